This design comes from an exercise in tuning for small area on the open sky130 flow, not from production work. RTL that was checked went through simulation tests only; none was proved equivalent to the original. Order is by start time. A run may have started before the one above it ended, and the first run may already hold edits. Not every run is shown, and edits may drop behaviour that the tests do not exercise. The RTL of runs 3 and 4 was laid out without a check of its function. Power figures rest on the tool's default switching activity, not on a simulated workload.

`design/flow/config.mk`:
```
export PLATFORM = sky130hd
export DESIGN_NAME = ow_master
export DESIGN_NICKNAME = ow_master
export VERILOG_FILES = /design/flow/design.v
export SDC_FILE = /design/flow/constraint.sdc
export NUM_CORES = 4
export LEC_CHECK = 0
export CAP_MARGIN = 20
export CORE_MARGIN = 2
export CORE_UTILIZATION = 40
export SLEW_MARGIN = 20
```
`design/flow/constraint.sdc`:
```
create_clock -name core_clock -period 10.0 [get_ports {clk}]
set_input_delay 2.0000 -clock core_clock [delete_from_list [all_inputs] [get_ports {clk}]]
set_output_delay 2.0000 -clock core_clock [all_outputs]
set_load 0.01 [all_outputs]
```
`design/flow/run.sh`:
```
#!/bin/bash
# synth_recipe.tcl (not shown) runs the flow's synth.tcl, then flattens the netlist and writes it again
# the make line also repeats each setting of config.mk as NAME=value (left out here)
make -C /OpenROAD-flow-scripts/flow DESIGN_CONFIG=/design/flow/config.mk WORK_HOME=/design/flow/orfs CLKGATE_MAP_FILE= SYNTH_SCRIPT=/design/flow/synth_recipe.tcl finish
```
`design/flow/design.v`:
```
module ow_slot (
    input  wire       clk,
    input  wire       rst,
    input  wire       start,
    input  wire [1:0] op,         
    input  wire       wbit,       
    input  wire [1:0] pin,
    output reg        done,       
    output reg        rbit,       
    output reg        ev_valid,
    input  wire       ev_ready,
    output reg  [2:0] ev_kind,
    output wire [1:0] ev_pin,
    output reg  [8:0] ev_arg,
    input  wire       smp_level
);
    localparam OP_RST = 2'd0, OP_RD = 2'd1;   
    localparam EV_LOW = 3'd1, EV_REL = 3'd2, EV_SMP = 3'd3, EV_WAIT = 3'd4;
    localparam [8:0] RST_LOW  = 9'd480;
    localparam [8:0] RST_HIGH = 9'd480;
    localparam [5:0] PRES_POLLS = 6'd48;
    localparam [8:0] PRES_INT = 9'd5;
    localparam [8:0] W1_LOW = 9'd6,  W1_REL = 9'd64;
    localparam [8:0] W0_LOW = 9'd60, W0_REL = 9'd10;
    localparam [8:0] R_LOW  = 9'd6,  R_WAIT = 9'd9, R_IDLE = 9'd55;
    localparam S_IDLE  = 4'd0,
               S_LOW   = 4'd1,
               S_WLOW  = 4'd2,
               S_REL   = 4'd3,
               S_WREL  = 4'd4,
               S_SMP   = 4'd5,
               S_WIDLE = 4'd6,
               S_PWAIT = 4'd7,
               S_PSMP  = 4'd8,
               S_PAD   = 4'd9,
               S_DONE  = 4'd10;
    reg [3:0] state;
    reg [1:0] op_r;
    reg       wbit_r;
    reg [1:0] pin_r;
    reg [5:0] polls;
    reg       present;
    assign ev_pin = pin_r;
    wire fire = ev_valid && ev_ready;
    always @(*) begin
        ev_valid = 1'b1;
        ev_kind  = EV_WAIT;
        ev_arg   = 9'd0;
        case (state)
            S_LOW:   ev_kind = EV_LOW;
            S_WLOW: begin
                case (op_r)
                    OP_RST:  ev_arg = RST_LOW;
                    OP_RD:   ev_arg = R_LOW;
                    default: ev_arg = wbit_r ? W1_LOW : W0_LOW;
                endcase
            end
            S_REL:   ev_kind = EV_REL;
            S_WREL:  ev_arg = (op_r == OP_RD) ? R_WAIT : (wbit_r ? W1_REL : W0_REL);
            S_SMP:   ev_kind = EV_SMP;
            S_WIDLE: ev_arg = R_IDLE;
            S_PWAIT: ev_arg = PRES_INT;
            S_PSMP:  ev_kind = EV_SMP;
            S_PAD:   ev_arg = RST_HIGH - polls * PRES_INT;
            default: ev_valid = 1'b0;
        endcase
    end
    always @(posedge clk) begin
        if (rst) begin
            state   <= S_IDLE;
            done    <= 1'b0;
            rbit    <= 1'b0;
            op_r    <= 2'd0;
            wbit_r  <= 1'b0;
            pin_r   <= 2'd0;
            polls   <= 6'd0;
            present <= 1'b0;
        end else begin
            done <= 1'b0;
            case (state)
                S_IDLE: begin
                    if (start) begin
                        op_r    <= op;
                        wbit_r  <= wbit;
                        pin_r   <= pin;
                        polls   <= 6'd0;
                        present <= 1'b0;
                        state   <= S_LOW;
                    end
                end
                S_LOW:  if (fire) state <= S_WLOW;
                S_WLOW: if (fire) state <= S_REL;
                S_REL: begin
                    if (fire) state <= (op_r == OP_RST) ? S_PWAIT : S_WREL;
                end
                S_WREL: begin
                    if (fire) state <= (op_r == OP_RD) ? S_SMP : S_DONE;
                end
                S_SMP: begin
                    if (fire) begin
                        rbit  <= smp_level;
                        state <= S_WIDLE;
                    end
                end
                S_WIDLE: if (fire) state <= S_DONE;
                S_PWAIT: if (fire) state <= S_PSMP;
                S_PSMP: begin
                    if (fire) begin
                        polls <= polls + 6'd1;
                        if (!smp_level) begin
                            present <= 1'b1;
                            state   <= S_PAD;
                        end else if (polls + 6'd1 == PRES_POLLS) begin
                            state   <= S_PAD;
                        end else begin
                            state   <= S_PWAIT;
                        end
                    end
                end
                S_PAD: begin
                    if (fire) begin
                        rbit  <= present;
                        state <= S_DONE;
                    end
                end
                S_DONE: begin
                    done  <= 1'b1;
                    state <= S_IDLE;
                end
                default: state <= S_IDLE;
            endcase
        end
    end
endmodule
module ow_master (
    input  wire        clk,
    input  wire        rst,
    input  wire        cmd_valid,
    output wire        cmd_ready,
    input  wire [31:0] cmd,
    output reg         done,
    output reg  [7:0]  status,
    output reg  [7:0]  result,
    output reg         faulted,
    output reg  [7:0]  fault_reason,
    output wire        ev_valid,
    input  wire        ev_ready,
    output wire [2:0]  ev_kind,
    output wire [1:0]  ev_pin,
    output wire [8:0]  ev_arg,
    input  wire        smp_level,
    output reg  [63:0] prev_rom,
    output reg  [6:0]  last_disc,
    output reg         last_dev,
    output reg  [2:0]  dev_count,
    input  wire [1:0]  dl_idx,
    output wire [63:0] dl_rom,
    output wire [1:0]  dl_pin,
    output reg  [63:0] rx_rom
);
    localparam NUM_PINS = 4;
    localparam MAX_DEV  = 4;
    localparam [7:0] OW_INIT = 8'h20, OW_RESET = 8'h21, OW_READ_BIT = 8'h22,
                     OW_WRITE_BIT = 8'h23, OW_READ = 8'h24, OW_WRITE = 8'h25,
                     OW_CRC8 = 8'h28, OW_MATCH_DEVICE = 8'h2A, OW_READ_ROM = 8'h2B,
                     OW_SEARCH_PASS = 8'h2C, OW_SEARCH = 8'h2D,
                     OW_SEARCH_FAMILY = 8'h2E, OW_FREE = 8'h2F;
    localparam [7:0] READ_ROM = 8'h33, MATCH_ROM = 8'h55,
                     SEARCH_ROM = 8'hF0, ALARM_SEARCH = 8'hEC;
    localparam [7:0] ST_OK = 8'h00, ST_BAD_COMMAND = 8'h02, ST_BAD_CRC = 8'h06,
                     ST_PIN_FLAPPING = 8'h07, ST_NO_DEVICE = 8'h08,
                     ST_ROOT_NOT_EMPTY = 8'h0A, ST_OUT_OF_MEMORY = 8'h0B;
    localparam [7:0] UF_ILLEGAL_OPCODE = 8'h01, UF_RESERVED_FIELD = 8'h02,
                     UF_BAD_PIN = 8'h05, UF_OW_NOT_INIT = 8'h08,
                     UF_BAD_INDEX = 8'h0B;
    localparam EV_CFG = 3'd0;
    localparam T_IDLE  = 4'd0,
               T_CFG   = 4'd1,
               T_RST   = 4'd2,    
               T_WBYTE = 4'd3,    
               T_RBITS = 4'd4,    
               T_WBIT  = 4'd5,    
               T_ID    = 4'd6,    
               T_CMP   = 4'd7,    
               T_DIR   = 4'd8,    
               T_PEND  = 4'd9,    
               T_FILT  = 4'd10,   
               T_FAULT = 4'd11;
    function [7:0] crc8;
        input [7:0] c;
        input [7:0] x;
        integer i;
        reg [7:0] cc;
        reg [7:0] xx;
        reg mix;
        begin
            cc = c;
            xx = x;
            for (i = 0; i < 8; i = i + 1) begin
                mix = cc[0] ^ xx[0];
                cc = cc >> 1;
                if (mix) cc = cc ^ 8'h8C;
                xx = xx >> 1;
            end
            crc8 = cc;
        end
    endfunction
    function [7:0] crc_rom;
        input [63:0] r;
        integer k;
        reg [7:0] c;
        begin
            c = 8'h00;
            for (k = 0; k < 8; k = k + 1)
                c = crc8(c, r[8*k +: 8]);
            crc_rom = c;
        end
    endfunction
    reg [3:0]  state;
    reg        issued;        
    reg [7:0]  op;
    reg [7:0]  opb, opc;
    reg [1:0]  pin;
    reg [3:0]  pin_mode;      
    reg [7:0]  txbyte;
    reg [2:0]  bitcnt;        
    reg [3:0]  bytecnt;       
    reg [6:0]  rcnt;          
    reg [6:0]  nbits;         
    reg [1:0]  midx;          
    reg [63:0] rom_acc;
    reg [6:0]  last_zero;
    reg [6:0]  n;             
    reg        id_bit;
    reg        cmp_bit;
    reg        dir_bit;
    reg        dir_conflict;
    reg [2:0]  fi, fj;        
    wire [5:0] nm1 = n[5:0] - 6'd1;    
    reg [63:0] dl_rom_m [0:MAX_DEV-1];
    reg [1:0]  dl_pin_m [0:MAX_DEV-1];
    assign dl_rom = dl_rom_m[dl_idx];
    assign dl_pin = dl_pin_m[dl_idx];
    assign cmd_ready = (state == T_IDLE) && !faulted;
    wire [7:0] c_op = cmd[31:24];
    wire [7:0] c_a  = cmd[23:16];
    wire [7:0] c_b  = cmd[15:8];
    wire [7:0] c_c  = cmd[7:0];
    reg        c_legal;
    reg        c_reserved;
    reg        c_haspin;
    always @(*) begin
        c_legal    = 1'b1;
        c_reserved = 1'b0;
        c_haspin   = 1'b1;
        case (c_op)
            OW_INIT, OW_RESET, OW_READ_BIT, OW_READ, OW_READ_ROM:
                c_reserved = (cmd[15:0] != 16'd0);
            OW_WRITE_BIT:
                c_reserved = (cmd[15:9] != 7'd0) || (c_c != 8'd0);
            OW_WRITE, OW_SEARCH:
                c_reserved = (c_c != 8'd0);
            OW_CRC8: begin
                c_reserved = (c_c != 8'd0);
                c_haspin   = 1'b0;
            end
            OW_MATCH_DEVICE: begin
                c_reserved = (cmd[15:0] != 16'd0);
                c_haspin   = 1'b0;
            end
            OW_SEARCH_PASS:
                c_reserved = (c_c[7:1] != 7'd0);
            OW_SEARCH_FAMILY:
                c_reserved = 1'b0;
            OW_FREE: begin
                c_reserved = (cmd[23:0] != 24'd0);
                c_haspin   = 1'b0;
            end
            default: begin
                c_legal  = 1'b0;
                c_haspin = 1'b0;
            end
        endcase
    end
    wire c_badpin   = c_haspin && (c_a >= NUM_PINS);
    wire c_notinit  = c_haspin && (c_op != OW_INIT) && !pin_mode[c_a[1:0]];
    wire c_badidx   = ({5'd0, dev_count} <= c_a);
    wire c_recinit  = pin_mode[dl_pin_m[c_a[1:0]]];
    wire c_badcmd   = (c_b != SEARCH_ROM) && (c_b != ALARM_SEARCH);
    reg        slot_start;
    reg [1:0]  slot_op;
    reg        slot_wbit;
    wire       slot_done;
    wire       slot_rbit;
    wire       s_ev_valid;
    wire [2:0] s_ev_kind;
    wire [1:0] s_ev_pin;
    wire [8:0] s_ev_arg;
    always @(*) begin
        slot_start = 1'b0;
        slot_op    = 2'd0;
        slot_wbit  = 1'b0;
        case (state)
            T_RST:   begin slot_start = !issued; slot_op = 2'd0; end
            T_WBYTE: begin slot_start = !issued; slot_op = 2'd2; slot_wbit = txbyte[bitcnt]; end
            T_RBITS: begin slot_start = !issued; slot_op = 2'd1; end
            T_WBIT:  begin slot_start = !issued; slot_op = 2'd2; slot_wbit = opb[0]; end
            T_ID:    begin slot_start = !issued; slot_op = 2'd1; end
            T_CMP:   begin slot_start = !issued; slot_op = 2'd1; end
            T_DIR:   begin slot_start = !issued; slot_op = 2'd2; slot_wbit = dir_bit; end
            default: ;
        endcase
    end
    ow_slot u_slot (
        .clk       (clk),
        .rst       (rst),
        .start     (slot_start),
        .op        (slot_op),
        .wbit      (slot_wbit),
        .pin       (pin),
        .done      (slot_done),
        .rbit      (slot_rbit),
        .ev_valid  (s_ev_valid),
        .ev_ready  (ev_ready),
        .ev_kind   (s_ev_kind),
        .ev_pin    (s_ev_pin),
        .ev_arg    (s_ev_arg),
        .smp_level (smp_level)
    );
    assign ev_valid = (state == T_CFG) ? 1'b1   : s_ev_valid;
    assign ev_kind  = (state == T_CFG) ? EV_CFG : s_ev_kind;
    assign ev_pin   = (state == T_CFG) ? pin    : s_ev_pin;
    assign ev_arg   = (state == T_CFG) ? 9'd1   : s_ev_arg;
    always @(*) begin
        dir_conflict = 1'b0;
        if (id_bit != cmp_bit) begin
            dir_bit = id_bit;
        end else begin
            dir_conflict = 1'b1;
            if (n < last_disc)
                dir_bit = prev_rom[nm1];
            else if (n == last_disc)
                dir_bit = 1'b1;
            else
                dir_bit = 1'b0;
        end
    end
    wire is_list_search = (op == OW_SEARCH) || (op == OW_SEARCH_FAMILY);
    always @(posedge clk) begin
        if (rst) begin
            state        <= T_IDLE;
            issued       <= 1'b0;
            done         <= 1'b0;
            status       <= ST_OK;
            result       <= 8'd0;
            faulted      <= 1'b0;
            fault_reason <= 8'd0;
            op           <= 8'd0;
            opb          <= 8'd0;
            opc          <= 8'd0;
            pin          <= 2'd0;
            pin_mode     <= 4'd0;
            txbyte       <= 8'd0;
            bitcnt       <= 3'd0;
            bytecnt      <= 4'd0;
            rcnt         <= 7'd0;
            nbits        <= 7'd0;
            midx         <= 2'd0;
            rom_acc      <= 64'd0;
            last_zero    <= 7'd0;
            n            <= 7'd0;
            id_bit       <= 1'b0;
            cmp_bit      <= 1'b0;
            fi           <= 3'd0;
            fj           <= 3'd0;
            prev_rom     <= 64'd0;
            last_disc    <= 7'd0;
            last_dev     <= 1'b0;
            dev_count    <= 3'd0;
            rx_rom       <= 64'd0;
        end else begin
            done <= 1'b0;
            if (slot_start)
                issued <= 1'b1;
            if (slot_done)
                issued <= 1'b0;
            case (state)
            T_IDLE: begin
                if (cmd_valid && !faulted) begin
                    op  <= c_op;
                    opb <= c_b;
                    opc <= c_c;
                    pin <= c_a[1:0];
                    if (!c_legal) begin
                        fault_reason <= UF_ILLEGAL_OPCODE;
                        faulted      <= 1'b1;
                        state        <= T_FAULT;
                    end else if (c_reserved) begin
                        fault_reason <= UF_RESERVED_FIELD;
                        faulted      <= 1'b1;
                        state        <= T_FAULT;
                    end else if (c_badpin) begin
                        fault_reason <= UF_BAD_PIN;
                        faulted      <= 1'b1;
                        state        <= T_FAULT;
                    end else if (c_notinit) begin
                        fault_reason <= UF_OW_NOT_INIT;
                        faulted      <= 1'b1;
                        state        <= T_FAULT;
                    end else begin
                        case (c_op)
                            OW_INIT: state <= T_CFG;
                            OW_RESET: state <= T_RST;
                            OW_READ_BIT: begin
                                rcnt  <= 7'd0;
                                nbits <= 7'd1;
                                state <= T_RBITS;
                            end
                            OW_WRITE_BIT: state <= T_WBIT;
                            OW_READ: begin
                                rcnt   <= 7'd0;
                                nbits  <= 7'd8;
                                result <= 8'd0;
                                state  <= T_RBITS;
                            end
                            OW_WRITE: begin
                                txbyte <= c_b;
                                bitcnt <= 3'd0;
                                state  <= T_WBYTE;
                            end
                            OW_CRC8: begin
                                result <= crc8(c_a, c_b);
                                status <= ST_OK;
                                done   <= 1'b1;
                            end
                            OW_MATCH_DEVICE: begin
                                if (c_badidx) begin
                                    fault_reason <= UF_BAD_INDEX;
                                    faulted      <= 1'b1;
                                    state        <= T_FAULT;
                                end else if (!c_recinit) begin
                                    fault_reason <= UF_OW_NOT_INIT;
                                    faulted      <= 1'b1;
                                    state        <= T_FAULT;
                                end else begin
                                    midx    <= c_a[1:0];
                                    pin     <= dl_pin_m[c_a[1:0]];
                                    txbyte  <= MATCH_ROM;
                                    bitcnt  <= 3'd0;
                                    bytecnt <= 4'd0;
                                    state   <= T_WBYTE;
                                end
                            end
                            OW_READ_ROM: begin
                                txbyte <= READ_ROM;
                                bitcnt <= 3'd0;
                                state  <= T_WBYTE;
                            end
                            OW_SEARCH_PASS, OW_SEARCH, OW_SEARCH_FAMILY: begin
                                if (c_badcmd) begin
                                    status <= ST_BAD_COMMAND;
                                    done   <= 1'b1;
                                end else if (c_op != OW_SEARCH_PASS && dev_count != 3'd0) begin
                                    status <= ST_ROOT_NOT_EMPTY;
                                    done   <= 1'b1;
                                end else begin
                                    if (c_op != OW_SEARCH_PASS || c_c[0]) begin
                                        prev_rom  <= 64'd0;
                                        last_disc <= 7'd0;
                                        last_dev  <= 1'b0;
                                    end
                                    state <= T_RST;
                                end
                            end
                            OW_FREE: begin
                                dev_count <= 3'd0;
                                status    <= ST_OK;
                                done      <= 1'b1;
                            end
                            default: ;
                        endcase
                    end
                end
            end
            T_CFG: begin
                if (ev_ready) begin
                    pin_mode[pin] <= 1'b1;
                    status        <= ST_OK;
                    done          <= 1'b1;
                    state         <= T_IDLE;
                end
            end
            T_RST: begin
                if (slot_done) begin
                    if (op == OW_RESET) begin
                        result <= {7'd0, slot_rbit};
                        status <= ST_OK;
                        done   <= 1'b1;
                        state  <= T_IDLE;
                    end else if (!slot_rbit) begin
                        if (is_list_search)
                            dev_count <= 3'd0;
                        status <= ST_NO_DEVICE;
                        done   <= 1'b1;
                        state  <= T_IDLE;
                    end else begin
                        txbyte <= opb;
                        bitcnt <= 3'd0;
                        state  <= T_WBYTE;
                    end
                end
            end
            T_WBYTE: begin
                if (slot_done) begin
                    bitcnt <= bitcnt + 3'd1;
                    if (bitcnt == 3'd7) begin
                        case (op)
                            OW_WRITE: begin
                                status <= ST_OK;
                                done   <= 1'b1;
                                state  <= T_IDLE;
                            end
                            OW_MATCH_DEVICE: begin
                                bytecnt <= bytecnt + 4'd1;
                                if (bytecnt == 4'd8) begin
                                    status <= ST_OK;
                                    done   <= 1'b1;
                                    state  <= T_IDLE;
                                end else begin
                                    txbyte <= dl_rom_m[midx][8*bytecnt[2:0] +: 8];
                                end
                            end
                            OW_READ_ROM: begin
                                rcnt  <= 7'd0;
                                nbits <= 7'd64;
                                state <= T_RBITS;
                            end
                            default: begin
                                rom_acc   <= 64'd0;
                                last_zero <= 7'd0;
                                n         <= 7'd1;
                                state     <= T_ID;
                            end
                        endcase
                    end
                end
            end
            T_RBITS: begin
                if (slot_done) begin
                    rcnt <= rcnt + 7'd1;
                    case (op)
                        OW_READ_BIT: result <= {7'd0, slot_rbit};
                        OW_READ:     result[rcnt[2:0]] <= slot_rbit;
                        default:     rx_rom[rcnt[5:0]] <= slot_rbit;
                    endcase
                    if (rcnt + 7'd1 == nbits) begin
                        if (op == OW_READ_ROM) begin
                            state <= T_PEND;
                        end else begin
                            status <= ST_OK;
                            done   <= 1'b1;
                            state  <= T_IDLE;
                        end
                    end
                end
            end
            T_WBIT: begin
                if (slot_done) begin
                    status <= ST_OK;
                    done   <= 1'b1;
                    state  <= T_IDLE;
                end
            end
            T_ID: begin
                if (slot_done) begin
                    id_bit <= slot_rbit;
                    state  <= T_CMP;
                end
            end
            T_CMP: begin
                if (slot_done) begin
                    cmp_bit <= slot_rbit;
                    if (id_bit && slot_rbit) begin
                        if (is_list_search)
                            dev_count <= 3'd0;
                        status <= ST_NO_DEVICE;
                        done   <= 1'b1;
                        state  <= T_IDLE;
                    end else begin
                        state <= T_DIR;
                    end
                end
            end
            T_DIR: begin
                if (slot_start) begin
                    rom_acc[nm1] <= dir_bit;
                    if (dir_conflict && !dir_bit)
                        last_zero <= n;
                end
                if (slot_done) begin
                    n <= n + 7'd1;
                    if (n == 7'd64)
                        state <= T_PEND;
                    else
                        state <= T_ID;
                end
            end
            T_PEND: begin
                state <= T_IDLE;
                done  <= 1'b1;
                if (op == OW_READ_ROM) begin
                    status <= (crc_rom(rx_rom) != 8'h00) ? ST_BAD_CRC : ST_OK;
                end else if (rom_acc == 64'd0) begin
                    if (is_list_search)
                        dev_count <= 3'd0;
                    status <= ST_PIN_FLAPPING;
                end else if (crc_rom(rom_acc) != 8'h00) begin
                    if (is_list_search)
                        dev_count <= 3'd0;
                    status <= ST_BAD_CRC;
                end else begin
                    prev_rom  <= rom_acc;
                    last_disc <= last_zero;
                    last_dev  <= (last_zero == 7'd0);
                    if (op == OW_SEARCH_PASS) begin
                        status <= ST_OK;
                    end else if (dev_count == MAX_DEV) begin
                        dev_count <= 3'd0;
                        status    <= ST_OUT_OF_MEMORY;
                    end else begin
                        dl_rom_m[dev_count[1:0]] <= rom_acc;
                        dl_pin_m[dev_count[1:0]] <= pin;
                        dev_count <= dev_count + 3'd1;
                        if (last_zero != 7'd0) begin
                            done  <= 1'b0;
                            state <= T_RST;
                        end else if (op == OW_SEARCH) begin
                            result <= {5'd0, dev_count + 3'd1};
                            status <= ST_OK;
                        end else begin
                            done  <= 1'b0;
                            fi    <= 3'd0;
                            fj    <= 3'd0;
                            state <= T_FILT;
                        end
                    end
                end
            end
            T_FILT: begin
                if (fi < dev_count) begin
                    if (dl_rom_m[fi[1:0]][7:0] == opc) begin
                        dl_rom_m[fj[1:0]] <= dl_rom_m[fi[1:0]];
                        dl_pin_m[fj[1:0]] <= dl_pin_m[fi[1:0]];
                        fj <= fj + 3'd1;
                    end
                    fi <= fi + 3'd1;
                end else begin
                    dev_count <= fj;
                    done      <= 1'b1;
                    state     <= T_IDLE;
                    if (fj == 3'd0) begin
                        status <= ST_NO_DEVICE;
                    end else begin
                        result <= {5'd0, fj};
                        status <= ST_OK;
                    end
                end
            end
            T_FAULT: ;
            default: state <= T_IDLE;
            endcase
        end
    end
endmodule
```
==> run summary, run 1 <==
Synthesis:
- The mean instance size in the synthesized netlist is ~11 um^2.
- The number of enable-type register cells in the synthesized netlist is around 260.
- Synthesis inferred 591 register bits.
- The synthesized netlist occupies a cell area of roughly 0.036 mm^2.
- In this run, distinct cell masters in the synthesized netlist total 92.
- The post-synthesis cell count is 3397.
- The register area share after synthesis is 0.4046.
- The total number of yosys warnings is 2.
- For this run, the leading register cell type out of synthesis is sky130_fd_sc_hd__dfxtp_1.
- Counting flops with an async set or reset pin after synthesis yields a share of 0.

Final layout:
- The proportion of layout cells with a drive suffix above 1 is 0.1306.
- Once layout is done, the placed cells without fillers occupy 0.04196 mm^2.
- The fill cell instance count of the final layout is around 8100.
- The area added between synthesis and finish is 17.30%.
- For this run, the post-layout net count is between 3000 and 4000.

Floorplanning:
- In this run the horizontal extent of the chip is 303.0 um.
- 286 I/O pins were placed.
- For this configuration, the core starts out at a cell density of 0.4041.
- The die is 303.0 um tall.
- The floorplan has 109 rows.
- The total die area is just over 0.09 mm^2.
- The placeable core region is 0.08851 mm^2.

STA:
- The top achievable clock speed is approximately 0.13 GHz.
- The number of hold violations in the final report is 0.
- The worst-case clock skew is 0.06722 ns.
- In the final timing run, aggregate negative setup slack is 0 ns.
- After layout, the minimum clock period comes to 7.655 ns.
- Setup violations remaining at the end of the flow were counted as 0.
- For the pin with the worst max-slew slack, the measured transition is 1.127 ns.
- The worst max-slew margin expressed relative to the limit is 0.2490.
- The count of pins over their slew limit is 0.
- The part of the cycle the worst path needs is 0.7655.
- Setup repair after global routing left no endpoint under its margin.

Route:
- Dividing the detail-routed wire length by the instance count gives 25.30 um.
- The remaining number of nets flagged by the antenna check after routing is 0.
- The DRC violation count after routing is 0.
- In this run, the number of DRC markers left after iteration 0 of detailed routing was ~3300.
- The routed via count divided by cell count is 5.988.
- The routed design has 121000 um of wire.
- The count of TritonRoute iterations in the first routing pass is 6.
- Detailed routing inserted a total of 28650 vias.

Global routing:
- The overall global routing resource usage is 0.2591.
- Entering global routing, the biggest net connects 101 pins.
- The wire length of the first global-routing pass is 179500 um.
- The via count of the first global-routing pass was 27020.
- The initial antenna violation count is 8.
- The total overflow left after global routing is 0.

Clocking:
- In this run the deepest clock path goes through 3 buffers.
- Post-CTS repair changed the size of 0 cells.
- After clock tree synthesis, the clock-pin slew on the worst setup and hold paths is 0.06 ns.
- TritonCTS built the clock tree.
- The number of buffers inserted during clock tree synthesis is 71.
- The post-CTS setup-driven buffer insertion count is 0.
- The number of hold buffers added after CTS was 0.
- The insertion delay to the later sink of the worst-skew pair is 0.65 ns.
- The H-tree was split into 3 levels.
- Clock tree synthesis found a total of 591 sinks.
- CTS placed an instance of sky130_fd_sc_hd__clkbuf_16 at the clock tree root.

Worst setup path:
- The required time at the endpoint of the critical path is 10.27 ns.
- In this run the worst path has a maximum fanout of 37.
- STA classifies the critical path endpoint as a flip-flop.
- The worst setup path is of the flip-flop to flip-flop kind.
- The data arrival time of the worst path is roughly 7.9 ns.
- The worst setup path is launched from a flip-flop.

Run:
- The number of maximum-capacitance constraint violations is 0.

Pwr:
- The switching part of the total power is 0.2978.
- Of the total power, combinational logic draws 0.176.
- The net switching power of the design is 1.955 mW.
- The share of total power dissipated in the clock network is 0.411.
- The portion of total power attributed to sequential cells is 0.413.
- The total power consumption of the routed design is 6.566 mW.
- For this design the static power due to leakage is approximately 15 nW.
- Power spread over the standard cell area amounts to approximately 160 mW/mm^2.
- The worst ir drop on vdd is 0.1170 mV.
- The internal power of the cells is 4.611 mW.

Outcome:
- The run finished with no timing, DRC or antenna violations.

Place:
- In this run the tool buffered the top-level ports with 277 buffer cells.
- Once detailed placement completed, the half-perimeter wirelength came to around 85000 um.
- The weighted congestion reported at the end of routability-driven placement is 0.9314.
- The cell area reported after detailed placement is 0.03949 mm^2.

Worst hold path:
- The tightest min-delay check is of the flip-flop to flip-flop type.
cell type report:
cell class,instances,area (um^2),area share
Clock inverter,35,475.5,0.01133
Clock buffer,94,1969,0.04694
Sequential cell,591,14490,0.3453
Antenna cell,5,12.51,0.0002982
Multi-Input combinational cell,2515,20240,0.4824
Tap cell,1165,1458,0.03474
Inverter,60,225.2,0.005368
Timing Repair Buffer,319,3088,0.07360
final timing paths:
path / start / endpoint / slack (ns) / cells past startpoint
worst max-delay path: rom_acc[0]$_SDFFE_PP0P_ / dl_rom_m[1][44]$_DFFE_PP_ / 2.35 / 18
worst min-delay path: u_slot.pin_r[1]$_SDFFE_PP0P_ / u_slot.pin_r[1]$_SDFFE_PP0P_ / 0.46 / 2
worst max register to register: rom_acc[0]$_SDFFE_PP0P_ / dl_rom_m[1][44]$_DFFE_PP_ / 2.35 / 18
worst min register to register: u_slot.pin_r[1]$_SDFFE_PP0P_ / u_slot.pin_r[1]$_SDFFE_PP0P_ / 0.46 / 2
cells in the mapped netlist (all sizes together), types with 10 or more instances:
master | n | share of area
nor2 | 211 | 0.022
nand4 | 86 | 0.015
mux2i | 33 | 0.0092
inv | 60 | 0.0063
or3 | 17 | 0.0031
nor2b | 13 | 0.0023
nand2b | 23 | 0.0040
edfxtp | 264 | 0.22
and3 | 18 | 0.0032
xnor3 | 89 | 0.056
o22ai | 10 | 0.0017
a21oi | 376 | 0.053
a211oi | 20 | 0.0045
xnor2 | 168 | 0.042
and2 | 14 | 0.0024
nor3 | 48 | 0.0067
xor2 | 70 | 0.018
a22oi | 15 | 0.0031
clkbuf | 180 | 0.019
o21ai | 181 | 0.026
mux4 | 237 | 0.15
buf | 58 | 0.0088
nor4 | 31 | 0.0054
nand3 | 59 | 0.0083
xor3 | 18 | 0.012
nand2 | 568 | 0.060
ha | 49 | 0.017
a31oi | 11 | 0.0019
dfxtp | 327 | 0.18
critical path, cell delays in order, from the launching register on:
cell                        delay [ns]
sky130_fd_sc_hd__dfxtp_1          0.42
sky130_fd_sc_hd__inv_1            0.09
sky130_fd_sc_hd__ha_1             0.47
sky130_fd_sc_hd__xnor2_2          0.33
sky130_fd_sc_hd__xnor3_1          0.47
sky130_fd_sc_hd__xnor3_2          0.31
sky130_fd_sc_hd__xnor3_2          0.49
sky130_fd_sc_hd__xnor3_1          0.27
sky130_fd_sc_hd__xnor3_2          0.47
sky130_fd_sc_hd__xnor3_1          0.45
sky130_fd_sc_hd__xnor3_1          0.40
sky130_fd_sc_hd__or3b_4           0.39
sky130_fd_sc_hd__a2111oi_4        0.60
sky130_fd_sc_hd__nand4b_2         0.24
sky130_fd_sc_hd__or3_4            0.42
sky130_fd_sc_hd__a211o_1          0.34
sky130_fd_sc_hd__o31ai_4          0.06
sky130_fd_sc_hd__buf_4            0.46
sky130_fd_sc_hd__buf_4            0.60
kinds of logic after synthesis:
kind of cell,synth area share
adders and majority gates,0.01826
buffers and inverters,0.03407
other,0.0001048
xor gates and xnor gates,0.1287
AOI/OAI and AO/OA,0.1117
muxes,0.1607
and+or+nand+nor,0.1419
DFF,0.4046
per-stage QoR:
| stage | hold WS (ns) | utilization | worst slack [ns] | cells |
|---|---|---|---|---|
| after global routing | 0.4787 | 0.4740 | 2.012 | 4783 |
| final | 0.4568 | 0.4740 | 2.345 | 4784 |
| after global placement | 0.4421 | 0.4460 | 2.490 | 4649 |
| after CTS | 0.4537 | 0.4737 | 2.396 | 4779 |
| after floorplan | 0.4360 | - | -0.6645 | 3404 |
| after detailed placement | 0.4465 | 0.4461 | 2.393 | 4650 |
registers in the layout, summed over array words and instances, names as in the netlist, 4 cells and up, named ones only:
signal	cells
result	8
opc	8
u_slot.state	4
fault_reason	4
rcnt	7
last_zero	7
status	4
pin_mode	4
opb	8
last_disc	7
op	8
bytecnt	4
dl_pin_m	8
rx_rom	64
u_slot.polls	6
n	7
state	4
prev_rom	64
dl_rom_m	256
rom_acc	64
txbyte	8
cells in the final DEF, fill, tap and decap left out, types with 86 or more instances in the layout:
master | Yosys | layout
sky130_fd_sc_hd__a21oi_1 | 374 | 372
sky130_fd_sc_hd__clkdlybuf4s50_1 | 0 | 274
sky130_fd_sc_hd__dfxtp_1 | 327 | 322
sky130_fd_sc_hd__edfxtp_1 | 264 | 264
sky130_fd_sc_hd__mux4_2 | 237 | 237
sky130_fd_sc_hd__nand2_1 | 568 | 568
sky130_fd_sc_hd__nand4_1 | 86 | 86
sky130_fd_sc_hd__nor2_1 | 211 | 209
sky130_fd_sc_hd__o21ai_0 | 177 | 175
sky130_fd_sc_hd__xnor2_1 | 164 | 164
routing by layer:
| metal | routed length, um | share of wire | global-route usage | vias up |
|---|---|---|---|---|
| met2 | 56860 | 0.47 | 0.4124 | 1407 |
| met3 | 10560 | 0.087 | 0.04783 | 236 |
| met4 | 4338 | 0.036 | 0.08632 | 8 |
| li1 | - | - | - | 12850 |
| met5 | 48 | 0.00040 | 0 | - |
| met1 | 49210 | 0.41 | 0.3569 | 14150 |
power by group through the flow:
stage	registers (mW)	clock network [mW]	logic, mW
after floorplan	2.69	0	0.778
after global placement	2.75	0	1.13
after detailed placement	2.75	0	1.13
after CTS	2.70	2.75	1.14
after global routing	2.72	2.85	1.25
final	2.71	2.70	1.16
==> run 2: changes to the inputs <==
==> design/flow/design.v (replaced) <==
module ow_slot (
    input  wire [2:0] ph,
    input  wire       rs,         
    input  wire       wr,         
    input  wire       wbit,       
    input  wire [5:0] polls,      
    output wire [2:0] ev_kind,
    output reg  [8:0] ev_arg
);
    assign ev_kind = ph[0] ? 3'd4 : {1'b0, ph[2:1] + 2'd1};
    always @(*) begin
        case (ph[2:1])
            2'd0:    ev_arg = rs ? 9'd480 : (wr && !wbit) ? 9'd60 : 9'd6;
            2'd1:    ev_arg = rs ? 9'd5 : wr ? (wbit ? 9'd64 : 9'd10) : 9'd9;
            default: ev_arg = rs ? 9'd480 - {polls, 2'b00} - {3'd0, polls} : 9'd55;
        endcase
    end
endmodule
module ow_master (
    input  wire        clk,
    input  wire        rst,
    input  wire        cmd_valid,
    output wire        cmd_ready,
    input  wire [31:0] cmd,
    output reg         done,
    output wire [7:0]  status,
    output reg  [7:0]  result,
    output reg         faulted,
    output wire [7:0]  fault_reason,
    output wire        ev_valid,
    input  wire        ev_ready,
    output wire [2:0]  ev_kind,
    output wire [1:0]  ev_pin,
    output wire [8:0]  ev_arg,
    input  wire        smp_level,
    output reg  [63:0] prev_rom,
    output reg  [6:0]  last_disc,
    output reg         last_dev,
    output reg  [2:0]  dev_count,
    input  wire [1:0]  dl_idx,
    output wire [63:0] dl_rom,
    output wire [1:0]  dl_pin,
    output reg  [63:0] rx_rom
);
    localparam [7:0] OW_INIT = 8'h20, OW_RESET = 8'h21, OW_READ_BIT = 8'h22,
                     OW_WRITE_BIT = 8'h23, OW_READ = 8'h24, OW_WRITE = 8'h25,
                     OW_CRC8 = 8'h28, OW_MATCH_DEVICE = 8'h2A, OW_READ_ROM = 8'h2B,
                     OW_SEARCH_PASS = 8'h2C, OW_SEARCH = 8'h2D,
                     OW_SEARCH_FAMILY = 8'h2E, OW_FREE = 8'h2F;
    localparam [7:0] READ_ROM = 8'h33, MATCH_ROM = 8'h55,
                     SEARCH_ROM = 8'hF0, ALARM_SEARCH = 8'hEC;
    localparam [3:0] ST_OK = 4'h0, ST_BAD_COMMAND = 4'h2, ST_BAD_CRC = 4'h6,
                     ST_PIN_FLAPPING = 4'h7, ST_NO_DEVICE = 4'h8,
                     ST_ROOT_NOT_EMPTY = 4'hA, ST_OUT_OF_MEMORY = 4'hB;
    localparam [3:0] UF_ILLEGAL_OPCODE = 4'h1, UF_RESERVED_FIELD = 4'h2,
                     UF_BAD_PIN = 4'h5, UF_OW_NOT_INIT = 4'h8,
                     UF_BAD_INDEX = 4'hB;
    localparam [2:0] S_IDLE = 3'd0,
                     S_CFG  = 3'd1,    
                     S_RST  = 3'd2,    
                     S_HDR  = 3'd3,    
                     S_BODY = 3'd4,    
                     S_END  = 3'd5,    
                     S_ROT  = 3'd6,    
                     S_CRC  = 3'd7;    
    function [7:0] crc_step;
        input [7:0] c;
        input       b;
        begin
            crc_step = {1'b0, c[7:1]} ^ ((c[0] ^ b) ? 8'h8C : 8'h00);
        end
    endfunction
    reg  [2:0]  st;
    reg  [2:0]  ph;           
    reg  [1:0]  sub;          
    reg  [6:0]  cnt;          
    reg  [3:0]  op;           
    reg  [1:0]  pin;
    reg  [7:0]  ob;           
    reg  [7:0]  oc;           
    reg  [7:0]  crc;
    reg  [6:0]  lz;           
    reg         nz;           
    reg         idb;          
    reg         conf;         
    reg  [63:0] bk;           
    reg  [3:0]  stat;         
    reg  [3:0]  fr;
    reg  [3:0]  pin_mode;     
    reg  [63:0] dl_m  [0:3];
    reg  [1:0]  dlp_m [0:3];
    assign status       = {4'd0, stat};
    assign fault_reason = {4'd0, fr};
    assign dl_rom       = dl_m[dl_idx];
    assign dl_pin       = dlp_m[dl_idx];
    assign cmd_ready    = (st == S_IDLE) && !faulted;
    wire [7:0] c_op = cmd[31:24];
    wire [7:0] c_a  = cmd[23:16];
    wire [7:0] c_b  = cmd[15:8];
    wire [7:0] c_c  = cmd[7:0];
    reg        c_legal;
    reg        c_reserved;
    reg        c_haspin;
    always @(*) begin
        c_legal    = 1'b1;
        c_reserved = 1'b0;
        c_haspin   = 1'b1;
        case (c_op)
            OW_INIT, OW_RESET, OW_READ_BIT, OW_READ, OW_READ_ROM:
                c_reserved = (cmd[15:0] != 16'd0);
            OW_WRITE_BIT:
                c_reserved = (cmd[15:9] != 7'd0) || (c_c != 8'd0);
            OW_WRITE, OW_SEARCH:
                c_reserved = (c_c != 8'd0);
            OW_CRC8: begin
                c_reserved = (c_c != 8'd0);
                c_haspin   = 1'b0;
            end
            OW_MATCH_DEVICE: begin
                c_reserved = (cmd[15:0] != 16'd0);
                c_haspin   = 1'b0;
            end
            OW_SEARCH_PASS:
                c_reserved = (c_c[7:1] != 7'd0);
            OW_SEARCH_FAMILY:
                c_reserved = 1'b0;
            OW_FREE: begin
                c_reserved = (cmd[23:0] != 24'd0);
                c_haspin   = 1'b0;
            end
            default: begin
                c_legal  = 1'b0;
                c_haspin = 1'b0;
            end
        endcase
    end
    wire c_badpin  = c_haspin && (c_a[7:2] != 6'd0);
    wire c_notinit = c_haspin && (c_op != OW_INIT) && !pin_mode[c_a[1:0]];
    wire c_badidx  = (c_a[7:2] != 6'd0) || ({1'b0, c_a[1:0]} >= dev_count);
    wire c_recinit = pin_mode[dlp_m[c_a[1:0]]];
    wire c_badcmd  = (c_b != SEARCH_ROM) && (c_b != ALARM_SEARCH);
    wire in_search = (op == OW_SEARCH_PASS[3:0]) || (op == OW_SEARCH[3:0]) ||
                     (op == OW_SEARCH_FAMILY[3:0]);
    wire in_list   = (op == OW_SEARCH[3:0]) || (op == OW_SEARCH_FAMILY[3:0]);
    wire is_match  = (op == OW_MATCH_DEVICE[3:0]);
    wire b_srch    = (st == S_BODY) && in_search;
    wire b_match   = (st == S_BODY) && is_match;
    wire dconf = (cnt < last_disc) ? prev_rom[0] : (cnt == last_disc);
    wire dir   = conf ? dconf : idb;
    wire mbit  = dl_m[oc[1:0]][0];
    wire rs    = (st == S_RST);
    wire wr    = (st == S_HDR) || b_match || (b_srch && sub[1]);
    wire wbit  = (st == S_HDR) ? ob[0] : is_match ? mbit : dir;
    assign ev_valid = (st == S_CFG) || (st == S_RST) || (st == S_HDR) || (st == S_BODY);
    assign ev_pin   = pin;
    ow_slot u_slot (
        .ph      (ph),
        .rs      (rs),
        .wr      (wr),
        .wbit    (wbit),
        .polls   (cnt[5:0]),
        .ev_kind (ev_kind),
        .ev_arg  (ev_arg)
    );
    wire fire     = ev_valid && ev_ready;
    wire slot_end = fire && ((ph == 3'd5) || (ph == 3'd3 && wr));
    wire sh_pass  = slot_end && b_srch && (sub == 2'd2);
    wire abort    = slot_end && b_srch && (sub == 2'd1) && conf && idb;
    wire end_fail = (st == S_END) && in_search && (!nz || (crc != 8'd0));
    wire rot      = abort || end_fail || (st == S_ROT);
    wire ring_en  = sh_pass || rot;
    wire ring_in  = rot ? bk[0] : dir;
    wire       keep   = (op == OW_SEARCH[3:0]) || (prev_rom[7:0] == oc);
    wire [2:0] kept_n = dev_count + {2'd0, keep};
    integer k;
    always @(posedge clk) begin
        if (ring_en)
            bk <= {prev_rom[0], bk[63:1]};
        for (k = 0; k < 4; k = k + 1) begin
            if ((sh_pass && in_list && dev_count[1:0] == k) ||
                (slot_end && b_match && oc[1:0] == k))
                dl_m[k] <= {in_list ? dir : dl_m[k][0], dl_m[k][63:1]};
        end
        if (st == S_END && in_list && !end_fail && !stat[2] && keep)
            dlp_m[dev_count[1:0]] <= pin;
    end
    always @(posedge clk) begin
        if (rst) begin
            st        <= S_IDLE;
            done      <= 1'b0;
            stat      <= ST_OK;
            result    <= 8'd0;
            faulted   <= 1'b0;
            fr        <= 4'd0;
            pin_mode  <= 4'd0;
            prev_rom  <= 64'd0;
            last_disc <= 7'd0;
            last_dev  <= 1'b0;
            dev_count <= 3'd0;
            rx_rom    <= 64'd0;
        end else begin
            done <= 1'b0;
            if (ring_en)
                prev_rom <= {ring_in, prev_rom[63:1]};
            if (fire) begin
                case (ph)
                    3'd3: ph <= wr ? 3'd0 : 3'd4;
                    3'd4: ph <= (rs && smp_level && cnt[5:0] != 6'd47) ? 3'd3 : 3'd5;
                    3'd5: ph <= 3'd0;
                    default: ph <= ph + 3'd1;
                endcase
            end
            if (fire && ph == 3'd4) begin
                if (rs)
                    cnt <= cnt + 7'd1;
                if (b_srch && sub[0])
                    conf <= (idb == smp_level);
                else
                    idb <= smp_level;
                case (op)
                    OW_RESET[3:0]:    result <= {7'd0, !smp_level};
                    OW_READ_BIT[3:0]: result <= {7'd0, smp_level};
                    OW_READ[3:0]:     result <= {smp_level, result[7:1]};
                    OW_READ_ROM[3:0]: begin
                        rx_rom <= {smp_level, rx_rom[63:1]};
                        crc    <= crc_step(crc, smp_level);
                    end
                    default: ;
                endcase
            end
            case (st)
            S_IDLE: begin
                if (cmd_valid && !faulted) begin
                    op  <= c_op[3:0];
                    pin <= c_a[1:0];
                    ob  <= c_b;
                    oc  <= c_c;
                    cnt <= 7'd0;
                    ph  <= 3'd0;
                    if (!c_legal) begin
                        fr      <= UF_ILLEGAL_OPCODE;
                        faulted <= 1'b1;
                    end else if (c_reserved) begin
                        fr      <= UF_RESERVED_FIELD;
                        faulted <= 1'b1;
                    end else if (c_badpin) begin
                        fr      <= UF_BAD_PIN;
                        faulted <= 1'b1;
                    end else if (c_notinit) begin
                        fr      <= UF_OW_NOT_INIT;
                        faulted <= 1'b1;
                    end else begin
                        case (c_op)
                            OW_INIT: begin
                                ph <= 3'd6;
                                st <= S_CFG;
                            end
                            OW_RESET: st <= S_RST;
                            OW_READ_BIT, OW_READ: st <= S_BODY;
                            OW_WRITE_BIT, OW_WRITE: st <= S_HDR;
                            OW_CRC8: begin
                                crc <= c_a;
                                st  <= S_CRC;
                            end
                            OW_MATCH_DEVICE: begin
                                if (c_badidx) begin
                                    fr      <= UF_BAD_INDEX;
                                    faulted <= 1'b1;
                                end else if (!c_recinit) begin
                                    fr      <= UF_OW_NOT_INIT;
                                    faulted <= 1'b1;
                                end else begin
                                    pin <= dlp_m[c_a[1:0]];
                                    oc  <= c_a;
                                    ob  <= MATCH_ROM;
                                    st  <= S_HDR;
                                end
                            end
                            OW_READ_ROM: begin
                                ob <= READ_ROM;
                                st <= S_HDR;
                            end
                            OW_SEARCH_PASS, OW_SEARCH, OW_SEARCH_FAMILY: begin
                                if (c_badcmd) begin
                                    stat <= ST_BAD_COMMAND;
                                    done <= 1'b1;
                                end else if (c_op != OW_SEARCH_PASS && dev_count != 3'd0) begin
                                    stat <= ST_ROOT_NOT_EMPTY;
                                    done <= 1'b1;
                                end else begin
                                    if (c_op != OW_SEARCH_PASS || c_c[0]) begin
                                        prev_rom  <= 64'd0;
                                        last_disc <= 7'd0;
                                        last_dev  <= 1'b0;
                                    end
                                    stat <= 4'd0;
                                    st   <= S_RST;
                                end
                            end
                            OW_FREE: begin
                                dev_count <= 3'd0;
                                stat      <= ST_OK;
                                done      <= 1'b1;
                            end
                            default: ;
                        endcase
                    end
                end
            end
            S_CFG: begin
                if (fire) begin
                    pin_mode[pin] <= 1'b1;
                    stat          <= ST_OK;
                    done          <= 1'b1;
                    st            <= S_IDLE;
                end
            end
            S_RST: begin
                if (slot_end) begin
                    cnt <= 7'd0;
                    if (op == OW_RESET[3:0]) begin
                        stat <= ST_OK;
                        done <= 1'b1;
                        st   <= S_IDLE;
                    end else if (idb) begin
                        if (in_list)
                            dev_count <= 3'd0;
                        stat <= ST_NO_DEVICE;
                        done <= 1'b1;
                        st   <= S_IDLE;
                    end else begin
                        st <= S_HDR;
                    end
                end
            end
            S_HDR: begin
                if (slot_end) begin
                    ob  <= {ob[0], ob[7:1]};
                    cnt <= cnt + 7'd1;
                    if (op == OW_WRITE_BIT[3:0] || cnt[2:0] == 3'd7) begin
                        if (op == OW_WRITE_BIT[3:0] || op == OW_WRITE[3:0]) begin
                            stat <= ST_OK;
                            done <= 1'b1;
                            st   <= S_IDLE;
                        end else begin
                            cnt <= in_search ? 7'd1 : 7'd0;
                            sub <= 2'd0;
                            crc <= 8'd0;
                            nz  <= 1'b0;
                            lz  <= 7'd0;
                            st  <= S_BODY;
                        end
                    end
                end
            end
            S_BODY: begin
                if (slot_end) begin
                    if (in_search) begin
                        case (sub)
                            2'd0: sub <= 2'd1;
                            2'd1: begin
                                if (conf && idb) begin
                                    if (in_list)
                                        dev_count <= 3'd0;
                                    stat <= ST_NO_DEVICE;
                                    st   <= S_ROT;
                                end else begin
                                    sub <= 2'd2;
                                end
                            end
                            default: begin
                                crc <= crc_step(crc, dir);
                                if (dir)
                                    nz <= 1'b1;
                                if (conf && !dir)
                                    lz <= cnt;
                                cnt <= cnt + 7'd1;
                                sub <= 2'd0;
                                if (cnt[6])
                                    st <= S_END;
                            end
                        endcase
                    end else begin
                        cnt <= cnt + 7'd1;
                        if (op == OW_READ_BIT[3:0] ||
                            (op == OW_READ[3:0] && cnt[2:0] == 3'd7) ||
                            (is_match && cnt[5:0] == 6'd63)) begin
                            stat <= ST_OK;
                            done <= 1'b1;
                            st   <= S_IDLE;
                        end
                        if (op == OW_READ_ROM[3:0] && cnt[5:0] == 6'd63)
                            st <= S_END;
                    end
                end
            end
            S_END: begin
                if (!in_search) begin
                    stat <= (crc != 8'd0) ? ST_BAD_CRC : ST_OK;
                    done <= 1'b1;
                    st   <= S_IDLE;
                end else if (end_fail) begin
                    if (in_list)
                        dev_count <= 3'd0;
                    stat <= !nz ? ST_PIN_FLAPPING : ST_BAD_CRC;
                    st   <= S_ROT;
                end else begin
                    last_disc <= lz;
                    last_dev  <= (lz == 7'd0);
                    if (!in_list) begin
                        stat <= ST_OK;
                        done <= 1'b1;
                        st   <= S_IDLE;
                    end else if (stat[2]) begin
                        dev_count <= 3'd0;
                        stat      <= ST_OUT_OF_MEMORY;
                        done      <= 1'b1;
                        st        <= S_IDLE;
                    end else begin
                        stat      <= stat + 4'd1;
                        dev_count <= kept_n;
                        if (lz != 7'd0) begin
                            cnt <= 7'd0;
                            st  <= S_RST;
                        end else begin
                            done <= 1'b1;
                            st   <= S_IDLE;
                            if (kept_n == 3'd0) begin
                                stat <= ST_NO_DEVICE;
                            end else begin
                                stat   <= ST_OK;
                                result <= {5'd0, kept_n};
                            end
                        end
                    end
                end
            end
            S_ROT: begin
                cnt <= cnt + 7'd1;
                if (cnt == 7'd127) begin
                    done <= 1'b1;
                    st   <= S_IDLE;
                end
            end
            S_CRC: begin
                crc <= crc_step(crc, ob[0]);
                ob  <= {ob[0], ob[7:1]};
                cnt <= cnt + 7'd1;
                if (cnt[2:0] == 3'd7) begin
                    result <= crc_step(crc, ob[0]);
                    stat   <= ST_OK;
                    done   <= 1'b1;
                    st     <= S_IDLE;
                end
            end
            default: st <= S_IDLE;
            endcase
        end
    end
endmodule
==> run summary, run 2 <==
Floorplanning:
- The floorplan has 88 rows.
- The top-level I/O count is 286.
- The chip height is 244.3 um.
- For this configuration, the core starts out at a cell density of 0.4026.
- The die covers 0.05968 mm^2.
- In this run the horizontal extent of the chip is 244.3 um.
- The total area inside the core boundary comes to 0.05737 mm^2.

Synthesis:
- The fraction of synthesis flops using an asynchronous set or reset pin is 0.
- A synthesized cell averages 12.39 um^2.
- The most used flip-flop cell after synthesis is sky130_fd_sc_hd__edfxtp_1.
- The number of enable-type register cells in the synthesized netlist is 380.
- The library cell occupying the most area in the post-synthesis netlist is sky130_fd_sc_hd__edfxtp_1.
- Counting every instance in the synthesized netlist gives 1864.
- In the post-synthesis netlist, the cell with the most instances is sky130_fd_sc_hd__edfxtp_1.
- The cell area after technology mapping is 0.02309 mm^2.
- After synthesis, the most frequently instantiated cells are sky130_fd_sc_hd__edfxtp_1 (380), sky130_fd_sc_hd__nand2_1 (340), sky130_fd_sc_hd__a21oi_1 (188).
- Ranked by total cell area, the synthesized netlist is headed by sky130_fd_sc_hd__edfxtp_1 (49%), sky130_fd_sc_hd__dfxtp_1 (14%), sky130_fd_sc_hd__mux4_2 (6.9%), sky130_fd_sc_hd__nand2_1 (5.5%), sky130_fd_sc_hd__a21oi_1 (4.1%).
- For this run, the number of Yosys warnings is 3.
- The synthesized design contains 544 register bits.
- The fraction of synthesized cell area taken by the top area cell type is 0.4941.
- Counting distinct cell types in the post-synthesis netlist gives 86.
- The register area share after synthesis is 0.6363.

Global routing:
- The total grt overflow is 0.
- The overall global routing resource usage is 0.2089.
- Entering global routing, the biggest net connects 82 pins.
- The initial antenna violation count is 3.
- The first global-routing pass estimated a little under 100000 um of wire.
- The via count of the first global-routing pass is 15780.

Worst hold path:
- In this run the most critical hold path is launched from bk[60]$_DFFE_PP_.
- The path class of the tightest hold or removal check is flip-flop to flip-flop.

Pwr:
- The switching part of the total power is 0.2113.
- In this run the static leakage power is 9.059 nW.
- The analysis attributes to net switching a power of approximately 1.0 mW.
- The internal power of the cells is 3.897 mW.
- The worst ir drop on vdd is 0.1309 mV.
- The share of total power dissipated in sequential elements is 0.488.
- The power density over the cells is between 150 and 200 mW/mm^2.
- The clock power share is 0.467.
- Of the total power, combinational logic draws 0.045.

Final layout:
- The final net count is 2178.
- The number of standard cells in the layout, taps in and fillers out is 2923.
- The most frequent standard cell in the layout excluding fill and tap cells is sky130_fd_sc_hd__edfxtp_1.
- The register with the most flip-flops in the layout has 256 of them.
- In the layout the commonest cells are sky130_fd_sc_hd__edfxtp_1 (380), sky130_fd_sc_hd__nand2_1 (339), sky130_fd_sc_hd__clkdlybuf4s50_1 (274), sky130_fd_sc_hd__a21oi_1 (188), sky130_fd_sc_hd__dfxtp_1 (164).
- Once layout is complete, the utilization of the core stands at 0.4990.
- In the final layout, the share of cells above drive strength 1 is 0.1011.
- Relative to the synthesized area, the layout overhead comes to 23.95%.

Clocking:
- The tree is rooted in a sky130_fd_sc_hd__clkbuf_16.
- The post-CTS setup-driven buffer insertion count is 0.
- The number of buffers inserted during clock tree synthesis is 59.
- The number of hold buffers added after CTS was 0.
- No sink is reached through more buffers than the 3 on the longest clock path.
- The TritonCTS clock tree is built.
- The number of H-tree levels is 2.
- The insertion delay to the later sink of the worst-skew pair is between 0.6 and 0.7 ns.
- The post-cts sizing count is 0.
- The clock net sink count is 544.
- After clock tree synthesis, the clock-pin slew on the worst setup and hold paths is 0.05 ns.

Route:
- The DRC violation total after the first TritonRoute iteration is around 1300.
- The count of TritonRoute iterations in the first routing pass is 6.
- The wire length after detailed routing is 63860 um.
- The routed via count divided by cell count is between 5 and 6.
- The remaining number of nets flagged by the antenna check after routing is 0.
- The detailed router placed around 16000 vias in this run.
- After detailed routing, the number of remaining DRC violations is 0.
- The final routed wire length divided by cell count is 21.85 um.

STA:
- The final setup violation count is 0.
- The worst hold-check slack is 0.4169 ns.
- The count of pins over their slew limit is 0.
- The final setup slack of the worst path is 3.702 ns.
- Setup repair after global routing left no endpoint under its margin.
- Setup total negative slack on the finished layout was measured at 0 ns.
- The routed design could run at a clock period as short as 6.298 ns.
- The top achievable clock speed is 0.1588 GHz.
- The worst-case clock skew is 0.02641 ns.
- At the pin with the least slew margin, the transition time is 0.9835 ns.
- The part of the cycle the worst path needs is 0.6298.
- The worst max-slew margin expressed relative to the limit is 0.3383.
- The number of hold violations in the final report is 0.

Worst setup path:
- In this run the worst setup path begins at dl_idx[0].
- The worst setup path is captured at a primary output.
- STA classifies the critical path startpoint as an input pin.
- The required time at the endpoint of the critical path is approximately 8 ns.
- Along the worst path, the maximum fanout reaches 37.
- The worst setup path is of the input pin to primary output kind.
- In this run the register-to-register setup slack is 5.36 ns.
- Data arrives at the worst endpoint at 4.30 ns.
- The launch point of the worst reg-to-reg path is op[2]$_DFFE_PP_.

Place:
- During placement, the flow inserted port buffers numbering roughly 280.
- The number of cells in the design after placement is 2812.
- The worst setup slack after placement is 3.621 ns.
- The weighted congestion reported at the end of routability-driven placement is 0.9494.
- The half-perimeter wire length of the detailed placement result is roughly 44000 um.

Run:
- Across the run, the number of max-cap violations was 0.

Outcome:
- The run finished with no timing, DRC or antenna violations.
[run 2: path summary, 6_finish.rpt]
kind	end	cells past startpoint
worst max register to register	prev_rom[0]$_SDFF_PP0_	10
worst max-delay path	dl_rom[58]	4
worst min register to register	bk[59]$_DFFE_PP_	0
worst min-delay path	bk[59]$_DFFE_PP_	0
[run 2: worst max-delay path: stages]
cell,delay (ns)
sky130_fd_sc_hd__buf_4,0.46
sky130_fd_sc_hd__buf_4,0.67
sky130_fd_sc_hd__mux4_2,0.61
sky130_fd_sc_hd__clkdlybuf4s50_1,0.49
[run 2: power by group through the flow]
stage | sequential (mW) | combinational, mW | clock, mW
floorplan | 2.45 | 0.143 | 0
global placement | 2.46 | 0.219 | 0
detailed placement | 2.46 | 0.223 | 0
CTS | 2.41 | 0.225 | 2.35
global route | 2.41 | 0.243 | 2.45
finish | 2.41 | 0.224 | 2.31
[run 2: final cells by class]
| type | instances | area, um^2 |
|---|---|---|
| inverters | 46 | 175.2 |
| multi-input cells | 1159 | 7804 |
| diodes | 1 | 2.502 |
| flip-flops and latches | 544 | 14690 |
| repair buffers | 298 | 2920 |
| clock inverters | 37 | 503.0 |
| clock buffers | 73 | 1569 |
| well taps | 765 | 957.2 |
| fillers | 4932 | 28740 |
[run 2: per-layer routing]
metal | track usage | up-vias | wire (um)
met3 | 0.03830 | 117 | 4343
li1 | - | 7413 | -
met5 | 0 | - | 21
met2 | 0.3489 | 661 | 31090
met4 | 0.07156 | 4 | 2096
met1 | 0.2743 | 8026 | 26310
[run 2: per-stage QoR]
stage,power (mW),cell area [um^2]
floorplan,2.593,23120
global placement,2.678,26550
detailed placement,2.682,26550
CTS,4.987,28620
global route,5.108,28620
finish,4.940,28630
[run 2: logic make-up (layout without fill, tap and decap cells)]
| family | count (synthesis) | in the layout | synth area share |
|---|---|---|---|
| AOI/OAI and AO/OA | 406 | 406 | 0.1104 |
| xor gates and xnor gates | 27 | 27 | 0.01024 |
| adders and majority gates | 32 | 32 | 0.01723 |
| buffers and inverters | 168 | 454 | 0.03121 |
| DFF | 544 | 544 | 0.6363 |
| muxes | 89 | 89 | 0.07731 |
| other | 1 | 9 | 0.0001624 |
| and+or+nand+nor | 597 | 597 | 0.1172 |
==> run 3: changes to the inputs <==
--- a/design/flow/design.v
+++ b/design/flow/design.v
@@ -3,7 +3,7 @@
     input  wire       rs,         
     input  wire       wr,         
     input  wire       wbit,       
-    input  wire [5:0] polls,      
+    input  wire [8:0] pad,        
     output wire [2:0] ev_kind,
     output reg  [8:0] ev_arg
 );
@@ -12,7 +12,7 @@
         case (ph[2:1])
             2'd0:    ev_arg = rs ? 9'd480 : (wr && !wbit) ? 9'd60 : 9'd6;
             2'd1:    ev_arg = rs ? 9'd5 : wr ? (wbit ? 9'd64 : 9'd10) : 9'd9;
-            default: ev_arg = rs ? 9'd480 - {polls, 2'b00} - {3'd0, polls} : 9'd55;
+            default: ev_arg = rs ? pad : 9'd55;
         endcase
     end
 endmodule
@@ -25,7 +25,7 @@
     output reg         done,
     output wire [7:0]  status,
     output reg  [7:0]  result,
-    output reg         faulted,
+    output wire        faulted,
     output wire [7:0]  fault_reason,
     output wire        ev_valid,
     input  wire        ev_ready,
@@ -73,17 +73,17 @@
     reg  [2:0]  st;
     reg  [2:0]  ph;           
     reg  [1:0]  sub;          
-    reg  [6:0]  cnt;          
+    reg  [8:0]  cnt;          
     reg  [3:0]  op;           
     reg  [1:0]  pin;
     reg  [7:0]  ob;           
-    reg  [7:0]  oc;           
+    reg         alm;          
     reg  [7:0]  crc;
     reg  [6:0]  lz;           
     reg         nz;           
     reg         idb;          
     reg         conf;         
-    reg  [63:0] bk;           
+    reg  [55:0] bk;           
     reg  [3:0]  stat;         
     reg  [3:0]  fr;
     reg  [3:0]  pin_mode;     
@@ -91,6 +91,7 @@
     reg  [1:0]  dlp_m [0:3];
     assign status       = {4'd0, stat};
     assign fault_reason = {4'd0, fr};
+    assign faulted      = (fr != 4'd0);
     assign dl_rom       = dl_m[dl_idx];
     assign dl_pin       = dlp_m[dl_idx];
     assign cmd_ready    = (st == S_IDLE) && !faulted;
@@ -145,12 +146,23 @@
     wire is_match  = (op == OW_MATCH_DEVICE[3:0]);
     wire b_srch    = (st == S_BODY) && in_search;
     wire b_match   = (st == S_BODY) && is_match;
-    wire dconf = (cnt < last_disc) ? prev_rom[0] : (cnt == last_disc);
+    wire [6:0] cnt_inc = cnt[6:0] + 7'd1;
+    wire dconf = (cnt_inc < last_disc) ? prev_rom[0] : (cnt_inc == last_disc);
     wire dir   = conf ? dconf : idb;
-    wire mbit  = dl_m[oc[1:0]][0];
+    wire mbit  = dl_m[sub][0];
+    reg hbit;
+    always @(*) begin
+        case (op)
+            OW_READ_ROM[3:0]:     hbit = !cnt[1];
+            OW_MATCH_DEVICE[3:0]: hbit = !cnt[0];
+            OW_SEARCH_PASS[3:0], OW_SEARCH[3:0], OW_SEARCH_FAMILY[3:0]:
+                hbit = alm ? (cnt[2] ? (cnt[1:0] != 2'd0) : cnt[1]) : cnt[2];
+            default:              hbit = ob[0];
+        endcase
+    end
     wire rs    = (st == S_RST);
     wire wr    = (st == S_HDR) || b_match || (b_srch && sub[1]);
-    wire wbit  = (st == S_HDR) ? ob[0] : is_match ? mbit : dir;
+    wire wbit  = (st == S_HDR) ? hbit : is_match ? mbit : dir;
     assign ev_valid = (st == S_CFG) || (st == S_RST) || (st == S_HDR) || (st == S_BODY);
     assign ev_pin   = pin;
     ow_slot u_slot (
@@ -158,27 +170,28 @@
         .rs      (rs),
         .wr      (wr),
         .wbit    (wbit),
-        .polls   (cnt[5:0]),
+        .pad     (cnt),
         .ev_kind (ev_kind),
         .ev_arg  (ev_arg)
     );
     wire fire     = ev_valid && ev_ready;
     wire slot_end = fire && ((ph == 3'd5) || (ph == 3'd3 && wr));
     wire sh_pass  = slot_end && b_srch && (sub == 2'd2);
-    wire abort    = slot_end && b_srch && (sub == 2'd1) && conf && idb;
     wire end_fail = (st == S_END) && in_search && (!nz || (crc != 8'd0));
-    wire rot      = abort || end_fail || (st == S_ROT);
+    wire rot      = (st == S_ROT);
     wire ring_en  = sh_pass || rot;
-    wire ring_in  = rot ? bk[0] : dir;
-    wire       keep   = (op == OW_SEARCH[3:0]) || (prev_rom[7:0] == oc);
+    wire rcrc     = cnt[6] && (cnt[5:3] == 3'd7);
+    wire ring_in  = !rot ? dir : rcrc ? crc[0] : bk[0];
+    wire bk_en    = ring_en && (cnt[6] || (cnt[5:3] != 3'd7));
+    wire       keep   = (op == OW_SEARCH[3:0]) || (prev_rom[7:0] == ob);
     wire [2:0] kept_n = dev_count + {2'd0, keep};
     integer k;
     always @(posedge clk) begin
-        if (ring_en)
-            bk <= {prev_rom[0], bk[63:1]};
+        if (bk_en)
+            bk <= {prev_rom[0], bk[55:1]};
         for (k = 0; k < 4; k = k + 1) begin
             if ((sh_pass && in_list && dev_count[1:0] == k) ||
-                (slot_end && b_match && oc[1:0] == k))
+                (slot_end && b_match && sub == k))
                 dl_m[k] <= {in_list ? dir : dl_m[k][0], dl_m[k][63:1]};
         end
         if (st == S_END && in_list && !end_fail && !stat[2] && keep)
@@ -190,7 +203,6 @@
             done      <= 1'b0;
             stat      <= ST_OK;
             result    <= 8'd0;
-            faulted   <= 1'b0;
             fr        <= 4'd0;
             pin_mode  <= 4'd0;
             prev_rom  <= 64'd0;
@@ -205,14 +217,14 @@
             if (fire) begin
                 case (ph)
                     3'd3: ph <= wr ? 3'd0 : 3'd4;
-                    3'd4: ph <= (rs && smp_level && cnt[5:0] != 6'd47) ? 3'd3 : 3'd5;
+                    3'd4: ph <= (rs && smp_level && cnt != 9'd245) ? 3'd3 : 3'd5;
                     3'd5: ph <= 3'd0;
                     default: ph <= ph + 3'd1;
                 endcase
             end
             if (fire && ph == 3'd4) begin
                 if (rs)
-                    cnt <= cnt + 7'd1;
+                    cnt <= cnt - 9'd5;
                 if (b_srch && sub[0])
                     conf <= (idb == smp_level);
                 else
@@ -234,21 +246,17 @@
                     op  <= c_op[3:0];
                     pin <= c_a[1:0];
                     ob  <= c_b;
-                    oc  <= c_c;
-                    cnt <= 7'd0;
+                    sub <= c_a[1:0];
+                    cnt <= 9'd480;
                     ph  <= 3'd0;
                     if (!c_legal) begin
                         fr      <= UF_ILLEGAL_OPCODE;
-                        faulted <= 1'b1;
                     end else if (c_reserved) begin
                         fr      <= UF_RESERVED_FIELD;
-                        faulted <= 1'b1;
                     end else if (c_badpin) begin
                         fr      <= UF_BAD_PIN;
-                        faulted <= 1'b1;
                     end else if (c_notinit) begin
                         fr      <= UF_OW_NOT_INIT;
-                        faulted <= 1'b1;
                     end else begin
                         case (c_op)
                             OW_INIT: begin
@@ -265,21 +273,14 @@
                             OW_MATCH_DEVICE: begin
                                 if (c_badidx) begin
                                     fr      <= UF_BAD_INDEX;
-                                    faulted <= 1'b1;
-                                end else if (!c_recinit) begin
+                                            end else if (!c_recinit) begin
                                     fr      <= UF_OW_NOT_INIT;
-                                    faulted <= 1'b1;
-                                end else begin
+                                            end else begin
                                     pin <= dlp_m[c_a[1:0]];
-                                    oc  <= c_a;
-                                    ob  <= MATCH_ROM;
                                     st  <= S_HDR;
                                 end
                             end
-                            OW_READ_ROM: begin
-                                ob <= READ_ROM;
-                                st <= S_HDR;
-                            end
+                            OW_READ_ROM: st <= S_HDR;
                             OW_SEARCH_PASS, OW_SEARCH, OW_SEARCH_FAMILY: begin
                                 if (c_badcmd) begin
                                     stat <= ST_BAD_COMMAND;
@@ -293,6 +294,8 @@
                                         last_disc <= 7'd0;
                                         last_dev  <= 1'b0;
                                     end
+                                    ob   <= c_c;
+                                    alm  <= (c_b == ALARM_SEARCH);
                                     stat <= 4'd0;
                                     st   <= S_RST;
                                 end
@@ -317,7 +320,7 @@
             end
             S_RST: begin
                 if (slot_end) begin
-                    cnt <= 7'd0;
+                    cnt <= 9'd0;
                     if (op == OW_RESET[3:0]) begin
                         stat <= ST_OK;
                         done <= 1'b1;
@@ -336,15 +339,16 @@
             S_HDR: begin
                 if (slot_end) begin
                     ob  <= {ob[0], ob[7:1]};
-                    cnt <= cnt + 7'd1;
+                    cnt <= cnt + 9'd1;
                     if (op == OW_WRITE_BIT[3:0] || cnt[2:0] == 3'd7) begin
                         if (op == OW_WRITE_BIT[3:0] || op == OW_WRITE[3:0]) begin
                             stat <= ST_OK;
                             done <= 1'b1;
                             st   <= S_IDLE;
                         end else begin
-                            cnt <= in_search ? 7'd1 : 7'd0;
-                            sub <= 2'd0;
+                            cnt <= 9'd0;
+                            if (in_search)
+                                sub <= 2'd0;
                             crc <= 8'd0;
                             nz  <= 1'b0;
                             lz  <= 7'd0;
@@ -373,15 +377,15 @@
                                 if (dir)
                                     nz <= 1'b1;
                                 if (conf && !dir)
-                                    lz <= cnt;
-                                cnt <= cnt + 7'd1;
+                                    lz <= cnt_inc;
+                                cnt <= {2'd0, cnt_inc};
                                 sub <= 2'd0;
-                                if (cnt[6])
+                                if (cnt[5:0] == 6'd63)
                                     st <= S_END;
                             end
                         endcase
                     end else begin
-                        cnt <= cnt + 7'd1;
+                        cnt <= cnt + 9'd1;
                         if (op == OW_READ_BIT[3:0] ||
                             (op == OW_READ[3:0] && cnt[2:0] == 3'd7) ||
                             (is_match && cnt[5:0] == 6'd63)) begin
@@ -403,6 +407,7 @@
                     if (in_list)
                         dev_count <= 3'd0;
                     stat <= !nz ? ST_PIN_FLAPPING : ST_BAD_CRC;
+                    crc  <= 8'd0;
                     st   <= S_ROT;
                 end else begin
                     last_disc <= lz;
@@ -420,7 +425,7 @@
                         stat      <= stat + 4'd1;
                         dev_count <= kept_n;
                         if (lz != 7'd0) begin
-                            cnt <= 7'd0;
+                            cnt <= 9'd480;
                             st  <= S_RST;
                         end else begin
                             done <= 1'b1;
@@ -436,8 +441,9 @@
                 end
             end
             S_ROT: begin
-                cnt <= cnt + 7'd1;
-                if (cnt == 7'd127) begin
+                cnt <= cnt + 9'd1;
+                crc <= cnt[6] ? crc_step(crc, ring_in) : 8'd0;
+                if (cnt[6:0] == 7'd127) begin
                     done <= 1'b1;
                     st   <= S_IDLE;
                 end
@@ -445,7 +451,7 @@
             S_CRC: begin
                 crc <= crc_step(crc, ob[0]);
                 ob  <= {ob[0], ob[7:1]};
-                cnt <= cnt + 7'd1;
+                cnt <= cnt + 9'd1;
                 if (cnt[2:0] == 3'd7) begin
                     result <= crc_step(crc, ob[0]);
                     stat   <= ST_OK;
==> design/flow/flow/run.sh (new file) <==
#!/bin/bash
# Layout flow: the standard ORFS flow (standard.sh) with three changes:
# - synthesis maps the logic with an area-oriented ABC script
#   (flow/abc_area_nf.script) instead of ORFS's delay-oriented one; the
#   registers are mapped before ABC runs, so they are the same as the
#   standard synthesis's;
# - the port buffers are the smallest buffer (buf_1);
# - clock tree synthesis uses clkbuf_8 buffers and no dummy loads.
set -euo pipefail
here=$(pwd)
{
  echo 'proc synth {args} { yosys synth -nofsm -noshare {*}$args }'
  echo "proc abc {args} { set i [lsearch \$args -script]; lset args [expr {\$i+1}] $here/flow/abc_area_nf.script; yosys abc {*}\$args }"
  tail -n +2 synth_recipe.tcl
} > synth_area.tcl
bash standard.sh \
  SYNTH_SCRIPT="$here/synth_area.tcl" \
  BUFFER_PORTS_ARGS="-buffer_cell sky130_fd_sc_hd__buf_1" \
  CTS_ARGS="-sink_clustering_enable -repair_clock_nets -dont_use_dummy_load -buf_list sky130_fd_sc_hd__clkbuf_8 -sink_clustering_size 16 -sink_clustering_max_diameter 60" \
  finish > make_finish.log 2>&1
==> design/flow/flow/abc_area_nf.script (new file) <==
&get -n
&st
&dch
&nf -R 1000
&put
==> design/flow/standard.sh (new file) <==
#!/bin/bash
# synth_recipe.tcl (not shown) runs the flow's synth.tcl, then flattens the netlist and writes it again
# the make line also repeats each setting of config.mk as NAME=value (left out here)
make -C /OpenROAD-flow-scripts/flow DESIGN_CONFIG=/design/flow/config.mk WORK_HOME=/design/flow/orfs CLKGATE_MAP_FILE= SYNTH_SCRIPT=/design/flow/synth_recipe.tcl "${@:-finish}"
removed: design/flow/run.sh
==> run summary, run 3 <==
Outcome:
- The run finished with no timing, DRC or antenna violations.

Global routing:
- The via count of the first global-routing pass is 15200.
- For this run, the total global-route usage over all layers was measured as 0.2092.
- The first global-routing pass estimated roughly 92000 um of wire.
- The initial antenna violation count is 1.
- The maximum number of pins on one net before global-route repair is just under 90.
- The total grt overflow is 0.

Synthesis:
- The mean instance size in the synthesized netlist is 12.06 um^2.
- The flip-flop and latch count after synthesis is 530.
- The fraction of synthesized cell area taken by the top area cell type is 0.5158.
- Ranked by total cell area, the synthesized netlist is headed by sky130_fd_sc_hd__edfxtp_1 (52%), sky130_fd_sc_hd__dfxtp_1 (15%), sky130_fd_sc_hd__nor2_1 (5.4%), sky130_fd_sc_hd__nand2_1 (4.4%), sky130_fd_sc_hd__mux2i_1 (3.6%).
- Among all cell types in the netlist, the one instantiated most often is sky130_fd_sc_hd__edfxtp_1.
- The number of enable-type register cells in the synthesized netlist is 367.
- In this run the cell area of the synthesized design comes to 0.02137 mm^2.
- The total number of yosys warnings is 3.
- By count the netlist is led by sky130_fd_sc_hd__edfxtp_1 (367), sky130_fd_sc_hd__nor2_1 (308), sky130_fd_sc_hd__nand2_1 (250).
- For this run, asynchronously set or reset flops after synthesis account for 0.
- For this run, the register share of the synthesized area comes to 0.6685.
- The largest total area in the synthesized netlist belongs to sky130_fd_sc_hd__edfxtp_1.
- In the synthesized netlist the dominant register cell turns out to be sky130_fd_sc_hd__edfxtp_1.
- The post-synthesis cell count is 1772.
- The number of distinct library cell variants in the gate-level netlist after synthesis is 53.

Worst setup path:
- On the critical path, the stage with the largest delay is an instance of sky130_fd_sc_hd__edfxtp_1.
- At the worst endpoint, the required time is 8.00 ns.
- The slack of the worst reg-to-reg path is 4.75 ns.
- Traced cell by cell, the critical path runs through ha_1 > nand3_1 > nor2_1 > xnor2_1 > clkinv_1 > ha_1 > nand4_1 > a21oi_1 > a2111oi_0 > mux2i_1 > clkinv_1 > mux2i_1 > nor2_1 > a21oi_1 > o21ai_0 > nor2_1 > nand2_1 > o211ai_1 > nand2_1 > buf_1.
- For this run, the slowest stage of the critical path takes approximately 0.53 ns.
- The launch point of the worst reg-to-reg path is cnt[0]$_DFFE_PN_.
- The cell that appears most often on the critical path is sky130_fd_sc_hd__nor2_1.
- The data arrival time of the worst path is approximately 5.3 ns.
- In this run the worst path has a maximum fanout of 9.
- The setup path with the least slack is of type flip-flop to primary output.
- The worst reg-to-reg path cell count is 17.
- The worst setup path is launched from a flip-flop.
- The category of the worst setup path capture point is a primary output.
- The worst register-to-register path ends at crc[7]$_DFFE_PN_.

Pwr:
- The part of the total power dissipated in combinational logic is 0.063.
- Of the total power, the clock network draws 0.295.
- The share of total power dissipated in sequential elements is 0.642.
- The switching part of the total power is 0.2314.
- Dividing total power by cell area gives a power density of roughly 150 mW/mm^2.
- Internal power comes to 2.816 mW.
- The net switching power of the design is ~850 uW.
- The total power consumption of the routed design is between 3 and 4 mW.
- The analysis attributes to cell leakage a power of 8.450 nW.
- The worst ir drop on vdd is 0.1155 mV.

Route:
- The first detailed-routing pass ran for 8 iterations.
- The DRC violation total after the first TritonRoute iteration is 1725.
- The via total after detailed routing is around 16000.
- The wire length after detailed routing is 59600 um.
- The DRC violation count after routing is 0.
- Dividing the detail-routed wire length by the instance count gives 21.24 um.
- The count of nets left with antenna violations once routing finished came out at 0.
- Using the TritonRoute via totals, the vias-per-cell ratio works out to 5.663.

Clocking:
- The clock net sink count is 530.
- The cell at the root of the clock tree is sky130_fd_sc_hd__clkbuf_8.
- The number of hold buffers added after CTS was 0.
- The post-CTS setup-driven buffer insertion count is 0.
- No sink is reached through more buffers than the 3 on the longest clock path.
- Once the clock tree was built, the resizer swapped 0 gates to a different size.
- The insertion delay to the later sink of the worst-skew pair is 0.67 ns.
- The clock input transition at the sequential cells of the worst setup and hold paths is 0.09 ns.
- The H-tree was split into 2 levels.
- TritonCTS built the clock tree.
- The number of buffers inserted during clock tree synthesis is 46.

STA:
- The part of the cycle the worst path needs is 0.7279.
- The clock arrives with roughly 0.097 ns of skew.
- The number of hold violations in the final report is 0.
- The worst path needs approximately 7.3 ns of the cycle, external delays included.
- The final setup violation count is 0.
- The count of pins over their slew limit came to 0.
- Setup repair after global routing left no endpoint under its margin.
- The worst-margin pin slew is about 0.98 ns.
- Based on the critical path, the design can be clocked at up to 0.1374 GHz.
- The worst max-slew margin expressed relative to the limit is 0.3448.
- After routing, the total negative slack on setup checks comes to 0 ns.

Final layout:
- The area taken by flip-flops and latches is 0.01428 mm^2.
- The register with the most flip-flops in the layout has 256 of them.
- Of the cells placed in the final design, the portion with a size suffix greater than 1 is 0.04249.
- In the final layout, the registers with the most flip-flops are dl_m: 256 flops, prev_rom: 64 flops, rx_rom: 64 flops.
- The multi-input combinational cell area is 0.007043 mm^2.
- The total inserted antenna cells is 0.
- Once layout is complete, the cells apart from fillers number 2806.
- Compared with the post-synthesis result, the final layout area differs by 13.16%.
- Fill cells in the final layout number 4860.
- The final net count is 2182.
- The library cells used most frequently in the layout, excluding fill and tap cells, are sky130_fd_sc_hd__edfxtp_1 (367), sky130_fd_sc_hd__nor2_1 (305), sky130_fd_sc_hd__buf_1 (276), sky130_fd_sc_hd__nand2_1 (248), sky130_fd_sc_hd__dfxtp_1 (163).
- The most frequent standard cell in the layout excluding fill and tap cells is sky130_fd_sc_hd__edfxtp_1.

Floorplanning:
- The cell row count is 84.
- The die is 235.1 um tall.
- The initial utilization of the core area, before any placement, comes to 0.4058.
- The top-level I/O count is between 200 and 300.
- The chip width is 235.1 um.
- The die covers ~0.055 mm^2.
- The core region is 0.05266 mm^2.

Worst hold path:
- The path with the worst hold slack has its endpoint at dl_m[2][6]$_DFFE_PP_.
- In this run the worst hold path is classified as flip-flop to flip-flop.
- The worst hold path begins at dl_m[2][7]$_DFFE_PP_.
- Counting instances, the worst hold path has a depth of 0.

Place:
- The weighted congestion reported at the end of routability-driven placement is 0.9602.
- The number of cells in the design after placement is approximately 2800.
- The half-perimeter wire length of the detailed placement result is roughly 40000 um.
- The count of buffers added on input and output ports is 277.

Run:
- The tool flagged a number of max-cap violations equal to 0.
## run 3: cell types whose count changed after synthesis, moves of 11 or more
| cell | delta |
|---|---|
| sky130_fd_sc_hd__a222oi_1 | +63 |
| sky130_fd_sc_hd__nand2_1 | -90 |
| sky130_fd_sc_hd__buf_1 | -18 |
| sky130_fd_sc_hd__o21ai_0 | +54 |
| sky130_fd_sc_hd__buf_2 | -33 |
| sky130_fd_sc_hd__mux2i_1 | +64 |
| sky130_fd_sc_hd__mux4_2 | -67 |
| sky130_fd_sc_hd__nor2_1 | +221 |
| sky130_fd_sc_hd__clkinv_1 | +29 |
| sky130_fd_sc_hd__edfxtp_1 | -13 |
| sky130_fd_sc_hd__inv_1 | -45 |
| sky130_fd_sc_hd__clkbuf_1 | -60 |
| sky130_fd_sc_hd__a21oi_1 | -125 |
| sky130_fd_sc_hd__xnor2_1 | +11 |
## run 3: final cells by class
| cell class | count | share of cell area |
|---|---|---|
| multi-input combinational | 1211 | 0.2913 |
| tap | 688 | 0.03560 |
| timing repair buffer | 302 | 0.05165 |
| clock buffer | 46 | 0.02619 |
| sequential | 530 | 0.5908 |
| inverter | 29 | 0.004502 |
## run 3: worst max path at each step
stage / from / to / slack [ns] / depth (start not counted)
6_report: cnt[0]$_DFFE_PN_ / ev_arg[1] / 2.72 / 20
2_1_floorplan: ev_ready / dl_m[0][0]$_DFFE_PP_ / 1.23 / 6
3_5_place_dp: cnt[0]$_DFFE_PN_ / ev_arg[1] / 3.40 / 20
5_1_grt: cnt[0]$_DFFE_PN_ / ev_arg[1] / 2.31 / 20
4_1_cts: cnt[0]$_DFFE_PN_ / ev_arg[1] / 2.72 / 20
3_3_place_gp: cnt[0]$_DFFE_PN_ / ev_arg[1] / 3.54 / 20
## run 3: metal layers
metal,vias to the layer above,track usage,share of wire
li1,7339,-,-
met1,7816,0.2937,0.44
met2,627,0.3223,0.45
met3,107,0.04913,0.077
met4,2,0.06387,0.026
met5,-,0,0.00020
## run 3: critical path: cells and delay by family (launching register included)
family | cells | cell delay [ns]
mux | 2 | 0.77
flops | 1 | 0.53
fa+ha+maj | 2 | 0.55
compound gates | 5 | 1.02
buf+inv | 3 | 0.35
simple gates | 7 | 1.21
xor+xnor | 1 | 0.24
## run 3: power groups by stage
stage                     Clock (mW)  Sequential (mW)  Combinational, mW
after CTS                       1.14             2.35              0.230
after global placement             0             2.40              0.228
final                           1.08             2.35              0.230
after global routing            1.21             2.35              0.252
after floorplan                    0             2.40              0.138
after detailed placement           0             2.40              0.229
## run 3: through the flow
step / hold WS, ns / worst slack [ns] / instance area [um^2] / utilization
after global routing: 0.3661 / 2.308 / 24180 / 0.4592
after CTS: 0.3539 / 2.721 / 24150 / 0.4586
after floorplan: 0.4003 / 1.234 / 21390 / -
final: 0.3708 / 2.721 / 24180 / 0.4592
after global placement: 0.4047 / 3.539 / 23510 / 0.4465
after detailed placement: 0.4045 / 3.401 / 23510 / 0.4465
## run 3: cell families (layout without fill, tap and decap cells)
kind of cell	after synthesis	in the layout	synth area share
and+or+nand+nor	710	710	0.1412
DFF	530	530	0.6685
AOI/OAI and AO/OA	354	354	0.1137
muxes	81	81	0.04029
buffers and inverters	38	377	0.008257
xor gates and xnor gates	35	35	0.01435
adders and majority gates	23	23	0.01347
other	1	8	0.0001755
==> run 4: changes to the inputs <==
--- a/design/flow/flow/run.sh
+++ b/design/flow/flow/run.sh
@@ -5,7 +5,7 @@
 #   registers are mapped before ABC runs, so they are the same as the
 #   standard synthesis's;
 # - the port buffers are the smallest buffer (buf_1);
-# - clock tree synthesis uses clkbuf_8 buffers and no dummy loads.
+# - clock tree synthesis uses clkbuf_16 buffers and no dummy loads.
 set -euo pipefail
 here=$(pwd)
 {
@@ -16,5 +16,5 @@
 bash standard.sh \
   SYNTH_SCRIPT="$here/synth_area.tcl" \
   BUFFER_PORTS_ARGS="-buffer_cell sky130_fd_sc_hd__buf_1" \
-  CTS_ARGS="-sink_clustering_enable -repair_clock_nets -dont_use_dummy_load -buf_list sky130_fd_sc_hd__clkbuf_8 -sink_clustering_size 16 -sink_clustering_max_diameter 60" \
+  CTS_ARGS="-sink_clustering_enable -repair_clock_nets -dont_use_dummy_load -buf_list sky130_fd_sc_hd__clkbuf_16 -sink_clustering_size 30 -sink_clustering_max_diameter 100" \
   finish > make_finish.log 2>&1
==> run summary, run 4 <==
Final layout:
- The register with the most flip-flops in the layout has between 200 and 300 of them.
- 0 antenna diodes ended up in the layout.
- In the layout the commonest cells are sky130_fd_sc_hd__edfxtp_1 (367), sky130_fd_sc_hd__nor2_1 (305), sky130_fd_sc_hd__buf_1 (276), sky130_fd_sc_hd__nand2_1 (248), sky130_fd_sc_hd__dfxtp_1 (163).
- Of the cells placed in the final design, the portion with a size suffix greater than 1 is 0.03244.
- Leaving out fill and tap cells, the most frequent cell in the layout is sky130_fd_sc_hd__edfxtp_1.
- The area growth from synthesis to layout is 13.01%.
- Summing all multi-input logic gate instances after layout gives 0.007043 mm^2.
- The largest registers in the layout are dl_m: 256 flops, prev_rom: 64 flops, rx_rom: 64 flops.
- The area taken by flip-flops and latches is 0.01428 mm^2.
- After routing the design area is 0.02415 mm^2.
- Fill cells in the final layout number 4861.
- The final net count is 2160.

Clocking:
- For the worst-skew pair, the clock arrives at the later sink with an insertion delay of 0.59 ns.
- The TritonCTS clock tree is built.
- The cell at the root of the clock tree is sky130_fd_sc_hd__clkbuf_16.
- Counting the buffers created by CTS gives 24.
- The clock drives 530 sinks.
- The number of H-tree levels is 1.
- The number of hold buffers added after CTS is 0.
- The number of buffers on the longest clock path is 3.
- Once the clock tree was built, the resizer swapped 0 gates to a different size.
- Clock-pin slew was measured on the worst setup and hold paths at 0.10 ns.
- Post-CTS timing repair inserted 0 buffers for setup.

Worst setup path:
- The endpoint of the lowest-slack register-to-register path is crc[3]$_DFFE_PN_.
- The required time at the endpoint of the critical path is 8.00 ns.
- Along the worst path, the maximum fanout reaches 9.
- By startpoint and endpoint, the worst setup path is classified as flip-flop to primary output.
- The worst setup path is launched from a flip-flop.
- The slack of the worst reg-to-reg path is 4.79 ns.
- The startpoint identified for the worst register-to-register timing path is cnt[0]$_DFFE_PN_.
- The category of the worst setup path capture point is a primary output.
- STA puts the critical path data arrival time at approximately 5.2 ns.
- The worst reg-to-reg path cell count is 17.

Floorplanning:
- In this run the horizontal extent of the chip is 235.1 um.
- The effective utilization at floorplan is 0.4058.
- The initialized floorplan defines between 80 and 90 standard-cell rows.
- The die is 235.1 um tall.
- The floorplan step defined a die boundary enclosing approximately 0.055 mm^2.
- The placeable core region is 0.05266 mm^2.
- In this run the count of I/O pins placed on the die edge is around 290.

Pwr:
- The power density over the cells is 151.5 mW/mm^2.
- The total leakage power is approximately 8.4 nW.
- IR analysis of the VDD net gives a maximum drop of between 0.1 and 0.15 mV.
- The analysis attributes to net switching a power of between 800 and 900 uW.
- The internal power of the cells totals 2.836 mW.
- Of the total power, the clock network draws 0.294.
- Of the total power, the share spent switching nets is 0.2249.
- The portion of total power attributed to sequential cells is 0.643.
- The part of the total power dissipated in combinational logic is 0.063.

Route:
- The via total after detailed routing is between 15000 and 20000.
- The count of TritonRoute iterations in the first routing pass is 8.
- The routed via count divided by cell count is 5.653.
- After detailed routing, the total wire length is 58940 um.
- In this run, the number of DRC markers left after iteration 0 of detailed routing was 1661.
- In this run the remaining antenna-violating nets after routing total 0.
- Dividing the detail-routed wire length by the instance count gives 21.17 um.
- For this run, design rule violations remaining after detail routing come to 0.

Synthesis:
- Yosys instantiated no cell more often than sky130_fd_sc_hd__edfxtp_1.
- The library cell occupying the most area in the post-synthesis netlist is sky130_fd_sc_hd__edfxtp_1.
- For this run, the register share of the synthesized area comes to 0.6685.
- Of all flip-flops after synthesis, the portion carrying an async set or reset was 0.
- In this run the cell area of the synthesized design comes to 0.02137 mm^2.
- The post-synthesis cell count is 1772.
- The mean instance size in the synthesized netlist is 12.06 um^2.
- By count the netlist is led by sky130_fd_sc_hd__edfxtp_1 (367), sky130_fd_sc_hd__nor2_1 (308), sky130_fd_sc_hd__nand2_1 (250).
- Of the post-synthesis cell area, the dominant cell type holds 0.5158.
- The total number of yosys warnings is 3.
- Yosys mapped a number of flops with a built-in enable equal to 367.
- In the synthesized netlist the dominant register cell turns out to be sky130_fd_sc_hd__edfxtp_1.
- In the post-synthesis netlist, the biggest area contributors are sky130_fd_sc_hd__edfxtp_1 (52%), sky130_fd_sc_hd__dfxtp_1 (15%), sky130_fd_sc_hd__nor2_1 (5.4%), sky130_fd_sc_hd__nand2_1 (4.4%), sky130_fd_sc_hd__mux2i_1 (3.6%).
- In this run, distinct cell masters in the synthesized netlist total 53.
- The flip-flop and latch count after synthesis is 530.

STA:
- The accumulated negative setup slack is 0 ns.
- For this run, the top clock speed supported by timing is between 0.1 and 0.15 GHz.
- The number of hold violations in the final report is 0.
- Between clock sinks in the finished design, the worst skew comes to 0.06384 ns.
- Setup violations remaining at the end of the flow were counted as 0.
- Setup repair after global routing left no endpoint under its margin.
- The routed design could run at a clock period as short as 7.219 ns.
- The worst max-slew margin expressed relative to the limit is 0.3238.
- The worst hold-check slack is 0.4137 ns.
- The count of pins over their slew limit came to 0.
- The worst-margin pin slew is roughly 1.0 ns.
- In the finished design, the share of the clock period the worst path needs comes to 0.7219.

Worst hold path:
- In this run the most critical hold path is launched from bk[52]$_DFFE_PP_.
- The number of cells traversed by the worst hold path is 0.
- The min-delay analysis places its worst path in the category flip-flop to flip-flop.
- The worst min-delay path endpoint is bk[51]$_DFFE_PP_.

Global routing:
- The total grt overflow is 0.
- The via count of the first global-routing pass was 14970.
- The overall global routing resource usage is 0.2054.
- Entering global routing, the biggest net connects 87 pins.
- The initial antenna violation count is 1.
- The first global-routing pass estimated 90630 um of wire.

Place:
- The weighted congestion reported at the end of routability-driven placement is slightly below 1.
- Summing all placed instances gives a cell area of 0.02351 mm^2.
- The half-perimeter wire length of the detailed placement result is approximately 40000 um.
- In this run the tool buffered the top-level ports with around 280 buffer cells.

Run:
- The tool flagged a number of max-cap violations equal to 0.

Outcome:
- The flow ran to the end and the layout has no timing, DRC or antenna violations.
## run 4: metal layers
metal  part of all wire  wire length [um]  vias to the layer above  global-route usage
met2               0.45             26670                      604              0.3234
met3              0.080              4732                       88             0.03940
met5            0.00020                12                        -                   0
met1               0.45             26240                     7741              0.2925
li1                   -                 -                     7304                   -
met4              0.022              1283                        2             0.05236
## run 4: power groups by stage
stage	sequential, mW	combinational (mW)	clock [mW]
after detailed placement	2.40	0.229	0
final	2.35	0.230	1.08
after CTS	2.35	0.230	1.13
after floorplan	2.40	0.138	0
after global routing	2.35	0.252	1.19
after global placement	2.40	0.228	0
## run 4: how the worst max path moves through the flow
stage / slack, ns / endpoint / from
after floorplan: 1.23 / dl_m[0][0]$_DFFE_PP_ / ev_ready
after global placement: 3.54 / ev_arg[1] / cnt[0]$_DFFE_PN_
after detailed placement: 3.40 / ev_arg[1] / cnt[0]$_DFFE_PN_
after CTS: 2.77 / ev_arg[1] / cnt[0]$_DFFE_PN_
after global routing: 2.36 / ev_arg[1] / cnt[0]$_DFFE_PN_
final: 2.78 / ev_arg[1] / cnt[0]$_DFFE_PN_
## run 4: layout make-up
class                           instances  area share
Timing Repair Buffer                  302     0.05172
Tap cell                              688     0.03565
Inverter                               29    0.004508
Sequential cell                       530      0.5916
Clock buffer                           24     0.02487
Multi-Input combinational cell       1211      0.2917
## run 4: per-stage QoR
stage	total power, mW	util	setup WS, ns	instances
floorplan	2.534	-	1.234	1779
detailed placement	2.630	0.4465	3.401	2759
finish	3.658	0.4586	2.781	2784
global placement	2.628	0.4465	3.539	2759
CTS	3.709	0.4579	2.769	2783
global route	3.794	0.4586	2.359	2784
## run 4: critical path, cell delays in order (launching register included)
cell	delay [ns]
sky130_fd_sc_hd__edfxtp_1	0.54
sky130_fd_sc_hd__ha_1	0.24
sky130_fd_sc_hd__nand3_1	0.15
sky130_fd_sc_hd__nor2_1	0.47
sky130_fd_sc_hd__xnor2_1	0.24
sky130_fd_sc_hd__clkinv_1	0.11
sky130_fd_sc_hd__ha_1	0.31
sky130_fd_sc_hd__nand4_1	0.10
sky130_fd_sc_hd__a21oi_1	0.05
sky130_fd_sc_hd__a2111oi_0	0.50
sky130_fd_sc_hd__mux2i_1	0.31
sky130_fd_sc_hd__clkinv_1	0.09
sky130_fd_sc_hd__mux2i_1	0.43
sky130_fd_sc_hd__nor2_1	0.10
sky130_fd_sc_hd__a21oi_1	0.15
sky130_fd_sc_hd__o21ai_0	0.20
sky130_fd_sc_hd__nor2_1	0.21
sky130_fd_sc_hd__nand2_1	0.12
sky130_fd_sc_hd__o211ai_1	0.12
sky130_fd_sc_hd__nand2_1	0.07
sky130_fd_sc_hd__buf_1	0.14
## run 4: kinds of logic after synthesis
logic type / Yosys count / share of synthesized area
DFF: 530 / 0.6685
muxes: 81 / 0.04029
xor gates and xnor gates: 35 / 0.01435
buffers and inverters: 38 / 0.008257
and+or+nand+nor: 710 / 0.1412
AOI/OAI and AO/OA: 354 / 0.1137
other: 1 / 0.0001755
adders and majority gates: 23 / 0.01347
==> run 5: changes to the inputs <==
--- a/design/flow/design.v
+++ b/design/flow/design.v
@@ -183,6 +183,9 @@
     wire rcrc     = cnt[6] && (cnt[5:3] == 3'd7);
     wire ring_in  = !rot ? dir : rcrc ? crc[0] : bk[0];
     wire bk_en    = ring_en && (cnt[6] || (cnt[5:3] != 3'd7));
+    wire       crc_bit  = (st == S_CRC) ? ob[0] :
+                          (op == OW_READ_ROM[3:0]) ? smp_level : ring_in;
+    wire [7:0] crc_next = crc_step(crc, crc_bit);
     wire       keep   = (op == OW_SEARCH[3:0]) || (prev_rom[7:0] == ob);
     wire [2:0] kept_n = dev_count + {2'd0, keep};
     integer k;
@@ -230,12 +233,12 @@
                 else
                     idb <= smp_level;
                 case (op)
-                    OW_RESET[3:0]:    result <= {7'd0, !smp_level};
-                    OW_READ_BIT[3:0]: result <= {7'd0, smp_level};
+                    OW_RESET[3:0], OW_READ_BIT[3:0]:
+                        result <= {7'd0, smp_level ^ !op[1]};
                     OW_READ[3:0]:     result <= {smp_level, result[7:1]};
                     OW_READ_ROM[3:0]: begin
                         rx_rom <= {smp_level, rx_rom[63:1]};
-                        crc    <= crc_step(crc, smp_level);
+                        crc    <= crc_next;
                     end
                     default: ;
                 endcase
@@ -373,7 +376,7 @@
                                 end
                             end
                             default: begin
-                                crc <= crc_step(crc, dir);
+                                crc <= crc_next;
                                 if (dir)
                                     nz <= 1'b1;
                                 if (conf && !dir)
@@ -442,18 +445,18 @@
             end
             S_ROT: begin
                 cnt <= cnt + 9'd1;
-                crc <= cnt[6] ? crc_step(crc, ring_in) : 8'd0;
+                crc <= cnt[6] ? crc_next : 8'd0;
                 if (cnt[6:0] == 7'd127) begin
                     done <= 1'b1;
                     st   <= S_IDLE;
                 end
             end
             S_CRC: begin
-                crc <= crc_step(crc, ob[0]);
+                crc <= crc_next;
                 ob  <= {ob[0], ob[7:1]};
                 cnt <= cnt + 9'd1;
                 if (cnt[2:0] == 3'd7) begin
-                    result <= crc_step(crc, ob[0]);
+                    result <= crc_next;
                     stat   <= ST_OK;
                     done   <= 1'b1;
                     st     <= S_IDLE;
--- a/design/flow/flow/run.sh
+++ b/design/flow/flow/run.sh
@@ -5,7 +5,7 @@
 #   registers are mapped before ABC runs, so they are the same as the
 #   standard synthesis's;
 # - the port buffers are the smallest buffer (buf_1);
-# - clock tree synthesis uses clkbuf_16 buffers and no dummy loads.
+# - clock tree synthesis uses clkbuf_8 buffers and no dummy loads.
 set -euo pipefail
 here=$(pwd)
 {
@@ -16,5 +16,5 @@
 bash standard.sh \
   SYNTH_SCRIPT="$here/synth_area.tcl" \
   BUFFER_PORTS_ARGS="-buffer_cell sky130_fd_sc_hd__buf_1" \
-  CTS_ARGS="-sink_clustering_enable -repair_clock_nets -dont_use_dummy_load -buf_list sky130_fd_sc_hd__clkbuf_16 -sink_clustering_size 30 -sink_clustering_max_diameter 100" \
+  CTS_ARGS="-sink_clustering_enable -repair_clock_nets -dont_use_dummy_load -buf_list sky130_fd_sc_hd__clkbuf_8 -sink_clustering_size 16 -sink_clustering_max_diameter 60" \
   finish > make_finish.log 2>&1
==> run summary, run 5 <==
Floorplanning:
- The die covers 0.05496 mm^2.
- The effective utilization at floorplan is 0.4042.
- The cell row count is 84.
- From bottom edge to top edge, the die measures around 230 um.
- The region available for standard cell placement spans 0.05255 mm^2.
- The top-level I/O count is 286.
- The chip width is ~230 um.

Final layout:
- The final layout contains about 2200 nets.
- The finished layout holds 2799 standard cells, fillers aside.
- The final design utilization is 0.4576.
- The register with the most flip-flops in the layout has 256 of them.
- Of the cells placed in the final design, the portion with a size suffix greater than 1 is 0.04313.
- The most frequent standard cell in the layout excluding fill and tap cells is sky130_fd_sc_hd__edfxtp_1.
- In the final layout, the registers with the most flip-flops are dl_m: 256 flops, prev_rom: 64 flops, rx_rom: 64 flops.
- The area of all placed cells without fillers is 0.02405 mm^2.
- The area added between synthesis and finish is 13.20%.
- Leaving out fill and tap cells, the most frequent cells in the layout are sky130_fd_sc_hd__edfxtp_1 (367), sky130_fd_sc_hd__nor2_1 (295), sky130_fd_sc_hd__buf_1 (276), sky130_fd_sc_hd__nand2_1 (244), sky130_fd_sc_hd__dfxtp_1 (163).

Clocking:
- The H-tree was split into 2 levels.
- The later pin in the worst-skew pair is clocked with a latency of 0.64 ns.
- The number of buffers inserted during clock tree synthesis is 46.
- Once the clock tree was built, the resizer swapped 0 gates to a different size.
- The post-CTS setup-driven buffer insertion count is 0.
- No sink is reached through more buffers than the 3 on the longest clock path.
- The number of hold buffers added after CTS was 0.
- The clock input transition at the sequential cells of the worst setup and hold paths is 0.09 ns.
- Clock tree synthesis found a total of 530 sinks.
- TritonCTS built the clock tree.
- The cell at the root of the clock tree is sky130_fd_sc_hd__clkbuf_8.

Worst setup path:
- The required time at the endpoint of the critical path is approximately 8.0 ns.
- The endpoint of the lowest-slack register-to-register path is dl_m[0][54]$_DFFE_PP_.
- The cell with the most instances on the worst path is sky130_fd_sc_hd__nand2_1.
- On the worst path, the slowest cell contributes a delay of 0.55 ns.
- The launch point of the worst reg-to-reg path is st[2]$_SDFFE_PP0P_.
- The worst setup path is captured at a primary output.
- The critical path goes through ha_1 > nand3_1 > nor2_1 > xnor2_1 > clkinv_1 > ha_1 > a21oi_1 > o221ai_1 > a21boi_0 > o21ai_0 > o21a_1 > nand2_1 > a22oi_1 > nor2_1 > nand2_1 > o211ai_1 > nand2_1 > buf_1.
- The slack of the worst reg-to-reg path is 4.46 ns.
- On the critical path, the stage with the largest delay is an instance of sky130_fd_sc_hd__edfxtp_1.
- The worst reg-to-reg path cell count is 10.
- Along the worst path, the maximum fanout reaches 9.
- The worst setup path is launched from a flip-flop.
- The data arrival time of the worst path is 4.85 ns.
- The category of the most critical setup path is flip-flop to primary output.
- In this design, the largest share of critical-path delay is due to compound AO/OA/AOI/OAI gates.
- The buffering stage count on the worst path with inverters included is 2.

Route:
- The first TritonRoute pass finished after 8 iterations.
- Detailed routing inserted a total of 15690 vias.
- The DRC violation count after routing is 0.
- The final routed wire length divided by cell count is 20.99 um.
- The detailed router finished its first iteration with 1389 violations.
- The routed via count divided by cell count is 5.607.
- The wire length after detailed routing is slightly below 60000 um.
- Once detail routing completed, the nets flagged for antenna violations numbered 0.

Synthesis:
- By area the synthesized netlist is led by sky130_fd_sc_hd__edfxtp_1 (52%), sky130_fd_sc_hd__dfxtp_1 (15%), sky130_fd_sc_hd__nor2_1 (5.3%), sky130_fd_sc_hd__nand2_1 (4.3%), sky130_fd_sc_hd__mux2i_1 (3.4%).
- In the synthesized netlist the async set-or-reset flop fraction comes to 0.
- The share of the synthesized netlist area taken by xor and xnor gates is 0.01072.
- The number of enable-type register cells in the synthesized netlist is between 300 and 400.
- The flip-flop and latch count after synthesis is 530.
- In the synthesized netlist, the cells that appear most often are sky130_fd_sc_hd__edfxtp_1 (367), sky130_fd_sc_hd__nor2_1 (299), sky130_fd_sc_hd__nand2_1 (245).
- Of the synthesized area, sequential elements account for 0.6724.
- Synthesis produced 1764 cells.
- Of the total synthesized cell area, the portion taken by full adders, half adders and majority gates is 0.01355.
- The library cell occupying the most area in the post-synthesis netlist is sky130_fd_sc_hd__edfxtp_1.
- The total number of yosys warnings is 3.
- The share of cell area taken by muxes after synthesis is 0.03864.
- The area fraction in compound gates after synthesis is 0.1138.
- After synthesis, the largest family of logic cells by area is simple AND/OR/NAND/NOR gates.
- A synthesized cell averages 12.04 um^2.
- The cell area that synthesis handed to floorplanning was 0.02124 mm^2.
- Of the total synthesized cell area, the portion taken by AND, OR, NAND and NOR gates is 0.1418.
- Of the post-synthesis cell area, the dominant cell type holds 0.5188.
- The number of distinct library cell variants in the gate-level netlist after synthesis is 55.
- The most used flip-flop cell after synthesis is sky130_fd_sc_hd__edfxtp_1.
- sky130_fd_sc_hd__edfxtp_1 is the most common cell in the netlist.

Worst hold path:
- The worst hold path terminates at bk[17]$_DFFE_PP_.
- The number of cells traversed by the worst hold path is 0.
- The path class of the tightest hold or removal check is flip-flop to flip-flop.
- The startpoint identified for the worst hold timing path is bk[18]$_DFFE_PP_.

Pwr:
- The part of the total power dissipated in combinational logic is 0.064.
- For this design the total switching power over the nets is 858.5 uW.
- The share of total power dissipated in the clock network is 0.296.
- The worst-case IR drop observed on VDD is 0.09355 mV.
- The share of total power dissipated in sequential elements is 0.640.
- The analysis attributes to cell leakage a power of 8.438 nW.
- The switching part of the total power is 0.2336.
- The power density over the cells is 152.8 mW/mm^2.
- Internal power comes to 2.817 mW.

STA:
- The final critical-path required period is 6.845 ns.
- Between clock sinks in the finished design, the worst skew comes to 0.07991 ns.
- Setup repair after global routing left no endpoint under its margin.
- Setup violations remaining at the end of the flow were counted as 0.
- The count of pins over their slew limit is 0.
- Headroom to the max-slew limit came out at 0.2637.
- The number of hold violations in the final report is 0.
- Static timing analysis puts the maximum clock frequency at 0.1461 GHz.
- The accumulated negative setup slack is 0 ns.
- The worst-margin pin slew is 1.096 ns.
- In the finished design, the share of the clock period the worst path needs comes to 0.6845.

Place:
- The number of cells in the design after placement is roughly 2800.
- Summing all placed instances gives a cell area of 0.02340 mm^2.
- The weighted congestion reported at the end of routability-driven placement is 0.9703.
- The count of buffers added on input and output ports is 277.
- The half-perimeter wire length of the detailed placement result is 38760 um.

Run:
- The number of maximum-capacitance constraint violations is 0.

Global routing:
- The first global-routing pass estimated between 80000 and 90000 um of wire.
- The via count of the first global-routing pass is around 15000.
- The maximum number of pins on one net before global-route repair is 87.
- The total grt overflow is 0.
- The initial antenna violation count is 1.
- For this run, the total global-route usage over all layers was measured as 0.2092.

Outcome:
- The run finished with no timing, DRC or antenna violations.
## run 5: cell types whose count changed in the layout (fill, tap and decap cells not counted), sizes merged, moves of 6 or more
cell,change
a22oi,+8
a32oi,-6
clkbuf,+22
nor2,-9
nor3,+8
o21ai,+19
xnor2,-11
## run 5: metal layers
| layer | track usage | share of wire | wire length [um] | up-vias |
|---|---|---|---|---|
| li1 | - | - | - | 7290 |
| met1 | 0.2887 | 0.43 | 25420 | 7630 |
| met2 | 0.3274 | 0.46 | 26770 | 666 |
| met3 | 0.04530 | 0.082 | 4811 | 108 |
| met4 | 0.07174 | 0.030 | 1745 | 0 |
| met5 | 0 | 0 | 0 | - |
## run 5: final cells by class
class	count	area [um^2]
Sequential cell	530	14280
Timing Repair Buffer	302	1229
Clock buffer	46	633.1
Multi-Input combinational cell	1200	6917
Antenna cell	1	2.502
Tap cell	688	860.8
Inverter	32	120.1
Fill cell	4937	28500
## run 5: how the worst max path moves through the flow
stage                           startpoint                       to  slack [ns]  cells past startpoint
after floorplan                    cmd[29]   prev_rom[0]$_SDFF_PP0_        1.59                     14
after global placement             cmd[20]  prev_rom[39]$_SDFF_PP0_        3.95                     15
after detailed placement           cmd[20]  prev_rom[23]$_SDFF_PP0_        3.76                     15
after CTS                 cnt[0]$_DFFE_PN_                ev_arg[1]        3.16                     18
after global routing      cnt[0]$_DFFE_PN_                ev_arg[1]        2.87                     18
final                     cnt[0]$_DFFE_PN_                ev_arg[1]        3.15                     18
## run 5: logic make-up after synthesis
logic type / after synthesis
simple gates: 705
flops: 530
compound gates: 361
mux: 77
buf+inv: 41
xor+xnor: 26
fa+ha+maj: 23
other cells: 1
## run 5: stage by stage
stage          worst slack [ns]  total power [mW]  hold WS, ns
4_1_cts                   3.165             3.723       0.3707
5_1_grt                   2.865             3.822       0.3842
6_report                  3.155             3.675       0.3800
2_1_floorplan             1.590             2.537       0.4003
3_5_place_dp              3.757             2.638       0.4045
3_3_place_gp              3.945             2.637       0.4049
## run 5: power by group through the flow
| stage | Clock (mW) | Sequential [mW] | Combinational (mW) |
|---|---|---|---|
| 2_1_floorplan | 0 | 2.40 | 0.141 |
| 3_3_place_gp | 0 | 2.40 | 0.235 |
| 3_5_place_dp | 0 | 2.40 | 0.235 |
| 4_1_cts | 1.13 | 2.35 | 0.236 |
| 5_1_grt | 1.21 | 2.36 | 0.260 |
| 6_report | 1.09 | 2.35 | 0.236 |
## run 5: worst reg2reg max path: cells and delay by family (launching register included)
kind	cells	cell delay [ns]
simple gates	3	1.59
buf+inv	3	1.52
flops	1	0.78
compound gates	4	1.17
==> run 6: changes to the inputs <==
--- a/design/flow/flow/run.sh
+++ b/design/flow/flow/run.sh
@@ -17,4 +17,5 @@
   SYNTH_SCRIPT="$here/synth_area.tcl" \
   BUFFER_PORTS_ARGS="-buffer_cell sky130_fd_sc_hd__buf_1" \
   CTS_ARGS="-sink_clustering_enable -repair_clock_nets -dont_use_dummy_load -buf_list sky130_fd_sc_hd__clkbuf_8 -sink_clustering_size 16 -sink_clustering_max_diameter 60" \
+  RECOVER_POWER=100 CORE_UTILIZATION=60 \
   finish > make_finish.log 2>&1
==> run summary, run 6 <==
Outcome:
- The run finished, with violations left.
- The layout checks failed on capacitance limit, slew limit.

Synthesis:
- The fraction of synthesized cell area taken by the top area cell type is 0.5188.
- Counting instances in the post-synthesis netlist gives the leading cell types as sky130_fd_sc_hd__edfxtp_1 (367), sky130_fd_sc_hd__nor2_1 (299), sky130_fd_sc_hd__nand2_1 (245).
- Counting distinct cell types in the post-synthesis netlist gives 55.
- Yosys instantiated no cell more often than sky130_fd_sc_hd__edfxtp_1.
- The total number of yosys warnings is 3.
- The most used flip-flop cell after synthesis is sky130_fd_sc_hd__edfxtp_1.
- The mean instance size in the synthesized netlist is 12.04 um^2.
- The fraction of synthesis flops using an asynchronous set or reset pin is 0.
- In the post-synthesis netlist, the biggest area contributors are sky130_fd_sc_hd__edfxtp_1 (52%), sky130_fd_sc_hd__dfxtp_1 (15%), sky130_fd_sc_hd__nor2_1 (5.3%), sky130_fd_sc_hd__nand2_1 (4.3%), sky130_fd_sc_hd__mux2i_1 (3.4%).
- The post-synthesis cell count is 1764.
- The synthesized netlist occupies a cell area of 0.02124 mm^2.
- Counting flops with a built-in enable in the synthesized netlist gives 367.
- The biggest area contributor in the post-synthesis netlist is sky130_fd_sc_hd__edfxtp_1.
- The flip-flop and latch count after synthesis is 530.
- The register area share after synthesis is 0.6724.

Route:
- The via total after detailed routing is 15690.
- Wires add up to 53630 um.
- After detailed routing, the average wire length per cell comes to 20.96 um.
- The remaining number of nets flagged by the antenna check after routing is 0.
- Before antenna repair, the detailed router went through 8 iterations.
- The routed via count divided by cell count is around 6.
- The DRC violation count after routing is 0.
- For this block, the initial DRC count from the detailed router was 1897.

Worst hold path:
- The number of cells traversed by the worst hold path is 0.
- The origin of the worst min-delay path is bk[1]$_DFFE_PP_.
- The worst min-delay path endpoint is bk[0]$_DFFE_PP_.
- The tightest min-delay check is of the flip-flop to flip-flop type.

STA:
- The number of hold violations in the final report was 0.
- Setup violations remaining at the end of the flow were counted as 0.
- The top achievable clock speed is ~0.13 GHz.
- The part of the cycle the worst path needs is 0.7851.
- The accumulated negative setup slack is 0 ns.
- The worst-case clock skew is 0.1029 ns.
- For the pin with the worst max-slew slack, the measured transition is approximately 4.0 ns.
- Setup repair after global routing left no endpoint under its margin.
- The final critical-path required period is 7.851 ns.
- The worst max-slew margin expressed relative to the limit is -1.654.
- The count of pins over their slew limit was roughly 580.

Worst setup path:
- The worst register-to-register path begins at st[0]$_SDFFE_PP0P_.
- Data on the critical path is required at its endpoint by 8.00 ns.
- The endpoint of the lowest-slack register-to-register path is dl_m[0][24]$_DFFE_PP_.
- The critical path is of the input pin to primary output type.
- Counting stages on the worst path, the most repeated cell is sky130_fd_sc_hd__clkbuf_1.
- The slowest stage of the critical path is the sky130_fd_sc_hd__clkbuf_1 cell.
- Traced cell by cell, the critical path runs through clkbuf_1 > and2_2 > clkbuf_1 > a222oi_1 > nand2_1 > buf_1.
- The beginning of the critical path is dl_idx[0].
- The element type at the critical path start is an input pin.
- The worst reg-to-reg path cell count is 11.
- STA puts the critical path data arrival time at 5.85 ns.
- The critical path's largest stage delay is about 2.4 ns.
- STA classifies the critical path endpoint as a primary output.
- In this run the worst path has a maximum fanout of 66.
- The slack of the worst reg-to-reg path is 2.31 ns.

Clocking:
- At the later pin of the worst-skew pair, clock insertion delay measures between 0.6 and 0.7 ns.
- In this run, post-CTS repair resized a total of 0 instances.
- The clock net sink count is 530.
- In this run, post-CTS hold repair placed 0 buffers.
- The TritonCTS clock tree is built.
- The cell at the root of the clock tree is sky130_fd_sc_hd__clkbuf_8.
- The number of buffers on the longest clock path is 3.
- The number of H-tree levels is 2.
- After clock tree synthesis, the clock-pin slew on the worst setup and hold paths is 0.09 ns.
- The number of clock buffers added by TritonCTS is 42.
- The post-CTS setup-driven buffer insertion count is 0.

Final layout:
- The final net count is 2168.
- The register with the most flip-flops in the layout has 256 of them.
- In the final layout, the registers with the most flip-flops are dl_m: 256 flops, prev_rom: 64 flops, rx_rom: 64 flops.
- The area added between synthesis and finish is 11.20%.
- In the final layout, the share of cells above drive strength 1 is 0.03279.
- The number of antenna diodes in the final layout is 0.
- In the layout the commonest cells are sky130_fd_sc_hd__edfxtp_1 (367), sky130_fd_sc_hd__nor2_1 (296), sky130_fd_sc_hd__buf_1 (271), sky130_fd_sc_hd__nand2_1 (244), sky130_fd_sc_hd__dfxtp_1 (163).
- The library cell used most frequently in the layout, excluding fill and tap cells, is sky130_fd_sc_hd__edfxtp_1.

Floorplanning:
- The total die area is approximately 0.037 mm^2.
- The cell row count is 68.
- The effective utilization at floorplan is 0.6119.
- Measured along the y axis, the die boundary spans 192.2 um.
- Pin placement for this block handled 286 I/O pins.
- The chip width is 192.2 um.
- After floorplanning, the core was sized to cover 0.03471 mm^2.

Place:
- Summed over all nets, the half-perimeter wirelength after detailed placement is 35580 um.
- The weighted congestion reported at the end of routability-driven placement is 0.9415.
- Port buffering added between 200 and 300 buffers.

Pwr:
- The power density over the cells is 152.3 mW/mm^2.
- The total power consumption of the routed design is 3.597 mW.
- Across the VDD grid, the largest voltage drop is 0.1321 mV.
- The analysis attributes to cell leakage a power of 8.346 nW.

Global routing:
- In the global route stage, overall resource usage came out at 0.2850.
- The via count of the first global-routing pass is approximately 15000.
- The maximum number of pins on one net before global-route repair is 88.
- The total grt overflow is 0.
- The initial antenna violation count came to 0.
- The wire length of the first global-routing pass is 81930 um.

Run:
- The number of maximum-capacitance constraint violations is 9.
-- run 6: cell types whose count changed in the layout (fill, tap and decap cells not counted), sizes merged --
cell and change:
buf -20, clkinv +1, inv -1, diode -1
clkbuf +14
-- run 6: how the worst max path moves through the flow --
stage	cells past startpoint	slack (ns)	to
3_5_place_dp	17	3.86	prev_rom[52]$_SDFF_PP0_
2_1_floorplan	14	1.59	prev_rom[0]$_SDFF_PP0_
3_3_place_gp	17	4.05	prev_rom[50]$_SDFF_PP0_
5_1_grt	7	1.87	prev_rom[39]$_SDFF_PP0_
4_1_cts	18	3.38	ev_arg[1]
6_report	6	2.15	dl_rom[29]
-- run 6: routing by layer --
metal,up-vias,track usage,wire (um)
met2,811,0.4401,24520
met5,-,0,0
met3,98,0.06158,5343
li1,7279,-,-
met1,7505,0.4143,22590
met4,0,0.07046,1175
-- run 6: cells by family after synthesis --
group	synth area share
xor gates and xnor gates	0.01072
buffers and inverters	0.008835
and+or+nand+nor	0.1418
AOI/OAI and AO/OA	0.1138
other	0.0001765
muxes	0.03864
DFF	0.6724
adders and majority gates	0.01355
-- run 6: area by class of cell --
class | count | area (um^2)
fillers | 2619 | 11090
multi-input cells | 1200 | 6904
inverters | 32 | 120.1
well taps | 455 | 569.3
flip-flops and latches | 530 | 14280
clock buffers | 42 | 578.1
repair buffers | 300 | 1165
-- run 6: stage by stage --
step	std cells	cell area [um^2]	worst slack [ns]	hold WS [ns]	util
6_report	2559	23620	2.149	0.4205	0.6804
3_5_place_dp	2517	23100	3.859	0.4054	0.6654
2_1_floorplan	1771	21270	1.590	0.4003	-
5_1_grt	2559	23620	1.865	0.4325	0.6804
4_1_cts	2559	23680	3.385	0.4212	0.6821
3_3_place_gp	2517	23100	4.046	0.4036	0.6654
-- run 6: worst max-delay path: cells and delay by family --
| family | cells | cell delay (ns) |
|---|---|---|
| buffers and inverters | 3 | 2.80 |
| AOI/OAI and AO/OA | 1 | 0.62 |
| and+or+nand+nor | 2 | 0.40 |
-- run 6: power by group --
part           switching, mW  leakage (nW)  total [mW]  internal [mW]
combinational          0.156          3.65       0.230         0.0739
clock                  0.637         0.302        1.01          0.377
sequential            0.0213          4.39        2.35           2.33
total                  0.814          8.35        3.60           2.78
==> run 7: changes to the inputs <==
--- a/design/flow/design.v
+++ b/design/flow/design.v
@@ -84,6 +84,7 @@
     reg         idb;          
     reg         conf;         
     reg  [55:0] bk;           
+    reg  [5:0]  bph;          
     reg  [3:0]  stat;         
     reg  [3:0]  fr;
     reg  [3:0]  pin_mode;     
@@ -163,7 +164,8 @@
     wire rs    = (st == S_RST);
     wire wr    = (st == S_HDR) || b_match || (b_srch && sub[1]);
     wire wbit  = (st == S_HDR) ? hbit : is_match ? mbit : dir;
-    assign ev_valid = (st == S_CFG) || (st == S_RST) || (st == S_HDR) || (st == S_BODY);
+    assign ev_valid = (st == S_CFG) || (st == S_RST) || (st == S_HDR) ||
+                      ((st == S_BODY) && !(in_search && sub == 2'd3));
     assign ev_pin   = pin;
     ow_slot u_slot (
         .ph      (ph),
@@ -176,13 +178,15 @@
     );
     wire fire     = ev_valid && ev_ready;
     wire slot_end = fire && ((ph == 3'd5) || (ph == 3'd3 && wr));
-    wire sh_pass  = slot_end && b_srch && (sub == 2'd2);
+    wire ph_ok    = (cnt[5:3] == 3'd7) || (bph == cnt[5:0]);
+    wire sh_pass  = b_srch && (sub == 2'd3) && ph_ok;
     wire end_fail = (st == S_END) && in_search && (!nz || (crc != 8'd0));
     wire rot      = (st == S_ROT);
-    wire ring_en  = sh_pass || rot;
+    wire rot_sh   = rot && ph_ok && (cnt[6] || (cnt[5:3] != 3'd7));
+    wire ring_en  = sh_pass || rot_sh;
     wire rcrc     = cnt[6] && (cnt[5:3] == 3'd7);
     wire ring_in  = !rot ? dir : rcrc ? crc[0] : bk[0];
-    wire bk_en    = ring_en && (cnt[6] || (cnt[5:3] != 3'd7));
+    wire bk_wr    = ring_en && !cnt[6] && (cnt[5:3] != 3'd7);
     wire       crc_bit  = (st == S_CRC) ? ob[0] :
                           (op == OW_READ_ROM[3:0]) ? smp_level : ring_in;
     wire [7:0] crc_next = crc_step(crc, crc_bit);
@@ -190,8 +194,7 @@
     wire [2:0] kept_n = dev_count + {2'd0, keep};
     integer k;
     always @(posedge clk) begin
-        if (bk_en)
-            bk <= {prev_rom[0], bk[55:1]};
+        bk <= {bk_wr ? prev_rom[0] : bk[0], bk[55:1]};
         for (k = 0; k < 4; k = k + 1) begin
             if ((sh_pass && in_list && dev_count[1:0] == k) ||
                 (slot_end && b_match && sub == k))
@@ -213,7 +216,9 @@
             last_dev  <= 1'b0;
             dev_count <= 3'd0;
             rx_rom    <= 64'd0;
+            bph       <= 6'd0;
         end else begin
+            bph <= (bph == 6'd55) ? 6'd0 : bph + 6'd1;
             done <= 1'b0;
             if (ring_en)
                 prev_rom <= {ring_in, prev_rom[63:1]};
@@ -361,6 +366,17 @@
                 end
             end
             S_BODY: begin
+                if (sh_pass) begin
+                    crc <= crc_next;
+                    if (dir)
+                        nz <= 1'b1;
+                    if (conf && !dir)
+                        lz <= cnt_inc;
+                    cnt <= {2'd0, cnt_inc};
+                    sub <= 2'd0;
+                    if (cnt[5:0] == 6'd63)
+                        st <= S_END;
+                end
                 if (slot_end) begin
                     if (in_search) begin
                         case (sub)
@@ -375,17 +391,7 @@
                                     sub <= 2'd2;
                                 end
                             end
-                            default: begin
-                                crc <= crc_next;
-                                if (dir)
-                                    nz <= 1'b1;
-                                if (conf && !dir)
-                                    lz <= cnt_inc;
-                                cnt <= {2'd0, cnt_inc};
-                                sub <= 2'd0;
-                                if (cnt[5:0] == 6'd63)
-                                    st <= S_END;
-                            end
+                            default: sub <= 2'd3;
                         endcase
                     end else begin
                         cnt <= cnt + 9'd1;
@@ -444,11 +450,19 @@
                 end
             end
             S_ROT: begin
-                cnt <= cnt + 9'd1;
-                crc <= cnt[6] ? crc_next : 8'd0;
-                if (cnt[6:0] == 7'd127) begin
-                    done <= 1'b1;
-                    st   <= S_IDLE;
+                if (!cnt[6]) begin
+                    crc <= 8'd0;
+                    if (cnt[5:3] == 3'd7 || (ph_ok && cnt[5:0] == 6'd55))
+                        cnt <= 9'd64;
+                    else if (ph_ok)
+                        cnt <= cnt + 9'd1;
+                end else if (ph_ok) begin
+                    crc <= crc_next;
+                    cnt <= cnt + 9'd1;
+                    if (cnt[5:0] == 6'd63) begin
+                        done <= 1'b1;
+                        st   <= S_IDLE;
+                    end
                 end
             end
             S_CRC: begin
--- a/design/flow/flow/run.sh
+++ b/design/flow/flow/run.sh
@@ -17,5 +17,4 @@
   SYNTH_SCRIPT="$here/synth_area.tcl" \
   BUFFER_PORTS_ARGS="-buffer_cell sky130_fd_sc_hd__buf_1" \
   CTS_ARGS="-sink_clustering_enable -repair_clock_nets -dont_use_dummy_load -buf_list sky130_fd_sc_hd__clkbuf_8 -sink_clustering_size 16 -sink_clustering_max_diameter 60" \
-  RECOVER_POWER=100 CORE_UTILIZATION=60 \
   finish > make_finish.log 2>&1
==> run summary, run 7 <==
Floorplanning:
- The chip height is 234.2 um.
- The placeable core region is approximately 0.052 mm^2.
- The top-level I/O count is 286.
- For this configuration, the core starts out at a cell density of 0.4040.
- The die covers 0.05483 mm^2.
- The chip width is roughly 230 um.
- The cell row count is 84.

Final layout:
- At the end of the flow, the number of nets in the layout was 2237.
- In the layout the commonest cells are sky130_fd_sc_hd__nor2_1 (320), sky130_fd_sc_hd__edfxtp_1 (311), sky130_fd_sc_hd__buf_1 (276), sky130_fd_sc_hd__nand2_1 (253), sky130_fd_sc_hd__dfxtp_1 (225).
- The area added between synthesis and finish is 12.97%.
- In the final layout, the multi-input gates occupy 0.007311 mm^2.
- The proportion of layout cells with a drive suffix above 1 is 0.03915.
- The largest registers in the layout are dl_m: 256 flops, prev_rom: 64 flops, rx_rom: 64 flops.
- Summing all flip-flop and latch instances after layout gives 0.01384 mm^2.
- The number of antenna diodes in the final layout is 0.
- The final design utilization is 0.4564.
- The number of flip-flops in the largest register is 256.
- Fill cells in the final layout number 4909.
- The library cell used most frequently in the layout, excluding fill and tap cells, is sky130_fd_sc_hd__nor2_1.

Clocking:
- After clock tree synthesis, the repair step resized 0 gates.
- The tree is rooted in a sky130_fd_sc_hd__clkbuf_8.
- The number of buffers on the longest clock path is 3.
- Clock tree synthesis inserted a total of 44 buffers.
- The insertion delay to the later sink of the worst-skew pair is slightly below 0.7 ns.
- The H-tree was split into 2 levels.
- TritonCTS built the clock tree.
- The clock net sink count is 536.
- The post-CTS setup-driven buffer insertion count is 0.
- The number of hold buffers added after CTS is 0.
- Clock-pin slew was measured on the worst setup and hold paths at 0.10 ns.

Place:
- The number of buffers added on ports is roughly 280.
- The weighted congestion reported at the end of routability-driven placement is 0.9315.
- The HPWL after detailed placement is around 40000 um.
- The worst setup slack after placement is 3.972 ns.

Worst setup path:
- The category of the worst setup path capture point is a primary output.
- For the worst flop-to-flop path, the logic depth is 14.
- The worst setup path is of the flip-flop to primary output kind.
- The data arrival time of the worst path is about 4.5 ns.
- STA puts the critical path data required time at 8.00 ns.
- The element type at the critical path start is a flip-flop.
- Of all nets on the critical path, the largest fanout is 10.

Global routing:
- Global routing finished with a remaining overflow of 0.
- The maximum number of pins on one net before global-route repair is 90.
- The first global-routing pass estimated ~90000 um of wire.
- The via count of the first global-routing pass is 15150.
- The initial antenna violation count is 0.
- Across every metal layer, demand over resource in global routing totals 0.2123.

Synthesis:
- During synthesis, Yosys emitted a total of 3 warnings.
- The number of different library cells used by synthesis comes to 56.
- In the post-synthesis netlist, the cell with the most instances is sky130_fd_sc_hd__nor2_1.
- The fraction of synthesized cell area taken by the top area cell type is 0.4408.
- The mean instance size in the synthesized netlist is between 10 and 15 um^2.
- The post-synthesis cell count is 1831.
- The flip-flop and latch count after synthesis is 536.
- For this run, asynchronously set or reset flops after synthesis account for 0.
- By count the netlist is led by sky130_fd_sc_hd__nor2_1 (322), sky130_fd_sc_hd__edfxtp_1 (311), sky130_fd_sc_hd__nand2_1 (254).
- Of all cell types, the one taking the most synthesized area is sky130_fd_sc_hd__edfxtp_1.
- The number of enable-type register cells in the synthesized netlist is 311.
- The register area share after synthesis is 0.6534.
- After synthesis, the cell types taking the most area are sky130_fd_sc_hd__edfxtp_1 (44%), sky130_fd_sc_hd__dfxtp_1 (21%), sky130_fd_sc_hd__nor2_1 (5.7%), sky130_fd_sc_hd__nand2_1 (4.5%), sky130_fd_sc_hd__mux2i_1 (3.4%).
- The most used flip-flop cell after synthesis is sky130_fd_sc_hd__edfxtp_1.
- The mapped netlist covers 0.02119 mm^2.

Worst hold path:
- The number of cells traversed by the worst hold path is 0.
- The path class of the tightest hold or removal check is flip-flop to flip-flop.

STA:
- The worst-case clock skew is 0.1198 ns.
- For the pin with the worst max-slew slack, the measured transition is 1.121 ns.
- The final setup violation count is 0.
- Setup slack closes at around 3.5 ns.
- Derived from the worst setup path, the maximum achievable clock frequency is 0.1548 GHz.
- In the finished design, the share of the clock period the worst path needs comes to 0.6460.
- The worst path needs 6.460 ns of the cycle, external delays included.
- The number of hold violations in the final report is 0.
- The worst max-slew margin expressed relative to the limit is 0.2528.
- Setup repair after global routing left no endpoint under its margin.
- The accumulated negative setup slack is 0 ns.
- The worst hold-check slack is 0.3080 ns.
- The count of pins over their slew limit is 0.

Run:
- The tool flagged a number of max-cap violations equal to 0.

Pwr:
- In this run the power spent charging and discharging nets is 864.0 uW.
- The total leakage power is around 7.9 nW.
- The internal power of the cells totals ~2.8 mW.
- The part of the total power dissipated in combinational logic is 0.064.
- In this run the power density over the cells is 152.7 mW/mm^2.
- The clock power share is 0.294.
- The worst ir drop on vdd is 0.08856 mV.
- Of the total power, registers draw 0.642.
- The switching part of the total power is 0.2363.

Route:
- The routed via count divided by cell count is 5.590.
- The final routed wire length divided by cell count is around 21 um.
- In the routed design, unresolved DRC markers number 0.
- The remaining number of nets flagged by the antenna check after routing is 0.
- The DRC violation total after the first TritonRoute iteration is between 1000 and 1500.
- Across all layers, the routed design uses 15980 vias.
- The wire length after detailed routing is 59720 um.
- The count of TritonRoute iterations in the first routing pass is 7.

Outcome:
- The flow ran to the end and the layout has no timing, DRC or antenna violations.
==> run 7: final cells by class <==
type                            count  share of cell area
Sequential cell                   536              0.5783
Multi-Input combinational cell   1262              0.3054
Timing Repair Buffer              298             0.05008
Tap cell                          688             0.03596
Clock buffer                       44             0.02530
Inverter                           31            0.004914
==> run 7: cells by family (layout without fill, tap and decap cells) <==
kind of cell	Yosys count	in the layout	share of synthesized area
compound gates	373	373	0.1204
xor+xnor	36	36	0.01488
fa+ha+maj	25	25	0.01476
buf+inv	40	373	0.008680
flops	536	536	0.6534
mux	78	78	0.03927
other cells	1	8	0.0001770
simple gates	742	742	0.1485
==> run 7: critical path, stage by stage (launching register included) <==
cell and delay (ns):
sky130_fd_sc_hd__edfxtp_1 0.54, sky130_fd_sc_hd__ha_1 0.25, sky130_fd_sc_hd__nand3_1 0.15, sky130_fd_sc_hd__nor2_1 0.39, sky130_fd_sc_hd__xor2_1 0.29, sky130_fd_sc_hd__ha_1 0.31, sky130_fd_sc_hd__a21oi_1 0.13, sky130_fd_sc_hd__o221ai_1 0.14
sky130_fd_sc_hd__a21boi_0 0.15, sky130_fd_sc_hd__o21ai_0 0.21, sky130_fd_sc_hd__o21ai_0 0.22, sky130_fd_sc_hd__o21ai_0 0.23, sky130_fd_sc_hd__o21a_1 0.21, sky130_fd_sc_hd__nor2_1 0.09, sky130_fd_sc_hd__nand2_1 0.15, sky130_fd_sc_hd__o21ai_0 0.10
sky130_fd_sc_hd__a31o_1 0.19, sky130_fd_sc_hd__buf_1 0.13
==> run 7: stage by stage <==
step / std cells / power (mW) / instance area [um^2]
3_5_place_dp: 2815 / 2.629 / 23330
6_report: 2859 / 3.656 / 23940
2_1_floorplan: 1838 / 2.531 / 21210
3_3_place_gp: 2815 / 2.628 / 23330
5_1_grt: 2859 / 3.801 / 23940
4_1_cts: 2859 / 3.700 / 23930
==> run 7: path summary, 6_finish.rpt <==
kind | from | endpoint | slack (ns)
max | cnt[0]$_DFFE_PN_ | ev_arg[3] | 3.54
min | bk[47]$_DFF_P_ | bk[46]$_DFF_P_ | 0.31
max reg2reg | st[0]$_SDFFE_PP0P_ | cnt[8]$_DFFE_PN_ | 4.97
min reg2reg | bk[47]$_DFF_P_ | bk[46]$_DFF_P_ | 0.31
==> run 7: layer usage <==
metal,up-vias,wire length [um],track usage
met5,-,0,0
met4,0,1589,0.06804
met3,91,3989,0.03624
met2,592,27720,0.3372
met1,7831,26420,0.2961
li1,7467,-,-
==> run 7: power by group through the flow <==
stage	registers (mW)	clock network (mW)	logic, mW
after floorplan	2.39	0	0.141
after global placement	2.40	0	0.232
after detailed placement	2.40	0	0.232
after CTS	2.35	1.12	0.233
after global routing	2.35	1.19	0.257
final	2.35	1.08	0.234
==> run 8: changes to the inputs <==
--- a/design/flow/config.mk
+++ b/design/flow/config.mk
@@ -7,5 +7,5 @@
 export LEC_CHECK = 0
 export CAP_MARGIN = 20
 export CORE_MARGIN = 2
-export CORE_UTILIZATION = 40
+export CORE_UTILIZATION = 60
 export SLEW_MARGIN = 20
==> run summary, run 8 <==
Synthesis:
- The area share of and/or/nand/nor cells after synthesis is 0.1485.
- The share of the synthesized netlist area taken by xor and xnor gates is 0.01488.
- The share of synthesized area in the top cell type comes to 0.4408.
- Of the total synthesized cell area, the portion taken by full adders, half adders and majority gates is 0.01476.
- In this run, synthesis produced a sequential element count of 536.
- The fraction of synthesis flops using an asynchronous set or reset pin is 0.
- The area fraction in compound gates after synthesis is 0.1203.
- The Yosys step of the flow raised 3 warnings.
- The library cell occupying the most area in the post-synthesis netlist is sky130_fd_sc_hd__edfxtp_1.
- The largest family of logic cells by synthesized area is simple AND/OR/NAND/NOR gates.
- Synthesis produced a netlist whose cell count is 1831.
- Counting instances in the post-synthesis netlist gives the leading cell types as sky130_fd_sc_hd__nor2_1 (322), sky130_fd_sc_hd__edfxtp_1 (311), sky130_fd_sc_hd__nand2_1 (254).
- The number of enable-type register cells in the synthesized netlist is 311.
- The share of cell area taken by muxes after synthesis is 0.03927.
- The register area share after synthesis is 0.6534.
- Counting distinct cell types in the post-synthesis netlist gives 56.
- The cell with the most instances after synthesis is sky130_fd_sc_hd__nor2_1.
- The most used flip-flop cell after synthesis is sky130_fd_sc_hd__edfxtp_1.
- In this run the mean area of a mapped cell was 11.57 um^2.
- The cell area after technology mapping is 0.02119 mm^2.
- After synthesis, the cell types taking the most area are sky130_fd_sc_hd__edfxtp_1 (44%), sky130_fd_sc_hd__dfxtp_1 (21%), sky130_fd_sc_hd__nor2_1 (5.7%), sky130_fd_sc_hd__nand2_1 (4.5%), sky130_fd_sc_hd__mux2i_1 (3.4%).

Global routing:
- For this run, the total global-route usage over all layers was measured as 0.2918.
- The initial antenna violation count is 0.
- The via count of the first global-routing pass is approximately 15000.
- Entering global routing, the biggest net connects 73 pins.
- The total grt overflow is 0.
- The wire length of the first global-routing pass is 84300 um.

Worst setup path:
- Together, buffers and inverters on the worst path number 1.
- The required time at the endpoint of the critical path is roughly 8.0 ns.
- The data arrival time of the worst path is approximately 4.6 ns.
- Walking the worst path, the cells encountered are ha_1 > nand3_1 > nor2_1 > xor2_1 > ha_1 > a21oi_1 > o221ai_1 > a21boi_0 > o21ai_0 > o21ai_0 > o21ai_0 > o21a_1 > nor2b_1 > o21ai_0 > a31o_1 > buf_1.
- The critical path starts at cnt[0]$_DFFE_PN_.
- The launch point of the worst reg-to-reg path is st[0]$_SDFFE_PP0P_.
- Of all nets on the critical path, the largest fanout is 10.
- The critical path's largest stage delay is 0.58 ns.
- STA classifies the critical path startpoint as a flip-flop.
- Grouping stages by cell kind, the critical path spends the most delay in compound AO/OA/AOI/OAI gates.
- The category of the most critical setup path is flip-flop to primary output.
- The category of the worst setup path capture point is a primary output.
- Among the stages of the critical path, the cell type that occurs most often is sky130_fd_sc_hd__o21ai_0.
- The master of the slowest instance on the critical path is sky130_fd_sc_hd__edfxtp_1.

STA:
- Setup violations remaining at the end of the flow were counted as 0.
- After layout, the minimum clock period comes to 6.584 ns.
- Setup repair after global routing left no endpoint under its margin.
- In the finished design, the share of the clock period the worst path needs comes to 0.6584.
- The count of pins over their slew limit is 0.
- The worst-margin pin slew is 1.066 ns.
- The accumulated negative setup slack is 0 ns.
- The worst-case clock skew is 0.07358 ns.
- The top achievable clock speed is 0.1519 GHz.
- Setup slack on the critical path of the routed design comes to 3.416 ns.
- The number of hold violations in the final report is 0.
- The worst max-slew margin expressed relative to the limit is 0.2890.

Clocking:
- The post-cts sizing count is 0.
- The insertion delay to the later sink of the worst-skew pair is 0.60 ns.
- The post-CTS setup-driven buffer insertion count is 0.
- The clock net sink count is 536.
- The TritonCTS clock tree is built.
- After clock tree synthesis, the clock-pin slew on the worst setup and hold paths is 0.09 ns.
- The cell at the root of the clock tree is sky130_fd_sc_hd__clkbuf_8.
- In this run the deepest clock path goes through 3 buffers.
- The number of hold buffers added after CTS is 0.
- In this run, CTS created clock tree buffers numbering 42.
- The number of H-tree levels is 2.

Place:
- The weighted congestion reported at the end of routability-driven placement is between 0.9 and 1.
- Port buffering added 277 buffers.
- The wire-length estimate of the detail-placed layout is 36420 um.
- The worst setup slack after placement is 3.858 ns.

Final layout:
- The register with the most flip-flops in the layout has 256 of them.
- The final design utilization is 0.6826.
- The library cells used most frequently in the layout, excluding fill and tap cells, are sky130_fd_sc_hd__nor2_1 (320), sky130_fd_sc_hd__edfxtp_1 (311), sky130_fd_sc_hd__buf_1 (276), sky130_fd_sc_hd__nand2_1 (253), sky130_fd_sc_hd__dfxtp_1 (225).
- Of the cells placed in the final design, the portion with a size suffix greater than 1 is 0.03959.
- The largest registers in the layout are dl_m: 256 flops, prev_rom: 64 flops, rx_rom: 64 flops.
- From synthesis to final layout, the design area changed by 11.56%.
- The most frequent standard cell in the layout excluding fill and tap cells is sky130_fd_sc_hd__nor2_1.
- The final layout contains 2238 nets.
- The total inserted antenna cells is 0.

Route:
- The first detailed-routing pass took 10 iterations.
- Using the TritonRoute via totals, the vias-per-cell ratio works out to 6.120.
- The first routing iteration left ~1700 violations.
- The wire length after detailed routing is roughly 54000 um.
- Across all layers, the routed design uses 16080 vias.
- Dividing the detail-routed wire length by the instance count gives 20.68 um.
- After detailed routing, the number of remaining DRC violations is 0.
- The detail route stage leaves a number of antenna-violating nets equal to 0.

Floorplanning:
- The floorplan step set the die height to 191.9 um.
- The total die area is 0.03683 mm^2.
- Measured along the x axis, the die boundary spans between 150 and 200 um.
- The floorplan has around 70 rows.
- The placeable core region is between 0.03 and 0.04 mm^2.
- Pin placement for this block handled 286 I/O pins.
- For this configuration, the core starts out at a cell density of 0.6119.

Pwr:
- The total leakage power is 7.944 nW.
- The power density over the cells is around 150 mW/mm^2.
- Across the VDD grid, the largest voltage drop is 0.1139 mV.

Worst hold path:
- The origin of the worst min-delay path is bk[31]$_DFF_P_.
- The worst hold path belongs to the class flip-flop to flip-flop.

Run:
- Max-cap violations in this run came to 0.

Outcome:
- The flow ran to the end and the layout has no timing, DRC or antenna violations.
## run 8: final timing paths
check / cells past startpoint / end / slack (ns)
setup / recovery: 16 / ev_arg[3] / 3.42
hold / removal: 0 / bk[30]$_DFF_P_ / 0.33
setup reg to reg: 11 / dl_m[0][18]$_DFFE_PP_ / 4.62
hold reg to reg: 0 / bk[30]$_DFF_P_ / 0.33
## run 8: cells by family after synthesis
family	after synthesis
flip-flops	536
adder cells (fa/ha/maj)	25
multiplexers	78
AND/OR/NAND/NOR	742
XOR/XNOR	36
buffers and inverters	40
other	1
AO/OA/AOI/OAI	373
## run 8: through the flow
step	cell area [um^2]	hold WS [ns]	total power [mW]	instances
after floorplan	21210	0.3096	2.531	1838
after global placement	23050	0.3126	2.617	2584
after detailed placement	23050	0.3135	2.622	2584
after CTS	23630	0.3338	3.613	2626
after global routing	23640	0.3384	3.717	2627
final	23640	0.3328	3.590	2627
## run 8: power by group
group          switching (mW)  internal (mW)  total [mW]
clock                   0.637          0.377        1.01
sequential             0.0218           2.32        2.35
combinational           0.155         0.0744       0.229
total                   0.814           2.78        3.59
## run 8: cell type report
| cell class | count | area, um^2 |
|---|---|---|
| multi-input combinational | 1262 | 7311 |
| clock buffer | 42 | 578.1 |
| inverter | 31 | 116.4 |
| timing repair buffer | 301 | 1219 |
| fill | 2675 | 10990 |
| sequential | 536 | 13840 |
| tap | 455 | 569.3 |
## run 8: layer usage
| layer | up-vias | share of wire | GRT usage |
|---|---|---|---|
| met4 | 0 | 0.031 | 0.09645 |
| li1 | 7472 | - | - |
| met5 | - | 0 | 0 |
| met1 | 7698 | 0.43 | 0.4251 |
| met2 | 798 | 0.45 | 0.4467 |
| met3 | 108 | 0.088 | 0.05079 |
==> run 9: changes to the inputs <==
--- a/design/flow/flow/run.sh
+++ b/design/flow/flow/run.sh
@@ -16,5 +16,5 @@
 bash standard.sh \
   SYNTH_SCRIPT="$here/synth_area.tcl" \
   BUFFER_PORTS_ARGS="-buffer_cell sky130_fd_sc_hd__buf_1" \
-  CTS_ARGS="-sink_clustering_enable -repair_clock_nets -dont_use_dummy_load -buf_list sky130_fd_sc_hd__clkbuf_8 -sink_clustering_size 16 -sink_clustering_max_diameter 60" \
+  CTS_ARGS="-sink_clustering_enable -repair_clock_nets -dont_use_dummy_load -buf_list \"sky130_fd_sc_hd__clkbuf_4 sky130_fd_sc_hd__clkbuf_8\" -sink_clustering_size 16 -sink_clustering_max_diameter 60" \
   finish > make_finish.log 2>&1
--- a/design/flow/config.mk
+++ b/design/flow/config.mk
@@ -7,5 +7,5 @@
 export LEC_CHECK = 0
 export CAP_MARGIN = 20
 export CORE_MARGIN = 2
-export CORE_UTILIZATION = 60
+export CORE_UTILIZATION = 40
 export SLEW_MARGIN = 20
==> run summary, run 9 <==
Floorplanning:
- 286 I/O pins were placed.
- The cell row count is between 80 and 90.
- The initial utilization of the core area, before any placement, comes to 0.4040.
- The chip width is 234.2 um.
- The floorplan step set the die height to roughly 230 um.

Synthesis:
- The cell with the most instances after synthesis is sky130_fd_sc_hd__nor2_1.
- The share of cell area taken by muxes after synthesis is 0.03927.
- The fraction of synthesized cell area taken by the top area cell type is 0.4408.
- By area the synthesized netlist is led by sky130_fd_sc_hd__edfxtp_1 (44%), sky130_fd_sc_hd__dfxtp_1 (21%), sky130_fd_sc_hd__nor2_1 (5.7%), sky130_fd_sc_hd__nand2_1 (4.5%), sky130_fd_sc_hd__mux2i_1 (3.4%).
- The mean instance size in the synthesized netlist is 11.57 um^2.
- After synthesis, the largest family of logic cells by area is simple AND/OR/NAND/NOR gates.
- The share of the Yosys chip area taken by registers is 0.6534.
- The commonest cells after synthesis are sky130_fd_sc_hd__nor2_1 (322), sky130_fd_sc_hd__edfxtp_1 (311), sky130_fd_sc_hd__nand2_1 (254).
- After synthesis the cells add up to ~0.021 mm^2.
- Of all flip-flops after synthesis, the portion carrying an async set or reset was 0.
- The most used flip-flop cell after synthesis is sky130_fd_sc_hd__edfxtp_1.
- The area share of and/or/nand/nor cells after synthesis is 0.1485.
- The flip-flop and latch count after synthesis is around 540.
- The number of enable-type register cells in the synthesized netlist is 311.
- Of the total synthesized cell area, the portion taken by XOR and XNOR cells is 0.01488.
- The number of distinct library cell variants in the gate-level netlist after synthesis is 56.
- Of the total synthesized cell area, the portion taken by full adders, half adders and majority gates is 0.01476.
- The library cell occupying the most area in the post-synthesis netlist is sky130_fd_sc_hd__edfxtp_1.
- The area fraction in compound gates after synthesis is 0.1203.
- For this run, the number of Yosys warnings is 3.
- Counting every instance in the synthesized netlist gives between 1500 and 2000.

Outcome:
- The run stopped with a tool error.
- It got as far as 4_1_cts and failed there.
- The first error in the log reads "[ERROR STA-0564] clock_tree_synthesis positional arguments not supported".

Place:
- The half-perimeter wire length of the detailed placement result is 40000 um.
- The number of buffers added on ports is 277.
- Routability-driven placement finished with a final weighted congestion of 0.9315.
- Prior to clock tree synthesis, the placed netlist has a worst setup slack of 3.972 ns.
-- run 9: cell families after synthesis --
group                    count (synthesis)
AO/OA/AOI/OAI                          373
XOR/XNOR                                36
adder cells (fa/ha/maj)                 25
buffers and inverters                   40
flip-flops                             536
multiplexers                            78
other                                    1
AND/OR/NAND/NOR                        742
-- run 9: metrics by stage --
stage / power [mW] / utilization / cell area, um^2 / cells
floorplan: 2.531 / - / 21210 / 1838
detailed placement: 2.629 / 0.4448 / 23330 / 2815
global placement: 2.628 / 0.4448 / 23330 / 2815
-- run 9: worst max path at each step --
| stage | from | slack [ns] | to | cells after the start |
|---|---|---|---|---|
| detailed placement | cmd[28] | 3.97 | prev_rom[48]$_SDFF_PP0_ | 12 |
| global placement | cmd[28] | 4.14 | prev_rom[0]$_SDFF_PP0_ | 13 |
| floorplan | ev_ready | 1.77 | dl_m[2][0]$_DFFE_PP_ | 4 |
-- run 9: power by group through the flow --
stage	Sequential [mW]	Combinational [mW]	Clock [mW]
3_3_place_gp	2.40	0.232	0
2_1_floorplan	2.39	0.141	0
3_5_place_dp	2.40	0.232	0
==> run 10: changes to the inputs <==
--- a/design/flow/flow/run.sh
+++ b/design/flow/flow/run.sh
@@ -16,5 +16,5 @@
 bash standard.sh \
   SYNTH_SCRIPT="$here/synth_area.tcl" \
   BUFFER_PORTS_ARGS="-buffer_cell sky130_fd_sc_hd__buf_1" \
-  CTS_ARGS="-sink_clustering_enable -repair_clock_nets -dont_use_dummy_load -buf_list \"sky130_fd_sc_hd__clkbuf_4 sky130_fd_sc_hd__clkbuf_8\" -sink_clustering_size 16 -sink_clustering_max_diameter 60" \
+  CTS_ARGS="-sink_clustering_enable -repair_clock_nets -dont_use_dummy_load -buf_list sky130_fd_sc_hd__clkbuf_4 -sink_clustering_size 10 -sink_clustering_max_diameter 40" \
   finish > make_finish.log 2>&1
==> run summary, run 10 <==
Synthesis:
- The biggest area contributor in the post-synthesis netlist is sky130_fd_sc_hd__edfxtp_1.
- The fraction of synthesized cell area taken by the top area cell type is 0.4408.
- For this run, the register share of the synthesized area comes to 0.6534.
- By count the netlist is led by sky130_fd_sc_hd__nor2_1 (322), sky130_fd_sc_hd__edfxtp_1 (311), sky130_fd_sc_hd__nand2_1 (254).
- Among all cell types in the netlist, the one instantiated most often is sky130_fd_sc_hd__nor2_1.
- The post-synthesis cell count is 1831.
- The cell area after technology mapping is 0.02119 mm^2.
- Yosys attributes the largest share of cell area to sky130_fd_sc_hd__edfxtp_1 (44%), sky130_fd_sc_hd__dfxtp_1 (21%), sky130_fd_sc_hd__nor2_1 (5.7%), sky130_fd_sc_hd__nand2_1 (4.5%), sky130_fd_sc_hd__mux2i_1 (3.4%).
- After synthesis, the netlist uses 56 different library cells.
- The fraction of synthesis flops using an asynchronous set or reset pin is 0.
- During synthesis, Yosys emitted a total of 3 warnings.
- Yosys mapped a number of flops with a built-in enable equal to 311.
- The flip-flop and latch count after synthesis is roughly 540.
- Among all flip-flop cells after synthesis, the most frequent one is sky130_fd_sc_hd__edfxtp_1.
- The mean instance size in the synthesized netlist is between 10 and 15 um^2.

Global routing:
- The via count of the first global-routing pass came to approximately 16000.
- The maximum number of pins on one net before global-route repair is 90.
- After global routing the overflow that remains totals 0.
- In the global route stage, overall resource usage came out at 0.2149.
- The initial antenna violation count is 2.
- The first global-routing pass estimated a little over 90000 um of wire.

Final layout:
- The most frequent standard cell in the layout excluding fill and tap cells is sky130_fd_sc_hd__nor2_1.
- The final design utilization is 0.4573.
- In the final layout, flip-flops and latches occupy 0.01384 mm^2.
- In the final layout, the registers with the most flip-flops are dl_m: 256 flops, prev_rom: 64 flops, rx_rom: 64 flops.
- The area of all placed cells without fillers is approximately 0.024 mm^2.
- The proportion of layout cells with a drive suffix above 1 is 0.05739.
- The multi-input combinational cell area is 0.007311 mm^2.
- Leaving out fill and tap cells, the most frequent cells in the layout are sky130_fd_sc_hd__nor2_1 (320), sky130_fd_sc_hd__edfxtp_1 (311), sky130_fd_sc_hd__buf_1 (276), sky130_fd_sc_hd__nand2_1 (253), sky130_fd_sc_hd__dfxtp_1 (225).
- The final net count is 2279.
- From synthesis to final layout, the design area changed by 13.19%.
- The fill cell instance count of the final layout is 4934.
- The number of flip-flops in the largest register is between 200 and 300.

Run:
- The number of maximum-capacitance constraint violations is 0.

Route:
- The first TritonRoute pass finished after 6 iterations.
- The remaining number of nets flagged by the antenna check after routing is 0.
- Dividing the detail-routed wire length by the instance count gives between 20 and 25 um.
- In the routed layout, each cell is associated on average with a via count of 5.580.
- The DRC violation total after the first TritonRoute iteration is 1292.
- The via total after detailed routing is between 15000 and 20000.
- In the routed design, unresolved DRC markers number 0.
- The wire length after detailed routing is 60120 um.

Worst setup path:
- Along the worst path, the maximum fanout reaches 10.
- The worst reg-to-reg path cell count is 14.
- The worst setup path is launched from a flip-flop.
- The endpoint of the lowest-slack register-to-register path is cnt[8]$_DFFE_PN_.
- The category of the worst setup path capture point is a primary output.
- The category of the most critical setup path is flip-flop to primary output.
- The data arrival time of the worst path is 4.70 ns.
- The launch point of the worst reg-to-reg path is st[0]$_SDFFE_PP0P_.
- The slack of the worst reg-to-reg path is 4.75 ns.
- The required time at the endpoint of the critical path is about 8 ns.

Pwr:
- The total power consumption of the routed design is 3.676 mW.
- The portion of total power attributed to sequential cells is 0.639.
- Dividing total power by cell area gives a power density of 153.3 mW/mm^2.
- The net switching power of the design is 884.6 uW.
- Of the total power, combinational logic draws 0.064.
- Of the total power, the clock network draws 0.298.
- The worst-case IR drop observed on VDD is approximately 0.074 mV.
- The analysis attributes to cell leakage a power of 8.026 nW.
- Of the total power, the share spent switching nets is 0.2406.
- The internal power of the cells is 2.791 mW.

Place:
- The count of buffers added on input and output ports is 277.
- Detailed placement finished with a half-perimeter wire length of 40000 um.
- The weighted congestion reported at the end of routability-driven placement is 0.9315.
- The placed instances occupy a cell area of 0.02333 mm^2.

STA:
- Derived from the worst setup path, the maximum achievable clock frequency is 0.1493 GHz.
- Setup repair after global routing left no endpoint under its margin.
- At the pin with the least slew margin, the transition time is ~1.1 ns.
- The number of hold violations in the final report is 0.
- The final critical-path required period is 6.697 ns.
- Across the routed clock network, the largest skew measured is 0.1364 ns.
- Headroom to the max-slew limit came out at 0.2568.
- The count of pins over their slew limit is 0.
- The part of the cycle the worst path needs is 0.6697.
- Setup violations remaining at the end of the flow were counted as 0.
- Setup total negative slack on the finished layout was measured at 0 ns.
- The worst hold-check slack is 0.2879 ns.

Floorplanning:
- For this design the top-level I/O count stands at approximately 290.
- The placeable core region is 0.05245 mm^2.
- Measured along the x axis, the die boundary spans 234.2 um.
- The cell row count is 84.
- The floorplan step defined a die boundary enclosing 0.05483 mm^2.
- The effective utilization at floorplan is 0.4040.
- The die is around 230 um tall.

Clocking:
- The later pin in the worst-skew pair is clocked with a latency of 0.85 ns.
- Buffers inserted to repair hold after CTS numbered 0.
- The clock passes through at most 3 buffers.
- CTS saw 536 sinks.
- After clock tree synthesis, the repair step resized 0 gates.
- The post-CTS setup-driven buffer insertion count is 0.
- The H-tree was split into 3 levels.
- The number of buffers inserted during clock tree synthesis is 86.
- The clock input transition at the sequential cells of the worst setup and hold paths is 0.10 ns.
- The cell at the root of the clock tree is sky130_fd_sc_hd__clkbuf_4.
- TritonCTS built the clock tree.

Worst hold path:
- The path class of the tightest hold or removal check is flip-flop to flip-flop.
- The worst hold path begins at bk[7]$_DFF_P_.
- Counting instances, the worst hold path has a depth of 0.
- The worst min-delay path endpoint is bk[6]$_DFF_P_.

Outcome:
- The run finished with no timing, DRC or antenna violations.
## run 10: cell counts after synthesis
No cell type changed its count.
## run 10: cell type report
cell class	instances	share of cell area
Tap cell	688	0.03589
Antenna cell	2	0.0002087
Clock buffer	86	0.02692
Timing Repair Buffer	298	0.04998
Multi-Input combinational cell	1262	0.3048
Sequential cell	536	0.5772
Inverter	31	0.004904
## run 10: worst max-delay path, cell delays in order (launching register included)
cell                       delay [ns]
sky130_fd_sc_hd__edfxtp_1        0.57
sky130_fd_sc_hd__ha_1            0.26
sky130_fd_sc_hd__nand3_1         0.16
sky130_fd_sc_hd__nor2_1          0.39
sky130_fd_sc_hd__xor2_1          0.28
sky130_fd_sc_hd__ha_1            0.31
sky130_fd_sc_hd__a21oi_1         0.13
sky130_fd_sc_hd__o221ai_1        0.14
sky130_fd_sc_hd__a21boi_0        0.15
sky130_fd_sc_hd__o21ai_0         0.21
sky130_fd_sc_hd__o21ai_0         0.22
sky130_fd_sc_hd__o21ai_0         0.23
sky130_fd_sc_hd__o21a_1          0.22
sky130_fd_sc_hd__nor2_1          0.09
sky130_fd_sc_hd__nand2_1         0.16
sky130_fd_sc_hd__o21ai_0         0.10
sky130_fd_sc_hd__a31o_1          0.18
sky130_fd_sc_hd__buf_1           0.13
## run 10: worst max path at each step
| stage | from | endpoint | slack, ns | cells after the start |
|---|---|---|---|---|
| floorplan | ev_ready | dl_m[2][0]$_DFFE_PP_ | 1.77 | 4 |
| global placement | cmd[28] | prev_rom[0]$_SDFF_PP0_ | 4.14 | 13 |
| detailed placement | cmd[28] | prev_rom[48]$_SDFF_PP0_ | 3.97 | 12 |
| CTS | cnt[0]$_DFFE_PN_ | ev_arg[3] | 3.29 | 17 |
| global route | cnt[0]$_DFFE_PN_ | ev_arg[3] | 2.90 | 17 |
| finish | cnt[0]$_DFFE_PN_ | ev_arg[3] | 3.30 | 17 |
## run 10: logic make-up after synthesis
kind of cell | after synthesis | synth area share
AND/OR/NAND/NOR | 742 | 0.1485
flip-flops | 536 | 0.6534
AO/OA/AOI/OAI | 373 | 0.1204
multiplexers | 78 | 0.03927
buffers and inverters | 40 | 0.008680
XOR/XNOR | 36 | 0.01488
adder cells (fa/ha/maj) | 25 | 0.01476
other | 1 | 0.0001770
## run 10: power groups by stage
stage	clock network, mW	logic (mW)	registers, mW
CTS	1.15	0.233	2.35
finish	1.10	0.234	2.35
detailed placement	0	0.232	2.40
global route	1.23	0.257	2.35
global placement	0	0.232	2.40
floorplan	0	0.141	2.39
## run 10: metal layers
metal	share of wire	wire, um	vias up	global-route usage
met3	0.075	4526	99	0.04669
met2	0.46	27900	643	0.3414
met1	0.44	26230	7873	0.2941
met4	0.024	1464	0	0.06646
met5	0	0	-	0
li1	-	-	7583	-
## run 10: stage by stage
step | instances | worst slack (ns)
after global placement | 2815 | 4.143
after global routing | 2903 | 2.905
after CTS | 2901 | 3.292
after floorplan | 1838 | 1.773
after detailed placement | 2815 | 3.972
final | 2903 | 3.303
==> run 11: changes to the inputs <==
--- a/design/flow/flow/run.sh
+++ b/design/flow/flow/run.sh
@@ -16,5 +16,5 @@
 bash standard.sh \
   SYNTH_SCRIPT="$here/synth_area.tcl" \
   BUFFER_PORTS_ARGS="-buffer_cell sky130_fd_sc_hd__buf_1" \
-  CTS_ARGS="-sink_clustering_enable -repair_clock_nets -dont_use_dummy_load -buf_list sky130_fd_sc_hd__clkbuf_4 -sink_clustering_size 10 -sink_clustering_max_diameter 40" \
+  CTS_ARGS="-sink_clustering_enable -repair_clock_nets -dont_use_dummy_load -buf_list {sky130_fd_sc_hd__clkbuf_4 sky130_fd_sc_hd__clkbuf_8} -sink_clustering_size 16 -sink_clustering_max_diameter 60" \
   finish > make_finish.log 2>&1
==> run summary, run 11 <==
Run:
- Across the run, the number of max-cap violations was 0.

Global routing:
- The wire length of the first global-routing pass is 90210 um.
- In the global route stage, overall resource usage came out at 0.2123.
- After global routing the overflow that remains totals 0.
- The initial antenna violation count is 0.
- The maximum number of pins on one net before global-route repair is 90.
- The via count of the first global-routing pass was about 15000.

Final layout:
- Registers take ~0.014 mm^2.
- In the final layout, the share of cells above drive strength 1 is 0.03915.
- Leaving out fill and tap cells, the most frequent cells in the layout are sky130_fd_sc_hd__nor2_1 (320), sky130_fd_sc_hd__edfxtp_1 (311), sky130_fd_sc_hd__buf_1 (276), sky130_fd_sc_hd__nand2_1 (253), sky130_fd_sc_hd__dfxtp_1 (225).
- With fillers left out, the area of the finished cells amounts to 0.02394 mm^2.
- In the final layout, the registers with the most flip-flops are dl_m: 256 flops, prev_rom: 64 flops, rx_rom: 64 flops.
- The most frequent standard cell in the layout excluding fill and tap cells is sky130_fd_sc_hd__nor2_1.
- The multi-input combinational cell area is 0.007311 mm^2.
- The fill cell instance count of the final layout is 4909.
- The number of flip-flops in the largest register is 256.
- The repair_antennas step left the layout with diodes totalling 0.
- The area added between synthesis and finish is 12.97%.
- After the last flow step, the layout net total stands at ~2200.

Worst setup path:
- In this design, the stage delay of the slowest critical-path cell is 0.54 ns.
- The critical path goes through ha_1 > nand3_1 > nor2_1 > xor2_1 > ha_1 > a21oi_1 > o221ai_1 > a21boi_0 > o21ai_0 > o21ai_0 > o21ai_0 > o21a_1 > nor2_1 > nand2_1 > o21ai_0 > a31o_1 > buf_1.
- The peak fanout along the critical path is 10.
- Among the stages of the critical path, the cell type that occurs most often is sky130_fd_sc_hd__o21ai_0.
- The worst setup path is launched from a flip-flop.
- The required time at the endpoint of the critical path is 8.00 ns.
- The master of the slowest instance on the critical path is sky130_fd_sc_hd__edfxtp_1.
- STA classifies the critical path endpoint as a primary output.
- The category of the most critical setup path is flip-flop to primary output.
- Data on the critical path arrives at its endpoint at roughly 4.5 ns.

Synthesis:
- The total number of yosys warnings is 3.
- The share of the synthesized netlist area taken by xor and xnor gates is 0.01488.
- The post-synthesis cell count is ~1800.
- Ranked by instance count, the synthesized netlist is headed by sky130_fd_sc_hd__nor2_1 (322), sky130_fd_sc_hd__edfxtp_1 (311), sky130_fd_sc_hd__nand2_1 (254).
- The fraction of synthesis flops using an asynchronous set or reset pin is 0.
- Each instance of the synthesized netlist takes up on average 11.57 um^2.
- sky130_fd_sc_hd__edfxtp_1 takes more of the synthesized area than any other cell.
- Of the post-synthesis cell area, the dominant cell type holds 0.4408.
- By instance count, the leading cell after synthesis is sky130_fd_sc_hd__nor2_1.
- The flip-flop and latch count after synthesis is 536.
- Of the synthesized area, sequential elements account for 0.6534.
- After synthesis, the largest family of logic cells by area is simple AND/OR/NAND/NOR gates.
- The cell area after technology mapping is 0.02119 mm^2.
- The area fraction in compound gates after synthesis came to 0.1203.
- By area the synthesized netlist is led by sky130_fd_sc_hd__edfxtp_1 (44%), sky130_fd_sc_hd__dfxtp_1 (21%), sky130_fd_sc_hd__nor2_1 (5.7%), sky130_fd_sc_hd__nand2_1 (4.5%), sky130_fd_sc_hd__mux2i_1 (3.4%).
- The number of distinct library cell variants in the gate-level netlist after synthesis is 56.
- The most used flip-flop cell after synthesis is sky130_fd_sc_hd__edfxtp_1.
- The area share of and/or/nand/nor cells after synthesis is 0.1485.
- Of the total synthesized cell area, the portion taken by full adders, half adders and majority gates is 0.01476.
- The portion of synthesized area spent on multiplexers is 0.03927.
- The synthesized design contains 311 enable-type register cells.

Pwr:
- The total leakage power is roughly 7.9 nW.
- The worst ir drop on vdd is 0.08856 mV.
- Dividing total power by cell area gives a power density of ~150 mW/mm^2.

Route:
- Using the TritonRoute via totals, the vias-per-cell ratio works out to 5.590.
- The detailed router placed 15980 vias in this run.
- The count of nets left with antenna violations once routing finished came out at 0.
- The DRC violation count after routing is 0.
- After detailed routing, the average wire length per cell comes to 20.89 um.
- For this block, the routed nets add up to 59720 um of wire.
- The count of TritonRoute iterations in the first routing pass is 7.
- The DRC violation total after the first TritonRoute iteration is 1479.

Clocking:
- The post-cts sizing count is 0.
- The insertion delay to the later sink of the worst-skew pair is approximately 0.68 ns.
- The cell at the root of the clock tree is sky130_fd_sc_hd__clkbuf_8.
- The clock passes through at most 3 buffers.
- For this design, the CTS-stage hold fixing added 0 buffers.
- The TritonCTS clock tree is built.
- The H-tree was split into 2 levels.
- The post-CTS setup-driven buffer insertion count is 0.
- CTS saw between 500 and 600 sinks.
- Counting the buffers created by CTS gives 44.
- Clock-pin slew was measured on the worst setup and hold paths at 0.10 ns.

Floorplanning:
- The initial utilization of the core area, before any placement, comes to 0.4040.
- For this design the top-level I/O count stands at around 290.
- In this run the standard cell core region covers roughly 0.052 mm^2.
- The cell row count is 84.
- Measured along the x axis, the die boundary spans around 230 um.
- The die covers 0.05483 mm^2.
- In this run the vertical extent of the chip is about 230 um.

Worst hold path:
- In this run the worst hold path is classified as flip-flop to flip-flop.

STA:
- The accumulated negative setup slack is 0 ns.
- The worst max-slew margin expressed relative to the limit is 0.2528.
- The part of the cycle the worst path needs is 0.6460.
- The number of hold violations in the final report is 0.
- The final critical-path required period is 6.460 ns.
- The worst-margin pin slew is 1.121 ns.
- On the final layout, the worst clock skew is between 0.1 and 0.15 ns.
- Setup repair after global routing left no endpoint under its margin.
- The final setup violation count is 0.
- The top achievable clock speed is 0.1548 GHz.
- The count of pins over their slew limit came to 0.

Place:
- Summing all placed instances gives a cell area of 0.02333 mm^2.
- In this run the tool buffered the top-level ports with ~280 buffer cells.
- Detailed placement ended at an HPWL of 40000 um.
- Routability-driven placement finished with a final weighted congestion of 0.9315.

Outcome:
- The flow ran to the end and the layout has no timing, DRC or antenna violations.
## run 11: changes by cell type in the layout (fill, tap and decap cells not counted), sizes merged
cell	previous run	this run
clkbuf	87	45
diode	2	0
## run 11: worst paths after layout
| path | start | to | slack, ns | cells past startpoint |
|---|---|---|---|---|
| setup / recovery | cnt[0]$_DFFE_PN_ | ev_arg[3] | 3.54 | 17 |
| setup reg to reg | st[0]$_SDFFE_PP0P_ | cnt[8]$_DFFE_PN_ | 4.97 | 14 |
| hold reg to reg | bk[47]$_DFF_P_ | bk[46]$_DFF_P_ | 0.31 | 0 |
| hold / removal | bk[47]$_DFF_P_ | bk[46]$_DFF_P_ | 0.31 | 0 |
## run 11: report_power, final
part	internal (mW)	switching, mW	total (mW)	leakage (nW)
combinational	0.0738	0.160	0.234	3.24
sequential	2.32	0.0222	2.35	4.39
clock	0.394	0.682	1.08	0.316
## run 11: layer usage
metal | routed length, um | vias up | part of all wire | track usage
li1 | - | 7467 | - | -
met1 | 26420 | 7831 | 0.44 | 0.2961
met2 | 27720 | 592 | 0.46 | 0.3372
met3 | 3989 | 91 | 0.067 | 0.03624
met4 | 1589 | 0 | 0.027 | 0.06804
met5 | 0 | - | 0 | 0
## run 11: critical path, delay by kind of cell, from the launching register on
family,cells,cell delay [ns]
AO/OA/AOI/OAI,9,1.58
AND/OR/NAND/NOR,4,0.78
adder cells (fa/ha/maj),2,0.56
flip-flops,1,0.54
XOR/XNOR,1,0.29
buffers and inverters,1,0.13
## run 11: layout make-up
| type | count | area share |
|---|---|---|
| clock buffer | 44 | 0.02530 |
| inverter | 31 | 0.004914 |
| multi-input combinational | 1262 | 0.3054 |
| sequential | 536 | 0.5783 |
| tap | 688 | 0.03596 |
| timing repair buffer | 298 | 0.05008 |
## run 11: stage by stage
stage / instances / setup slack, ns / utilization / hold WS, ns / total power, mW
global route: 2859 / 3.151 / 0.4564 / 0.3228 / 3.801
detailed placement: 2815 / 3.972 / 0.4448 / 0.3121 / 2.629
global placement: 2815 / 4.143 / 0.4448 / 0.3129 / 2.628
finish: 2859 / 3.540 / 0.4564 / 0.3080 / 3.656
CTS: 2859 / 3.535 / 0.4563 / 0.3089 / 3.700
floorplan: 1838 / 1.773 / - / 0.3096 / 2.531
## run 11: logic make-up (layout without fill, tap and decap cells)
group           after synthesis  after routing
simple gates                742            742
flops                       536            536
compound gates              373            373
mux                          78             78
buf+inv                      40            373
xor+xnor                     36             36
fa+ha+maj                    25             25
other cells                   1              8
==> run 12: changes to the inputs <==
--- a/design/flow/flow/run.sh
+++ b/design/flow/flow/run.sh
@@ -16,5 +16,5 @@
 bash standard.sh \
   SYNTH_SCRIPT="$here/synth_area.tcl" \
   BUFFER_PORTS_ARGS="-buffer_cell sky130_fd_sc_hd__buf_1" \
-  CTS_ARGS="-sink_clustering_enable -repair_clock_nets -dont_use_dummy_load -buf_list {sky130_fd_sc_hd__clkbuf_4 sky130_fd_sc_hd__clkbuf_8} -sink_clustering_size 16 -sink_clustering_max_diameter 60" \
+  CTS_ARGS="-sink_clustering_enable -repair_clock_nets -dont_use_dummy_load -buf_list sky130_fd_sc_hd__clkbuf_8 -sink_clustering_size 22 -sink_clustering_max_diameter 45" \
   finish > make_finish.log 2>&1
==> run summary, run 12 <==
Outcome:
- The flow ran to the end and the layout has no timing, DRC or antenna violations.

Route:
- Detailed routing inserted a total of around 16000 vias.
- The DRC violation total after the first TritonRoute iteration is 1454.
- After detailed routing, the total wire length is 60050 um.
- The remaining number of nets flagged by the antenna check after routing is 0.
- Dividing the detail-routed via count by the number of cells gives about 5.6.
- For this run, the detailed router's first-pass iteration total came to 7.
- The final routed wire length divided by cell count is ~21 um.
- For this run, design rule violations remaining after detail routing come to 0.

Synthesis:
- The cell with the most instances after synthesis is sky130_fd_sc_hd__nor2_1.
- By count the netlist is led by sky130_fd_sc_hd__nor2_1 (322), sky130_fd_sc_hd__edfxtp_1 (311), sky130_fd_sc_hd__nand2_1 (254).
- For this run, the number of Yosys warnings is 3.
- The number of enable-type register cells in the synthesized netlist is 311.
- In the synthesized netlist, the number of instances is 1831.
- The number of distinct library cell variants in the gate-level netlist after synthesis is 56.
- For this run, the register share of the synthesized area comes to 0.6534.
- After synthesis the netlist holds a flip-flop and latch count of 536.
- The cell area after technology mapping is 0.02119 mm^2.
- The library cell occupying the most area in the post-synthesis netlist is sky130_fd_sc_hd__edfxtp_1.
- Dividing the synthesized area by the synthesized cell count gives 11.57 um^2.
- By area the synthesized netlist is led by sky130_fd_sc_hd__edfxtp_1 (44%), sky130_fd_sc_hd__dfxtp_1 (21%), sky130_fd_sc_hd__nor2_1 (5.7%), sky130_fd_sc_hd__nand2_1 (4.5%), sky130_fd_sc_hd__mux2i_1 (3.4%).
- Of the post-synthesis cell area, the dominant cell type holds 0.4408.
- After synthesis, the share of flip-flops with an asynchronous set or reset is 0.
- The most used flip-flop cell after synthesis is sky130_fd_sc_hd__edfxtp_1.

Run:
- The number of maximum-capacitance constraint violations is 0.

Final layout:
- The number of standard cells in the layout, taps in and fillers out is about 2900.
- The final layout contains 2260 nets.
- The register with the most flip-flops in the layout has 256 of them.
- The largest registers in the layout are dl_m: 256 flops, prev_rom: 64 flops, rx_rom: 64 flops.
- In the final layout, the share of cells above drive strength 1 is 0.04923.
- From synthesis to final layout, the design area changed by 14.48%.
- The most frequent standard cell in the layout excluding fill and tap cells is sky130_fd_sc_hd__nor2_1.
- After filler insertion, the fill cell instance count of the layout stands at 4884.
- The library cells used most frequently in the layout, excluding fill and tap cells, are sky130_fd_sc_hd__nor2_1 (320), sky130_fd_sc_hd__edfxtp_1 (311), sky130_fd_sc_hd__buf_1 (276), sky130_fd_sc_hd__nand2_1 (253), sky130_fd_sc_hd__dfxtp_1 (225).
- With fillers left out, the area of the finished cells amounts to 0.02426 mm^2.

STA:
- The worst max-slew margin expressed relative to the limit is 0.2485.
- For the pin with the worst max-slew slack, the measured transition is 1.127 ns.
- The worst-case clock skew is 0.09335 ns.
- The final setup violation count is 0.
- The part of the cycle the worst path needs is 0.6530.
- Setup repair after global routing left no endpoint under its margin.
- The number of hold violations in the final report came to 0.
- On the final layout, the worst hold slack is 0.2730 ns.
- The count of pins over their slew limit is 0.
- In the final timing run, aggregate negative setup slack is 0 ns.
- The final critical-path required period is 6.530 ns.
- Derived from the worst setup path, the maximum achievable clock frequency is around 0.15 GHz.

Floorplanning:
- Measured along the y axis, the die boundary spans 234.2 um.
- The cell row count is 84.
- From left edge to right edge, the die measures 234.2 um.
- The floorplan step defined a die boundary enclosing roughly 0.055 mm^2.
- The floorplan step defined a core boundary enclosing 0.05245 mm^2.
- The effective utilization at floorplan is 0.4040.
- 286 I/O pins were placed.

Pwr:
- Summing internal, switching and leakage power gives 3.898 mW.
- The power density over the cells is 160.7 mW/mm^2.
- The worst ir drop on vdd is 0.07899 mV.
- The total leakage power is 8.112 nW.

Global routing:
- The total grt overflow is 0.
- Across every metal layer, demand over resource in global routing totals 0.2149.
- The maximum number of pins on one net before global-route repair is 90.
- The via count of the first global-routing pass was 15360.
- The first global-routing pass estimated 90950 um of wire.
- The initial antenna violation count came to 1.

Place:
- The half-perimeter wire length of the detailed placement result is 40000 um.
- Summing all placed instances gives a cell area of 0.02333 mm^2.
- The congestion estimate from routability-driven global placement came to 0.9315.
- The number of placed instances, taps included, is approximately 2800.
- Input and output buffers added on the ports amount to roughly 280.

Worst setup path:
- The category of the worst setup path capture point is a primary output.
- Data on the critical path is required at its endpoint by roughly 8 ns.
- The kind of cell with the highest combined delay along the critical path is compound AO/OA/AOI/OAI gates.
- The endpoint of the lowest-slack register-to-register path is cnt[8]$_DFFE_PN_.
- Along the worst path, the maximum fanout reaches 10.
- The number of cells on the worst reg-to-reg path is 14.
- The slack of the worst reg-to-reg path is 4.89 ns.
- The worst register-to-register path begins at st[0]$_SDFFE_PP0P_.
- STA classifies the critical path startpoint as a flip-flop.
- For this run, the slowest stage of the critical path takes ~0.54 ns.
- Traced cell by cell, the critical path runs through ha_1 > nand3_1 > nor2_1 > xor2_1 > ha_1 > a21oi_1 > o221ai_1 > a21boi_0 > o21ai_0 > o21ai_0 > o21ai_0 > o21a_1 > nor2_1 > nand2_1 > o21ai_0 > a31o_1 > buf_1.
- The master of the slowest instance on the critical path is sky130_fd_sc_hd__edfxtp_1.
- The number of buffers and inverters on the critical path is 1.
- Counting stages on the worst path, the most repeated cell is sky130_fd_sc_hd__o21ai_0.
- The beginning of the critical path is cnt[0]$_DFFE_PN_.
- The critical path is of the flip-flop to primary output type.
- The data arrival time of the worst path is about 4.5 ns.

Clocking:
- The insertion delay to the later sink of the worst-skew pair is between 0.6 and 0.7 ns.
- The cell at the root of the clock tree is sky130_fd_sc_hd__clkbuf_8.
- CTS built an H-tree with a depth of 3.
- The number of buffers inserted during clock tree synthesis is 67.
- The clock net sink count is 536.
- TritonCTS built the clock tree.
- After clock tree synthesis, the setup repair step added 0 buffers.
- The number of buffers on the longest clock path is 3.
- The number of gates resized after CTS was 0.
- The clock input transition at the sequential cells of the worst setup and hold paths is approximately 0.080 ns.
- After clock tree synthesis, the flow added hold-fix buffers numbering 0.

Worst hold path:
- For hold timing, the worst endpoint is bk[47]$_DFF_P_.
- The number of cells traversed by the worst hold path is 0.
- The origin of the worst min-delay path is bk[48]$_DFF_P_.
- The class of the most critical hold timing path is flip-flop to flip-flop.
==> run 12: cell counts after synthesis <==
Identical to the previous run, type by type.
==> run 12: through the flow <==
stage | util | setup WS, ns
floorplan | - | 1.773
CTS | 0.4624 | 3.498
global placement | 0.4448 | 4.143
detailed placement | 0.4448 | 3.972
finish | 0.4625 | 3.470
global route | 0.4625 | 3.112
==> run 12: where the power goes <==
part	switching (mW)	leakage, nW	internal (mW)
registers	0.0226	4.39	2.33
clock network	0.721	0.482	0.593
logic	0.160	3.24	0.0739
==> run 12: kinds of logic after synthesis <==
family                     share of synthesized area
adders and majority gates                    0.01476
muxes                                        0.03927
xor gates and xnor gates                     0.01488
other                                      0.0001770
AOI/OAI and AO/OA                             0.1204
DFF                                           0.6534
and+or+nand+nor                               0.1485
buffers and inverters                       0.008680
==> run 12: how the worst max path moves through the flow <==
| stage | to | cells after the start |
|---|---|---|
| after CTS | ev_arg[3] | 17 |
| after floorplan | dl_m[2][0]$_DFFE_PP_ | 4 |
| after global placement | prev_rom[0]$_SDFF_PP0_ | 13 |
| final | ev_arg[3] | 17 |
| after detailed placement | prev_rom[48]$_SDFF_PP0_ | 12 |
| after global routing | ev_arg[3] | 17 |
==> run 12: cell type report <==
class	count	area, um^2	share of cell area
Antenna cell	1	2.502	0.0001032
Clock buffer	67	922.1	0.03802
Inverter	31	117.6	0.004849
Multi-Input combinational cell	1262	7311	0.3014
Sequential cell	536	13840	0.5707
Tap cell	688	860.8	0.03549
Timing Repair Buffer	298	1199	0.04942
==> run 12: layer usage <==
layer  track usage  vias to the layer above  share of wire
li1              -                     7515              -
met1        0.2959                     7940           0.44
met2        0.3420                      638           0.47
met3       0.04438                       81          0.071
met4       0.06388                        0          0.020
met5             0                        -              0
==> run 12: worst register-to-register path, cell delays in order (launching register included) <==
cell and delay, ns:
sky130_fd_sc_hd__dfxtp_1 0.49, sky130_fd_sc_hd__nor2_1 0.42, sky130_fd_sc_hd__nand2_1 0.41, sky130_fd_sc_hd__clkinv_1 0.45, sky130_fd_sc_hd__o21ai_0 0.15, sky130_fd_sc_hd__o21ai_0 0.33, sky130_fd_sc_hd__nand2_1 0.43, sky130_fd_sc_hd__nor2_1 0.63
sky130_fd_sc_hd__nand2_1 0.22, sky130_fd_sc_hd__a211o_1 0.35, sky130_fd_sc_hd__nor3_1 0.27, sky130_fd_sc_hd__nor3b_1 0.27, sky130_fd_sc_hd__xor2_1 0.13, sky130_fd_sc_hd__o32ai_1 0.14, sky130_fd_sc_hd__nand4_1 0.12
==> run 13: changes to the inputs <==
--- a/design/flow/design.v
+++ b/design/flow/design.v
@@ -89,12 +89,12 @@
     reg  [3:0]  fr;
     reg  [3:0]  pin_mode;     
     reg  [63:0] dl_m  [0:3];
-    reg  [1:0]  dlp_m [0:3];
+    reg  [1:0]  dl_pin_r;
     assign status       = {4'd0, stat};
     assign fault_reason = {4'd0, fr};
     assign faulted      = (fr != 4'd0);
     assign dl_rom       = dl_m[dl_idx];
-    assign dl_pin       = dlp_m[dl_idx];
+    assign dl_pin       = dl_pin_r;
     assign cmd_ready    = (st == S_IDLE) && !faulted;
     wire [7:0] c_op = cmd[31:24];
     wire [7:0] c_a  = cmd[23:16];
@@ -139,7 +139,7 @@
     wire c_badpin  = c_haspin && (c_a[7:2] != 6'd0);
     wire c_notinit = c_haspin && (c_op != OW_INIT) && !pin_mode[c_a[1:0]];
     wire c_badidx  = (c_a[7:2] != 6'd0) || ({1'b0, c_a[1:0]} >= dev_count);
-    wire c_recinit = pin_mode[dlp_m[c_a[1:0]]];
+    wire c_recinit = pin_mode[dl_pin_r];
     wire c_badcmd  = (c_b != SEARCH_ROM) && (c_b != ALARM_SEARCH);
     wire in_search = (op == OW_SEARCH_PASS[3:0]) || (op == OW_SEARCH[3:0]) ||
                      (op == OW_SEARCH_FAMILY[3:0]);
@@ -201,7 +201,7 @@
                 dl_m[k] <= {in_list ? dir : dl_m[k][0], dl_m[k][63:1]};
         end
         if (st == S_END && in_list && !end_fail && !stat[2] && keep)
-            dlp_m[dev_count[1:0]] <= pin;
+            dl_pin_r <= pin;
     end
     always @(posedge clk) begin
         if (rst) begin
@@ -284,7 +284,7 @@
                                             end else if (!c_recinit) begin
                                     fr      <= UF_OW_NOT_INIT;
                                             end else begin
-                                    pin <= dlp_m[c_a[1:0]];
+                                    pin <= dl_pin_r;
                                     st  <= S_HDR;
                                 end
                             end
--- a/design/flow/flow/run.sh
+++ b/design/flow/flow/run.sh
@@ -16,5 +16,5 @@
 bash standard.sh \
   SYNTH_SCRIPT="$here/synth_area.tcl" \
   BUFFER_PORTS_ARGS="-buffer_cell sky130_fd_sc_hd__buf_1" \
-  CTS_ARGS="-sink_clustering_enable -repair_clock_nets -dont_use_dummy_load -buf_list sky130_fd_sc_hd__clkbuf_8 -sink_clustering_size 22 -sink_clustering_max_diameter 45" \
+  CTS_ARGS="-sink_clustering_enable -repair_clock_nets -dont_use_dummy_load -buf_list sky130_fd_sc_hd__clkbuf_8 -sink_clustering_size 16 -sink_clustering_max_diameter 60" \
   finish > make_finish.log 2>&1
==> run summary, run 13 <==
Outcome:
- The run finished with no timing, DRC or antenna violations.

Synthesis:
- By area the synthesized netlist is led by sky130_fd_sc_hd__edfxtp_1 (44%), sky130_fd_sc_hd__dfxtp_1 (21%), sky130_fd_sc_hd__nor2_1 (5.5%), sky130_fd_sc_hd__nand2_1 (4.5%), sky130_fd_sc_hd__mux2i_1 (3.7%).
- The number of distinct library cell variants in the gate-level netlist after synthesis is 60.
- The share of the synthesized netlist area taken by xor and xnor gates is 0.01379.
- After synthesis, the share of cell area in mux cells is 0.03995.
- By area, the combinational part of the netlist is dominated by simple AND/OR/NAND/NOR gates.
- During synthesis, Yosys emitted a total of 3 warnings.
- For this run, asynchronously set or reset flops after synthesis account for 0.
- The post-synthesis cell count is between 1500 and 2000.
- The most used flip-flop cell after synthesis is sky130_fd_sc_hd__edfxtp_1.
- The share of the Yosys chip area taken by registers is 0.6521.
- The area share of and/or/nand/nor cells after synthesis is 0.1455.
- Of the post-synthesis cell area, the dominant cell type holds 0.4371.
- Ranked by instance count, the synthesized netlist is headed by sky130_fd_sc_hd__nor2_1 (309), sky130_fd_sc_hd__edfxtp_1 (305), sky130_fd_sc_hd__nand2_1 (250).
- The area fraction in compound gates after synthesis is 0.1248.
- Among all cell types in the netlist, the one instantiated most often is sky130_fd_sc_hd__nor2_1.
- Of the total synthesized cell area, the portion taken by full adders, half adders and majority gates is 0.01433.
- The flip-flop and latch count after synthesis is 530.
- The mean instance size in the synthesized netlist is 11.50 um^2.
- The library cell occupying the most area in the post-synthesis netlist is sky130_fd_sc_hd__edfxtp_1.
- Counting flops with a built-in enable in the synthesized netlist gives a little over 300.
- Summing every instance area after synthesis gives 0.02095 mm^2.

Worst hold path:
- The class of the most critical hold timing path is flip-flop to flip-flop.
- Counting instances, the worst hold path has a depth of 0.

STA:
- The number of hold violations in the final report came to 0.
- The final setup violation count is 0.
- Setup repair after global routing left no endpoint under its margin.
- The accumulated negative setup slack is 0 ns.
- The count of pins over their slew limit is 0.
- The top achievable clock speed is 0.1410 GHz.
- Dividing the final minimum period by the clock period gives 0.7092.
- At the pin with the least slew margin, the transition time is 1.036 ns.
- In this run the tightest slew margin relative to its limit is 0.3095.
- The tightest hold path in the finished design has a slack of 0.2919 ns.
- The clock arrives with 0.06305 ns of skew.
- The worst path in the final design needs a cycle of 7.092 ns, including I/O delays and setup.

Place:
- The weighted congestion reported at the end of routability-driven placement is 0.9494.
- The half-perimeter wire length of the detailed placement result is approximately 40000 um.
- The number of buffers added on ports is 277.

Route:
- The detail route stage leaves a number of antenna-violating nets equal to 0.
- In the routed design, unresolved DRC markers number 0.
- The routed layout has about 16000 vias.
- The count of TritonRoute iterations in the first routing pass is 9.
- The first routing iteration left 1616 violations.
- The routed via count divided by cell count is 5.647.
- The final layout contains routed wiring with a total length of 59640 um.
- The final routed wire length divided by cell count is 20.93 um.

Final layout:
- The largest registers in the layout are dl_m: 256 flops, prev_rom: 64 flops, rx_rom: 64 flops.
- Leaving out fill and tap cells, the most frequent cell in the layout is sky130_fd_sc_hd__nor2_1.
- Across the whole layout, storage elements account for 0.01366 mm^2.
- Compared with the post-synthesis result, the final layout area differs by 13.34%.
- The fill cell instance count of the final layout is 4877.
- The register with the most flip-flops in the layout has between 200 and 300 of them.
- The repair_antennas step left the layout with diodes totalling 0.
- The library cells used most frequently in the layout, excluding fill and tap cells, are sky130_fd_sc_hd__nor2_1 (307), sky130_fd_sc_hd__edfxtp_1 (305), sky130_fd_sc_hd__buf_1 (276), sky130_fd_sc_hd__nand2_1 (248), sky130_fd_sc_hd__dfxtp_1 (225).
- The multi-input combinational cell area is roughly 0.0072 mm^2.
- The final net count is roughly 2200.
- In the final layout, the share of cells above drive strength 1 is 0.04057.

Global routing:
- The total grt overflow is 0.
- The met2 layer usage reported by global route is 0.3534.
- The initial antenna violation count was 0.
- In the global route stage, met3 resource usage came out at 0.03346.
- met2 is the most crowded layer.
- The met1 usage in global routing is 0.2889.
- The overall global routing resource usage is 0.2161.
- The via count of the first global-routing pass was ~16000.
- The maximum number of pins on one net before global-route repair is 70.
- The wire length of the first global-routing pass is 91650 um.

Clocking:
- Clock latency on the worst-skew pair, taken at its later pin, is between 0.6 and 0.7 ns.
- The clock input transition at the sequential cells of the worst setup and hold paths is around 0.11 ns.
- The number of buffers inserted during clock tree synthesis is between 40 and 50.
- The H-tree was split into 2 levels.
- Gates resized during post-CTS repair numbered 0.
- Clock tree synthesis selected as its root buffer the cell sky130_fd_sc_hd__clkbuf_8.
- The clock net sink count is 530.
- The TritonCTS clock tree is built.
- The post-CTS setup-driven buffer insertion count is 0.
- The number of buffers on the longest clock path is 3.
- Hold repair after CTS inserted 0 buffers.

Floorplanning:
- Pin placement for this block handled 286 I/O pins.
- The floorplan step defined a core boundary enclosing roughly 0.052 mm^2.
- For this configuration, the core starts out at a cell density of 0.4068.
- The total die area is ~0.054 mm^2.
- The die is 232.9 um tall.
- Measured along the x axis, the die boundary spans 232.9 um.
- The cell row count is 83.

Pwr:
- The worst ir drop on vdd is around 0.12 mV.
- Summed over all cells, the static leakage comes to between 7 and 8 nW.
- Dividing total power by cell area gives a power density of 154.0 mW/mm^2.

Worst setup path:
- The worst setup path is of the flip-flop to primary output kind.
- STA classifies the critical path endpoint as a primary output.
- The element type at the critical path start is a flip-flop.
- The required time at the endpoint of the critical path is ~8 ns.
- For the worst setup path, the data arrival time is 5.09 ns.
- The peak fanout along the critical path is 9.
- The worst reg-to-reg path cell count is 20.

Run:
- Max-cap violations in this run came to 0.
[run 13: report_power, final]
group	internal (mW)	switching [mW]	leakage, nW	total [mW]
clock	0.419	0.683	0.338	1.10
sequential	2.30	0.0222	4.34	2.32
combinational	0.0740	0.162	3.29	0.236
[run 13: cell type report]
| type | instances | share of cell area |
|---|---|---|
| Tap cell | 680 | 0.03583 |
| Clock buffer | 47 | 0.02724 |
| Multi-Input combinational cell | 1256 | 0.3045 |
| Sequential cell | 530 | 0.5753 |
| Inverter | 34 | 0.005374 |
| Timing Repair Buffer | 302 | 0.05174 |
[run 13: per-layer routing]
metal	vias to the layer above	wire length [um]
met5	-	0
met1	7814	25330
li1	7467	-
met2	689	28220
met3	117	4013
met4	0	2076
[run 13: cell families after synthesis]
group | after synthesis
AO/OA/AOI/OAI | 391
XOR/XNOR | 33
adder cells (fa/ha/maj) | 24
buffers and inverters | 43
flip-flops | 530
multiplexers | 81
other | 1
AND/OR/NAND/NOR | 719
[run 13: final timing paths]
check | from | to | slack, ns
setup / recovery | cnt[0]$_DFFE_PN_ | ev_arg[3] | 2.91
hold / removal | bk[7]$_DFF_P_ | bk[6]$_DFF_P_ | 0.29
setup reg to reg | cnt[0]$_DFFE_PN_ | crc[3]$_DFFE_PN_ | 4.55
hold reg to reg | bk[7]$_DFF_P_ | bk[6]$_DFF_P_ | 0.29
[run 13: worst max-delay path, cell delays in order, from the launching register on]
cell and delay, ns:
sky130_fd_sc_hd__edfxtp_1 0.56, sky130_fd_sc_hd__ha_1 0.27, sky130_fd_sc_hd__nand3_1 0.13, sky130_fd_sc_hd__nor2_1 0.60, sky130_fd_sc_hd__xnor2_1 0.26, sky130_fd_sc_hd__clkinv_1 0.13
sky130_fd_sc_hd__ha_1 0.33, sky130_fd_sc_hd__a21oi_1 0.17, sky130_fd_sc_hd__o221ai_1 0.14, sky130_fd_sc_hd__a21boi_0 0.14, sky130_fd_sc_hd__o21ai_0 0.23, sky130_fd_sc_hd__o21a_1 0.23
sky130_fd_sc_hd__mux2i_1 0.09, sky130_fd_sc_hd__o21ai_0 0.47, sky130_fd_sc_hd__nand2b_1 0.15, sky130_fd_sc_hd__a32oi_1 0.26, sky130_fd_sc_hd__nand2_1 0.10, sky130_fd_sc_hd__buf_1 0.15
[run 13: stage by stage]
step	cells	instance area (um^2)	utilization	setup WS [ns]	total power [mW]
CTS	2849	23750	0.4610	2.906	3.712
global route	2849	23750	0.4610	2.486	3.810
floorplan	1829	20980	-	1.484	2.505
global placement	2802	23100	0.4485	3.930	2.601
finish	2849	23750	0.4610	2.908	3.658
detailed placement	2802	23100	0.4485	3.693	2.603
==> run 14: changes to the inputs <==
--- a/design/flow/flow/run.sh
+++ b/design/flow/flow/run.sh
@@ -16,5 +16,5 @@
 bash standard.sh \
   SYNTH_SCRIPT="$here/synth_area.tcl" \
   BUFFER_PORTS_ARGS="-buffer_cell sky130_fd_sc_hd__buf_1" \
-  CTS_ARGS="-sink_clustering_enable -repair_clock_nets -dont_use_dummy_load -buf_list sky130_fd_sc_hd__clkbuf_8 -sink_clustering_size 16 -sink_clustering_max_diameter 60" \
+  CTS_ARGS="-sink_clustering_enable -repair_clock_nets -dont_use_dummy_load -buf_list sky130_fd_sc_hd__clkbuf_8 -sink_clustering_size 18 -sink_clustering_max_diameter 100" \
   finish > make_finish.log 2>&1
==> run summary, run 14 <==
Synthesis:
- Counting instances in the post-synthesis netlist gives the leading cell types as sky130_fd_sc_hd__nor2_1 (309), sky130_fd_sc_hd__edfxtp_1 (305), sky130_fd_sc_hd__nand2_1 (250).
- The register area share after synthesis is 0.6521.
- The mean instance size in the synthesized netlist is between 10 and 15 um^2.
- Yosys attributes the largest share of cell area to sky130_fd_sc_hd__edfxtp_1 (44%), sky130_fd_sc_hd__dfxtp_1 (21%), sky130_fd_sc_hd__nor2_1 (5.5%), sky130_fd_sc_hd__nand2_1 (4.5%), sky130_fd_sc_hd__mux2i_1 (3.7%).
- The post-synthesis cell count is 1822.
- In this run, distinct cell masters in the synthesized netlist total 60.
- After synthesis the netlist holds a flip-flop and latch count of 530.
- In the synthesized netlist the dominant register cell turns out to be sky130_fd_sc_hd__edfxtp_1.
- The fraction of synthesized cell area taken by the top area cell type is 0.4371.
- The library cell occupying the most area in the post-synthesis netlist is sky130_fd_sc_hd__edfxtp_1.
- In the synthesized netlist the async set-or-reset flop fraction comes to 0.
- During synthesis, Yosys emitted a total of 3 warnings.
- After synthesis the cells add up to between 0.02 and 0.025 mm^2.
- The most common cell in the synthesized netlist is sky130_fd_sc_hd__nor2_1.
- Yosys mapped a number of flops with a built-in enable equal to about 310.

Worst setup path:
- Data arrives at the worst endpoint at 5.03 ns.
- The slack of the worst reg-to-reg path is approximately 4.6 ns.
- In this run the critical register-to-register path is launched from cnt[0]$_DFFE_PN_.
- For the worst setup path, the data required time is 8.00 ns.
- The worst setup path is captured at a primary output.
- The worst reg-to-reg path cell count is 20.
- In this run the critical register-to-register path is captured at crc[3]$_DFFE_PN_.
- The peak fanout along the critical path is 9.
- The setup path with the least slack is of type flip-flop to primary output.
- The element type at the critical path start is a flip-flop.

Final layout:
- Leaving out fill and tap cells, the most frequent cells in the layout are sky130_fd_sc_hd__nor2_1 (307), sky130_fd_sc_hd__edfxtp_1 (305), sky130_fd_sc_hd__buf_1 (276), sky130_fd_sc_hd__nand2_1 (248), sky130_fd_sc_hd__dfxtp_1 (225).
- The multi-input combinational cells in the finished layout cover a total of 0.007231 mm^2.
- The register with the most flip-flops in the layout has 256 of them.
- The final net count is 2222.
- The most frequent standard cell in the layout excluding fill and tap cells is sky130_fd_sc_hd__nor2_1.
- The number of standard cells in the layout, taps in and fillers out is 2837.
- The total inserted antenna cells is 0.
- Once layout is complete, the utilization of the core stands at 0.4578.
- The proportion of layout cells with a drive suffix above 1 is 0.03523.
- From synthesis to final layout, the design area changed by 12.55%.
- In the final layout, the registers with the most flip-flops are dl_m: 256 flops, prev_rom: 64 flops, rx_rom: 64 flops.
- The fill cell instance count of the final layout is 4915.
- The area taken by flip-flops and latches is 0.01366 mm^2.

STA:
- The count of pins over their slew limit is 0.
- Derived from the worst setup path, the maximum achievable clock frequency is between 0.1 and 0.15 GHz.
- The worst-case clock skew is a little over 0.08 ns.
- In the final timing run, aggregate negative setup slack is 0 ns.
- The routed design could run at a clock period as short as between 7 and 8 ns.
- For the pin with the worst max-slew slack, the measured transition is 1.034 ns.
- Setup violations remaining at the end of the flow were counted as 0.
- The part of the cycle the worst path needs is 0.7028.
- Setup repair after global routing left no endpoint under its margin.
- The worst max-slew margin expressed relative to the limit is 0.3109.
- The number of hold violations in the final report is 0.
- Setup slack closes at 2.972 ns.

Clocking:
- The cell at the root of the clock tree is sky130_fd_sc_hd__clkbuf_8.
- The number of hold buffers added after CTS is 0.
- The clock net sink count is 530.
- Once the clock tree was built, the resizer swapped 0 gates to a different size.
- The number of buffers inserted during clock tree synthesis is 35.
- TritonCTS built the clock tree.
- The clock tree synthesis step divided the H-tree into 2 levels.
- Buffers added to address setup during post-CTS repair amount to 0.
- Clock-pin slew was measured on the worst setup and hold paths at about 0.12 ns.
- The insertion delay to the later sink of the worst-skew pair is 0.64 ns.
- The number of buffers on the longest clock path is 3.

Route:
- In the routed layout, each cell is associated on average with a via count of 5.661.
- The final layout contains routed wiring with a total length of 59570 um.
- After detailed routing, the average wire length per cell comes to 21.00 um.
- The via total after detailed routing is 16060.
- The DRC violation total after the first TritonRoute iteration is about 1700.
- The detail route stage leaves a number of antenna-violating nets equal to 0.
- The count of TritonRoute iterations in the first routing pass is 6.
- For this run, design rule violations remaining after detail routing come to 0.

Pwr:
- The power density over the cells is 149.7 mW/mm^2.
- Overall power consumption after layout is estimated at 3.529 mW.
- The worst ir drop on vdd is 0.1113 mV.
- Summed over all cells, the static leakage comes to 7.879 nW.

Worst hold path:
- The origin of the worst min-delay path is bk[47]$_DFF_P_.
- In this run the worst hold path is classified as flip-flop to flip-flop.
- The number of cells traversed by the worst hold path is 0.
- The worst min-delay path endpoint is bk[46]$_DFF_P_.

Place:
- At the end of routability-driven placement, the weighted congestion stood at 0.9494.
- The number of cells in the design after placement is 2802.
- During placement, the flow inserted port buffers numbering 277.
- Once detailed placement completed, the half-perimeter wirelength came to 40480 um.
- The worst setup slack after placement is around 3.7 ns.

Global routing:
- The first global-routing pass estimated 91500 um of wire.
- Entering global routing, the biggest net connects 70 pins.
- The total overflow left after global routing is 0.
- In the global route stage, overall resource usage came out at 0.2155.
- The via count of the first global-routing pass came to 15430.
- The initial antenna violation count came to 0.

Run:
- Max-cap violations in this run came to 0.

Floorplanning:
- From bottom edge to top edge, the die measures 232.9 um.
- The die covers 0.05423 mm^2.
- The floorplan has 83 rows.
- The region available for standard cell placement spans slightly above 0.05 mm^2.
- The effective utilization at floorplan is 0.4068.
- The top-level I/O count is 286.
- The chip width is 232.9 um.

Outcome:
- The flow ran to the end and the layout has no timing, DRC or antenna violations.
run 14: how the worst max path moves through the flow:
stage / from / to / slack [ns]
detailed placement: cnt[0]$_DFFE_PN_ / ev_arg[3] / 3.69
floorplan: ev_ready / dl_m[2][0]$_DFFE_PP_ / 1.48
global route: cnt[0]$_DFFE_PN_ / ev_arg[3] / 2.52
finish: cnt[0]$_DFFE_PN_ / ev_arg[3] / 2.97
CTS: cnt[0]$_DFFE_PN_ / ev_arg[3] / 2.96
global placement: cnt[1]$_DFFE_PN_ / ev_arg[3] / 3.93
run 14: logic make-up (layout without fill, tap and decap cells):
kind of cell               Yosys count  count (layout)  share of synthesized area
xor gates and xnor gates            33              33                    0.01379
other                                1               8                  0.0001790
muxes                               81              81                    0.03995
adders and majority gates           24              24                    0.01433
DFF                                530             530                     0.6521
buffers and inverters               43             371                   0.009315
AOI/OAI and AO/OA                  391             391                     0.1248
and+or+nand+nor                    719             719                     0.1455
run 14: stage by stage:
step | cell area (um^2) | hold slack (ns)
detailed placement | 23100 | 0.3121
CTS | 23580 | 0.3079
global placement | 23100 | 0.3112
global route | 23580 | 0.3241
floorplan | 20980 | 0.3096
finish | 23580 | 0.3104
run 14: routing by layer:
layer	up-vias	track usage	share of wire
li1	7444	-	-
met1	7873	0.2922	0.42
met2	640	0.3531	0.48
met3	103	0.02892	0.066
met4	0	0.07882	0.034
met5	-	0	0
run 14: final cells by class:
class,count,share of cell area
sequential,530,0.5794
clock buffer,35,0.02043
tap,680,0.03608
multi-input combinational,1256,0.3066
inverter,34,0.005412
timing repair buffer,302,0.05210
run 14: critical path: stages (launching register included):
cell,delay [ns]
sky130_fd_sc_hd__edfxtp_1,0.57
sky130_fd_sc_hd__ha_1,0.27
sky130_fd_sc_hd__nand3_1,0.13
sky130_fd_sc_hd__nor2_1,0.59
sky130_fd_sc_hd__xnor2_1,0.26
sky130_fd_sc_hd__clkinv_1,0.13
sky130_fd_sc_hd__ha_1,0.32
sky130_fd_sc_hd__a21oi_1,0.17
sky130_fd_sc_hd__o221ai_1,0.14
sky130_fd_sc_hd__a21boi_0,0.14
sky130_fd_sc_hd__o21ai_0,0.23
sky130_fd_sc_hd__o21a_1,0.23
sky130_fd_sc_hd__mux2i_1,0.09
sky130_fd_sc_hd__o21ai_0,0.47
sky130_fd_sc_hd__nand2b_1,0.15
sky130_fd_sc_hd__a32oi_1,0.26
sky130_fd_sc_hd__nand2_1,0.10
sky130_fd_sc_hd__buf_1,0.15
run 14: where the power goes:
group	switching [mW]	total (mW)	internal (mW)
Combinational	0.161	0.235	0.0739
Clock	0.656	0.975	0.318
Sequential	0.0222	2.32	2.30
Total	0.840	3.53	2.69
==> run 15: changes to the inputs <==
--- a/design/flow/flow/run.sh
+++ b/design/flow/flow/run.sh
@@ -16,5 +16,5 @@
 bash standard.sh \
   SYNTH_SCRIPT="$here/synth_area.tcl" \
   BUFFER_PORTS_ARGS="-buffer_cell sky130_fd_sc_hd__buf_1" \
-  CTS_ARGS="-sink_clustering_enable -repair_clock_nets -dont_use_dummy_load -buf_list sky130_fd_sc_hd__clkbuf_8 -sink_clustering_size 18 -sink_clustering_max_diameter 100" \
+  CTS_ARGS="-sink_clustering_enable -repair_clock_nets -dont_use_dummy_load -buf_list sky130_fd_sc_hd__clkbuf_8 -sink_clustering_size 16 -sink_clustering_max_diameter 100" \
   finish > make_finish.log 2>&1
==> run summary, run 15 <==
Synthesis:
- Among all flip-flop cells after synthesis, the most frequent one is sky130_fd_sc_hd__edfxtp_1.
- Of all cell types, the one taking the most synthesized area is sky130_fd_sc_hd__edfxtp_1.
- The fraction of synthesized cell area taken by the top area cell type is 0.4371.
- In this run, distinct cell masters in the synthesized netlist total 60.
- Yosys printed 3 warnings.
- The flip-flop and latch count after synthesis is 530.
- The fraction of synthesis flops using an asynchronous set or reset pin is 0.
- Ranked by instance count, the synthesized netlist is headed by sky130_fd_sc_hd__nor2_1 (309), sky130_fd_sc_hd__edfxtp_1 (305), sky130_fd_sc_hd__nand2_1 (250).
- Among all cell types in the netlist, the one instantiated most often is sky130_fd_sc_hd__nor2_1.
- The post-synthesis cell count is 1822.
- By area the synthesized netlist is led by sky130_fd_sc_hd__edfxtp_1 (44%), sky130_fd_sc_hd__dfxtp_1 (21%), sky130_fd_sc_hd__nor2_1 (5.5%), sky130_fd_sc_hd__nand2_1 (4.5%), sky130_fd_sc_hd__mux2i_1 (3.7%).
- Counting flops with a built-in enable in the synthesized netlist gives 305.
- The mapped netlist covers 0.02095 mm^2.
- The share of the Yosys chip area taken by registers is 0.6521.
- The mean instance size in the synthesized netlist is between 10 and 15 um^2.

Pwr:
- For this design the static power due to leakage is 7.908 nW.
- The total power consumption of the routed design is 3.578 mW.
- Of the total power, combinational logic draws 0.066.
- IR analysis of the VDD net gives a maximum drop of about 0.11 mV.
- For this design the ratio of total power to cell area is 151.4 mW/mm^2.
- The portion of total power attributed to sequential cells is 0.648.
- The net switching power of the design is 854.7 uW.
- The share of total power dissipated in the clock network is 0.286.
- Of the total power, the share spent switching nets is 0.2389.
- Internal power comes to 2.723 mW.

Floorplanning:
- In this run the core area contains 83 standard-cell rows.
- The placeable core region is 0.05151 mm^2.
- The effective utilization at floorplan is 0.4068.
- The chip height is 232.9 um.
- In this run the count of I/O pins placed on the die edge is 286.
- The chip width is approximately 230 um.
- The die covers 0.05423 mm^2.

Worst setup path:
- The element type at the critical path start is a flip-flop.
- STA puts the critical path data arrival time at 5.03 ns.
- Walking the worst path, the cells encountered are ha_1 > nand3_1 > nor2_1 > xnor2_1 > clkinv_1 > ha_1 > a21oi_1 > o221ai_1 > a21boi_0 > o21ai_0 > o21a_1 > mux2i_1 > o21ai_0 > nand2b_1 > a32oi_1 > nand2_1 > buf_1.
- The endpoint of the lowest-slack register-to-register path is crc[3]$_DFFE_PN_.
- STA classifies the critical path endpoint as a primary output.
- The setup path with the least slack is of type flip-flop to primary output.
- The required time at the endpoint of the critical path is 8.00 ns.
- The master of the slowest instance on the critical path is sky130_fd_sc_hd__nor2_1.
- In this run the register-to-register setup slack is 4.62 ns.
- The worst reg-to-reg path cell count is 20.
- The worst register-to-register path begins at cnt[0]$_DFFE_PN_.
- The peak fanout along the critical path is 9.
- For this run, the slowest stage of the critical path takes 0.59 ns.

Route:
- The remaining number of nets flagged by the antenna check after routing is 0.
- Dividing the detail-routed via count by the number of cells gives 5.639.
- The pre-antenna-repair detailed-routing pass consisted of 6 iterations.
- The routed layout has 16020 vias.
- The top layer used by detailed routing is met4.
- The wire length after detailed routing is about 60000 um.
- The detailed router put a total of 25700 um of wire on met1.
- The DRC violation count after routing is 0.
- The wire length on met3 is 3656 um.
- The first routing iteration left 1532 violations.
- The met2 wirelength from detailed routing is 28580 um.
- After detailed routing, the average wire length per cell comes to 21.06 um.

Clocking:
- In this run, CTS created clock tree buffers numbering 39.
- The clock tree synthesis step divided the H-tree into 2 levels.
- The post-CTS setup-driven buffer insertion count is 0.
- The number of buffers on the longest clock path is 3.
- After clock tree synthesis, the clock-pin slew on the worst setup and hold paths is 0.10 ns.
- After clock tree synthesis, the repair step resized 0 gates.
- The number of hold buffers added after CTS was 0.
- The tree is rooted in a sky130_fd_sc_hd__clkbuf_8.
- The TritonCTS clock tree is built.
- The insertion delay to the later sink of the worst-skew pair is around 0.66 ns.
- The clock net sink count is 530.

STA:
- Adding up every negative setup slack in the final design gives 0 ns.
- Dividing the final minimum period by the clock period gives 0.7035.
- The number of hold violations in the final report was 0.
- Timing would allow up to about 0.14 GHz.
- The worst-margin pin slew is about 1.0 ns.
- The final critical-path required period is 7.035 ns.
- Setup repair after global routing left no endpoint under its margin.
- The final setup violation count is 0.
- The count of pins over their slew limit came to 0.
- Between clock sinks in the finished design, the worst skew comes to between 0.07 and 0.08 ns.
- Headroom to the max-slew limit came out at 0.3171.

Place:
- The number of buffers added on ports is 277.
- The HPWL after detailed placement is roughly 40000 um.
- Routability-driven placement finished with a final weighted congestion of 0.9494.

Global routing:
- The via count of the first global-routing pass is 15490.
- The initial antenna violation count was 0.
- The maximum number of pins on one net before global-route repair is 70.
- The first global-routing pass estimated 91630 um of wire.
- The total overflow left after global routing is 0.
- For this run, the total global-route usage over all layers was measured as 0.2159.

Final layout:
- The register with the most flip-flops in the layout has around 260 of them.
- The top cell types in the final layout, fill and taps aside, are sky130_fd_sc_hd__nor2_1 (307), sky130_fd_sc_hd__edfxtp_1 (305), sky130_fd_sc_hd__buf_1 (276), sky130_fd_sc_hd__nand2_1 (248), sky130_fd_sc_hd__dfxtp_1 (225).
- The total inserted antenna cells is 0.
- The largest registers in the layout are dl_m: 256 flops, prev_rom: 64 flops, rx_rom: 64 flops.
- The filler cells instantiated in the layout total just under 5000.
- The library cell used most frequently in the layout, excluding fill and tap cells, is sky130_fd_sc_hd__nor2_1.
- The proportion of layout cells with a drive suffix above 1 is 0.03702.
- The area added between synthesis and finish is 12.82%.
- The final layout contains 2226 nets.

Run:
- Max-cap violations in this run came to 0.

Worst hold path:
- The worst hold path belongs to the class flip-flop to flip-flop.
- The worst hold path begins at bk[48]$_DFF_P_.
- The worst min-delay path endpoint is bk[47]$_DFF_P_.
- The number of cells traversed by the worst hold path is 0.

Outcome:
- The run finished with no timing, DRC or antenna violations.
run 15: cell types whose count changed in the layout (fill, tap and decap cells not counted), sizes merged:
| cell | before | now |
|---|---|---|
| clkbuf | 36 | 40 |
run 15: final cells by class:
| cell class | instances | area (um^2) | share of cell area |
|---|---|---|---|
| clock buffer | 39 | 536.8 | 0.02271 |
| inverter | 34 | 127.6 | 0.005399 |
| tap | 680 | 850.8 | 0.03599 |
| sequential | 530 | 13660 | 0.5780 |
| multi-input combinational | 1256 | 7231 | 0.3059 |
| timing repair buffer | 302 | 1229 | 0.05198 |
run 15: worst max path at each step:
stage / from / to / slack (ns) / cells after the start
6_report: cnt[0]$_DFFE_PN_ / ev_arg[3] / 2.97 / 17
5_1_grt: cnt[0]$_DFFE_PN_ / ev_arg[3] / 2.53 / 17
4_1_cts: cnt[0]$_DFFE_PN_ / ev_arg[3] / 2.96 / 17
3_5_place_dp: cnt[0]$_DFFE_PN_ / ev_arg[3] / 3.69 / 17
3_3_place_gp: cnt[1]$_DFFE_PN_ / ev_arg[3] / 3.93 / 17
2_1_floorplan: ev_ready / dl_m[2][0]$_DFFE_PP_ / 1.48 / 4
run 15: power groups by stage:
stage	Combinational (mW)	Sequential, mW	Clock [mW]
final	0.235	2.32	1.02
after global routing	0.259	2.32	1.14
after CTS	0.236	2.32	1.07
after detailed placement	0.234	2.37	0
after global placement	0.233	2.37	0
after floorplan	0.142	2.36	0
run 15: stage by stage:
| step | instance area, um^2 | setup slack [ns] | hold WS [ns] | instances | utilization |
|---|---|---|---|---|---|
| after global routing | 23640 | 2.530 | 0.3083 | 2841 | 0.4589 |
| after global placement | 23100 | 3.930 | 0.3112 | 2802 | 0.4485 |
| after detailed placement | 23100 | 3.693 | 0.3121 | 2802 | 0.4485 |
| final | 23640 | 2.965 | 0.2984 | 2841 | 0.4589 |
| after floorplan | 20980 | 1.484 | 0.3096 | 1829 | - |
| after CTS | 23640 | 2.959 | 0.3018 | 2841 | 0.4589 |
run 15: routing by layer:
| layer | up-vias | GRT usage |
|---|---|---|
| li1 | 7457 | - |
| met1 | 7842 | 0.2911 |
| met5 | - | 0 |
| met4 | 0 | 0.07822 |
| met3 | 102 | 0.02978 |
| met2 | 618 | 0.3556 |
run 15: cell families after synthesis:
group,after synthesis,share of synthesized area
buffers and inverters,43,0.009315
and+or+nand+nor,719,0.1455
other,1,0.0001790
xor gates and xnor gates,33,0.01379
adders and majority gates,24,0.01433
DFF,530,0.6521
muxes,81,0.03995
AOI/OAI and AO/OA,391,0.1248
run 15: critical path, delay by kind of cell (launching register included):
kind | cells | cell delay, ns
AO/OA/AOI/OAI | 7 | 1.67
XOR/XNOR | 1 | 0.26
buffers and inverters | 2 | 0.28
adder cells (fa/ha/maj) | 2 | 0.59
AND/OR/NAND/NOR | 4 | 0.97
flip-flops | 1 | 0.56
multiplexers | 1 | 0.09
==> run 16: changes to the inputs <==
--- a/design/flow/config.mk
+++ b/design/flow/config.mk
@@ -5,7 +5,7 @@
 export SDC_FILE = /design/flow/constraint.sdc
 export NUM_CORES = 4
 export LEC_CHECK = 0
-export CAP_MARGIN = 20
+export CAP_MARGIN = 0
 export CORE_MARGIN = 2
 export CORE_UTILIZATION = 40
-export SLEW_MARGIN = 20
+export SLEW_MARGIN = 0
==> run summary, run 16 <==
Outcome:
- The flow ran to the end and the layout has no timing, DRC or antenna violations.

Clocking:
- The number of clock buffers added by TritonCTS is 39.
- The clock passes through at most 3 buffers.
- The root buffer cell chosen for the clock tree is sky130_fd_sc_hd__clkbuf_8.
- The clock net sink count is 530.
- The number of H-tree levels is 2.
- Post-CTS repair changed the size of 0 cells.
- The insertion delay to the later sink of the worst-skew pair is around 0.66 ns.
- The TritonCTS clock tree is built.
- The clock input transition at the sequential cells of the worst setup and hold paths is 0.10 ns.
- The number of hold buffers added after CTS is 0.
- In this run the post-CTS setup repair buffer count came out at 0.

STA:
- The final setup violation count is 0.
- The count of pins over their slew limit is 0.
- For the pin with the worst max-slew slack, the measured transition is 1.024 ns.
- The top achievable clock speed is 0.1422 GHz.
- Adding up every negative setup slack in the final design gives 0 ns.
- The number of hold violations in the final report was 0.
- The part of the cycle the worst path needs is 0.7035.
- The worst-case clock skew is roughly 0.078 ns.
- The final critical-path required period is 7.035 ns.
- The worst max-slew margin expressed relative to the limit is 0.3171.
- Setup repair after global routing left no endpoint under its margin.

Final layout:
- The proportion of layout cells with a drive suffix above 1 is 0.03702.
- The fill cell instance count of the final layout is 4884.
- The number of antenna diodes in the final layout is 0.
- The largest registers in the layout are dl_m: 256 flops, prev_rom: 64 flops, rx_rom: 64 flops.
- In the final design database the tool counted 2226 nets.
- The area of all placed cells without fillers is 0.02364 mm^2.
- The most frequent standard cell in the layout excluding fill and tap cells is sky130_fd_sc_hd__nor2_1.
- The sequential cells in the finished layout cover a total of around 0.014 mm^2.
- Relative to the synthesized area, the layout overhead comes to 12.82%.
- In the layout the commonest cells are sky130_fd_sc_hd__nor2_1 (307), sky130_fd_sc_hd__edfxtp_1 (305), sky130_fd_sc_hd__buf_1 (276), sky130_fd_sc_hd__nand2_1 (248), sky130_fd_sc_hd__dfxtp_1 (225).
- Summing all multi-input logic gate instances after layout gives around 0.0072 mm^2.
- The number of flip-flops in the largest register is between 200 and 300.

Global routing:
- The initial antenna violation count is 0.
- The via count of the first global-routing pass was 15490.
- The first global-routing pass estimated 91630 um of wire.
- Summed over all layers, the global routing overflow is 0.
- The overall global routing resource usage is 0.2159.
- Entering global routing, the biggest net connects 70 pins.

Synthesis:
- The most used flip-flop cell after synthesis is sky130_fd_sc_hd__edfxtp_1.
- The post-synthesis cell count is 1822.
- Of all flip-flops after synthesis, the portion carrying an async set or reset was 0.
- The number of enable-type register cells in the synthesized netlist is 305.
- The number of distinct library cell variants in the gate-level netlist after synthesis is 60.
- The library cell occupying the most area in the post-synthesis netlist is sky130_fd_sc_hd__edfxtp_1.
- Counting flops and latches in the post-synthesis netlist gives 530.
- The total number of yosys warnings is 3.
- The share of the Yosys chip area taken by registers is 0.6521.
- In the synthesized netlist, the cells that appear most often are sky130_fd_sc_hd__nor2_1 (309), sky130_fd_sc_hd__edfxtp_1 (305), sky130_fd_sc_hd__nand2_1 (250).
- Of the post-synthesis cell area, the dominant cell type holds 0.4371.
- By area the synthesized netlist is led by sky130_fd_sc_hd__edfxtp_1 (44%), sky130_fd_sc_hd__dfxtp_1 (21%), sky130_fd_sc_hd__nor2_1 (5.5%), sky130_fd_sc_hd__nand2_1 (4.5%), sky130_fd_sc_hd__mux2i_1 (3.7%).
- A synthesized cell averages approximately 11 um^2.
- The cell area after technology mapping is roughly 0.021 mm^2.
- The most common cell in the synthesized netlist is sky130_fd_sc_hd__nor2_1.

Route:
- The first detailed-routing pass took 6 iterations.
- The routed layout has about 16000 vias.
- Once detail routing completed, the nets flagged for antenna violations numbered 0.
- Dividing the detail-routed via count by the number of cells gives between 5 and 6.
- The DRC violation count after routing is 0.
- Dividing the detail-routed wire length by the instance count gives 21.06 um.
- The final layout contains routed wiring with a total length of roughly 60000 um.
- The DRC violation total after the first TritonRoute iteration is roughly 1500.

Worst setup path:
- The worst register-to-register path has a depth of 20.
- The required time at the endpoint of the critical path is 8.00 ns.
- Data on the critical path arrives at its endpoint at slightly above 5 ns.
- STA classifies the critical path endpoint as a primary output.
- The worst register-to-register path ends at crc[3]$_DFFE_PN_.
- The launch point of the worst reg-to-reg path is cnt[0]$_DFFE_PN_.
- The element type at the critical path start is a flip-flop.
- The category of the most critical setup path is flip-flop to primary output.
- The slack of the worst reg-to-reg path is between 4 and 5 ns.
- The peak fanout along the critical path is 9.

Pwr:
- The analysis attributes to cell leakage a power of between 7 and 8 nW.
- The switching part of the total power is 0.2389.
- The clock power share is 0.286.
- The worst ir drop on vdd is 0.1141 mV.
- The portion of total power attributed to sequential cells is 0.648.
- For this design the ratio of total power to cell area is 151.4 mW/mm^2.
- Of the total power, combinational logic draws 0.066.
- The analysis attributes to net switching a power of 854.7 uW.
- The internal power of the cells is 2.723 mW.

Place:
- After detailed placement, the total cell area comes to 0.02310 mm^2.
- The wire-length estimate of the detail-placed layout is a little over 40000 um.
- Routability-driven placement finished with a final weighted congestion of 0.9494.
- The number of buffers added on ports is 277.

Floorplanning:
- The die is approximately 230 um tall.
- Row generation in the floorplan step produced 83 rows.
- The placeable core region is 0.05151 mm^2.
- The initial utilization of the core area, before any placement, comes to 0.4068.
- The die covers 0.05423 mm^2.
- The die is 232.9 um wide.
- In this run the count of I/O pins placed on the die edge is 286.

Worst hold path:
- The worst hold path belongs to the class flip-flop to flip-flop.
- The origin of the worst min-delay path is bk[48]$_DFF_P_.
- The number of cells traversed by the worst hold path is 0.
- For hold timing, the worst endpoint is bk[47]$_DFF_P_.

Run:
- The number of maximum-capacitance constraint violations is 0.
-- run 16: cell counts after synthesis --
Identical to the previous run, type by type.
-- run 16: logic make-up after synthesis --
group	synth area share
compound gates	0.1248
other cells	0.0001790
flops	0.6521
mux	0.03995
xor+xnor	0.01379
buf+inv	0.009315
simple gates	0.1455
fa+ha+maj	0.01433
-- run 16: how the worst max path moves through the flow --
stage / startpoint / to / slack [ns] / cells after the start
after global placement: cnt[1]$_DFFE_PN_ / ev_arg[3] / 3.93 / 17
after detailed placement: cnt[0]$_DFFE_PN_ / ev_arg[3] / 3.69 / 17
after CTS: cnt[0]$_DFFE_PN_ / ev_arg[3] / 2.96 / 17
final: cnt[0]$_DFFE_PN_ / ev_arg[3] / 2.97 / 17
after global routing: cnt[0]$_DFFE_PN_ / ev_arg[3] / 2.53 / 17
after floorplan: ev_ready / dl_m[2][0]$_DFFE_PP_ / 1.48 / 4
-- run 16: layout make-up --
cell class                 count  area share
sequential                   530      0.5780
multi-input combinational   1256      0.3059
timing repair buffer         302     0.05198
tap                          680     0.03599
clock buffer                  39     0.02271
inverter                      34    0.005399
-- run 16: through the flow --
stage | hold slack, ns | util | std cells | total power [mW] | worst slack (ns)
final | 0.2984 | 0.4589 | 2841 | 3.578 | 2.965
after global routing | 0.3083 | 0.4589 | 2841 | 3.723 | 2.530
after CTS | 0.3018 | 0.4589 | 2841 | 3.627 | 2.959
after detailed placement | 0.3121 | 0.4485 | 2802 | 2.603 | 3.693
after global placement | 0.3112 | 0.4485 | 2802 | 2.601 | 3.930
after floorplan | 0.3096 | - | 1829 | 2.505 | 1.484
-- run 16: power by group through the flow --
stage          clock network (mW)  registers [mW]  logic, mW
2_1_floorplan                   0            2.36      0.142
5_1_grt                      1.14            2.32      0.259
3_3_place_gp                    0            2.37      0.233
3_5_place_dp                    0            2.37      0.234
6_report                     1.02            2.32      0.235
4_1_cts                      1.07            2.32      0.236
-- run 16: worst max-delay path: stages (launching register included) --
cell and delay, ns:
sky130_fd_sc_hd__edfxtp_1 0.56, sky130_fd_sc_hd__ha_1 0.27, sky130_fd_sc_hd__nand3_1 0.13, sky130_fd_sc_hd__nor2_1 0.59, sky130_fd_sc_hd__xnor2_1 0.26, sky130_fd_sc_hd__clkinv_1 0.13, sky130_fd_sc_hd__ha_1 0.32, sky130_fd_sc_hd__a21oi_1 0.17
sky130_fd_sc_hd__o221ai_1 0.14, sky130_fd_sc_hd__a21boi_0 0.14, sky130_fd_sc_hd__o21ai_0 0.23, sky130_fd_sc_hd__o21a_1 0.23, sky130_fd_sc_hd__mux2i_1 0.09, sky130_fd_sc_hd__o21ai_0 0.49, sky130_fd_sc_hd__nand2b_1 0.15, sky130_fd_sc_hd__a32oi_1 0.27
sky130_fd_sc_hd__nand2_1 0.10, sky130_fd_sc_hd__buf_1 0.15
-- run 16: per-layer routing --
metal | routed length, um | up-vias | GRT usage | part of all wire
li1 | - | 7457 | - | -
met1 | 25700 | 7842 | 0.2911 | 0.43
met2 | 28580 | 618 | 0.3556 | 0.48
met3 | 3656 | 102 | 0.02978 | 0.061
met4 | 1887 | 0 | 0.07822 | 0.032
met5 | 0 | - | 0 | 0
==> run 17: changes to the inputs <==
--- a/design/flow/flow/run.sh
+++ b/design/flow/flow/run.sh
@@ -5,7 +5,8 @@
 #   registers are mapped before ABC runs, so they are the same as the
 #   standard synthesis's;
 # - the port buffers are the smallest buffer (buf_1);
-# - clock tree synthesis uses clkbuf_8 buffers and no dummy loads.
+# - clock tree synthesis uses clkbuf_8 buffers in clusters of up to 16
+#   sinks (100 um across) and no dummy loads.
 set -euo pipefail
 here=$(pwd)
 {
--- a/design/flow/config.mk
+++ b/design/flow/config.mk
@@ -5,7 +5,7 @@
 export SDC_FILE = /design/flow/constraint.sdc
 export NUM_CORES = 4
 export LEC_CHECK = 0
-export CAP_MARGIN = 0
+export CAP_MARGIN = 20
 export CORE_MARGIN = 2
 export CORE_UTILIZATION = 40
-export SLEW_MARGIN = 0
+export SLEW_MARGIN = 20
==> run summary, run 17 <==
Outcome:
- The flow ran to the end and the layout has no timing, DRC or antenna violations.

Place:
- The worst setup slack after placement is 3.693 ns.
- During placement, the flow inserted port buffers numbering 277.
- The placed instances occupy a cell area of 0.02310 mm^2.
- Routability-driven placement finished with a final weighted congestion of 0.9494.
- The wire-length estimate of the detail-placed layout is 40480 um.

Route:
- The remaining number of nets flagged by the antenna check after routing is 0.
- The via total after detailed routing is 16020.
- Dividing the detail-routed wire length by the instance count gives 21.06 um.
- After detailed routing, the total wire length is 59830 um.
- The DRC violation count after routing is 0.
- The count of TritonRoute iterations in the first routing pass is 6.
- The DRC violation total after the first TritonRoute iteration is approximately 1500.
- The routed via count divided by cell count is 5.639.

Worst setup path:
- The master of the slowest instance on the critical path is sky130_fd_sc_hd__nor2_1.
- The beginning of the critical path is cnt[0]$_DFFE_PN_.
- The worst register-to-register path begins at cnt[0]$_DFFE_PN_.
- The critical path is of the flip-flop to primary output type.
- The critical path goes through ha_1 > nand3_1 > nor2_1 > xnor2_1 > clkinv_1 > ha_1 > a21oi_1 > o221ai_1 > a21boi_0 > o21ai_0 > o21a_1 > mux2i_1 > o21ai_0 > nand2b_1 > a32oi_1 > nand2_1 > buf_1.
- The critical path's largest stage delay is 0.59 ns.
- Data on the critical path arrives at its endpoint at 5.03 ns.
- The worst register-to-register path has a setup slack of 4.62 ns.
- Data on the critical path is required at its endpoint by 8.00 ns.
- The kind of cell with the highest combined delay along the critical path is compound AO/OA/AOI/OAI gates.
- The number of buffers and inverters on the critical path is 2.
- The element type at the critical path start is a flip-flop.
- The category of the worst setup path capture point is a primary output.
- The peak fanout along the critical path is 9.

Global routing:
- The first global-routing pass estimated 91630 um of wire.
- In the global route stage, overall resource usage came out at 0.2159.
- The total grt overflow is 0.
- The maximum number of pins on one net before global-route repair is 70.
- The via count of the first global-routing pass is 15490.
- The initial antenna violation count came to 0.

STA:
- The top achievable clock speed is 0.1422 GHz.
- The part of the cycle the worst path needs is 0.7035.
- Setup repair after global routing left no endpoint under its margin.
- Setup violations remaining at the end of the flow were counted as 0.
- The worst-margin pin slew is 1.024 ns.
- Hold timing on the final database bottoms out at a slack of 0.2984 ns.
- For the final database, setup skew stands at between 0.07 and 0.08 ns.
- The count of pins over their slew limit is 0.
- Setup slack closes at 2.965 ns.
- In the final timing run, aggregate negative setup slack is 0 ns.
- The worst max-slew margin expressed relative to the limit is 0.3171.
- The final critical-path required period is ~7.0 ns.
- The number of hold violations in the final report is 0.

Synthesis:
- The library cell occupying the most area in the post-synthesis netlist is sky130_fd_sc_hd__edfxtp_1.
- The share of the Yosys chip area taken by registers is 0.6521.
- During synthesis, Yosys emitted a total of 3 warnings.
- Ranked by total cell area, the synthesized netlist is headed by sky130_fd_sc_hd__edfxtp_1 (44%), sky130_fd_sc_hd__dfxtp_1 (21%), sky130_fd_sc_hd__nor2_1 (5.5%), sky130_fd_sc_hd__nand2_1 (4.5%), sky130_fd_sc_hd__mux2i_1 (3.7%).
- The synthesized netlist occupies a cell area of 0.02095 mm^2.
- The share of the synthesized netlist area taken by xor and xnor gates is 0.01379.
- By count the netlist is led by sky130_fd_sc_hd__nor2_1 (309), sky130_fd_sc_hd__edfxtp_1 (305), sky130_fd_sc_hd__nand2_1 (250).
- The adder and majority gate portion of the synthesized area is 0.01433.
- Of the total synthesized cell area, the portion taken by AND, OR, NAND and NOR gates is 0.1455.
- After synthesis, the netlist uses 60 different library cells.
- The area fraction in compound gates after synthesis is 0.1248.
- In the post-synthesis netlist, the cell with the most instances is sky130_fd_sc_hd__nor2_1.
- The most used flip-flop cell after synthesis is sky130_fd_sc_hd__edfxtp_1.
- The share of cell area taken by muxes after synthesis is 0.03995.
- Counting flops and latches in the post-synthesis netlist gives 530.
- Counting flops with a built-in enable in the synthesized netlist gives 305.
- Synthesis produced 1822 cells.
- The largest family of logic cells by synthesized area is simple AND/OR/NAND/NOR gates.
- The mean instance size in the synthesized netlist is 11.50 um^2.
- For this run, asynchronously set or reset flops after synthesis account for 0.
- The fraction of synthesized cell area taken by the top area cell type is 0.4371.

Pwr:
- For this design the static power due to leakage is 7.908 nW.
- The worst ir drop on vdd is roughly 0.11 mV.
- Power spread over the standard cell area amounts to 151.4 mW/mm^2.

Final layout:
- The final net count is 2226.
- 0 antenna diodes ended up in the layout.
- The area added between synthesis and finish is 12.82%.
- The most frequent standard cell in the layout excluding fill and tap cells is sky130_fd_sc_hd__nor2_1.
- The area taken by flip-flops and latches is roughly 0.014 mm^2.
- After filler insertion, the fill cell instance count of the layout stands at around 4900.
- The largest registers in the layout are dl_m: 256 flops, prev_rom: 64 flops, rx_rom: 64 flops.
- The multi-input combinational cell area is 0.007231 mm^2.
- The area of all placed cells without fillers is ~0.024 mm^2.
- The number of flip-flops in the largest register is 256.
- The proportion of layout cells with a drive suffix above 1 is 0.03702.
- The final design utilization is 0.4589.
- Leaving out fill and tap cells, the most frequent cells in the layout are sky130_fd_sc_hd__nor2_1 (307), sky130_fd_sc_hd__edfxtp_1 (305), sky130_fd_sc_hd__buf_1 (276), sky130_fd_sc_hd__nand2_1 (248), sky130_fd_sc_hd__dfxtp_1 (225).

Floorplanning:
- For this configuration, the core starts out at a cell density of 0.4068.
- The top-level I/O count is approximately 290.
- In this run the horizontal extent of the chip is 232.9 um.
- The chip height is 232.9 um.
- The region available for standard cell placement spans 0.05151 mm^2.
- The cell row count is slightly above 80.
- The total die area is 0.05423 mm^2.

Worst hold path:
- The origin of the worst min-delay path is bk[48]$_DFF_P_.
- The tightest min-delay check is of the flip-flop to flip-flop type.

Clocking:
- CTS saw 530 sinks.
- Gates resized during post-CTS repair numbered 0.
- At the later pin of the worst-skew pair, clock insertion delay measures 0.66 ns.
- After clock tree synthesis, the setup repair step added 0 buffers.
- The number of H-tree levels is 2.
- The number of buffers on the longest clock path is 3.
- The number of hold buffers added after CTS is 0.
- The TritonCTS clock tree is built.
- The number of buffers inserted during clock tree synthesis is 39.
- The tree is rooted in a sky130_fd_sc_hd__clkbuf_8.
- The clock input transition at the sequential cells of the worst setup and hold paths is 0.10 ns.

Run:
- The number of maximum-capacitance constraint violations is 0.
run 17: logic make-up (layout without fill, tap and decap cells):
logic type,count (synthesis),count (layout)
flip-flops,530,530
multiplexers,81,81
adder cells (fa/ha/maj),24,24
AND/OR/NAND/NOR,719,719
buffers and inverters,43,375
XOR/XNOR,33,33
other,1,8
AO/OA/AOI/OAI,391,391
run 17: where the power goes:
group / internal, mW / switching, mW / leakage, nW
clock network: 0.352 / 0.671 / 0.280
registers: 2.30 / 0.0223 / 4.34
logic: 0.0739 / 0.162 / 3.29
total: 2.72 / 0.855 / 7.91
run 17: worst register-to-register path: stages (launching register included):
cell and delay (ns):
sky130_fd_sc_hd__edfxtp_1 0.56, sky130_fd_sc_hd__ha_1 0.27, sky130_fd_sc_hd__nand3_1 0.13, sky130_fd_sc_hd__nor2_1 0.59, sky130_fd_sc_hd__xnor2_1 0.26, sky130_fd_sc_hd__clkinv_1 0.13, sky130_fd_sc_hd__ha_1 0.32, sky130_fd_sc_hd__a21oi_1 0.17
sky130_fd_sc_hd__o221ai_1 0.14, sky130_fd_sc_hd__a21boi_0 0.14, sky130_fd_sc_hd__o21ai_0 0.23, sky130_fd_sc_hd__o21a_1 0.23, sky130_fd_sc_hd__nor2_1 0.07, sky130_fd_sc_hd__a21oi_1 0.44, sky130_fd_sc_hd__mux2i_1 0.18, sky130_fd_sc_hd__a21oi_1 0.22
sky130_fd_sc_hd__xnor2_1 0.29, sky130_fd_sc_hd__xor2_1 0.36, sky130_fd_sc_hd__clkinv_1 0.11, sky130_fd_sc_hd__a22oi_1 0.21, sky130_fd_sc_hd__nand2_1 0.07
run 17: metrics by stage:
stage,instances,power (mW)
after floorplan,1829,2.505
after global placement,2802,2.601
after detailed placement,2802,2.603
after CTS,2841,3.627
after global routing,2841,3.723
final,2841,3.578
run 17: cell type report:
cell class | count | share of cell area
clock buffers | 39 | 0.02271
inverters | 34 | 0.005399
multi-input cells | 1256 | 0.3059
flip-flops and latches | 530 | 0.5780
well taps | 680 | 0.03599
repair buffers | 302 | 0.05198
run 17: path summary, 6_finish.rpt:
| check | cells after the start | endpoint |
|---|---|---|
| max | 17 | ev_arg[3] |
| min | 0 | bk[47]$_DFF_P_ |
| max reg2reg | 20 | crc[3]$_DFFE_PN_ |
| min reg2reg | 0 | bk[47]$_DFF_P_ |
run 17: layer usage:
layer  GRT usage  share of wire  vias up
met5           0              0        -
li1            -              -     7457
met4     0.07822          0.032        0
met1      0.2911           0.43     7842
met3     0.02978          0.061      102
met2      0.3556           0.48      618
==> run 18: changes to the inputs <==
--- a/design/flow/config.mk
+++ b/design/flow/config.mk
@@ -8,4 +8,6 @@
 export CAP_MARGIN = 20
 export CORE_MARGIN = 2
 export CORE_UTILIZATION = 40
+export GPL_ROUTABILITY_DRIVEN = 0
+export GPL_TIMING_DRIVEN = 0
 export SLEW_MARGIN = 20
==> run summary, run 18 <==
Worst setup path:
- The critical path goes through ha_1 > nand3_1 > nor2_1 > xnor2_1 > clkinv_1 > ha_1 > nand4_1 > o221ai_1 > nor2_1 > o21ai_0 > o21a_1 > mux2i_1 > o21ai_0 > nor2_1 > nor2_1 > a22oi_1 > nand2_1 > buf_1.
- The category of the worst setup path capture point is a primary output.
- In this design, the critical path's most frequently occurring cell is sky130_fd_sc_hd__nor2_1.
- The worst register-to-register path ends at crc[3]$_DFFE_PN_.
- The launch point of the worst reg-to-reg path is cnt[0]$_DFFE_PN_.
- The worst reg-to-reg path cell count is 20.
- The required time at the endpoint of the critical path is 8.00 ns.
- The peak fanout along the critical path is 9.
- The element type at the critical path start is a flip-flop.
- The slowest stage of the critical path belongs to the cell sky130_fd_sc_hd__nor2_1.
- The worst setup path is of the flip-flop to primary output kind.
- The slack of the worst reg-to-reg path is about 4.3 ns.
- The data arrival time of the worst path is approximately 5.5 ns.
- The largest single stage delay on the critical path is 0.68 ns.

Place:
- Before CTS, the worst setup slack after placement is 3.292 ns.
- The number of buffers added on ports is 277.
- The number of cells in the design after placement is 2819.
- The half-perimeter wire length of the detailed placement result is 40590 um.
- The cell area reported after detailed placement is 0.02368 mm^2.

Clocking:
- TritonCTS built the clock tree.
- The later pin in the worst-skew pair is clocked with a latency of 0.63 ns.
- The number of H-tree levels is 2.
- After clock tree synthesis, the clock-pin slew on the worst setup and hold paths is around 0.11 ns.
- Post-CTS repair changed the size of 0 cells.
- For this design, the sink count on the clock tree is 530.
- Clock tree synthesis selected as its root buffer the cell sky130_fd_sc_hd__clkbuf_8.
- The number of buffers inserted during clock tree synthesis is 39.
- Counting along the longest clock path gives a buffer depth of 3.
- The number of hold buffers added after CTS is 0.
- The post-CTS setup-driven buffer insertion count is 0.

Synthesis:
- The biggest area contributor in the post-synthesis netlist is sky130_fd_sc_hd__edfxtp_1.
- For this run, the register share of the synthesized area comes to 0.6521.
- In the post-synthesis netlist, the biggest area contributors are sky130_fd_sc_hd__edfxtp_1 (44%), sky130_fd_sc_hd__dfxtp_1 (21%), sky130_fd_sc_hd__nor2_1 (5.5%), sky130_fd_sc_hd__nand2_1 (4.5%), sky130_fd_sc_hd__mux2i_1 (3.7%).
- In the synthesized netlist, the cells that appear most often are sky130_fd_sc_hd__nor2_1 (309), sky130_fd_sc_hd__edfxtp_1 (305), sky130_fd_sc_hd__nand2_1 (250).
- The Yosys step of the flow raised 3 warnings.
- Yosys mapped the design onto 60 distinct sky130hd cell types.
- The flip-flop and latch count after synthesis is 530.
- In the synthesized netlist the async set-or-reset flop fraction comes to 0.
- The cell area that synthesis handed to floorplanning was 0.02095 mm^2.
- The cell with the most instances after synthesis is sky130_fd_sc_hd__nor2_1.
- The number of enable-type register cells in the synthesized netlist is 305.
- The most used flip-flop cell after synthesis is sky130_fd_sc_hd__edfxtp_1.
- The fraction of synthesized cell area taken by the top area cell type is 0.4371.
- A synthesized cell averages approximately 11 um^2.
- Synthesis handed over a netlist of around 1800 instances.

Final layout:
- The number of standard cells in the layout, taps in and fillers out is 2859.
- The register with the most flip-flops in the layout has roughly 260 of them.
- The library cells used most frequently in the layout, excluding fill and tap cells, are sky130_fd_sc_hd__nor2_1 (305), sky130_fd_sc_hd__edfxtp_1 (305), sky130_fd_sc_hd__buf_1 (276), sky130_fd_sc_hd__nand2_1 (248), sky130_fd_sc_hd__dfxtp_1 (225).
- The area added between synthesis and finish is 15.60%.
- The proportion of layout cells with a drive suffix above 1 is 0.04773.
- The largest registers in the layout are dl_m: 256 flops, prev_rom: 64 flops, rx_rom: 64 flops.
- The final net count is 2244.
- For this run, the share of the core covered by cells in the final layout is 0.4702.
- With fillers left out, the area of the finished cells amounts to 0.02422 mm^2.
- The total inserted antenna cells is 0.

Pwr:
- The total power consumption of the routed design is 3.572 mW.
- For this design the static power due to leakage is 8.141 nW.
- For this design the ratio of total power to cell area is 147.5 mW/mm^2.
- The worst ir drop on vdd is roughly 0.095 mV.

STA:
- Across all setup checks in the final design, the least slack found is 2.530 ns.
- The worst max-slew margin expressed relative to the limit is 0.2469.
- The final setup violation count is 0.
- The number of hold violations in the final report is 0.
- The accumulated negative setup slack is 0 ns.
- The count of pins over their slew limit is 0.
- In the finished design, the share of the clock period the worst path needs comes to 0.7470.
- Across the routed clock network, the largest skew measured is 0.06641 ns.
- The final critical-path required period is around 7.5 ns.
- Setup repair after global routing left no endpoint under its margin.
- The worst hold-check slack is between 0.2 and 0.3 ns.
- The worst-margin pin slew is around 1.1 ns.
- The top achievable clock speed is about 0.13 GHz.

Global routing:
- The wire length of the first global-routing pass is between 80000 and 90000 um.
- Entering global routing, the biggest net connects 91 pins.
- Across every metal layer, demand over resource in global routing totals 0.2063.
- The total grt overflow is 0.
- The via count of the first global-routing pass is around 15000.
- The initial antenna violation count is 0.

Worst hold path:
- The origin of the worst min-delay path is bk[23]$_DFF_P_.
- Counting instances, the worst hold path has a depth of 0.
- The class of the most critical hold timing path is flip-flop to flip-flop.
- The worst min-delay path endpoint is bk[22]$_DFF_P_.

Floorplanning:
- The effective utilization at floorplan is 0.4068.
- Measured along the x axis, the die boundary spans between 200 and 250 um.
- The region available for standard cell placement spans 0.05151 mm^2.
- Pin placement for this block handled 286 I/O pins.
- The chip height is 232.9 um.
- The cell row count is 83.
- The total die area is 0.05423 mm^2.

Route:
- After detailed routing, the number of vias per cell comes to 5.620.
- In the routed design, unresolved DRC markers number 0.
- The final routed wire length divided by cell count is 19.88 um.
- The first detailed-routing pass ran for 9 iterations.
- The remaining number of nets flagged by the antenna check after routing is 0.
- Across all layers, the routed design uses between 15000 and 20000 vias.
- The DRC violation total after the first TritonRoute iteration is 1665.
- The wire length after detailed routing is 56850 um.

Outcome:
- The flow ran to the end and the layout has no timing, DRC or antenna violations.

Run:
- The tool flagged a number of max-cap violations equal to 0.
-- run 18: cell counts after synthesis --
Identical to the previous run, type by type.
-- run 18: report_power, final --
group	leakage, nW	internal (mW)	switching, mW
clock	0.280	0.352	0.654
combinational	3.52	0.0836	0.163
sequential	4.34	2.30	0.0225
-- run 18: worst max path at each step --
stage / from / to / slack [ns] / cells past startpoint
CTS: cnt[0]$_DFFE_PN_ / ev_arg[1] / 2.55 / 18
global placement: st[0]$_SDFFE_PP0P_ / dl_m[2][52]$_DFFE_PP_ / -3.14 / 9
floorplan: ev_ready / dl_m[2][0]$_DFFE_PP_ / 1.48 / 4
global route: cnt[0]$_DFFE_PN_ / ev_arg[3] / 2.25 / 17
detailed placement: cnt[0]$_DFFE_PN_ / ev_arg[1] / 3.29 / 18
finish: cnt[0]$_DFFE_PN_ / ev_arg[1] / 2.53 / 18
-- run 18: final cells by class --
type                            instances  area [um^2]
Fill cell                            4854        27290
Inverter                               34        132.6
Buffer                                  9        67.56
Clock buffer                           39        536.8
Tap cell                              680        850.8
Sequential cell                       530        13660
Timing Repair Buffer                  311         1708
Multi-Input combinational cell       1256         7263
-- run 18: cell families (layout without fill, tap and decap cells) --
group	after synthesis	in the layout	synth area share
AO/OA/AOI/OAI	391	391	0.1248
XOR/XNOR	33	33	0.01379
flip-flops	530	530	0.6521
AND/OR/NAND/NOR	719	719	0.1455
multiplexers	81	81	0.03995
buffers and inverters	43	393	0.009315
other	1	8	0.0001790
adder cells (fa/ha/maj)	24	24	0.01433
-- run 18: critical path: cells and delay by family (launching register included) --
kind / cells / cell delay [ns]
buffers and inverters: 2 / 0.35
AO/OA/AOI/OAI: 5 / 1.35
multiplexers: 1 / 0.14
XOR/XNOR: 1 / 0.32
adder cells (fa/ha/maj): 2 / 0.64
flip-flops: 1 / 0.65
AND/OR/NAND/NOR: 7 / 1.40
-- run 18: layer usage --
layer,share of wire,GRT usage
met1,0.42,0.2738
met2,0.47,0.3369
met3,0.080,0.04154
met4,0.031,0.06967
met5,0,0
==> run 19: changes to the inputs <==
--- a/design/flow/config.mk
+++ b/design/flow/config.mk
@@ -8,6 +8,5 @@
 export CAP_MARGIN = 20
 export CORE_MARGIN = 2
 export CORE_UTILIZATION = 40
-export GPL_ROUTABILITY_DRIVEN = 0
 export GPL_TIMING_DRIVEN = 0
 export SLEW_MARGIN = 20
==> run summary, run 19 <==
Worst setup path:
- The critical path's largest stage delay is 0.73 ns.
- The launch point of the worst reg-to-reg path is cnt[0]$_DFFE_PN_.
- Walking the worst path, the cells encountered are ha_1 > nand3_1 > nor2_1 > xnor2_1 > clkinv_1 > ha_1 > nand4_1 > o221ai_1 > a21boi_0 > o21ai_0 > o21a_1 > mux2i_1 > o21ai_0 > nand2b_1 > a32oi_1 > nand2_1 > buf_1.
- The category of the most critical setup path is flip-flop to primary output.
- The peak fanout along the critical path is 9.
- For flop-to-flop paths, the worst setup slack is 4.18 ns.
- Data arrives at the worst endpoint at 5.67 ns.
- The number of cells on the worst reg-to-reg path is 20.
- The element type at the critical path start is a flip-flop.
- The category of the worst setup path capture point is a primary output.
- The endpoint of the lowest-slack register-to-register path is crc[3]$_DFFE_PN_.
- The required time at the endpoint of the critical path is 8.00 ns.
- The master of the slowest instance on the critical path is sky130_fd_sc_hd__nor2_1.

Final layout:
- In the final layout, the share of cells above drive strength 1 is 0.04817.
- The final net count is 2245.
- The repair_antennas step left the layout with diodes totalling 0.
- The area growth from synthesis to layout is 15.44%.
- The number of flip-flops in the largest register is 256.
- Leaving out fill and tap cells, the most frequent cells in the layout are sky130_fd_sc_hd__nor2_1 (305), sky130_fd_sc_hd__edfxtp_1 (305), sky130_fd_sc_hd__buf_1 (276), sky130_fd_sc_hd__nand2_1 (248), sky130_fd_sc_hd__dfxtp_1 (225).
- The final design utilization is 0.4696.
- The largest registers in the layout are dl_m: 256 flops, prev_rom: 64 flops, rx_rom: 64 flops.

Route:
- In the detailed route, the total length drawn on met3 is 3750 um.
- The via total after detailed routing is 16060.
- After detailed routing, the wire length on met1 is around 26000 um.
- The first routing iteration left 1485 violations.
- After detailed routing, the met2 layer carries 28100 um of wire.
- The DRC violation count after routing is 0.
- The highest layer touched by signal routing is met4.
- The final routed wire length divided by cell count is 20.67 um.
- The routed via count divided by cell count is 5.617.
- The wire length after detailed routing is 59120 um.
- Before antenna repair, the detailed router went through 8 iterations.
- Once detail routing completed, the nets flagged for antenna violations numbered 0.

Synthesis:
- The fraction of synthesized cell area taken by the top area cell type is 0.4371.
- By count the netlist is led by sky130_fd_sc_hd__nor2_1 (309), sky130_fd_sc_hd__edfxtp_1 (305), sky130_fd_sc_hd__nand2_1 (250).
- After synthesis, the largest family of logic cells by area is simple AND/OR/NAND/NOR gates.
- The mean instance size in the synthesized netlist is 11.50 um^2.
- Of the total synthesized cell area, the portion taken by XOR and XNOR cells is 0.01379.
- The synthesized netlist occupies a cell area of between 0.02 and 0.025 mm^2.
- The post-synthesis cell count is between 1500 and 2000.
- The area share of and/or/nand/nor cells after synthesis is 0.1455.
- Counting flops with a built-in enable in the synthesized netlist gives 305.
- For this run, the number of Yosys warnings is 3.
- The most used flip-flop cell after synthesis is sky130_fd_sc_hd__edfxtp_1.
- The register area share after synthesis is 0.6521.
- The share of cell area taken by muxes after synthesis is 0.03995.
- The fraction of synthesis flops using an asynchronous set or reset pin is 0.
- The library cell occupying the most area in the post-synthesis netlist is sky130_fd_sc_hd__edfxtp_1.
- In the post-synthesis netlist, the biggest area contributors are sky130_fd_sc_hd__edfxtp_1 (44%), sky130_fd_sc_hd__dfxtp_1 (21%), sky130_fd_sc_hd__nor2_1 (5.5%), sky130_fd_sc_hd__nand2_1 (4.5%), sky130_fd_sc_hd__mux2i_1 (3.7%).
- The area fraction in compound gates after synthesis is 0.1248.
- In this run, synthesis produced a sequential element count of 530.
- The cell with the most instances after synthesis is sky130_fd_sc_hd__nor2_1.
- The number of distinct library cell variants in the gate-level netlist after synthesis is 60.
- Of the total synthesized cell area, the portion taken by full adders, half adders and majority gates is 0.01433.

Place:
- Detailed placement ended at an HPWL of 42160 um.
- Routability-driven placement finished with a final weighted congestion of slightly above 0.9.
- The number of buffers added on ports is 277.

STA:
- Clock skew on the completed layout was measured at 0.09398 ns.
- The routed design could run at a clock period as short as 7.675 ns.
- For the pin with the worst max-slew slack, the measured transition is 1.110 ns.
- The number of hold violations in the final report is 0.
- Setup repair after global routing left no endpoint under its margin.
- In this run the tightest slew margin relative to its limit is 0.2597.
- The count of pins over their slew limit is 0.
- The top achievable clock speed is around 0.13 GHz.
- The final setup violation count is 0.
- The part of the cycle the worst path needs is 0.7675.
- After routing, the total negative slack on setup checks comes to 0 ns.
- Final hold analysis gives a worst-case slack of 0.2875 ns.

Worst hold path:
- Counting instances, the worst hold path has a depth of 0.
- The worst min-delay path endpoint is bk[23]$_DFF_P_.
- The worst hold path begins at bk[24]$_DFF_P_.
- The tightest min-delay check is of the flip-flop to flip-flop type.

Pwr:
- Summed over all cells, the static leakage comes to 8.133 nW.
- The clock power share is 0.284.
- The analysis attributes to net switching a power of 853.4 uW.
- The portion of total power attributed to sequential cells is 0.647.
- IR analysis of the VDD net gives a maximum drop of roughly 0.12 mV.
- The share of total power dissipated in combinational logic is 0.069.
- The switching part of the total power is 0.2380.
- The total power consumption of the routed design is 3.586 mW.
- In this run the power density over the cells is 148.3 mW/mm^2.
- Internal power comes to 2.732 mW.

Global routing:
- The via count of the first global-routing pass came to 15300.
- The initial antenna violation count is 0.
- The overall global routing resource usage is 0.2146.
- The wire length of the first global-routing pass is 90880 um.
- Global routing finished with a remaining overflow of 0.
- Entering global routing, the biggest net connects 91 pins.

Clocking:
- The number of hold buffers added after CTS is 0.
- The number of buffers on the longest clock path is 3.
- The cell at the root of the clock tree is sky130_fd_sc_hd__clkbuf_8.
- For this design, the sink count on the clock tree is 530.
- In this run the post-CTS setup repair buffer count came out at 0.
- After clock tree synthesis, the repair step resized 0 gates.
- The insertion delay to the later sink of the worst-skew pair is 0.65 ns.
- After clock tree synthesis, the clock-pin slew on the worst setup and hold paths is 0.10 ns.
- TritonCTS built the clock tree.
- The number of buffers inserted during clock tree synthesis is 39.
- The number of H-tree levels is 2.

Floorplanning:
- For this design the top-level I/O count stands at 286.
- Measured along the x axis, the die boundary spans 232.9 um.
- The placeable core region is 0.05151 mm^2.
- The floorplan step set the die height to 232.9 um.
- The effective utilization at floorplan is 0.4068.
- Row generation in the floorplan step produced 83 rows.
- The total die area is 0.05423 mm^2.

Outcome:
- The flow ran to the end and the layout has no timing, DRC or antenna violations.

Run:
- The number of maximum-capacitance constraint violations is 0.
==> run 19: cell counts after synthesis <==
Identical to the previous run, type by type.
==> run 19: logic make-up after synthesis <==
group	after synthesis
xor+xnor	33
fa+ha+maj	24
simple gates	719
other cells	1
mux	81
buf+inv	43
compound gates	391
flops	530
==> run 19: how the worst max path moves through the flow <==
stage | startpoint | end | slack, ns | cells past startpoint
global route | cnt[0]$_DFFE_PN_ | ev_arg[3] | 2.02 | 17
global placement | st[0]$_SDFFE_PP0P_ | dl_m[0][53]$_DFFE_PP_ | -3.20 | 9
detailed placement | cnt[0]$_DFFE_PN_ | ev_arg[3] | 3.09 | 17
floorplan | ev_ready | dl_m[2][0]$_DFFE_PP_ | 1.48 | 4
finish | cnt[0]$_DFFE_PN_ | ev_arg[3] | 2.33 | 17
CTS | cnt[0]$_DFFE_PN_ | ev_arg[3] | 2.35 | 17
==> run 19: critical path: cells and delay by family, from the launching register on <==
kind,cells,cell delay [ns]
muxes,1,0.13
DFF,1,0.63
AOI/OAI and AO/OA,6,1.74
and+or+nand+nor,5,1.29
buffers and inverters,2,0.33
xor gates and xnor gates,1,0.31
adders and majority gates,2,0.62
==> run 19: layout make-up <==
| class | instances | area (um^2) |
|---|---|---|
| Sequential cell | 530 | 13660 |
| Multi-Input combinational cell | 1256 | 7263 |
| Tap cell | 680 | 850.8 |
| Fill cell | 4849 | 27320 |
| Inverter | 34 | 132.6 |
| Timing Repair Buffer | 312 | 1673 |
| Buffer | 9 | 67.56 |
| Clock buffer | 39 | 536.8 |
==> run 19: per-stage QoR <==
stage,area (um^2),instances,worst slack [ns]
CTS,24180,2860,2.348
finish,24190,2860,2.325
detailed placement,23650,2821,3.093
floorplan,20980,1829,1.484
global route,24190,2860,2.023
global placement,22870,2786,-3.200
==> run 19: power by group through the flow <==
stage	Clock [mW]	Sequential [mW]	Combinational (mW)
after floorplan	0	2.36	0.142
after global placement	0	2.37	0.232
after detailed placement	0	2.37	0.247
after CTS	1.06	2.32	0.249
after global routing	1.13	2.32	0.273
final	1.02	2.32	0.247
==> run 19: routing by layer <==
| metal | track usage | vias to the layer above |
|---|---|---|
| li1 | - | 7496 |
| met1 | 0.2938 | 7856 |
| met2 | 0.3499 | 614 |
| met3 | 0.03223 | 98 |
| met4 | 0.06927 | 0 |
| met5 | 0 | - |

==> re-timing with driven ports <==
The flow's constraints put no driver on any port. The routed layouts listed below were extracted and timed again, unchanged, in two steps. Step 1 assumes that a clkbuf_16 drives the clock port and a buf_2 every other input. Step 2 moves the port delays by t, midway between the first and last clock arrival at a register: inputs arrive t later, outputs are due t later. That takes back most of the time a late clock gives input paths. Three values: ideal ports, drivers, drivers and shift; two values: the first two.
run | t, ns | setup WS [ns] | worst register clock-pin slew, ns | worst slew at a driven data input, ns
run 1 | 0.674 | 2.345 / 2.345 / 2.345 | 0.06 / 0.06 | 0.18
run 2 | 0.665 | 3.702 / 3.676 / 3.676 | 0.07 / 0.07 | 0.11
run 3 | 0.677 | 2.721 / 2.662 / 3.339 | 0.10 / 0.10 | 0.06
run 4 | 0.627 | 2.781 / 2.717 / 3.344 | 0.11 / 0.11 | 0.06
run 5 | 0.668 | 3.155 / 3.097 / 3.765 | 0.10 / 0.10 | 0.05
run 6 | 0.623 | 2.149 / 2.127 / 1.730 | 0.10 / 0.10 | 0.05
run 7 | 0.678 | 3.540 / 3.479 / 3.889 | 0.10 / 0.10 | 0.04
run 8 | 0.616 | 3.416 / 3.362 / 3.804 | 0.10 / 0.10 | 0.06
run 10 | 0.838 | 3.303 / 3.247 / 3.844 | 0.11 / 0.11 | 0.04
run 11 | 0.678 | 3.540 / 3.479 / 3.889 | 0.10 / 0.10 | 0.04
run 12 | 0.695 | 3.470 / 3.405 / 3.814 | 0.11 / 0.11 | 0.04
run 13 | 0.678 | 2.908 / 2.856 / 3.534 | 0.11 / 0.11 | 0.05
run 14 | 0.652 | 2.972 / 2.920 / 3.572 | 0.12 / 0.12 | 0.05
run 15 | 0.679 | 2.965 / 2.906 / 3.585 | 0.11 / 0.11 | 0.05
run 16 | 0.679 | 2.965 / 2.906 / 3.585 | 0.11 / 0.11 | 0.05
run 17 | 0.679 | 2.965 / 2.906 / 3.585 | 0.11 / 0.11 | 0.05
run 18 | 0.657 | 2.530 / 2.478 / 3.135 | 0.11 / 0.11 | 0.05
run 19 | 0.660 | 2.325 / 2.272 / 2.932 | 0.11 / 0.11 | 0.05
For run 6, which loses most, drivers alone change the setup slack by -0.022 ns; drivers and shift together by -0.419 ns.
